From an optimization exercise on the open Yosys and OpenROAD flow, aimed at small area, a short achievable clock period and few clock cycles per item; shortcuts taken in it are not production practice. Function was checked by simulation only, so behaviour that the tests miss may differ from the original. Runs are listed by start time; runs that overlapped did not see each other's results, and the first one shown may already differ from the original design. The series may have gaps, and a smaller design here may also do less where the tests do not look. Power and IR drop assume default switching activity.

File: flow/run.sh
#!/bin/bash
# synth_recipe.tcl (not shown) runs the flow's synth.tcl, then flattens the netlist and writes it again
# the make line also repeats each setting of config.mk as NAME=value (left out here)
make -C /OpenROAD-flow-scripts/flow DESIGN_CONFIG=/design/flow/config.mk WORK_HOME=/design/flow/orfs CLKGATE_MAP_FILE= SYNTH_SCRIPT=/design/flow/synth_recipe.tcl finish
File: flow/design.v
module srgbtf_lut_rom (
    input  wire [7:0]  idx,
    output wire [31:0] word
);
    reg [31:0] rom [0:255];
    initial $readmemh("lut.hex", rom);
    assign word = rom[idx];
endmodule
module srgbtf_alpha_dec_rom (
    input  wire [7:0]  idx,
    output wire [31:0] word
);
    reg [31:0] rom [0:255];
    initial $readmemh("alpha_dec.hex", rom);
    assign word = rom[idx];
endmodule
module srgbtf_enc_color(input [31:0] x, output [7:0] q);
  wire [7:0] e = x[30:23];
  wire [7:0] p = {e[3:0], x[22:19]};
  wire [18:0] xl = x[18:0];
  reg [7:0] base; reg [4:0] h;
  reg [18:0] t0;
  reg [18:0] t1;
  reg [18:0] t2;
  reg [18:0] t3;
  reg [18:0] t4;
  always @* begin
    case (p)
      8'd32: begin base=8'd0; t0=19'd0; t1=19'd0; t2=19'd0; t3=19'd0; t4=19'd0; h=5'b00000; end
      8'd33: begin base=8'd0; t0=19'd0; t1=19'd0; t2=19'd0; t3=19'd0; t4=19'd0; h=5'b00000; end
      8'd34: begin base=8'd0; t0=19'd0; t1=19'd0; t2=19'd0; t3=19'd0; t4=19'd0; h=5'b00000; end
      8'd35: begin base=8'd0; t0=19'd467636; t1=19'd0; t2=19'd0; t3=19'd0; t4=19'd0; h=5'b00001; end
      8'd36: begin base=8'd1; t0=19'd467636; t1=19'd0; t2=19'd0; t3=19'd0; t4=19'd0; h=5'b00000; end
      8'd37: begin base=8'd1; t0=19'd467636; t1=19'd0; t2=19'd0; t3=19'd0; t4=19'd0; h=5'b00000; end
      8'd38: begin base=8'd1; t0=19'd467636; t1=19'd0; t2=19'd0; t3=19'd0; t4=19'd0; h=5'b00000; end
      8'd39: begin base=8'd1; t0=19'd467636; t1=19'd0; t2=19'd0; t3=19'd0; t4=19'd0; h=5'b00000; end
      8'd40: begin base=8'd1; t0=19'd467636; t1=19'd0; t2=19'd0; t3=19'd0; t4=19'd0; h=5'b00000; end
      8'd41: begin base=8'd1; t0=19'd467636; t1=19'd0; t2=19'd0; t3=19'd0; t4=19'd0; h=5'b00000; end
      8'd42: begin base=8'd1; t0=19'd467636; t1=19'd0; t2=19'd0; t3=19'd0; t4=19'd0; h=5'b00000; end
      8'd43: begin base=8'd1; t0=19'd467636; t1=19'd0; t2=19'd0; t3=19'd0; t4=19'd0; h=5'b00000; end
      8'd44: begin base=8'd1; t0=19'd467636; t1=19'd0; t2=19'd0; t3=19'd0; t4=19'd0; h=5'b00000; end
      8'd45: begin base=8'd1; t0=19'd467636; t1=19'd0; t2=19'd0; t3=19'd0; t4=19'd0; h=5'b00000; end
      8'd46: begin base=8'd1; t0=19'd467636; t1=19'd0; t2=19'd0; t3=19'd0; t4=19'd0; h=5'b00000; end
      8'd47: begin base=8'd1; t0=19'd467636; t1=19'd0; t2=19'd0; t3=19'd0; t4=19'd0; h=5'b00000; end
      8'd48: begin base=8'd1; t0=19'd467636; t1=19'd0; t2=19'd0; t3=19'd0; t4=19'd0; h=5'b00000; end
      8'd49: begin base=8'd1; t0=19'd467636; t1=19'd0; t2=19'd0; t3=19'd0; t4=19'd0; h=5'b00000; end
      8'd50: begin base=8'd1; t0=19'd467636; t1=19'd0; t2=19'd0; t3=19'd0; t4=19'd0; h=5'b00000; end
      8'd51: begin base=8'd1; t0=19'd467636; t1=19'd0; t2=19'd0; t3=19'd0; t4=19'd0; h=5'b00000; end
      8'd52: begin base=8'd1; t0=19'd467636; t1=19'd0; t2=19'd0; t3=19'd0; t4=19'd0; h=5'b00000; end
      8'd53: begin base=8'd1; t0=19'd467636; t1=19'd0; t2=19'd0; t3=19'd0; t4=19'd0; h=5'b00000; end
      8'd54: begin base=8'd1; t0=19'd467636; t1=19'd0; t2=19'd0; t3=19'd0; t4=19'd0; h=5'b00000; end
      8'd55: begin base=8'd1; t0=19'd467636; t1=19'd0; t2=19'd0; t3=19'd0; t4=19'd0; h=5'b00000; end
      8'd56: begin base=8'd1; t0=19'd467636; t1=19'd0; t2=19'd0; t3=19'd0; t4=19'd0; h=5'b00000; end
      8'd57: begin base=8'd1; t0=19'd467636; t1=19'd0; t2=19'd0; t3=19'd0; t4=19'd0; h=5'b00000; end
      8'd58: begin base=8'd1; t0=19'd467636; t1=19'd0; t2=19'd0; t3=19'd0; t4=19'd0; h=5'b00000; end
      8'd59: begin base=8'd1; t0=19'd467636; t1=19'd0; t2=19'd0; t3=19'd0; t4=19'd0; h=5'b00000; end
      8'd60: begin base=8'd1; t0=19'd467636; t1=19'd0; t2=19'd0; t3=19'd0; t4=19'd0; h=5'b00000; end
      8'd61: begin base=8'd1; t0=19'd439310; t1=19'd0; t2=19'd0; t3=19'd0; t4=19'd0; h=5'b00001; end
      8'd62: begin base=8'd2; t0=19'd439310; t1=19'd0; t2=19'd0; t3=19'd0; t4=19'd0; h=5'b00000; end
      8'd63: begin base=8'd2; t0=19'd439310; t1=19'd0; t2=19'd0; t3=19'd0; t4=19'd0; h=5'b00000; end
      8'd64: begin base=8'd2; t0=19'd439310; t1=19'd0; t2=19'd0; t3=19'd0; t4=19'd0; h=5'b00000; end
      8'd65: begin base=8'd2; t0=19'd439310; t1=19'd0; t2=19'd0; t3=19'd0; t4=19'd0; h=5'b00000; end
      8'd66: begin base=8'd2; t0=19'd439310; t1=19'd0; t2=19'd0; t3=19'd0; t4=19'd0; h=5'b00000; end
      8'd67: begin base=8'd2; t0=19'd439310; t1=19'd0; t2=19'd0; t3=19'd0; t4=19'd0; h=5'b00000; end
      8'd68: begin base=8'd2; t0=19'd439310; t1=19'd0; t2=19'd0; t3=19'd0; t4=19'd0; h=5'b00000; end
      8'd69: begin base=8'd2; t0=19'd439310; t1=19'd0; t2=19'd0; t3=19'd0; t4=19'd0; h=5'b00000; end
      8'd70: begin base=8'd2; t0=19'd439310; t1=19'd0; t2=19'd0; t3=19'd0; t4=19'd0; h=5'b00000; end
      8'd71: begin base=8'd2; t0=19'd439310; t1=19'd0; t2=19'd0; t3=19'd0; t4=19'd0; h=5'b00000; end
      8'd72: begin base=8'd2; t0=19'd453473; t1=19'd0; t2=19'd0; t3=19'd0; t4=19'd0; h=5'b00001; end
      8'd73: begin base=8'd3; t0=19'd453473; t1=19'd0; t2=19'd0; t3=19'd0; t4=19'd0; h=5'b00000; end
      8'd74: begin base=8'd3; t0=19'd453473; t1=19'd0; t2=19'd0; t3=19'd0; t4=19'd0; h=5'b00000; end
      8'd75: begin base=8'd3; t0=19'd453473; t1=19'd0; t2=19'd0; t3=19'd0; t4=19'd0; h=5'b00000; end
      8'd76: begin base=8'd3; t0=19'd453473; t1=19'd0; t2=19'd0; t3=19'd0; t4=19'd0; h=5'b00000; end
      8'd77: begin base=8'd3; t0=19'd453473; t1=19'd0; t2=19'd0; t3=19'd0; t4=19'd0; h=5'b00000; end
      8'd78: begin base=8'd3; t0=19'd453473; t1=19'd0; t2=19'd0; t3=19'd0; t4=19'd0; h=5'b00000; end
      8'd79: begin base=8'd3; t0=19'd453473; t1=19'd0; t2=19'd0; t3=19'd0; t4=19'd0; h=5'b00000; end
      8'd80: begin base=8'd3; t0=19'd453473; t1=19'd0; t2=19'd0; t3=19'd0; t4=19'd0; h=5'b00000; end
      8'd81: begin base=8'd3; t0=19'd212573; t1=19'd0; t2=19'd0; t3=19'd0; t4=19'd0; h=5'b00001; end
      8'd82: begin base=8'd4; t0=19'd212573; t1=19'd0; t2=19'd0; t3=19'd0; t4=19'd0; h=5'b00000; end
      8'd83: begin base=8'd4; t0=19'd212573; t1=19'd0; t2=19'd0; t3=19'd0; t4=19'd0; h=5'b00000; end
      8'd84: begin base=8'd4; t0=19'd212573; t1=19'd0; t2=19'd0; t3=19'd0; t4=19'd0; h=5'b00000; end
      8'd85: begin base=8'd4; t0=19'd212573; t1=19'd0; t2=19'd0; t3=19'd0; t4=19'd0; h=5'b00000; end
      8'd86: begin base=8'd4; t0=19'd198411; t1=19'd0; t2=19'd0; t3=19'd0; t4=19'd0; h=5'b00001; end
      8'd87: begin base=8'd5; t0=19'd198411; t1=19'd0; t2=19'd0; t3=19'd0; t4=19'd0; h=5'b00000; end
      8'd88: begin base=8'd5; t0=19'd198411; t1=19'd0; t2=19'd0; t3=19'd0; t4=19'd0; h=5'b00000; end
      8'd89: begin base=8'd5; t0=19'd198411; t1=19'd0; t2=19'd0; t3=19'd0; t4=19'd0; h=5'b00000; end
      8'd90: begin base=8'd5; t0=19'd198411; t1=19'd0; t2=19'd0; t3=19'd0; t4=19'd0; h=5'b00000; end
      8'd91: begin base=8'd5; t0=19'd184247; t1=19'd0; t2=19'd0; t3=19'd0; t4=19'd0; h=5'b00001; end
      8'd92: begin base=8'd6; t0=19'd184247; t1=19'd0; t2=19'd0; t3=19'd0; t4=19'd0; h=5'b00000; end
      8'd93: begin base=8'd6; t0=19'd184247; t1=19'd0; t2=19'd0; t3=19'd0; t4=19'd0; h=5'b00000; end
      8'd94: begin base=8'd6; t0=19'd184247; t1=19'd0; t2=19'd0; t3=19'd0; t4=19'd0; h=5'b00000; end
      8'd95: begin base=8'd6; t0=19'd184247; t1=19'd0; t2=19'd0; t3=19'd0; t4=19'd0; h=5'b00000; end
      8'd96: begin base=8'd6; t0=19'd85042; t1=19'd0; t2=19'd0; t3=19'd0; t4=19'd0; h=5'b00001; end
      8'd97: begin base=8'd7; t0=19'd85042; t1=19'd0; t2=19'd0; t3=19'd0; t4=19'd0; h=5'b00000; end
      8'd98: begin base=8'd7; t0=19'd340105; t1=19'd0; t2=19'd0; t3=19'd0; t4=19'd0; h=5'b00001; end
      8'd99: begin base=8'd8; t0=19'd340105; t1=19'd0; t2=19'd0; t3=19'd0; t4=19'd0; h=5'b00000; end
      8'd100: begin base=8'd8; t0=19'd340105; t1=19'd0; t2=19'd0; t3=19'd0; t4=19'd0; h=5'b00000; end
      8'd101: begin base=8'd8; t0=19'd70879; t1=19'd0; t2=19'd0; t3=19'd0; t4=19'd0; h=5'b00001; end
      8'd102: begin base=8'd9; t0=19'd70879; t1=19'd0; t2=19'd0; t3=19'd0; t4=19'd0; h=5'b00000; end
      8'd103: begin base=8'd9; t0=19'd325942; t1=19'd0; t2=19'd0; t3=19'd0; t4=19'd0; h=5'b00001; end
      8'd104: begin base=8'd10; t0=19'd325942; t1=19'd0; t2=19'd0; t3=19'd0; t4=19'd0; h=5'b00000; end
      8'd105: begin base=8'd10; t0=19'd325942; t1=19'd0; t2=19'd0; t3=19'd0; t4=19'd0; h=5'b00000; end
      8'd106: begin base=8'd10; t0=19'd62161; t1=19'd0; t2=19'd0; t3=19'd0; t4=19'd0; h=5'b00001; end
      8'd107: begin base=8'd11; t0=19'd62161; t1=19'd0; t2=19'd0; t3=19'd0; t4=19'd0; h=5'b00000; end
      8'd108: begin base=8'd11; t0=19'd392090; t1=19'd0; t2=19'd0; t3=19'd0; t4=19'd0; h=5'b00001; end
      8'd109: begin base=8'd12; t0=19'd392090; t1=19'd0; t2=19'd0; t3=19'd0; t4=19'd0; h=5'b00000; end
      8'd110: begin base=8'd12; t0=19'd392090; t1=19'd0; t2=19'd0; t3=19'd0; t4=19'd0; h=5'b00000; end
      8'd111: begin base=8'd12; t0=19'd275460; t1=19'd0; t2=19'd0; t3=19'd0; t4=19'd0; h=5'b00001; end
      8'd112: begin base=8'd13; t0=19'd275460; t1=19'd0; t2=19'd0; t3=19'd0; t4=19'd0; h=5'b00000; end
      8'd113: begin base=8'd13; t0=19'd118880; t1=19'd0; t2=19'd0; t3=19'd0; t4=19'd0; h=5'b00001; end
      8'd114: begin base=8'd14; t0=19'd402227; t1=19'd0; t2=19'd0; t3=19'd0; t4=19'd0; h=5'b00001; end
      8'd115: begin base=8'd15; t0=19'd402227; t1=19'd0; t2=19'd0; t3=19'd0; t4=19'd0; h=5'b00000; end
      8'd116: begin base=8'd15; t0=19'd201918; t1=19'd0; t2=19'd0; t3=19'd0; t4=19'd0; h=5'b00001; end
      8'd117: begin base=8'd16; t0=19'd201918; t1=19'd0; t2=19'd0; t3=19'd0; t4=19'd0; h=5'b00000; end
      8'd118: begin base=8'd16; t0=19'd42801; t1=19'd0; t2=19'd0; t3=19'd0; t4=19'd0; h=5'b00001; end
      8'd119: begin base=8'd17; t0=19'd449718; t1=19'd0; t2=19'd0; t3=19'd0; t4=19'd0; h=5'b00001; end
      8'd120: begin base=8'd18; t0=19'd449718; t1=19'd0; t2=19'd0; t3=19'd0; t4=19'd0; h=5'b00000; end
      8'd121: begin base=8'd18; t0=19'd374636; t1=19'd0; t2=19'd0; t3=19'd0; t4=19'd0; h=5'b00001; end
      8'd122: begin base=8'd19; t0=19'd374636; t1=19'd0; t2=19'd0; t3=19'd0; t4=19'd0; h=5'b00000; end
      8'd123: begin base=8'd19; t0=19'd342374; t1=19'd0; t2=19'd0; t3=19'd0; t4=19'd0; h=5'b00001; end
      8'd124: begin base=8'd20; t0=19'd342374; t1=19'd0; t2=19'd0; t3=19'd0; t4=19'd0; h=5'b00000; end
      8'd125: begin base=8'd20; t0=19'd353454; t1=19'd0; t2=19'd0; t3=19'd0; t4=19'd0; h=5'b00001; end
      8'd126: begin base=8'd21; t0=19'd353454; t1=19'd0; t2=19'd0; t3=19'd0; t4=19'd0; h=5'b00000; end
      8'd127: begin base=8'd21; t0=19'd408388; t1=19'd0; t2=19'd0; t3=19'd0; t4=19'd0; h=5'b00001; end
      8'd128: begin base=8'd22; t0=19'd515984; t1=19'd0; t2=19'd0; t3=19'd0; t4=19'd0; h=5'b00001; end
      8'd129: begin base=8'd23; t0=19'd515984; t1=19'd0; t2=19'd0; t3=19'd0; t4=19'd0; h=5'b00000; end
      8'd130: begin base=8'd23; t0=19'd63769; t1=19'd0; t2=19'd0; t3=19'd0; t4=19'd0; h=5'b00001; end
      8'd131: begin base=8'd24; t0=19'd158514; t1=19'd0; t2=19'd0; t3=19'd0; t4=19'd0; h=5'b00001; end
      8'd132: begin base=8'd25; t0=19'd276167; t1=19'd0; t2=19'd0; t3=19'd0; t4=19'd0; h=5'b00001; end
      8'd133: begin base=8'd26; t0=19'd416967; t1=19'd0; t2=19'd0; t3=19'd0; t4=19'd0; h=5'b00001; end
      8'd134: begin base=8'd27; t0=19'd416967; t1=19'd0; t2=19'd0; t3=19'd0; t4=19'd0; h=5'b00000; end
      8'd135: begin base=8'd27; t0=19'd56857; t1=19'd0; t2=19'd0; t3=19'd0; t4=19'd0; h=5'b00001; end
      8'd136: begin base=8'd28; t0=19'd244643; t1=19'd0; t2=19'd0; t3=19'd0; t4=19'd0; h=5'b00001; end
      8'd137: begin base=8'd29; t0=19'd456262; t1=19'd0; t2=19'd0; t3=19'd0; t4=19'd0; h=5'b00001; end
      8'd138: begin base=8'd30; t0=19'd456262; t1=19'd0; t2=19'd0; t3=19'd0; t4=19'd0; h=5'b00000; end
      8'd139: begin base=8'd30; t0=19'd167650; t1=19'd0; t2=19'd0; t3=19'd0; t4=19'd0; h=5'b00001; end
      8'd140: begin base=8'd31; t0=19'd427604; t1=19'd0; t2=19'd0; t3=19'd0; t4=19'd0; h=5'b00001; end
      8'd141: begin base=8'd32; t0=19'd427604; t1=19'd0; t2=19'd0; t3=19'd0; t4=19'd0; h=5'b00000; end
      8'd142: begin base=8'd32; t0=19'd187763; t1=19'd0; t2=19'd0; t3=19'd0; t4=19'd0; h=5'b00001; end
      8'd143: begin base=8'd33; t0=19'd496914; t1=19'd0; t2=19'd0; t3=19'd0; t4=19'd0; h=5'b00001; end
      8'd144: begin base=8'd34; t0=19'd415491; t1=19'd0; t2=19'd0; t3=19'd0; t4=19'd0; h=5'b00001; end
      8'd145: begin base=8'd35; t0=19'd332944; t1=19'd0; t2=19'd0; t3=19'd0; t4=19'd0; h=5'b00001; end
      8'd146: begin base=8'd36; t0=19'd263062; t1=19'd0; t2=19'd0; t3=19'd0; t4=19'd0; h=5'b00001; end
      8'd147: begin base=8'd37; t0=19'd205948; t1=19'd0; t2=19'd0; t3=19'd0; t4=19'd0; h=5'b00001; end
      8'd148: begin base=8'd38; t0=19'd161704; t1=19'd0; t2=19'd0; t3=19'd0; t4=19'd0; h=5'b00001; end
      8'd149: begin base=8'd39; t0=19'd130425; t1=19'd0; t2=19'd0; t3=19'd0; t4=19'd0; h=5'b00001; end
      8'd150: begin base=8'd40; t0=19'd112212; t1=19'd0; t2=19'd0; t3=19'd0; t4=19'd0; h=5'b00001; end
      8'd151: begin base=8'd41; t0=19'd107161; t1=19'd0; t2=19'd0; t3=19'd0; t4=19'd0; h=5'b00001; end
      8'd152: begin base=8'd42; t0=19'd115369; t1=19'd0; t2=19'd0; t3=19'd0; t4=19'd0; h=5'b00001; end
      8'd153: begin base=8'd43; t0=19'd136931; t1=19'd0; t2=19'd0; t3=19'd0; t4=19'd0; h=5'b00001; end
      8'd154: begin base=8'd44; t0=19'd171940; t1=19'd0; t2=19'd0; t3=19'd0; t4=19'd0; h=5'b00001; end
      8'd155: begin base=8'd45; t0=19'd220493; t1=19'd0; t2=19'd0; t3=19'd0; t4=19'd0; h=5'b00001; end
      8'd156: begin base=8'd46; t0=19'd282676; t1=19'd0; t2=19'd0; t3=19'd0; t4=19'd0; h=5'b00001; end
      8'd157: begin base=8'd47; t0=19'd358582; t1=19'd0; t2=19'd0; t3=19'd0; t4=19'd0; h=5'b00001; end
      8'd158: begin base=8'd48; t0=19'd448303; t1=19'd0; t2=19'd0; t3=19'd0; t4=19'd0; h=5'b00001; end
      8'd159: begin base=8'd49; t0=19'd448303; t1=19'd0; t2=19'd0; t3=19'd0; t4=19'd0; h=5'b00000; end
      8'd160: begin base=8'd49; t0=19'd13820; t1=19'd334774; t2=19'd0; t3=19'd0; t4=19'd0; h=5'b00011; end
      8'd161: begin base=8'd51; t0=19'd138478; t1=19'd473553; t2=19'd0; t3=19'd0; t4=19'd0; h=5'b00011; end
      8'd162: begin base=8'd53; t0=19'd291466; t1=19'd473553; t2=19'd0; t3=19'd0; t4=19'd0; h=5'b00001; end
      8'd163: begin base=8'd54; t0=19'd116549; t1=19'd473131; t2=19'd0; t3=19'd0; t4=19'd0; h=5'b00011; end
      8'd164: begin base=8'd56; t0=19'd312682; t1=19'd473131; t2=19'd0; t3=19'd0; t4=19'd0; h=5'b00001; end
      8'd165: begin base=8'd57; t0=19'd159524; t1=19'd473131; t2=19'd0; t3=19'd0; t4=19'd0; h=5'b00001; end
      8'd166: begin base=8'd58; t0=19'd13702; t1=19'd399545; t2=19'd0; t3=19'd0; t4=19'd0; h=5'b00011; end
      8'd167: begin base=8'd60; t0=19'd268518; t1=19'd399545; t2=19'd0; t3=19'd0; t4=19'd0; h=5'b00001; end
      8'd168: begin base=8'd61; t0=19'd144948; t1=19'd399545; t2=19'd0; t3=19'd0; t4=19'd0; h=5'b00001; end
      8'd169: begin base=8'd62; t0=19'd28875; t1=19'd444627; t2=19'd0; t3=19'd0; t4=19'd0; h=5'b00011; end
      8'd170: begin base=8'd64; t0=19'd343668; t1=19'd444627; t2=19'd0; t3=19'd0; t4=19'd0; h=5'b00001; end
      8'd171: begin base=8'd65; t0=19'd250323; t1=19'd444627; t2=19'd0; t3=19'd0; t4=19'd0; h=5'b00001; end
      8'd172: begin base=8'd66; t0=19'd164633; t1=19'd444627; t2=19'd0; t3=19'd0; t4=19'd0; h=5'b00001; end
      8'd173: begin base=8'd67; t0=19'd86634; t1=19'd444627; t2=19'd0; t3=19'd0; t4=19'd0; h=5'b00001; end
      8'd174: begin base=8'd68; t0=19'd16366; t1=19'd478158; t2=19'd0; t3=19'd0; t4=19'd0; h=5'b00011; end
      8'd175: begin base=8'd70; t0=19'd423463; t1=19'd478158; t2=19'd0; t3=19'd0; t4=19'd0; h=5'b00001; end
      8'd176: begin base=8'd71; t0=19'd188306; t1=19'd430964; t2=19'd0; t3=19'd0; t4=19'd0; h=5'b00011; end
      8'd177: begin base=8'd73; t0=19'd153292; t1=19'd403885; t2=19'd0; t3=19'd0; t4=19'd0; h=5'b00011; end
      8'd178: begin base=8'd75; t0=19'd134184; t1=19'd392784; t2=19'd0; t3=19'd0; t4=19'd0; h=5'b00011; end
      8'd179: begin base=8'd77; t0=19'd131126; t1=19'd397804; t2=19'd0; t3=19'd0; t4=19'd0; h=5'b00011; end
      8'd180: begin base=8'd79; t0=19'd144260; t1=19'd419088; t2=19'd0; t3=19'd0; t4=19'd0; h=5'b00011; end
      8'd181: begin base=8'd81; t0=19'd173728; t1=19'd456775; t2=19'd0; t3=19'd0; t4=19'd0; h=5'b00011; end
      8'd182: begin base=8'd83; t0=19'd219671; t1=19'd511005; t2=19'd0; t3=19'd0; t4=19'd0; h=5'b00011; end
      8'd183: begin base=8'd85; t0=19'd282220; t1=19'd511005; t2=19'd0; t3=19'd0; t4=19'd0; h=5'b00001; end
      8'd184: begin base=8'd86; t0=19'd57622; t1=19'd361514; t2=19'd0; t3=19'd0; t4=19'd0; h=5'b00011; end
      8'd185: begin base=8'd88; t0=19'd145338; t1=19'd457687; t2=19'd0; t3=19'd0; t4=19'd0; h=5'b00011; end
      8'd186: begin base=8'd90; t0=19'd250000; t1=19'd457687; t2=19'd0; t3=19'd0; t4=19'd0; h=5'b00001; end
      8'd187: begin base=8'd91; t0=19'd46582; t1=19'd371737; t2=19'd0; t3=19'd0; t4=19'd0; h=5'b00011; end
      8'd188: begin base=8'd93; t0=19'd176906; t1=19'd510681; t2=19'd0; t3=19'd0; t4=19'd0; h=5'b00011; end
      8'd189: begin base=8'd95; t0=19'd324501; t1=19'd510681; t2=19'd0; t3=19'd0; t4=19'd0; h=5'b00001; end
      8'd190: begin base=8'd96; t0=19'd142671; t1=19'd489498; t2=19'd0; t3=19'd0; t4=19'd0; h=5'b00011; end
      8'd191: begin base=8'd98; t0=19'd316414; t1=19'd489498; t2=19'd0; t3=19'd0; t4=19'd0; h=5'b00001; end
      8'd192: begin base=8'd99; t0=19'd73864; t1=19'd253871; t2=19'd436092; t3=19'd0; t4=19'd0; h=5'b00111; end
      8'd193: begin base=8'd102; t0=19'd96247; t1=19'd282919; t2=19'd471828; t3=19'd0; t4=19'd0; h=5'b00111; end
      8'd194: begin base=8'd105; t0=19'd138694; t1=19'd332100; t2=19'd471828; t3=19'd0; t4=19'd0; h=5'b00011; end
      8'd195: begin base=8'd107; t0=19'd3477; t1=19'd201410; t2=19'd401617; t3=19'd0; t4=19'd0; h=5'b00111; end
      8'd196: begin base=8'd110; t0=19'd79819; t1=19'd284599; t2=19'd491674; t3=19'd0; t4=19'd0; h=5'b00111; end
      8'd197: begin base=8'd113; t0=19'd176764; t1=19'd388455; t2=19'd491674; t3=19'd0; t4=19'd0; h=5'b00011; end
      8'd198: begin base=8'd115; t0=19'd78176; t1=19'd294511; t2=19'd513181; t3=19'd0; t4=19'd0; h=5'b00111; end
      8'd199: begin base=8'd118; t0=19'd209901; t1=19'd433256; t2=19'd513181; t3=19'd0; t4=19'd0; h=5'b00011; end
      8'd200: begin base=8'd120; t0=19'd134676; t1=19'd362746; t2=19'd513181; t3=19'd0; t4=19'd0; h=5'b00011; end
      8'd201: begin base=8'd122; t0=19'd68897; t1=19'd301711; t2=19'd513181; t3=19'd0; t4=19'd0; h=5'b00011; end
      8'd202: begin base=8'd124; t0=19'd12619; t1=19'd250204; t2=19'd490185; t3=19'd0; t4=19'd0; h=5'b00111; end
      8'd203: begin base=8'd127; t0=19'd208281; t1=19'd453074; t2=19'd490185; t3=19'd0; t4=19'd0; h=5'b00011; end
      8'd204: begin base=8'd129; t0=19'd175996; t1=19'd425629; t2=19'd490185; t3=19'd0; t4=19'd0; h=5'b00011; end
      8'd205: begin base=8'd131; t0=19'd153408; t1=19'd407907; t2=19'd490185; t3=19'd0; t4=19'd0; h=5'b00011; end
      8'd206: begin base=8'd133; t0=19'd140562; t1=19'd399955; t2=19'd490185; t3=19'd0; t4=19'd0; h=5'b00011; end
      8'd207: begin base=8'd135; t0=19'd137517; t1=19'd401830; t2=19'd490185; t3=19'd0; t4=19'd0; h=5'b00011; end
      8'd208: begin base=8'd137; t0=19'd72162; t1=19'd206792; t2=19'd342663; t3=19'd479778; t4=19'd0; h=5'b01111; end
      8'd209: begin base=8'd141; t0=19'd93854; t1=19'd233468; t2=19'd374337; t3=19'd516464; t4=19'd0; h=5'b01111; end
      8'd210: begin base=8'd145; t0=19'd135563; t1=19'd280214; t2=19'd426132; t3=19'd516464; t4=19'd0; h=5'b00111; end
      8'd211: begin base=8'd148; t0=19'd49033; t1=19'd197495; t2=19'd347233; t3=19'd498251; t4=19'd0; h=5'b01111; end
      8'd212: begin base=8'd152; t0=19'd126264; t1=19'd279850; t2=19'd434725; t3=19'd498251; t4=19'd0; h=5'b00111; end
      8'd213: begin base=8'd155; t0=19'd66605; t1=19'd224067; t2=19'd382827; t3=19'd498251; t4=19'd0; h=5'b00111; end
      8'd214: begin base=8'd158; t0=19'd18601; t1=19'd179969; t2=19'd342642; t3=19'd506625; t4=19'd0; h=5'b01111; end
      8'd215: begin base=8'd162; t0=19'd147634; t1=19'd314246; t2=19'd482178; t3=19'd506625; t4=19'd0; h=5'b00111; end
      8'd216: begin base=8'd165; t0=19'd127143; t1=19'd297722; t2=19'd469629; t3=19'd506625; t4=19'd0; h=5'b00111; end
      8'd217: begin base=8'd168; t0=19'd118578; t1=19'd293150; t2=19'd469058; t3=19'd506625; t4=19'd0; h=5'b00111; end
      8'd218: begin base=8'd171; t0=19'd122018; t1=19'd300609; t2=19'd480545; t3=19'd506625; t4=19'd0; h=5'b00111; end
      8'd219: begin base=8'd174; t0=19'd137541; t1=19'd320177; t2=19'd504167; t3=19'd506625; t4=19'd0; h=5'b00111; end
      8'd220: begin base=8'd177; t0=19'd165226; t1=19'd351932; t2=19'd504167; t3=19'd506625; t4=19'd0; h=5'b00011; end
      8'd221: begin base=8'd179; t0=19'd15714; t1=19'd205148; t2=19'd395951; t3=19'd506625; t4=19'd0; h=5'b00111; end
      8'd222: begin base=8'd182; t0=19'd63837; t1=19'd257385; t2=19'd452310; t3=19'd506625; t4=19'd0; h=5'b00111; end
      8'd223: begin base=8'd185; t0=19'd124326; t1=19'd322016; t2=19'd521087; t3=19'd506625; t4=19'd0; h=5'b00111; end
      8'd224: begin base=8'd188; t0=19'd98629; t1=19'd199554; t2=19'd301176; t3=19'd403495; t4=19'd506514; h=5'b11111; end
      8'd225: begin base=8'd193; t0=19'd85946; t1=19'd190367; t2=19'd295492; t3=19'd401322; t4=19'd507858; h=5'b11111; end
      8'd226: begin base=8'd198; t0=19'd90814; t1=19'd198766; t2=19'd307428; t3=19'd416802; t4=19'd507858; h=5'b01111; end
      8'd227: begin base=8'd202; t0=19'd2601; t1=19'd113401; t2=19'd224917; t3=19'd337150; t4=19'd450101; h=5'b11111; end
      8'd228: begin base=8'd207; t0=19'd39483; t1=19'd153874; t2=19'd268987; t3=19'd384823; t4=19'd501384; h=5'b11111; end
      8'd229: begin base=8'd212; t0=19'd94382; t1=19'd212396; t2=19'd331140; t3=19'd450611; t4=19'd501384; h=5'b01111; end
      8'd230: begin base=8'd216; t0=19'd46526; t1=19'd167461; t2=19'd289129; t3=19'd411532; t4=19'd501384; h=5'b01111; end
      8'd231: begin base=8'd220; t0=19'd10383; t1=19'd134259; t2=19'd258874; t3=19'd384229; t4=19'd510325; h=5'b11111; end
      8'd232: begin base=8'd225; t0=19'd112875; t1=19'd240456; t2=19'd368783; t3=19'd497855; t4=19'd510325; h=5'b01111; end
      8'd233: begin base=8'd229; t0=19'd103386; t1=19'd233954; t2=19'd365272; t3=19'd497341; t4=19'd510325; h=5'b01111; end
      8'd234: begin base=8'd233; t0=19'd105873; t1=19'd239448; t2=19'd373776; t3=19'd508861; t4=19'd510325; h=5'b01111; end
      8'd235: begin base=8'd237; t0=19'd120414; t1=19'd257014; t2=19'd394373; t3=19'd508861; t4=19'd510325; h=5'b00111; end
      8'd236: begin base=8'd240; t0=19'd8205; t1=19'd147089; t2=19'd286731; t3=19'd427142; t4=19'd510325; h=5'b01111; end
      8'd237: begin base=8'd244; t0=19'd44026; t1=19'd185969; t2=19'd328675; t3=19'd472155; t4=19'd510325; h=5'b01111; end
      8'd238: begin base=8'd248; t0=19'd92112; t1=19'd237133; t2=19'd382922; t3=19'd472155; t4=19'd510325; h=5'b00111; end
      8'd239: begin base=8'd251; t0=19'd5202; t1=19'd152539; t2=19'd300657; t3=19'd449550; t4=19'd510325; h=5'b01111; end
      default: begin base=8'd0; t0=0; t1=0; t2=0; t3=0; t4=0; h=0; end
    endcase
  end
  wire nan = (e==8'hff) && (x[22:0]!=0);
  wire [7:0] mid = base + {7'd0, h[0] && (xl >= t0)} + {7'd0, h[1] && (xl >= t1)} + {7'd0, h[2] && (xl >= t2)} + {7'd0, h[3] && (xl >= t3)} + {7'd0, h[4] && (xl >= t4)};
  assign q = (x[31] || nan || e < 8'd114) ? 8'd0 : (e >= 8'd127) ? 8'd255 : mid;
endmodule
module srgbtf_enc_alpha(input [31:0] x, output [7:0] q);
  wire [7:0] e = x[30:23];
  wire [9:0] p = {e[3:0], x[22:17]};
  wire [16:0] xl = x[16:0];
  reg [7:0] base; reg [1:0] h;
  reg [16:0] t0;
  reg [16:0] t1;
  always @* begin
    case (p)
      10'd384: begin base=8'd0; t0=17'd32897; t1=17'd0; h=2'b01; end
      10'd385: begin base=8'd1; t0=17'd32897; t1=17'd0; h=2'b00; end
      10'd386: begin base=8'd1; t0=17'd32897; t1=17'd0; h=2'b00; end
      10'd387: begin base=8'd1; t0=17'd32897; t1=17'd0; h=2'b00; end
      10'd388: begin base=8'd1; t0=17'd32897; t1=17'd0; h=2'b00; end
      10'd389: begin base=8'd1; t0=17'd32897; t1=17'd0; h=2'b00; end
      10'd390: begin base=8'd1; t0=17'd32897; t1=17'd0; h=2'b00; end
      10'd391: begin base=8'd1; t0=17'd32897; t1=17'd0; h=2'b00; end
      10'd392: begin base=8'd1; t0=17'd32897; t1=17'd0; h=2'b00; end
      10'd393: begin base=8'd1; t0=17'd32897; t1=17'd0; h=2'b00; end
      10'd394: begin base=8'd1; t0=17'd32897; t1=17'd0; h=2'b00; end
      10'd395: begin base=8'd1; t0=17'd32897; t1=17'd0; h=2'b00; end
      10'd396: begin base=8'd1; t0=17'd32897; t1=17'd0; h=2'b00; end
      10'd397: begin base=8'd1; t0=17'd32897; t1=17'd0; h=2'b00; end
      10'd398: begin base=8'd1; t0=17'd32897; t1=17'd0; h=2'b00; end
      10'd399: begin base=8'd1; t0=17'd32897; t1=17'd0; h=2'b00; end
      10'd400: begin base=8'd1; t0=17'd32897; t1=17'd0; h=2'b00; end
      10'd401: begin base=8'd1; t0=17'd32897; t1=17'd0; h=2'b00; end
      10'd402: begin base=8'd1; t0=17'd32897; t1=17'd0; h=2'b00; end
      10'd403: begin base=8'd1; t0=17'd32897; t1=17'd0; h=2'b00; end
      10'd404: begin base=8'd1; t0=17'd32897; t1=17'd0; h=2'b00; end
      10'd405: begin base=8'd1; t0=17'd32897; t1=17'd0; h=2'b00; end
      10'd406: begin base=8'd1; t0=17'd32897; t1=17'd0; h=2'b00; end
      10'd407: begin base=8'd1; t0=17'd32897; t1=17'd0; h=2'b00; end
      10'd408: begin base=8'd1; t0=17'd32897; t1=17'd0; h=2'b00; end
      10'd409: begin base=8'd1; t0=17'd32897; t1=17'd0; h=2'b00; end
      10'd410: begin base=8'd1; t0=17'd32897; t1=17'd0; h=2'b00; end
      10'd411: begin base=8'd1; t0=17'd32897; t1=17'd0; h=2'b00; end
      10'd412: begin base=8'd1; t0=17'd32897; t1=17'd0; h=2'b00; end
      10'd413: begin base=8'd1; t0=17'd32897; t1=17'd0; h=2'b00; end
      10'd414: begin base=8'd1; t0=17'd32897; t1=17'd0; h=2'b00; end
      10'd415: begin base=8'd1; t0=17'd32897; t1=17'd0; h=2'b00; end
      10'd416: begin base=8'd1; t0=17'd32897; t1=17'd0; h=2'b00; end
      10'd417: begin base=8'd1; t0=17'd32897; t1=17'd0; h=2'b00; end
      10'd418: begin base=8'd1; t0=17'd32897; t1=17'd0; h=2'b00; end
      10'd419: begin base=8'd1; t0=17'd32897; t1=17'd0; h=2'b00; end
      10'd420: begin base=8'd1; t0=17'd32897; t1=17'd0; h=2'b00; end
      10'd421: begin base=8'd1; t0=17'd32897; t1=17'd0; h=2'b00; end
      10'd422: begin base=8'd1; t0=17'd32897; t1=17'd0; h=2'b00; end
      10'd423: begin base=8'd1; t0=17'd32897; t1=17'd0; h=2'b00; end
      10'd424: begin base=8'd1; t0=17'd32897; t1=17'd0; h=2'b00; end
      10'd425: begin base=8'd1; t0=17'd32897; t1=17'd0; h=2'b00; end
      10'd426: begin base=8'd1; t0=17'd32897; t1=17'd0; h=2'b00; end
      10'd427: begin base=8'd1; t0=17'd32897; t1=17'd0; h=2'b00; end
      10'd428: begin base=8'd1; t0=17'd32897; t1=17'd0; h=2'b00; end
      10'd429: begin base=8'd1; t0=17'd32897; t1=17'd0; h=2'b00; end
      10'd430: begin base=8'd1; t0=17'd32897; t1=17'd0; h=2'b00; end
      10'd431: begin base=8'd1; t0=17'd32897; t1=17'd0; h=2'b00; end
      10'd432: begin base=8'd1; t0=17'd32897; t1=17'd0; h=2'b00; end
      10'd433: begin base=8'd1; t0=17'd32897; t1=17'd0; h=2'b00; end
      10'd434: begin base=8'd1; t0=17'd32897; t1=17'd0; h=2'b00; end
      10'd435: begin base=8'd1; t0=17'd32897; t1=17'd0; h=2'b00; end
      10'd436: begin base=8'd1; t0=17'd32897; t1=17'd0; h=2'b00; end
      10'd437: begin base=8'd1; t0=17'd32897; t1=17'd0; h=2'b00; end
      10'd438: begin base=8'd1; t0=17'd32897; t1=17'd0; h=2'b00; end
      10'd439: begin base=8'd1; t0=17'd32897; t1=17'd0; h=2'b00; end
      10'd440: begin base=8'd1; t0=17'd32897; t1=17'd0; h=2'b00; end
      10'd441: begin base=8'd1; t0=17'd32897; t1=17'd0; h=2'b00; end
      10'd442: begin base=8'd1; t0=17'd32897; t1=17'd0; h=2'b00; end
      10'd443: begin base=8'd1; t0=17'd32897; t1=17'd0; h=2'b00; end
      10'd444: begin base=8'd1; t0=17'd32897; t1=17'd0; h=2'b00; end
      10'd445: begin base=8'd1; t0=17'd32897; t1=17'd0; h=2'b00; end
      10'd446: begin base=8'd1; t0=17'd32897; t1=17'd0; h=2'b00; end
      10'd447: begin base=8'd1; t0=17'd32897; t1=17'd0; h=2'b00; end
      10'd448: begin base=8'd1; t0=17'd32897; t1=17'd0; h=2'b00; end
      10'd449: begin base=8'd1; t0=17'd32897; t1=17'd0; h=2'b00; end
      10'd450: begin base=8'd1; t0=17'd32897; t1=17'd0; h=2'b00; end
      10'd451: begin base=8'd1; t0=17'd32897; t1=17'd0; h=2'b00; end
      10'd452: begin base=8'd1; t0=17'd32897; t1=17'd0; h=2'b00; end
      10'd453: begin base=8'd1; t0=17'd32897; t1=17'd0; h=2'b00; end
      10'd454: begin base=8'd1; t0=17'd32897; t1=17'd0; h=2'b00; end
      10'd455: begin base=8'd1; t0=17'd32897; t1=17'd0; h=2'b00; end
      10'd456: begin base=8'd1; t0=17'd32897; t1=17'd0; h=2'b00; end
      10'd457: begin base=8'd1; t0=17'd32897; t1=17'd0; h=2'b00; end
      10'd458: begin base=8'd1; t0=17'd32897; t1=17'd0; h=2'b00; end
      10'd459: begin base=8'd1; t0=17'd32897; t1=17'd0; h=2'b00; end
      10'd460: begin base=8'd1; t0=17'd32897; t1=17'd0; h=2'b00; end
      10'd461: begin base=8'd1; t0=17'd32897; t1=17'd0; h=2'b00; end
      10'd462: begin base=8'd1; t0=17'd32897; t1=17'd0; h=2'b00; end
      10'd463: begin base=8'd1; t0=17'd32897; t1=17'd0; h=2'b00; end
      10'd464: begin base=8'd1; t0=17'd32897; t1=17'd0; h=2'b00; end
      10'd465: begin base=8'd1; t0=17'd32897; t1=17'd0; h=2'b00; end
      10'd466: begin base=8'd1; t0=17'd32897; t1=17'd0; h=2'b00; end
      10'd467: begin base=8'd1; t0=17'd32897; t1=17'd0; h=2'b00; end
      10'd468: begin base=8'd1; t0=17'd32897; t1=17'd0; h=2'b00; end
      10'd469: begin base=8'd1; t0=17'd32897; t1=17'd0; h=2'b00; end
      10'd470: begin base=8'd1; t0=17'd32897; t1=17'd0; h=2'b00; end
      10'd471: begin base=8'd1; t0=17'd32897; t1=17'd0; h=2'b00; end
      10'd472: begin base=8'd1; t0=17'd32897; t1=17'd0; h=2'b00; end
      10'd473: begin base=8'd1; t0=17'd32897; t1=17'd0; h=2'b00; end
      10'd474: begin base=8'd1; t0=17'd32897; t1=17'd0; h=2'b00; end
      10'd475: begin base=8'd1; t0=17'd32897; t1=17'd0; h=2'b00; end
      10'd476: begin base=8'd1; t0=17'd32897; t1=17'd0; h=2'b00; end
      10'd477: begin base=8'd1; t0=17'd32897; t1=17'd0; h=2'b00; end
      10'd478: begin base=8'd1; t0=17'd32897; t1=17'd0; h=2'b00; end
      10'd479: begin base=8'd1; t0=17'd32897; t1=17'd0; h=2'b00; end
      10'd480: begin base=8'd1; t0=17'd49345; t1=17'd0; h=2'b01; end
      10'd481: begin base=8'd2; t0=17'd49345; t1=17'd0; h=2'b00; end
      10'd482: begin base=8'd2; t0=17'd49345; t1=17'd0; h=2'b00; end
      10'd483: begin base=8'd2; t0=17'd49345; t1=17'd0; h=2'b00; end
      10'd484: begin base=8'd2; t0=17'd49345; t1=17'd0; h=2'b00; end
      10'd485: begin base=8'd2; t0=17'd49345; t1=17'd0; h=2'b00; end
      10'd486: begin base=8'd2; t0=17'd49345; t1=17'd0; h=2'b00; end
      10'd487: begin base=8'd2; t0=17'd49345; t1=17'd0; h=2'b00; end
      10'd488: begin base=8'd2; t0=17'd49345; t1=17'd0; h=2'b00; end
      10'd489: begin base=8'd2; t0=17'd49345; t1=17'd0; h=2'b00; end
      10'd490: begin base=8'd2; t0=17'd49345; t1=17'd0; h=2'b00; end
      10'd491: begin base=8'd2; t0=17'd49345; t1=17'd0; h=2'b00; end
      10'd492: begin base=8'd2; t0=17'd49345; t1=17'd0; h=2'b00; end
      10'd493: begin base=8'd2; t0=17'd49345; t1=17'd0; h=2'b00; end
      10'd494: begin base=8'd2; t0=17'd49345; t1=17'd0; h=2'b00; end
      10'd495: begin base=8'd2; t0=17'd49345; t1=17'd0; h=2'b00; end
      10'd496: begin base=8'd2; t0=17'd49345; t1=17'd0; h=2'b00; end
      10'd497: begin base=8'd2; t0=17'd49345; t1=17'd0; h=2'b00; end
      10'd498: begin base=8'd2; t0=17'd49345; t1=17'd0; h=2'b00; end
      10'd499: begin base=8'd2; t0=17'd49345; t1=17'd0; h=2'b00; end
      10'd500: begin base=8'd2; t0=17'd49345; t1=17'd0; h=2'b00; end
      10'd501: begin base=8'd2; t0=17'd49345; t1=17'd0; h=2'b00; end
      10'd502: begin base=8'd2; t0=17'd49345; t1=17'd0; h=2'b00; end
      10'd503: begin base=8'd2; t0=17'd49345; t1=17'd0; h=2'b00; end
      10'd504: begin base=8'd2; t0=17'd49345; t1=17'd0; h=2'b00; end
      10'd505: begin base=8'd2; t0=17'd49345; t1=17'd0; h=2'b00; end
      10'd506: begin base=8'd2; t0=17'd49345; t1=17'd0; h=2'b00; end
      10'd507: begin base=8'd2; t0=17'd49345; t1=17'd0; h=2'b00; end
      10'd508: begin base=8'd2; t0=17'd49345; t1=17'd0; h=2'b00; end
      10'd509: begin base=8'd2; t0=17'd49345; t1=17'd0; h=2'b00; end
      10'd510: begin base=8'd2; t0=17'd49345; t1=17'd0; h=2'b00; end
      10'd511: begin base=8'd2; t0=17'd49345; t1=17'd0; h=2'b00; end
      10'd512: begin base=8'd2; t0=17'd49345; t1=17'd0; h=2'b00; end
      10'd513: begin base=8'd2; t0=17'd49345; t1=17'd0; h=2'b00; end
      10'd514: begin base=8'd2; t0=17'd49345; t1=17'd0; h=2'b00; end
      10'd515: begin base=8'd2; t0=17'd49345; t1=17'd0; h=2'b00; end
      10'd516: begin base=8'd2; t0=17'd49345; t1=17'd0; h=2'b00; end
      10'd517: begin base=8'd2; t0=17'd49345; t1=17'd0; h=2'b00; end
      10'd518: begin base=8'd2; t0=17'd49345; t1=17'd0; h=2'b00; end
      10'd519: begin base=8'd2; t0=17'd49345; t1=17'd0; h=2'b00; end
      10'd520: begin base=8'd2; t0=17'd49345; t1=17'd0; h=2'b00; end
      10'd521: begin base=8'd2; t0=17'd49345; t1=17'd0; h=2'b00; end
      10'd522: begin base=8'd2; t0=17'd49345; t1=17'd0; h=2'b00; end
      10'd523: begin base=8'd2; t0=17'd49345; t1=17'd0; h=2'b00; end
      10'd524: begin base=8'd2; t0=17'd49345; t1=17'd0; h=2'b00; end
      10'd525: begin base=8'd2; t0=17'd49345; t1=17'd0; h=2'b00; end
      10'd526: begin base=8'd2; t0=17'd49345; t1=17'd0; h=2'b00; end
      10'd527: begin base=8'd2; t0=17'd49345; t1=17'd0; h=2'b00; end
      10'd528: begin base=8'd2; t0=17'd41121; t1=17'd0; h=2'b01; end
      10'd529: begin base=8'd3; t0=17'd41121; t1=17'd0; h=2'b00; end
      10'd530: begin base=8'd3; t0=17'd41121; t1=17'd0; h=2'b00; end
      10'd531: begin base=8'd3; t0=17'd41121; t1=17'd0; h=2'b00; end
      10'd532: begin base=8'd3; t0=17'd41121; t1=17'd0; h=2'b00; end
      10'd533: begin base=8'd3; t0=17'd41121; t1=17'd0; h=2'b00; end
      10'd534: begin base=8'd3; t0=17'd41121; t1=17'd0; h=2'b00; end
      10'd535: begin base=8'd3; t0=17'd41121; t1=17'd0; h=2'b00; end
      10'd536: begin base=8'd3; t0=17'd41121; t1=17'd0; h=2'b00; end
      10'd537: begin base=8'd3; t0=17'd41121; t1=17'd0; h=2'b00; end
      10'd538: begin base=8'd3; t0=17'd41121; t1=17'd0; h=2'b00; end
      10'd539: begin base=8'd3; t0=17'd41121; t1=17'd0; h=2'b00; end
      10'd540: begin base=8'd3; t0=17'd41121; t1=17'd0; h=2'b00; end
      10'd541: begin base=8'd3; t0=17'd41121; t1=17'd0; h=2'b00; end
      10'd542: begin base=8'd3; t0=17'd41121; t1=17'd0; h=2'b00; end
      10'd543: begin base=8'd3; t0=17'd41121; t1=17'd0; h=2'b00; end
      10'd544: begin base=8'd3; t0=17'd41121; t1=17'd0; h=2'b00; end
      10'd545: begin base=8'd3; t0=17'd41121; t1=17'd0; h=2'b00; end
      10'd546: begin base=8'd3; t0=17'd41121; t1=17'd0; h=2'b00; end
      10'd547: begin base=8'd3; t0=17'd41121; t1=17'd0; h=2'b00; end
      10'd548: begin base=8'd3; t0=17'd41121; t1=17'd0; h=2'b00; end
      10'd549: begin base=8'd3; t0=17'd41121; t1=17'd0; h=2'b00; end
      10'd550: begin base=8'd3; t0=17'd41121; t1=17'd0; h=2'b00; end
      10'd551: begin base=8'd3; t0=17'd41121; t1=17'd0; h=2'b00; end
      10'd552: begin base=8'd3; t0=17'd41121; t1=17'd0; h=2'b00; end
      10'd553: begin base=8'd3; t0=17'd41121; t1=17'd0; h=2'b00; end
      10'd554: begin base=8'd3; t0=17'd41121; t1=17'd0; h=2'b00; end
      10'd555: begin base=8'd3; t0=17'd41121; t1=17'd0; h=2'b00; end
      10'd556: begin base=8'd3; t0=17'd41121; t1=17'd0; h=2'b00; end
      10'd557: begin base=8'd3; t0=17'd41121; t1=17'd0; h=2'b00; end
      10'd558: begin base=8'd3; t0=17'd41121; t1=17'd0; h=2'b00; end
      10'd559: begin base=8'd3; t0=17'd41121; t1=17'd0; h=2'b00; end
      10'd560: begin base=8'd3; t0=17'd57569; t1=17'd0; h=2'b01; end
      10'd561: begin base=8'd4; t0=17'd57569; t1=17'd0; h=2'b00; end
      10'd562: begin base=8'd4; t0=17'd57569; t1=17'd0; h=2'b00; end
      10'd563: begin base=8'd4; t0=17'd57569; t1=17'd0; h=2'b00; end
      10'd564: begin base=8'd4; t0=17'd57569; t1=17'd0; h=2'b00; end
      10'd565: begin base=8'd4; t0=17'd57569; t1=17'd0; h=2'b00; end
      10'd566: begin base=8'd4; t0=17'd57569; t1=17'd0; h=2'b00; end
      10'd567: begin base=8'd4; t0=17'd57569; t1=17'd0; h=2'b00; end
      10'd568: begin base=8'd4; t0=17'd57569; t1=17'd0; h=2'b00; end
      10'd569: begin base=8'd4; t0=17'd57569; t1=17'd0; h=2'b00; end
      10'd570: begin base=8'd4; t0=17'd57569; t1=17'd0; h=2'b00; end
      10'd571: begin base=8'd4; t0=17'd57569; t1=17'd0; h=2'b00; end
      10'd572: begin base=8'd4; t0=17'd57569; t1=17'd0; h=2'b00; end
      10'd573: begin base=8'd4; t0=17'd57569; t1=17'd0; h=2'b00; end
      10'd574: begin base=8'd4; t0=17'd57569; t1=17'd0; h=2'b00; end
      10'd575: begin base=8'd4; t0=17'd57569; t1=17'd0; h=2'b00; end
      10'd576: begin base=8'd4; t0=17'd57569; t1=17'd0; h=2'b00; end
      10'd577: begin base=8'd4; t0=17'd57569; t1=17'd0; h=2'b00; end
      10'd578: begin base=8'd4; t0=17'd57569; t1=17'd0; h=2'b00; end
      10'd579: begin base=8'd4; t0=17'd57569; t1=17'd0; h=2'b00; end
      10'd580: begin base=8'd4; t0=17'd57569; t1=17'd0; h=2'b00; end
      10'd581: begin base=8'd4; t0=17'd57569; t1=17'd0; h=2'b00; end
      10'd582: begin base=8'd4; t0=17'd57569; t1=17'd0; h=2'b00; end
      10'd583: begin base=8'd4; t0=17'd57569; t1=17'd0; h=2'b00; end
      10'd584: begin base=8'd4; t0=17'd37009; t1=17'd0; h=2'b01; end
      10'd585: begin base=8'd5; t0=17'd37009; t1=17'd0; h=2'b00; end
      10'd586: begin base=8'd5; t0=17'd37009; t1=17'd0; h=2'b00; end
      10'd587: begin base=8'd5; t0=17'd37009; t1=17'd0; h=2'b00; end
      10'd588: begin base=8'd5; t0=17'd37009; t1=17'd0; h=2'b00; end
      10'd589: begin base=8'd5; t0=17'd37009; t1=17'd0; h=2'b00; end
      10'd590: begin base=8'd5; t0=17'd37009; t1=17'd0; h=2'b00; end
      10'd591: begin base=8'd5; t0=17'd37009; t1=17'd0; h=2'b00; end
      10'd592: begin base=8'd5; t0=17'd37009; t1=17'd0; h=2'b00; end
      10'd593: begin base=8'd5; t0=17'd37009; t1=17'd0; h=2'b00; end
      10'd594: begin base=8'd5; t0=17'd37009; t1=17'd0; h=2'b00; end
      10'd595: begin base=8'd5; t0=17'd37009; t1=17'd0; h=2'b00; end
      10'd596: begin base=8'd5; t0=17'd37009; t1=17'd0; h=2'b00; end
      10'd597: begin base=8'd5; t0=17'd37009; t1=17'd0; h=2'b00; end
      10'd598: begin base=8'd5; t0=17'd37009; t1=17'd0; h=2'b00; end
      10'd599: begin base=8'd5; t0=17'd37009; t1=17'd0; h=2'b00; end
      10'd600: begin base=8'd5; t0=17'd45233; t1=17'd0; h=2'b01; end
      10'd601: begin base=8'd6; t0=17'd45233; t1=17'd0; h=2'b00; end
      10'd602: begin base=8'd6; t0=17'd45233; t1=17'd0; h=2'b00; end
      10'd603: begin base=8'd6; t0=17'd45233; t1=17'd0; h=2'b00; end
      10'd604: begin base=8'd6; t0=17'd45233; t1=17'd0; h=2'b00; end
      10'd605: begin base=8'd6; t0=17'd45233; t1=17'd0; h=2'b00; end
      10'd606: begin base=8'd6; t0=17'd45233; t1=17'd0; h=2'b00; end
      10'd607: begin base=8'd6; t0=17'd45233; t1=17'd0; h=2'b00; end
      10'd608: begin base=8'd6; t0=17'd45233; t1=17'd0; h=2'b00; end
      10'd609: begin base=8'd6; t0=17'd45233; t1=17'd0; h=2'b00; end
      10'd610: begin base=8'd6; t0=17'd45233; t1=17'd0; h=2'b00; end
      10'd611: begin base=8'd6; t0=17'd45233; t1=17'd0; h=2'b00; end
      10'd612: begin base=8'd6; t0=17'd45233; t1=17'd0; h=2'b00; end
      10'd613: begin base=8'd6; t0=17'd45233; t1=17'd0; h=2'b00; end
      10'd614: begin base=8'd6; t0=17'd45233; t1=17'd0; h=2'b00; end
      10'd615: begin base=8'd6; t0=17'd45233; t1=17'd0; h=2'b00; end
      10'd616: begin base=8'd6; t0=17'd53457; t1=17'd0; h=2'b01; end
      10'd617: begin base=8'd7; t0=17'd53457; t1=17'd0; h=2'b00; end
      10'd618: begin base=8'd7; t0=17'd53457; t1=17'd0; h=2'b00; end
      10'd619: begin base=8'd7; t0=17'd53457; t1=17'd0; h=2'b00; end
      10'd620: begin base=8'd7; t0=17'd53457; t1=17'd0; h=2'b00; end
      10'd621: begin base=8'd7; t0=17'd53457; t1=17'd0; h=2'b00; end
      10'd622: begin base=8'd7; t0=17'd53457; t1=17'd0; h=2'b00; end
      10'd623: begin base=8'd7; t0=17'd53457; t1=17'd0; h=2'b00; end
      10'd624: begin base=8'd7; t0=17'd53457; t1=17'd0; h=2'b00; end
      10'd625: begin base=8'd7; t0=17'd53457; t1=17'd0; h=2'b00; end
      10'd626: begin base=8'd7; t0=17'd53457; t1=17'd0; h=2'b00; end
      10'd627: begin base=8'd7; t0=17'd53457; t1=17'd0; h=2'b00; end
      10'd628: begin base=8'd7; t0=17'd53457; t1=17'd0; h=2'b00; end
      10'd629: begin base=8'd7; t0=17'd53457; t1=17'd0; h=2'b00; end
      10'd630: begin base=8'd7; t0=17'd53457; t1=17'd0; h=2'b00; end
      10'd631: begin base=8'd7; t0=17'd53457; t1=17'd0; h=2'b00; end
      10'd632: begin base=8'd7; t0=17'd61681; t1=17'd0; h=2'b01; end
      10'd633: begin base=8'd8; t0=17'd61681; t1=17'd0; h=2'b00; end
      10'd634: begin base=8'd8; t0=17'd61681; t1=17'd0; h=2'b00; end
      10'd635: begin base=8'd8; t0=17'd61681; t1=17'd0; h=2'b00; end
      10'd636: begin base=8'd8; t0=17'd61681; t1=17'd0; h=2'b00; end
      10'd637: begin base=8'd8; t0=17'd61681; t1=17'd0; h=2'b00; end
      10'd638: begin base=8'd8; t0=17'd61681; t1=17'd0; h=2'b00; end
      10'd639: begin base=8'd8; t0=17'd61681; t1=17'd0; h=2'b00; end
      10'd640: begin base=8'd8; t0=17'd61681; t1=17'd0; h=2'b00; end
      10'd641: begin base=8'd8; t0=17'd61681; t1=17'd0; h=2'b00; end
      10'd642: begin base=8'd8; t0=17'd61681; t1=17'd0; h=2'b00; end
      10'd643: begin base=8'd8; t0=17'd61681; t1=17'd0; h=2'b00; end
      10'd644: begin base=8'd8; t0=17'd34953; t1=17'd0; h=2'b01; end
      10'd645: begin base=8'd9; t0=17'd34953; t1=17'd0; h=2'b00; end
      10'd646: begin base=8'd9; t0=17'd34953; t1=17'd0; h=2'b00; end
      10'd647: begin base=8'd9; t0=17'd34953; t1=17'd0; h=2'b00; end
      10'd648: begin base=8'd9; t0=17'd34953; t1=17'd0; h=2'b00; end
      10'd649: begin base=8'd9; t0=17'd34953; t1=17'd0; h=2'b00; end
      10'd650: begin base=8'd9; t0=17'd34953; t1=17'd0; h=2'b00; end
      10'd651: begin base=8'd9; t0=17'd34953; t1=17'd0; h=2'b00; end
      10'd652: begin base=8'd9; t0=17'd39065; t1=17'd0; h=2'b01; end
      10'd653: begin base=8'd10; t0=17'd39065; t1=17'd0; h=2'b00; end
      10'd654: begin base=8'd10; t0=17'd39065; t1=17'd0; h=2'b00; end
      10'd655: begin base=8'd10; t0=17'd39065; t1=17'd0; h=2'b00; end
      10'd656: begin base=8'd10; t0=17'd39065; t1=17'd0; h=2'b00; end
      10'd657: begin base=8'd10; t0=17'd39065; t1=17'd0; h=2'b00; end
      10'd658: begin base=8'd10; t0=17'd39065; t1=17'd0; h=2'b00; end
      10'd659: begin base=8'd10; t0=17'd39065; t1=17'd0; h=2'b00; end
      10'd660: begin base=8'd10; t0=17'd43177; t1=17'd0; h=2'b01; end
      10'd661: begin base=8'd11; t0=17'd43177; t1=17'd0; h=2'b00; end
      10'd662: begin base=8'd11; t0=17'd43177; t1=17'd0; h=2'b00; end
      10'd663: begin base=8'd11; t0=17'd43177; t1=17'd0; h=2'b00; end
      10'd664: begin base=8'd11; t0=17'd43177; t1=17'd0; h=2'b00; end
      10'd665: begin base=8'd11; t0=17'd43177; t1=17'd0; h=2'b00; end
      10'd666: begin base=8'd11; t0=17'd43177; t1=17'd0; h=2'b00; end
      10'd667: begin base=8'd11; t0=17'd43177; t1=17'd0; h=2'b00; end
      10'd668: begin base=8'd11; t0=17'd47289; t1=17'd0; h=2'b01; end
      10'd669: begin base=8'd12; t0=17'd47289; t1=17'd0; h=2'b00; end
      10'd670: begin base=8'd12; t0=17'd47289; t1=17'd0; h=2'b00; end
      10'd671: begin base=8'd12; t0=17'd47289; t1=17'd0; h=2'b00; end
      10'd672: begin base=8'd12; t0=17'd47289; t1=17'd0; h=2'b00; end
      10'd673: begin base=8'd12; t0=17'd47289; t1=17'd0; h=2'b00; end
      10'd674: begin base=8'd12; t0=17'd47289; t1=17'd0; h=2'b00; end
      10'd675: begin base=8'd12; t0=17'd47289; t1=17'd0; h=2'b00; end
      10'd676: begin base=8'd12; t0=17'd51401; t1=17'd0; h=2'b01; end
      10'd677: begin base=8'd13; t0=17'd51401; t1=17'd0; h=2'b00; end
      10'd678: begin base=8'd13; t0=17'd51401; t1=17'd0; h=2'b00; end
      10'd679: begin base=8'd13; t0=17'd51401; t1=17'd0; h=2'b00; end
      10'd680: begin base=8'd13; t0=17'd51401; t1=17'd0; h=2'b00; end
      10'd681: begin base=8'd13; t0=17'd51401; t1=17'd0; h=2'b00; end
      10'd682: begin base=8'd13; t0=17'd51401; t1=17'd0; h=2'b00; end
      10'd683: begin base=8'd13; t0=17'd51401; t1=17'd0; h=2'b00; end
      10'd684: begin base=8'd13; t0=17'd55513; t1=17'd0; h=2'b01; end
      10'd685: begin base=8'd14; t0=17'd55513; t1=17'd0; h=2'b00; end
      10'd686: begin base=8'd14; t0=17'd55513; t1=17'd0; h=2'b00; end
      10'd687: begin base=8'd14; t0=17'd55513; t1=17'd0; h=2'b00; end
      10'd688: begin base=8'd14; t0=17'd55513; t1=17'd0; h=2'b00; end
      10'd689: begin base=8'd14; t0=17'd55513; t1=17'd0; h=2'b00; end
      10'd690: begin base=8'd14; t0=17'd55513; t1=17'd0; h=2'b00; end
      10'd691: begin base=8'd14; t0=17'd55513; t1=17'd0; h=2'b00; end
      10'd692: begin base=8'd14; t0=17'd59625; t1=17'd0; h=2'b01; end
      10'd693: begin base=8'd15; t0=17'd59625; t1=17'd0; h=2'b00; end
      10'd694: begin base=8'd15; t0=17'd59625; t1=17'd0; h=2'b00; end
      10'd695: begin base=8'd15; t0=17'd59625; t1=17'd0; h=2'b00; end
      10'd696: begin base=8'd15; t0=17'd59625; t1=17'd0; h=2'b00; end
      10'd697: begin base=8'd15; t0=17'd59625; t1=17'd0; h=2'b00; end
      10'd698: begin base=8'd15; t0=17'd59625; t1=17'd0; h=2'b00; end
      10'd699: begin base=8'd15; t0=17'd59625; t1=17'd0; h=2'b00; end
      10'd700: begin base=8'd15; t0=17'd63737; t1=17'd0; h=2'b01; end
      10'd701: begin base=8'd16; t0=17'd63737; t1=17'd0; h=2'b00; end
      10'd702: begin base=8'd16; t0=17'd63737; t1=17'd0; h=2'b00; end
      10'd703: begin base=8'd16; t0=17'd63737; t1=17'd0; h=2'b00; end
      10'd704: begin base=8'd16; t0=17'd63737; t1=17'd0; h=2'b00; end
      10'd705: begin base=8'd16; t0=17'd63737; t1=17'd0; h=2'b00; end
      10'd706: begin base=8'd16; t0=17'd33925; t1=17'd0; h=2'b01; end
      10'd707: begin base=8'd17; t0=17'd33925; t1=17'd0; h=2'b00; end
      10'd708: begin base=8'd17; t0=17'd33925; t1=17'd0; h=2'b00; end
      10'd709: begin base=8'd17; t0=17'd33925; t1=17'd0; h=2'b00; end
      10'd710: begin base=8'd17; t0=17'd35981; t1=17'd0; h=2'b01; end
      10'd711: begin base=8'd18; t0=17'd35981; t1=17'd0; h=2'b00; end
      10'd712: begin base=8'd18; t0=17'd35981; t1=17'd0; h=2'b00; end
      10'd713: begin base=8'd18; t0=17'd35981; t1=17'd0; h=2'b00; end
      10'd714: begin base=8'd18; t0=17'd38037; t1=17'd0; h=2'b01; end
      10'd715: begin base=8'd19; t0=17'd38037; t1=17'd0; h=2'b00; end
      10'd716: begin base=8'd19; t0=17'd38037; t1=17'd0; h=2'b00; end
      10'd717: begin base=8'd19; t0=17'd38037; t1=17'd0; h=2'b00; end
      10'd718: begin base=8'd19; t0=17'd40093; t1=17'd0; h=2'b01; end
      10'd719: begin base=8'd20; t0=17'd40093; t1=17'd0; h=2'b00; end
      10'd720: begin base=8'd20; t0=17'd40093; t1=17'd0; h=2'b00; end
      10'd721: begin base=8'd20; t0=17'd40093; t1=17'd0; h=2'b00; end
      10'd722: begin base=8'd20; t0=17'd42149; t1=17'd0; h=2'b01; end
      10'd723: begin base=8'd21; t0=17'd42149; t1=17'd0; h=2'b00; end
      10'd724: begin base=8'd21; t0=17'd42149; t1=17'd0; h=2'b00; end
      10'd725: begin base=8'd21; t0=17'd42149; t1=17'd0; h=2'b00; end
      10'd726: begin base=8'd21; t0=17'd44205; t1=17'd0; h=2'b01; end
      10'd727: begin base=8'd22; t0=17'd44205; t1=17'd0; h=2'b00; end
      10'd728: begin base=8'd22; t0=17'd44205; t1=17'd0; h=2'b00; end
      10'd729: begin base=8'd22; t0=17'd44205; t1=17'd0; h=2'b00; end
      10'd730: begin base=8'd22; t0=17'd46261; t1=17'd0; h=2'b01; end
      10'd731: begin base=8'd23; t0=17'd46261; t1=17'd0; h=2'b00; end
      10'd732: begin base=8'd23; t0=17'd46261; t1=17'd0; h=2'b00; end
      10'd733: begin base=8'd23; t0=17'd46261; t1=17'd0; h=2'b00; end
      10'd734: begin base=8'd23; t0=17'd48317; t1=17'd0; h=2'b01; end
      10'd735: begin base=8'd24; t0=17'd48317; t1=17'd0; h=2'b00; end
      10'd736: begin base=8'd24; t0=17'd48317; t1=17'd0; h=2'b00; end
      10'd737: begin base=8'd24; t0=17'd48317; t1=17'd0; h=2'b00; end
      10'd738: begin base=8'd24; t0=17'd50373; t1=17'd0; h=2'b01; end
      10'd739: begin base=8'd25; t0=17'd50373; t1=17'd0; h=2'b00; end
      10'd740: begin base=8'd25; t0=17'd50373; t1=17'd0; h=2'b00; end
      10'd741: begin base=8'd25; t0=17'd50373; t1=17'd0; h=2'b00; end
      10'd742: begin base=8'd25; t0=17'd52429; t1=17'd0; h=2'b01; end
      10'd743: begin base=8'd26; t0=17'd52429; t1=17'd0; h=2'b00; end
      10'd744: begin base=8'd26; t0=17'd52429; t1=17'd0; h=2'b00; end
      10'd745: begin base=8'd26; t0=17'd52429; t1=17'd0; h=2'b00; end
      10'd746: begin base=8'd26; t0=17'd54485; t1=17'd0; h=2'b01; end
      10'd747: begin base=8'd27; t0=17'd54485; t1=17'd0; h=2'b00; end
      10'd748: begin base=8'd27; t0=17'd54485; t1=17'd0; h=2'b00; end
      10'd749: begin base=8'd27; t0=17'd54485; t1=17'd0; h=2'b00; end
      10'd750: begin base=8'd27; t0=17'd56541; t1=17'd0; h=2'b01; end
      10'd751: begin base=8'd28; t0=17'd56541; t1=17'd0; h=2'b00; end
      10'd752: begin base=8'd28; t0=17'd56541; t1=17'd0; h=2'b00; end
      10'd753: begin base=8'd28; t0=17'd56541; t1=17'd0; h=2'b00; end
      10'd754: begin base=8'd28; t0=17'd58597; t1=17'd0; h=2'b01; end
      10'd755: begin base=8'd29; t0=17'd58597; t1=17'd0; h=2'b00; end
      10'd756: begin base=8'd29; t0=17'd58597; t1=17'd0; h=2'b00; end
      10'd757: begin base=8'd29; t0=17'd58597; t1=17'd0; h=2'b00; end
      10'd758: begin base=8'd29; t0=17'd60653; t1=17'd0; h=2'b01; end
      10'd759: begin base=8'd30; t0=17'd60653; t1=17'd0; h=2'b00; end
      10'd760: begin base=8'd30; t0=17'd60653; t1=17'd0; h=2'b00; end
      10'd761: begin base=8'd30; t0=17'd60653; t1=17'd0; h=2'b00; end
      10'd762: begin base=8'd30; t0=17'd62709; t1=17'd0; h=2'b01; end
      10'd763: begin base=8'd31; t0=17'd62709; t1=17'd0; h=2'b00; end
      10'd764: begin base=8'd31; t0=17'd62709; t1=17'd0; h=2'b00; end
      10'd765: begin base=8'd31; t0=17'd62709; t1=17'd0; h=2'b00; end
      10'd766: begin base=8'd31; t0=17'd64765; t1=17'd0; h=2'b01; end
      10'd767: begin base=8'd32; t0=17'd64765; t1=17'd0; h=2'b00; end
      10'd768: begin base=8'd32; t0=17'd64765; t1=17'd0; h=2'b00; end
      10'd769: begin base=8'd32; t0=17'd33411; t1=17'd0; h=2'b01; end
      10'd770: begin base=8'd33; t0=17'd33411; t1=17'd0; h=2'b00; end
      10'd771: begin base=8'd33; t0=17'd34439; t1=17'd0; h=2'b01; end
      10'd772: begin base=8'd34; t0=17'd34439; t1=17'd0; h=2'b00; end
      10'd773: begin base=8'd34; t0=17'd35467; t1=17'd0; h=2'b01; end
      10'd774: begin base=8'd35; t0=17'd35467; t1=17'd0; h=2'b00; end
      10'd775: begin base=8'd35; t0=17'd36495; t1=17'd0; h=2'b01; end
      10'd776: begin base=8'd36; t0=17'd36495; t1=17'd0; h=2'b00; end
      10'd777: begin base=8'd36; t0=17'd37523; t1=17'd0; h=2'b01; end
      10'd778: begin base=8'd37; t0=17'd37523; t1=17'd0; h=2'b00; end
      10'd779: begin base=8'd37; t0=17'd38551; t1=17'd0; h=2'b01; end
      10'd780: begin base=8'd38; t0=17'd38551; t1=17'd0; h=2'b00; end
      10'd781: begin base=8'd38; t0=17'd39579; t1=17'd0; h=2'b01; end
      10'd782: begin base=8'd39; t0=17'd39579; t1=17'd0; h=2'b00; end
      10'd783: begin base=8'd39; t0=17'd40607; t1=17'd0; h=2'b01; end
      10'd784: begin base=8'd40; t0=17'd40607; t1=17'd0; h=2'b00; end
      10'd785: begin base=8'd40; t0=17'd41635; t1=17'd0; h=2'b01; end
      10'd786: begin base=8'd41; t0=17'd41635; t1=17'd0; h=2'b00; end
      10'd787: begin base=8'd41; t0=17'd42663; t1=17'd0; h=2'b01; end
      10'd788: begin base=8'd42; t0=17'd42663; t1=17'd0; h=2'b00; end
      10'd789: begin base=8'd42; t0=17'd43691; t1=17'd0; h=2'b01; end
      10'd790: begin base=8'd43; t0=17'd43691; t1=17'd0; h=2'b00; end
      10'd791: begin base=8'd43; t0=17'd44719; t1=17'd0; h=2'b01; end
      10'd792: begin base=8'd44; t0=17'd44719; t1=17'd0; h=2'b00; end
      10'd793: begin base=8'd44; t0=17'd45747; t1=17'd0; h=2'b01; end
      10'd794: begin base=8'd45; t0=17'd45747; t1=17'd0; h=2'b00; end
      10'd795: begin base=8'd45; t0=17'd46775; t1=17'd0; h=2'b01; end
      10'd796: begin base=8'd46; t0=17'd46775; t1=17'd0; h=2'b00; end
      10'd797: begin base=8'd46; t0=17'd47803; t1=17'd0; h=2'b01; end
      10'd798: begin base=8'd47; t0=17'd47803; t1=17'd0; h=2'b00; end
      10'd799: begin base=8'd47; t0=17'd48831; t1=17'd0; h=2'b01; end
      10'd800: begin base=8'd48; t0=17'd48831; t1=17'd0; h=2'b00; end
      10'd801: begin base=8'd48; t0=17'd49859; t1=17'd0; h=2'b01; end
      10'd802: begin base=8'd49; t0=17'd49859; t1=17'd0; h=2'b00; end
      10'd803: begin base=8'd49; t0=17'd50887; t1=17'd0; h=2'b01; end
      10'd804: begin base=8'd50; t0=17'd50887; t1=17'd0; h=2'b00; end
      10'd805: begin base=8'd50; t0=17'd51915; t1=17'd0; h=2'b01; end
      10'd806: begin base=8'd51; t0=17'd51915; t1=17'd0; h=2'b00; end
      10'd807: begin base=8'd51; t0=17'd52943; t1=17'd0; h=2'b01; end
      10'd808: begin base=8'd52; t0=17'd52943; t1=17'd0; h=2'b00; end
      10'd809: begin base=8'd52; t0=17'd53971; t1=17'd0; h=2'b01; end
      10'd810: begin base=8'd53; t0=17'd53971; t1=17'd0; h=2'b00; end
      10'd811: begin base=8'd53; t0=17'd54999; t1=17'd0; h=2'b01; end
      10'd812: begin base=8'd54; t0=17'd54999; t1=17'd0; h=2'b00; end
      10'd813: begin base=8'd54; t0=17'd56027; t1=17'd0; h=2'b01; end
      10'd814: begin base=8'd55; t0=17'd56027; t1=17'd0; h=2'b00; end
      10'd815: begin base=8'd55; t0=17'd57055; t1=17'd0; h=2'b01; end
      10'd816: begin base=8'd56; t0=17'd57055; t1=17'd0; h=2'b00; end
      10'd817: begin base=8'd56; t0=17'd58083; t1=17'd0; h=2'b01; end
      10'd818: begin base=8'd57; t0=17'd58083; t1=17'd0; h=2'b00; end
      10'd819: begin base=8'd57; t0=17'd59111; t1=17'd0; h=2'b01; end
      10'd820: begin base=8'd58; t0=17'd59111; t1=17'd0; h=2'b00; end
      10'd821: begin base=8'd58; t0=17'd60139; t1=17'd0; h=2'b01; end
      10'd822: begin base=8'd59; t0=17'd60139; t1=17'd0; h=2'b00; end
      10'd823: begin base=8'd59; t0=17'd61167; t1=17'd0; h=2'b01; end
      10'd824: begin base=8'd60; t0=17'd61167; t1=17'd0; h=2'b00; end
      10'd825: begin base=8'd60; t0=17'd62195; t1=17'd0; h=2'b01; end
      10'd826: begin base=8'd61; t0=17'd62195; t1=17'd0; h=2'b00; end
      10'd827: begin base=8'd61; t0=17'd63223; t1=17'd0; h=2'b01; end
      10'd828: begin base=8'd62; t0=17'd63223; t1=17'd0; h=2'b00; end
      10'd829: begin base=8'd62; t0=17'd64251; t1=17'd0; h=2'b01; end
      10'd830: begin base=8'd63; t0=17'd64251; t1=17'd0; h=2'b00; end
      10'd831: begin base=8'd63; t0=17'd65279; t1=17'd0; h=2'b01; end
      10'd832: begin base=8'd64; t0=17'd98690; t1=17'd0; h=2'b01; end
      10'd833: begin base=8'd65; t0=17'd99204; t1=17'd0; h=2'b01; end
      10'd834: begin base=8'd66; t0=17'd99718; t1=17'd0; h=2'b01; end
      10'd835: begin base=8'd67; t0=17'd100232; t1=17'd0; h=2'b01; end
      10'd836: begin base=8'd68; t0=17'd100746; t1=17'd0; h=2'b01; end
      10'd837: begin base=8'd69; t0=17'd101260; t1=17'd0; h=2'b01; end
      10'd838: begin base=8'd70; t0=17'd101774; t1=17'd0; h=2'b01; end
      10'd839: begin base=8'd71; t0=17'd102288; t1=17'd0; h=2'b01; end
      10'd840: begin base=8'd72; t0=17'd102802; t1=17'd0; h=2'b01; end
      10'd841: begin base=8'd73; t0=17'd103316; t1=17'd0; h=2'b01; end
      10'd842: begin base=8'd74; t0=17'd103830; t1=17'd0; h=2'b01; end
      10'd843: begin base=8'd75; t0=17'd104344; t1=17'd0; h=2'b01; end
      10'd844: begin base=8'd76; t0=17'd104858; t1=17'd0; h=2'b01; end
      10'd845: begin base=8'd77; t0=17'd105372; t1=17'd0; h=2'b01; end
      10'd846: begin base=8'd78; t0=17'd105886; t1=17'd0; h=2'b01; end
      10'd847: begin base=8'd79; t0=17'd106400; t1=17'd0; h=2'b01; end
      10'd848: begin base=8'd80; t0=17'd106914; t1=17'd0; h=2'b01; end
      10'd849: begin base=8'd81; t0=17'd107428; t1=17'd0; h=2'b01; end
      10'd850: begin base=8'd82; t0=17'd107942; t1=17'd0; h=2'b01; end
      10'd851: begin base=8'd83; t0=17'd108456; t1=17'd0; h=2'b01; end
      10'd852: begin base=8'd84; t0=17'd108970; t1=17'd0; h=2'b01; end
      10'd853: begin base=8'd85; t0=17'd109484; t1=17'd0; h=2'b01; end
      10'd854: begin base=8'd86; t0=17'd109998; t1=17'd0; h=2'b01; end
      10'd855: begin base=8'd87; t0=17'd110512; t1=17'd0; h=2'b01; end
      10'd856: begin base=8'd88; t0=17'd111026; t1=17'd0; h=2'b01; end
      10'd857: begin base=8'd89; t0=17'd111540; t1=17'd0; h=2'b01; end
      10'd858: begin base=8'd90; t0=17'd112054; t1=17'd0; h=2'b01; end
      10'd859: begin base=8'd91; t0=17'd112568; t1=17'd0; h=2'b01; end
      10'd860: begin base=8'd92; t0=17'd113082; t1=17'd0; h=2'b01; end
      10'd861: begin base=8'd93; t0=17'd113596; t1=17'd0; h=2'b01; end
      10'd862: begin base=8'd94; t0=17'd114110; t1=17'd0; h=2'b01; end
      10'd863: begin base=8'd95; t0=17'd114624; t1=17'd0; h=2'b01; end
      10'd864: begin base=8'd96; t0=17'd115138; t1=17'd0; h=2'b01; end
      10'd865: begin base=8'd97; t0=17'd115652; t1=17'd0; h=2'b01; end
      10'd866: begin base=8'd98; t0=17'd116166; t1=17'd0; h=2'b01; end
      10'd867: begin base=8'd99; t0=17'd116680; t1=17'd0; h=2'b01; end
      10'd868: begin base=8'd100; t0=17'd117194; t1=17'd0; h=2'b01; end
      10'd869: begin base=8'd101; t0=17'd117708; t1=17'd0; h=2'b01; end
      10'd870: begin base=8'd102; t0=17'd118222; t1=17'd0; h=2'b01; end
      10'd871: begin base=8'd103; t0=17'd118736; t1=17'd0; h=2'b01; end
      10'd872: begin base=8'd104; t0=17'd119250; t1=17'd0; h=2'b01; end
      10'd873: begin base=8'd105; t0=17'd119764; t1=17'd0; h=2'b01; end
      10'd874: begin base=8'd106; t0=17'd120278; t1=17'd0; h=2'b01; end
      10'd875: begin base=8'd107; t0=17'd120792; t1=17'd0; h=2'b01; end
      10'd876: begin base=8'd108; t0=17'd121306; t1=17'd0; h=2'b01; end
      10'd877: begin base=8'd109; t0=17'd121820; t1=17'd0; h=2'b01; end
      10'd878: begin base=8'd110; t0=17'd122334; t1=17'd0; h=2'b01; end
      10'd879: begin base=8'd111; t0=17'd122848; t1=17'd0; h=2'b01; end
      10'd880: begin base=8'd112; t0=17'd123362; t1=17'd0; h=2'b01; end
      10'd881: begin base=8'd113; t0=17'd123876; t1=17'd0; h=2'b01; end
      10'd882: begin base=8'd114; t0=17'd124390; t1=17'd0; h=2'b01; end
      10'd883: begin base=8'd115; t0=17'd124904; t1=17'd0; h=2'b01; end
      10'd884: begin base=8'd116; t0=17'd125418; t1=17'd0; h=2'b01; end
      10'd885: begin base=8'd117; t0=17'd125932; t1=17'd0; h=2'b01; end
      10'd886: begin base=8'd118; t0=17'd126446; t1=17'd0; h=2'b01; end
      10'd887: begin base=8'd119; t0=17'd126960; t1=17'd0; h=2'b01; end
      10'd888: begin base=8'd120; t0=17'd127474; t1=17'd0; h=2'b01; end
      10'd889: begin base=8'd121; t0=17'd127988; t1=17'd0; h=2'b01; end
      10'd890: begin base=8'd122; t0=17'd128502; t1=17'd0; h=2'b01; end
      10'd891: begin base=8'd123; t0=17'd129016; t1=17'd0; h=2'b01; end
      10'd892: begin base=8'd124; t0=17'd129530; t1=17'd0; h=2'b01; end
      10'd893: begin base=8'd125; t0=17'd130044; t1=17'd0; h=2'b01; end
      10'd894: begin base=8'd126; t0=17'd130558; t1=17'd0; h=2'b01; end
      10'd895: begin base=8'd127; t0=17'd130558; t1=17'd0; h=2'b00; end
      10'd896: begin base=8'd127; t0=17'd0; t1=17'd65793; h=2'b11; end
      10'd897: begin base=8'd129; t0=17'd514; t1=17'd66307; h=2'b11; end
      10'd898: begin base=8'd131; t0=17'd1028; t1=17'd66821; h=2'b11; end
      10'd899: begin base=8'd133; t0=17'd1542; t1=17'd67335; h=2'b11; end
      10'd900: begin base=8'd135; t0=17'd2056; t1=17'd67849; h=2'b11; end
      10'd901: begin base=8'd137; t0=17'd2570; t1=17'd68363; h=2'b11; end
      10'd902: begin base=8'd139; t0=17'd3084; t1=17'd68877; h=2'b11; end
      10'd903: begin base=8'd141; t0=17'd3598; t1=17'd69391; h=2'b11; end
      10'd904: begin base=8'd143; t0=17'd4112; t1=17'd69905; h=2'b11; end
      10'd905: begin base=8'd145; t0=17'd4626; t1=17'd70419; h=2'b11; end
      10'd906: begin base=8'd147; t0=17'd5140; t1=17'd70933; h=2'b11; end
      10'd907: begin base=8'd149; t0=17'd5654; t1=17'd71447; h=2'b11; end
      10'd908: begin base=8'd151; t0=17'd6168; t1=17'd71961; h=2'b11; end
      10'd909: begin base=8'd153; t0=17'd6682; t1=17'd72475; h=2'b11; end
      10'd910: begin base=8'd155; t0=17'd7196; t1=17'd72989; h=2'b11; end
      10'd911: begin base=8'd157; t0=17'd7710; t1=17'd73503; h=2'b11; end
      10'd912: begin base=8'd159; t0=17'd8224; t1=17'd74017; h=2'b11; end
      10'd913: begin base=8'd161; t0=17'd8738; t1=17'd74531; h=2'b11; end
      10'd914: begin base=8'd163; t0=17'd9252; t1=17'd75045; h=2'b11; end
      10'd915: begin base=8'd165; t0=17'd9766; t1=17'd75559; h=2'b11; end
      10'd916: begin base=8'd167; t0=17'd10280; t1=17'd76073; h=2'b11; end
      10'd917: begin base=8'd169; t0=17'd10794; t1=17'd76587; h=2'b11; end
      10'd918: begin base=8'd171; t0=17'd11308; t1=17'd77101; h=2'b11; end
      10'd919: begin base=8'd173; t0=17'd11822; t1=17'd77615; h=2'b11; end
      10'd920: begin base=8'd175; t0=17'd12336; t1=17'd78129; h=2'b11; end
      10'd921: begin base=8'd177; t0=17'd12850; t1=17'd78643; h=2'b11; end
      10'd922: begin base=8'd179; t0=17'd13364; t1=17'd79157; h=2'b11; end
      10'd923: begin base=8'd181; t0=17'd13878; t1=17'd79671; h=2'b11; end
      10'd924: begin base=8'd183; t0=17'd14392; t1=17'd80185; h=2'b11; end
      10'd925: begin base=8'd185; t0=17'd14906; t1=17'd80699; h=2'b11; end
      10'd926: begin base=8'd187; t0=17'd15420; t1=17'd81213; h=2'b11; end
      10'd927: begin base=8'd189; t0=17'd15934; t1=17'd81727; h=2'b11; end
      10'd928: begin base=8'd191; t0=17'd16448; t1=17'd82241; h=2'b11; end
      10'd929: begin base=8'd193; t0=17'd16962; t1=17'd82755; h=2'b11; end
      10'd930: begin base=8'd195; t0=17'd17476; t1=17'd83269; h=2'b11; end
      10'd931: begin base=8'd197; t0=17'd17990; t1=17'd83783; h=2'b11; end
      10'd932: begin base=8'd199; t0=17'd18504; t1=17'd84297; h=2'b11; end
      10'd933: begin base=8'd201; t0=17'd19018; t1=17'd84811; h=2'b11; end
      10'd934: begin base=8'd203; t0=17'd19532; t1=17'd85325; h=2'b11; end
      10'd935: begin base=8'd205; t0=17'd20046; t1=17'd85839; h=2'b11; end
      10'd936: begin base=8'd207; t0=17'd20560; t1=17'd86353; h=2'b11; end
      10'd937: begin base=8'd209; t0=17'd21074; t1=17'd86867; h=2'b11; end
      10'd938: begin base=8'd211; t0=17'd21588; t1=17'd87381; h=2'b11; end
      10'd939: begin base=8'd213; t0=17'd22102; t1=17'd87895; h=2'b11; end
      10'd940: begin base=8'd215; t0=17'd22616; t1=17'd88409; h=2'b11; end
      10'd941: begin base=8'd217; t0=17'd23130; t1=17'd88923; h=2'b11; end
      10'd942: begin base=8'd219; t0=17'd23644; t1=17'd89437; h=2'b11; end
      10'd943: begin base=8'd221; t0=17'd24158; t1=17'd89951; h=2'b11; end
      10'd944: begin base=8'd223; t0=17'd24672; t1=17'd90465; h=2'b11; end
      10'd945: begin base=8'd225; t0=17'd25186; t1=17'd90979; h=2'b11; end
      10'd946: begin base=8'd227; t0=17'd25700; t1=17'd91493; h=2'b11; end
      10'd947: begin base=8'd229; t0=17'd26214; t1=17'd92007; h=2'b11; end
      10'd948: begin base=8'd231; t0=17'd26728; t1=17'd92521; h=2'b11; end
      10'd949: begin base=8'd233; t0=17'd27242; t1=17'd93035; h=2'b11; end
      10'd950: begin base=8'd235; t0=17'd27756; t1=17'd93549; h=2'b11; end
      10'd951: begin base=8'd237; t0=17'd28270; t1=17'd94063; h=2'b11; end
      10'd952: begin base=8'd239; t0=17'd28784; t1=17'd94577; h=2'b11; end
      10'd953: begin base=8'd241; t0=17'd29298; t1=17'd95091; h=2'b11; end
      10'd954: begin base=8'd243; t0=17'd29812; t1=17'd95605; h=2'b11; end
      10'd955: begin base=8'd245; t0=17'd30326; t1=17'd96119; h=2'b11; end
      10'd956: begin base=8'd247; t0=17'd30840; t1=17'd96633; h=2'b11; end
      10'd957: begin base=8'd249; t0=17'd31354; t1=17'd97147; h=2'b11; end
      10'd958: begin base=8'd251; t0=17'd31868; t1=17'd97661; h=2'b11; end
      10'd959: begin base=8'd253; t0=17'd32382; t1=17'd98175; h=2'b11; end
      default: begin base=8'd0; t0=0; t1=0; h=0; end
    endcase
  end
  wire nan = (e==8'hff) && (x[22:0]!=0);
  wire [7:0] mid = base + {7'd0, h[0] && (xl >= t0)} + {7'd0, h[1] && (xl >= t1)};
  assign q = (x[31] || nan || e < 8'd118) ? 8'd0 : (e >= 8'd127) ? 8'd255 : mid;
endmodule
module srgbtf (
    input  wire         clk,
    input  wire         rst,
    input  wire         cmd_valid,
    output wire         cmd_ready,
    input  wire [7:0]   cmd_cw,
    input  wire [127:0] cmd_a,
    input  wire [7:0]   cmd_b,
    output wire         rsp_valid,
    input  wire         rsp_ready,
    output wire [1:0]   rsp_st,
    output wire [127:0] rsp_d
);
    localparam [1:0] ST_OK      = 2'd0;
    localparam [1:0] ST_BAD_HEX = 2'd1;
    localparam [1:0] ST_ILLEGAL = 2'd2;
    localparam [1:0] K_PASS = 2'd0;      
    localparam [1:0] K_E2L  = 2'd1;      
    localparam [1:0] K_LUT  = 2'd2;      
    localparam [1:0] K_HEX  = 2'd3;      
    reg          v1;
    reg  [7:0]   s1_cw;
    reg  [127:0] s1_a;
    reg          s1_len8;
    reg          va, vb;                 
    wire         s1_take = !v1 || !vb;   
    assign cmd_ready = s1_take;
    always @(posedge clk) begin
        if (rst)
            v1 <= 1'b0;
        else if (s1_take)
            v1 <= cmd_valid;
        if (s1_take) begin
            s1_cw   <= cmd_cw;
            s1_a    <= cmd_a;
            s1_len8 <= (cmd_b == 8'd8);
        end
    end
    wire [3:0] op    = s1_cw[7:4];
    wire       z0    = (s1_cw[3:1] == 3'd0);
    wire       z     = z0 && !s1_cw[0];
    wire       c_enc = (op == 4'h1) && z;
    wire       c_lut = (op == 4'h2) && z;
    wire       c_pk  = (op == 4'h3 || op == 4'h4) && z0;
    wire       c_hxf = (op == 4'h5) && z;
    wire       c_hxp = (op == 4'h6) && z;
    wire       c_e2l = (op == 4'h7) && z;
    wire       c_l2e = (op == 4'h8) && z;
    wire       legal = c_enc | c_lut | c_pk | c_hxf | c_hxp | c_e2l | c_l2e;
    wire [31:0] enc_r_in = c_enc ? s1_a[31:0] : s1_a[127:96];
    wire [7:0]  enc_r, enc_g, enc_b, enc_a;
    srgbtf_enc_color u_enc_r (.x(enc_r_in),     .q(enc_r));
    srgbtf_enc_color u_enc_g (.x(s1_a[95:64]),  .q(enc_g));
    srgbtf_enc_color u_enc_b (.x(s1_a[63:32]),  .q(enc_b));
    srgbtf_enc_alpha u_enc_a (.x(s1_a[31:0]),   .q(enc_a));
    wire [31:0] swapped = s1_cw[0] ? {s1_a[15:8], s1_a[23:16], s1_a[31:24], s1_a[7:0]}
                                   : s1_a[31:0];
    reg [31:0] hex_value;
    reg        hex_ok;
    reg [7:0]  ch;
    integer j;
    always @* begin
        hex_ok    = s1_len8;
        hex_value = 32'd0;
        for (j = 0; j < 8; j = j + 1) begin
            ch = s1_a[8*j +: 8];
            if (ch >= 8'h30 && ch <= 8'h39)
                hex_value[4*j +: 4] = ch[3:0];
            else if ((ch >= 8'h41 && ch <= 8'h46) || (ch >= 8'h61 && ch <= 8'h66))
                hex_value[4*j +: 4] = ch[3:0] + 4'd9;
            else
                hex_ok = 1'b0;
        end
    end
    wire [31:0] n_d = ({32{c_l2e}} & {enc_r, enc_g, enc_b, enc_a})
                    | ({32{c_enc}} & {24'd0, enc_r})
                    | ({32{c_lut}} & {s1_a[7:0], 24'd0})
                    | ({32{c_pk}}  & swapped)
                    | ({32{c_hxp}} & hex_value)
                    | ({32{c_e2l | c_hxf}} & s1_a[31:0]);
    wire [1:0]  n_k = c_e2l ? K_E2L : c_lut ? K_LUT : c_hxf ? K_HEX : K_PASS;
    wire [1:0]  n_st = !legal ? ST_ILLEGAL : (c_hxp && !hex_ok) ? ST_BAD_HEX : ST_OK;
    reg  [31:0] a_d, b_d;
    reg  [1:0]  a_k, b_k, a_st, b_st;
    reg         v3;
    wire        s3_take = !v3 || rsp_ready;
    wire        pop     = va && s3_take;
    wire        push    = v1 && !vb;
    always @(posedge clk) begin
        if (rst) begin
            va <= 1'b0;
            vb <= 1'b0;
        end else begin
            if (pop || !va)
                va <= vb || push;
            if (pop)
                vb <= 1'b0;
            else if (push && va)
                vb <= 1'b1;
        end
        if (pop || !va) begin
            a_d  <= vb ? b_d  : n_d;
            a_k  <= vb ? b_k  : n_k;
            a_st <= vb ? b_st : n_st;
        end
        if (!vb) begin
            b_d  <= n_d;
            b_k  <= n_k;
            b_st <= n_st;
        end
    end
    wire [31:0] dec_r, dec_g, dec_b, dec_a;
    srgbtf_lut_rom       u_lut_r (.idx(a_d[31:24]), .word(dec_r));
    srgbtf_lut_rom       u_lut_g (.idx(a_d[23:16]), .word(dec_g));
    srgbtf_lut_rom       u_lut_b (.idx(a_d[15:8]),  .word(dec_b));
    srgbtf_alpha_dec_rom u_adec  (.idx(a_d[7:0]),   .word(dec_a));
    function [7:0] hex_char;
        input [3:0] v;
        begin
            hex_char = (v <= 4'd9) ? (8'h30 + {4'd0, v}) : (8'h57 + {4'd0, v});
        end
    endfunction
    reg [63:0] hex_text;
    integer k;
    always @* begin
        for (k = 0; k < 8; k = k + 1)
            hex_text[8*k +: 8] = hex_char(a_d[4*k +: 4]);
    end
    wire k_pass = (a_k == K_PASS);
    wire k_e2l  = (a_k == K_E2L);
    wire k_lut  = (a_k == K_LUT);
    wire k_hex  = (a_k == K_HEX);
    wire [127:0] r_d;
    assign r_d[127:64] = {64{k_e2l}} & {dec_r, dec_g};
    assign r_d[63:32]  = ({32{k_e2l}} & dec_b) | ({32{k_hex}} & hex_text[63:32]);
    assign r_d[31:0]   = ({32{k_e2l}} & dec_a) | ({32{k_lut}} & dec_r)
                       | ({32{k_hex}} & hex_text[31:0]) | ({32{k_pass}} & a_d);
    reg  [1:0]   out_st;
    reg  [127:0] out_d;
    always @(posedge clk) begin
        if (rst)
            v3 <= 1'b0;
        else if (s3_take)
            v3 <= va;
        if (s3_take) begin
            out_st <= a_st;
            out_d  <= r_d;
        end
    end
    assign rsp_valid = v3;
    assign rsp_st    = out_st;
    assign rsp_d     = out_d;
endmodule
File: flow/alpha_dec.hex
00000000
3b808081
3c008081
3c40c0c1
3c808081
3ca0a0a1
3cc0c0c1
3ce0e0e1
3d008081
3d109091
3d20a0a1
3d30b0b1
3d40c0c1
3d50d0d1
3d60e0e1
3d70f0f1
3d808081
3d888889
3d909091
3d989899
3da0a0a1
3da8a8a9
3db0b0b1
3db8b8b9
3dc0c0c1
3dc8c8c9
3dd0d0d1
3dd8d8d9
3de0e0e1
3de8e8e9
3df0f0f1
3df8f8f9
3e008081
3e048485
3e088889
3e0c8c8d
3e109091
3e149495
3e189899
3e1c9c9d
3e20a0a1
3e24a4a5
3e28a8a9
3e2cacad
3e30b0b1
3e34b4b5
3e38b8b9
3e3cbcbd
3e40c0c1
3e44c4c5
3e48c8c9
3e4ccccd
3e50d0d1
3e54d4d5
3e58d8d9
3e5cdcdd
3e60e0e1
3e64e4e5
3e68e8e9
3e6ceced
3e70f0f1
3e74f4f5
3e78f8f9
3e7cfcfd
3e808081
3e828283
3e848485
3e868687
3e888889
3e8a8a8b
3e8c8c8d
3e8e8e8f
3e909091
3e929293
3e949495
3e969697
3e989899
3e9a9a9b
3e9c9c9d
3e9e9e9f
3ea0a0a1
3ea2a2a3
3ea4a4a5
3ea6a6a7
3ea8a8a9
3eaaaaab
3eacacad
3eaeaeaf
3eb0b0b1
3eb2b2b3
3eb4b4b5
3eb6b6b7
3eb8b8b9
3ebababb
3ebcbcbd
3ebebebf
3ec0c0c1
3ec2c2c3
3ec4c4c5
3ec6c6c7
3ec8c8c9
3ecacacb
3ecccccd
3ecececf
3ed0d0d1
3ed2d2d3
3ed4d4d5
3ed6d6d7
3ed8d8d9
3edadadb
3edcdcdd
3edededf
3ee0e0e1
3ee2e2e3
3ee4e4e5
3ee6e6e7
3ee8e8e9
3eeaeaeb
3eececed
3eeeeeef
3ef0f0f1
3ef2f2f3
3ef4f4f5
3ef6f6f7
3ef8f8f9
3efafafb
3efcfcfd
3efefeff
3f008081
3f018182
3f028283
3f038384
3f048485
3f058586
3f068687
3f078788
3f088889
3f09898a
3f0a8a8b
3f0b8b8c
3f0c8c8d
3f0d8d8e
3f0e8e8f
3f0f8f90
3f109091
3f119192
3f129293
3f139394
3f149495
3f159596
3f169697
3f179798
3f189899
3f19999a
3f1a9a9b
3f1b9b9c
3f1c9c9d
3f1d9d9e
3f1e9e9f
3f1f9fa0
3f20a0a1
3f21a1a2
3f22a2a3
3f23a3a4
3f24a4a5
3f25a5a6
3f26a6a7
3f27a7a8
3f28a8a9
3f29a9aa
3f2aaaab
3f2babac
3f2cacad
3f2dadae
3f2eaeaf
3f2fafb0
3f30b0b1
3f31b1b2
3f32b2b3
3f33b3b4
3f34b4b5
3f35b5b6
3f36b6b7
3f37b7b8
3f38b8b9
3f39b9ba
3f3ababb
3f3bbbbc
3f3cbcbd
3f3dbdbe
3f3ebebf
3f3fbfc0
3f40c0c1
3f41c1c2
3f42c2c3
3f43c3c4
3f44c4c5
3f45c5c6
3f46c6c7
3f47c7c8
3f48c8c9
3f49c9ca
3f4acacb
3f4bcbcc
3f4ccccd
3f4dcdce
3f4ececf
3f4fcfd0
3f50d0d1
3f51d1d2
3f52d2d3
3f53d3d4
3f54d4d5
3f55d5d6
3f56d6d7
3f57d7d8
3f58d8d9
3f59d9da
3f5adadb
3f5bdbdc
3f5cdcdd
3f5dddde
3f5ededf
3f5fdfe0
3f60e0e1
3f61e1e2
3f62e2e3
3f63e3e4
3f64e4e5
3f65e5e6
3f66e6e7
3f67e7e8
3f68e8e9
3f69e9ea
3f6aeaeb
3f6bebec
3f6ceced
3f6dedee
3f6eeeef
3f6feff0
3f70f0f1
3f71f1f2
3f72f2f3
3f73f3f4
3f74f4f5
3f75f5f6
3f76f6f7
3f77f7f8
3f78f8f9
3f79f9fa
3f7afafb
3f7bfbfc
3f7cfcfd
3f7dfdfe
3f7efeff
3f800000
File: flow/lut.hex
00000000
399f22b4
3a1f22b4
3a6eb40e
3a9f22b4
3ac6eb61
3aeeb40e
3b0b3e5d
3b1f22b4
3b33070a
3b46eb61
3b5b518e
3b70f18f
3b83e1c6
3b8fe616
3b9c87fd
3ba9c9b6
3bb7ad6f
3bc6354a
3bd56360
3be539c1
3bf5ba71
3c0373b6
3c0c6153
3c15a705
3c1f45be
3c293e6b
3c3391f7
3c3e4149
3c494d44
3c54b6c9
3c607eb4
3c6ca5df
3c792d22
3c830aa9
3c89af9f
3c9085dc
3c978dc6
3c9ec7c2
3ca63433
3cadd37d
3cb5a602
3cbdac21
3cc5e63a
3cce54ac
3cd6f7d5
3cdfd010
3ce8ddba
3cf2212d
3cfb9ac3
3d02a56a
3d0798dd
3d0ca7e6
3d11d2af
3d171964
3d1c7c30
3d21fb3c
3d2796b2
3d2d4ebb
3d332381
3d39152b
3d3f23e4
3d454fd2
3d4b991d
3d51ffec
3d588468
3d5f26b6
3d65e6fd
3d6cc563
3d73c20e
3d7add24
3d810b65
3d84b793
3d88732e
3d8c3e48
3d9018f4
3d940344
3d97fd49
3d9c0715
3da020ba
3da44a4a
3da883d6
3daccd6f
3db12727
3db5910f
3dba0b38
3dbe95b3
3dc33090
3dc7dbe0
3dcc97b4
3dd1641d
3dd6412b
3ddb2eee
3de02d76
3de53cd4
3dea5d18
3def8e51
3df4d090
3dfa23e5
3dff885e
3e027f06
3e05427f
3e080ea2
3e0ae377
3e0dc104
3e10a753
3e13966a
3e168e51
3e198f0f
3e1c98ac
3e1fab30
3e22c6a1
3e25eb07
3e29186a
3e2c4ed0
3e2f8e42
3e32d6c5
3e362862
3e39831f
3e3ce703
3e405417
3e43ca60
3e4749e6
3e4ad2af
3e4e64c3
3e520029
3e55a4e7
3e595305
3e5d0a89
3e60cb7a
3e6495df
3e6869be
3e6c471f
3e702e07
3e741e7e
3e78188b
3e7c1c33
3e8014bf
3e822039
3e84308b
3e8645b8
3e885fc3
3e8a7eb0
3e8ca281
3e8ecb3b
3e90f8df
3e932b72
3e9562f6
3e979f6f
3e99e0e0
3e9c274c
3e9e72b6
3ea0c321
3ea31890
3ea57307
3ea7d288
3eaa3716
3eaca0b6
3eaf0f68
3eb18332
3eb3fc15
3eb67a14
3eb8fd34
3ebb8576
3ebe12de
3ec0a56e
3ec33d2a
3ec5da14
3ec87c30
3ecb2380
3ecdd008
3ed081ca
3ed338c9
3ed5f508
3ed8b68a
3edb7d52
3ede4963
3ee11abf
3ee3f169
3ee6cd65
3ee9aeb5
3eec955b
3eef815c
3ef272b8
3ef56974
3ef86593
3efb6716
3efe6e00
3f00bd2b
3f02460c
3f03d1a5
3f055ff7
3f06f104
3f0884cd
3f0a1b54
3f0bb499
3f0d509f
3f0eef65
3f1090ef
3f12353d
3f13dc50
3f15862a
3f1732cc
3f18e237
3f1a946e
3f1c4970
3f1e0140
3f1fbbde
3f21794d
3f23398c
3f24fc9f
3f26c285
3f288b41
3f2a56d2
3f2c253c
3f2df67f
3f2fca9c
3f31a194
3f337b6a
3f35581d
3f3737b0
3f391a24
3f3aff7a
3f3ce7b2
3f3ed2cf
3f40c0d2
3f42b1bc
3f44a58e
3f469c49
3f4895ef
3f4a9280
3f4c91ff
3f4e946c
3f5099c9
3f52a216
3f54ad56
3f56bb88
3f58ccaf
3f5ae0cc
3f5cf7df
3f5f11ea
3f612eef
3f634eee
3f6571e9
3f6797e0
3f69c0d5
3f6becca
3f6e1bbf
3f704db5
3f7282ae
3f74baab
3f76f5ae
3f7933b6
3f7b74c6
3f7db8de
3f800000
File: flow/config.mk
export PLATFORM = sky130hd
export DESIGN_NAME = srgbtf
export DESIGN_NICKNAME = srgbtf
export VERILOG_FILES = /design/flow/design.v
export SDC_FILE = /design/flow/constraint.sdc
export NUM_CORES = 4
export LEC_CHECK = 0
export CAP_MARGIN = 40
export CORE_MARGIN = 2
export CORE_UTILIZATION = 30
export PLACE_DENSITY = 0.45
export SLEW_MARGIN = 40
export SYNTH_MEMORY_MAX_BITS = 16384
File: flow/constraint.sdc
create_clock -name core_clock -period 22.0 [get_ports {clk}]
set_input_delay 4.4000 -clock core_clock [delete_from_list [all_inputs] [get_ports {clk}]]
set_output_delay 4.4000 -clock core_clock [all_outputs]
set_load 0.01 [all_outputs]
==> run summary, run 1 <==
status=did not finish; Exit stage=synthesis (1_2_yosys); tool error=ERROR: TCL interpreter returned an error: Source files actually used in the design:; Syn. warnings=5
Testbench counts, summed over its fixed seeds: cycles 32,024, items 32,000.
==> inputs of run 2 (changes only) <==
--- a/flow/design.v
+++ b/flow/design.v
@@ -855,10 +855,13 @@
     localparam [1:0] K_HEX  = 2'd3;      
     reg          v1;
-    reg  [7:0]   s1_cw;
     reg  [127:0] s1_a;
     reg          s1_len8;
+    reg          c_enc, c_lut, c_pk, c_ord, c_hxf, c_hxp, c_e2l, c_l2e;
     reg          va, vb;                 
     wire         s1_take = !v1 || !vb;   
     assign cmd_ready = s1_take;
+    wire [3:0] op = cmd_cw[7:4];
+    wire       z0 = (cmd_cw[3:1] == 3'd0);
+    wire       z  = z0 && !cmd_cw[0];
     always @(posedge clk) begin
         if (rst)
@@ -867,27 +870,24 @@
             v1 <= cmd_valid;
         if (s1_take) begin
-            s1_cw   <= cmd_cw;
             s1_a    <= cmd_a;
             s1_len8 <= (cmd_b == 8'd8);
+            c_enc   <= (op == 4'h1) && z;
+            c_lut   <= (op == 4'h2) && z;
+            c_pk    <= (op == 4'h3 || op == 4'h4) && z0;
+            c_ord   <= cmd_cw[0];
+            c_hxf   <= (op == 4'h5) && z;
+            c_hxp   <= (op == 4'h6) && z;
+            c_e2l   <= (op == 4'h7) && z;
+            c_l2e   <= (op == 4'h8) && z;
         end
     end
-    wire [3:0] op    = s1_cw[7:4];
-    wire       z0    = (s1_cw[3:1] == 3'd0);
-    wire       z     = z0 && !s1_cw[0];
-    wire       c_enc = (op == 4'h1) && z;
-    wire       c_lut = (op == 4'h2) && z;
-    wire       c_pk  = (op == 4'h3 || op == 4'h4) && z0;
-    wire       c_hxf = (op == 4'h5) && z;
-    wire       c_hxp = (op == 4'h6) && z;
-    wire       c_e2l = (op == 4'h7) && z;
-    wire       c_l2e = (op == 4'h8) && z;
-    wire       legal = c_enc | c_lut | c_pk | c_hxf | c_hxp | c_e2l | c_l2e;
-    wire [31:0] enc_r_in = c_enc ? s1_a[31:0] : s1_a[127:96];
+    wire legal = c_enc | c_lut | c_pk | c_hxf | c_hxp | c_e2l | c_l2e;
+    wire [31:0] enc_r_in = ({32{c_enc}} & s1_a[31:0]) | ({32{c_l2e}} & s1_a[127:96]);
     wire [7:0]  enc_r, enc_g, enc_b, enc_a;
-    srgbtf_enc_color u_enc_r (.x(enc_r_in),     .q(enc_r));
-    srgbtf_enc_color u_enc_g (.x(s1_a[95:64]),  .q(enc_g));
-    srgbtf_enc_color u_enc_b (.x(s1_a[63:32]),  .q(enc_b));
-    srgbtf_enc_alpha u_enc_a (.x(s1_a[31:0]),   .q(enc_a));
-    wire [31:0] swapped = s1_cw[0] ? {s1_a[15:8], s1_a[23:16], s1_a[31:24], s1_a[7:0]}
+    srgbtf_enc_color u_enc_r (.x(enc_r_in),                  .q(enc_r));
+    srgbtf_enc_color u_enc_g (.x({32{c_l2e}} & s1_a[95:64]), .q(enc_g));
+    srgbtf_enc_color u_enc_b (.x({32{c_l2e}} & s1_a[63:32]), .q(enc_b));
+    srgbtf_enc_alpha u_enc_a (.x({32{c_l2e}} & s1_a[31:0]),  .q(enc_a));
+    wire [31:0] swapped = c_ord ? {s1_a[15:8], s1_a[23:16], s1_a[31:24], s1_a[7:0]}
                                    : s1_a[31:0];
     reg [31:0] hex_value;
@@ -908,6 +908,5 @@
         end
     end
-    wire [31:0] n_d = ({32{c_l2e}} & {enc_r, enc_g, enc_b, enc_a})
-                    | ({32{c_enc}} & {24'd0, enc_r})
+    wire [31:0] n_d = {{8{c_l2e}} & enc_r, enc_g, enc_b, enc_a | ({8{c_enc}} & enc_r)}
                     | ({32{c_lut}} & {s1_a[7:0], 24'd0})
                     | ({32{c_pk}}  & swapped)
@@ -945,9 +944,13 @@
         end
     end
+    wire k_pass = (a_k == K_PASS);
+    wire k_e2l  = (a_k == K_E2L);
+    wire k_lut  = (a_k == K_LUT);
+    wire k_hex  = (a_k == K_HEX);
     wire [31:0] dec_r, dec_g, dec_b, dec_a;
-    srgbtf_lut_rom       u_lut_r (.idx(a_d[31:24]), .word(dec_r));
-    srgbtf_lut_rom       u_lut_g (.idx(a_d[23:16]), .word(dec_g));
-    srgbtf_lut_rom       u_lut_b (.idx(a_d[15:8]),  .word(dec_b));
-    srgbtf_alpha_dec_rom u_adec  (.idx(a_d[7:0]),   .word(dec_a));
+    srgbtf_lut_rom       u_lut_r (.idx({8{k_e2l | k_lut}} & a_d[31:24]), .word(dec_r));
+    srgbtf_lut_rom       u_lut_g (.idx({8{k_e2l}} & a_d[23:16]),         .word(dec_g));
+    srgbtf_lut_rom       u_lut_b (.idx({8{k_e2l}} & a_d[15:8]),          .word(dec_b));
+    srgbtf_alpha_dec_rom u_adec  (.idx({8{k_e2l}} & a_d[7:0]),           .word(dec_a));
     function [7:0] hex_char;
         input [3:0] v;
@@ -962,12 +965,9 @@
             hex_text[8*k +: 8] = hex_char(a_d[4*k +: 4]);
     end
-    wire k_pass = (a_k == K_PASS);
-    wire k_e2l  = (a_k == K_E2L);
-    wire k_lut  = (a_k == K_LUT);
-    wire k_hex  = (a_k == K_HEX);
     wire [127:0] r_d;
-    assign r_d[127:64] = {64{k_e2l}} & {dec_r, dec_g};
-    assign r_d[63:32]  = ({32{k_e2l}} & dec_b) | ({32{k_hex}} & hex_text[63:32]);
-    assign r_d[31:0]   = ({32{k_e2l}} & dec_a) | ({32{k_lut}} & dec_r)
+    assign r_d[127:96] = {32{k_e2l}} & dec_r;
+    assign r_d[95:64]  = dec_g;
+    assign r_d[63:32]  = dec_b | ({32{k_hex}} & hex_text[63:32]);
+    assign r_d[31:0]   = dec_a | ({32{k_lut}} & dec_r)
                        | ({32{k_hex}} & hex_text[31:0]) | ({32{k_pass}} & a_d);
     reg  [1:0]   out_st;
==> flow/flow/run.sh (new file) <==
#!/bin/bash
# The standard layout (standard.sh, unchanged synthesis), with ORFS's
# timing repair steps asked to leave setup slack of at least MARGIN ns
# against the design's clock, so that the achieved period shrinks.
set -uo pipefail
MARGIN=16
bash standard.sh SETUP_SLACK_MARGIN=$MARGIN finish > flow_standard.log 2>&1
==> flow/standard.sh (new file) <==
#!/bin/bash
# synth_recipe.tcl (not shown) runs the flow's synth.tcl, then flattens the netlist and writes it again
# the make line also repeats each setting of config.mk as NAME=value (left out here)
make -C /OpenROAD-flow-scripts/flow DESIGN_CONFIG=/design/flow/config.mk WORK_HOME=/design/flow/orfs CLKGATE_MAP_FILE= SYNTH_SCRIPT=/design/flow/synth_recipe.tcl "${@:-finish}"
--- a/flow/config.mk
+++ b/flow/config.mk
@@ -8,6 +8,6 @@
 export CAP_MARGIN = 40
 export CORE_MARGIN = 2
-export CORE_UTILIZATION = 30
-export PLACE_DENSITY = 0.45
+export CORE_UTILIZATION = 50
+export PLACE_DENSITY = 0.65
 export SLEW_MARGIN = 40
-export SYNTH_MEMORY_MAX_BITS = 16384
+export SYNTH_MEMORY_MAX_BITS = 1048576
removed: flow/run.sh
==> run 2 against run 1 <==
The run fails in global routing (5_1_grt).
==> run summary, run 2 <==
status=did not finish; Exit stage=global routing (5_1_grt); tool error=[ERROR GRT-0116] Global routing finished with congestion. Check the congestion regions in the DRC Viewer.; most common library cells after synthesis=nand2_1 (1302), o21ai_0 (1293), a21oi_1 (1260); I/O pins=280; DP HPWL=343000 um; GRT Total Usage=0.867; #FFs+latches synth=334; post-synthesis sequential area ratio=0.141; post-synthesis cell area=68500 um^2; cts-stage hold buffer count=0; routability-driven placement congestion ratio=1.37; Cells after Synth=10600; Post-synth EDFFs=294; TritonCTS Buffers=43; vias in the first global route=116000; Syn. warnings=5 (unchanged); H-Tree Depth=2; grt ovf=937; count leader, synth=nand2_1; Cell Rows=roughly 140; Placed Area=72900 um^2; largest net degree at the start of global routing=between 80 and 90; area leader, netlist=edfxtp_1; Synth area leaders=edfxtp_1 (13%), ha_1 (9.9%), o21ai_0 (9.4%); Max clock buf depth=3; initial core utilization=0.504; post-synth top area share=0.129; Post-synth top flop=edfxtp_1; Root Driver=clkbuf_16; die width=374 um; first-pass GRT wire length=~920000 um; asr flop ratio synth=0; Die Y=between 300 and 400 um; syn_area_per_cell=6.44 um^2; clk sink count=334; PortBufs=between 200 and 300; count of different cell masters after synthesis=102
## run 2: repair_timing
action	4_1_cts
hold endpoints to repair	0
setup buffers	214
gates cloned	46
resized for setup	762
pin swaps	105
setup endpoints to repair	155
## run 2: kinds of logic after synthesis
kind of cell / synth area share
AO/OA/AOI/OAI: 0.437
AND/OR/NAND/NOR: 0.239
buffers and inverters: 0.0699
adder cells (fa/ha/maj): 0.102
flip-flops: 0.141
XOR/XNOR: 0.00716
multiplexers: 0.00493
other: 0.0000547
## run 2: power by group through the flow
stage               registers (mW)  clock network, mW  logic [mW]
CTS                          0.753              0.770       0.512
floorplan                    0.750                  0       0.268
global placement             0.766                  0       0.475
detailed placement           0.767                  0       0.478
## run 2: worst max-delay path by stage
stage,from,slack (ns),depth (start not counted),end
2_1_floorplan,rsp_ready,15.28,2,out_d[0]$_DFFE_PP_
3_3_place_gp,c_l2e$_DFFE_PP_,13.15,31,a_d[20]$_DFFE_PP_
3_5_place_dp,c_l2e$_DFFE_PP_,13.20,31,a_d[20]$_DFFE_PP_
4_1_cts,c_l2e$_DFFE_PP_,15.13,35,a_d[6]$_DFFE_PP_
## run 2: per-stage QoR
step,worst slack [ns],total power [mW],instances,utilization
2_1_floorplan,15.28,1.02,10600,-
3_3_place_gp,13.15,1.24,12000,0.536
3_5_place_dp,13.20,1.24,12000,0.537
4_1_cts,15.13,2.04,12300,0.591
## run 2: metal layers
metal  overflow  global-route usage
met5         19               0.637
met4        348               0.804
met3        114               0.816
met2        392               0.951
met1         64               0.874
Testbench counts for the RTL of run 2, summed over its fixed seeds: cycles 32,024, items 32,000.
==> inputs of run 3 (changes only) <==
==> flow/design.v (replaced) <==
module srgbtf_lut_rom (
    input  wire [7:0]  idx,
    output wire [31:0] word
);
    reg [31:0] rom [0:255];
    initial $readmemh("lut.hex", rom);
    assign word = rom[idx];
endmodule
module srgbtf_alpha_dec_rom (
    input  wire [7:0]  idx,
    output wire [31:0] word
);
    reg [31:0] rom [0:255];
    initial $readmemh("alpha_dec.hex", rom);
    assign word = rom[idx];
endmodule
module srgbtf_enc_color (
    input  wire [31:0] x,
    output wire [7:0]  base,
    output wire [4:0]  c
);
    wire [7:0]  e  = x[30:23];
    wire [3:0]  eo = e[3:0] - 4'd2;    
    wire [7:0]  p  = {eo, x[22:19]};
    wire [18:0] xl = x[18:0];
    reg  [7:0]  b;
    reg  [4:0]  h;
    reg  [18:0] t0;
    reg  [18:0] t1;
    reg  [18:0] t2;
    reg  [18:0] t3;
    reg  [18:0] t4;
    always @* begin
        case (p)
            8'd0: begin b = 8'd0; t0 = 19'd0; t1 = 19'd0; t2 = 19'd0; t3 = 19'd0; t4 = 19'd0; h = 5'b00000; end
            8'd1: begin b = 8'd0; t0 = 19'd0; t1 = 19'd0; t2 = 19'd0; t3 = 19'd0; t4 = 19'd0; h = 5'b00000; end
            8'd2: begin b = 8'd0; t0 = 19'd0; t1 = 19'd0; t2 = 19'd0; t3 = 19'd0; t4 = 19'd0; h = 5'b00000; end
            8'd3: begin b = 8'd0; t0 = 19'd467636; t1 = 19'd0; t2 = 19'd0; t3 = 19'd0; t4 = 19'd0; h = 5'b00001; end
            8'd4: begin b = 8'd1; t0 = 19'd467636; t1 = 19'd0; t2 = 19'd0; t3 = 19'd0; t4 = 19'd0; h = 5'b00000; end
            8'd5: begin b = 8'd1; t0 = 19'd467636; t1 = 19'd0; t2 = 19'd0; t3 = 19'd0; t4 = 19'd0; h = 5'b00000; end
            8'd6: begin b = 8'd1; t0 = 19'd467636; t1 = 19'd0; t2 = 19'd0; t3 = 19'd0; t4 = 19'd0; h = 5'b00000; end
            8'd7: begin b = 8'd1; t0 = 19'd467636; t1 = 19'd0; t2 = 19'd0; t3 = 19'd0; t4 = 19'd0; h = 5'b00000; end
            8'd8: begin b = 8'd1; t0 = 19'd467636; t1 = 19'd0; t2 = 19'd0; t3 = 19'd0; t4 = 19'd0; h = 5'b00000; end
            8'd9: begin b = 8'd1; t0 = 19'd467636; t1 = 19'd0; t2 = 19'd0; t3 = 19'd0; t4 = 19'd0; h = 5'b00000; end
            8'd10: begin b = 8'd1; t0 = 19'd467636; t1 = 19'd0; t2 = 19'd0; t3 = 19'd0; t4 = 19'd0; h = 5'b00000; end
            8'd11: begin b = 8'd1; t0 = 19'd467636; t1 = 19'd0; t2 = 19'd0; t3 = 19'd0; t4 = 19'd0; h = 5'b00000; end
            8'd12: begin b = 8'd1; t0 = 19'd467636; t1 = 19'd0; t2 = 19'd0; t3 = 19'd0; t4 = 19'd0; h = 5'b00000; end
            8'd13: begin b = 8'd1; t0 = 19'd467636; t1 = 19'd0; t2 = 19'd0; t3 = 19'd0; t4 = 19'd0; h = 5'b00000; end
            8'd14: begin b = 8'd1; t0 = 19'd467636; t1 = 19'd0; t2 = 19'd0; t3 = 19'd0; t4 = 19'd0; h = 5'b00000; end
            8'd15: begin b = 8'd1; t0 = 19'd467636; t1 = 19'd0; t2 = 19'd0; t3 = 19'd0; t4 = 19'd0; h = 5'b00000; end
            8'd16: begin b = 8'd1; t0 = 19'd467636; t1 = 19'd0; t2 = 19'd0; t3 = 19'd0; t4 = 19'd0; h = 5'b00000; end
            8'd17: begin b = 8'd1; t0 = 19'd467636; t1 = 19'd0; t2 = 19'd0; t3 = 19'd0; t4 = 19'd0; h = 5'b00000; end
            8'd18: begin b = 8'd1; t0 = 19'd467636; t1 = 19'd0; t2 = 19'd0; t3 = 19'd0; t4 = 19'd0; h = 5'b00000; end
            8'd19: begin b = 8'd1; t0 = 19'd467636; t1 = 19'd0; t2 = 19'd0; t3 = 19'd0; t4 = 19'd0; h = 5'b00000; end
            8'd20: begin b = 8'd1; t0 = 19'd467636; t1 = 19'd0; t2 = 19'd0; t3 = 19'd0; t4 = 19'd0; h = 5'b00000; end
            8'd21: begin b = 8'd1; t0 = 19'd467636; t1 = 19'd0; t2 = 19'd0; t3 = 19'd0; t4 = 19'd0; h = 5'b00000; end
            8'd22: begin b = 8'd1; t0 = 19'd467636; t1 = 19'd0; t2 = 19'd0; t3 = 19'd0; t4 = 19'd0; h = 5'b00000; end
            8'd23: begin b = 8'd1; t0 = 19'd467636; t1 = 19'd0; t2 = 19'd0; t3 = 19'd0; t4 = 19'd0; h = 5'b00000; end
            8'd24: begin b = 8'd1; t0 = 19'd467636; t1 = 19'd0; t2 = 19'd0; t3 = 19'd0; t4 = 19'd0; h = 5'b00000; end
            8'd25: begin b = 8'd1; t0 = 19'd467636; t1 = 19'd0; t2 = 19'd0; t3 = 19'd0; t4 = 19'd0; h = 5'b00000; end
            8'd26: begin b = 8'd1; t0 = 19'd467636; t1 = 19'd0; t2 = 19'd0; t3 = 19'd0; t4 = 19'd0; h = 5'b00000; end
            8'd27: begin b = 8'd1; t0 = 19'd467636; t1 = 19'd0; t2 = 19'd0; t3 = 19'd0; t4 = 19'd0; h = 5'b00000; end
            8'd28: begin b = 8'd1; t0 = 19'd467636; t1 = 19'd0; t2 = 19'd0; t3 = 19'd0; t4 = 19'd0; h = 5'b00000; end
            8'd29: begin b = 8'd1; t0 = 19'd439310; t1 = 19'd0; t2 = 19'd0; t3 = 19'd0; t4 = 19'd0; h = 5'b00001; end
            8'd30: begin b = 8'd2; t0 = 19'd439310; t1 = 19'd0; t2 = 19'd0; t3 = 19'd0; t4 = 19'd0; h = 5'b00000; end
            8'd31: begin b = 8'd2; t0 = 19'd439310; t1 = 19'd0; t2 = 19'd0; t3 = 19'd0; t4 = 19'd0; h = 5'b00000; end
            8'd32: begin b = 8'd2; t0 = 19'd439310; t1 = 19'd0; t2 = 19'd0; t3 = 19'd0; t4 = 19'd0; h = 5'b00000; end
            8'd33: begin b = 8'd2; t0 = 19'd439310; t1 = 19'd0; t2 = 19'd0; t3 = 19'd0; t4 = 19'd0; h = 5'b00000; end
            8'd34: begin b = 8'd2; t0 = 19'd439310; t1 = 19'd0; t2 = 19'd0; t3 = 19'd0; t4 = 19'd0; h = 5'b00000; end
            8'd35: begin b = 8'd2; t0 = 19'd439310; t1 = 19'd0; t2 = 19'd0; t3 = 19'd0; t4 = 19'd0; h = 5'b00000; end
            8'd36: begin b = 8'd2; t0 = 19'd439310; t1 = 19'd0; t2 = 19'd0; t3 = 19'd0; t4 = 19'd0; h = 5'b00000; end
            8'd37: begin b = 8'd2; t0 = 19'd439310; t1 = 19'd0; t2 = 19'd0; t3 = 19'd0; t4 = 19'd0; h = 5'b00000; end
            8'd38: begin b = 8'd2; t0 = 19'd439310; t1 = 19'd0; t2 = 19'd0; t3 = 19'd0; t4 = 19'd0; h = 5'b00000; end
            8'd39: begin b = 8'd2; t0 = 19'd439310; t1 = 19'd0; t2 = 19'd0; t3 = 19'd0; t4 = 19'd0; h = 5'b00000; end
            8'd40: begin b = 8'd2; t0 = 19'd453473; t1 = 19'd0; t2 = 19'd0; t3 = 19'd0; t4 = 19'd0; h = 5'b00001; end
            8'd41: begin b = 8'd3; t0 = 19'd453473; t1 = 19'd0; t2 = 19'd0; t3 = 19'd0; t4 = 19'd0; h = 5'b00000; end
            8'd42: begin b = 8'd3; t0 = 19'd453473; t1 = 19'd0; t2 = 19'd0; t3 = 19'd0; t4 = 19'd0; h = 5'b00000; end
            8'd43: begin b = 8'd3; t0 = 19'd453473; t1 = 19'd0; t2 = 19'd0; t3 = 19'd0; t4 = 19'd0; h = 5'b00000; end
            8'd44: begin b = 8'd3; t0 = 19'd453473; t1 = 19'd0; t2 = 19'd0; t3 = 19'd0; t4 = 19'd0; h = 5'b00000; end
            8'd45: begin b = 8'd3; t0 = 19'd453473; t1 = 19'd0; t2 = 19'd0; t3 = 19'd0; t4 = 19'd0; h = 5'b00000; end
            8'd46: begin b = 8'd3; t0 = 19'd453473; t1 = 19'd0; t2 = 19'd0; t3 = 19'd0; t4 = 19'd0; h = 5'b00000; end
            8'd47: begin b = 8'd3; t0 = 19'd453473; t1 = 19'd0; t2 = 19'd0; t3 = 19'd0; t4 = 19'd0; h = 5'b00000; end
            8'd48: begin b = 8'd3; t0 = 19'd453473; t1 = 19'd0; t2 = 19'd0; t3 = 19'd0; t4 = 19'd0; h = 5'b00000; end
            8'd49: begin b = 8'd3; t0 = 19'd212573; t1 = 19'd0; t2 = 19'd0; t3 = 19'd0; t4 = 19'd0; h = 5'b00001; end
            8'd50: begin b = 8'd4; t0 = 19'd212573; t1 = 19'd0; t2 = 19'd0; t3 = 19'd0; t4 = 19'd0; h = 5'b00000; end
            8'd51: begin b = 8'd4; t0 = 19'd212573; t1 = 19'd0; t2 = 19'd0; t3 = 19'd0; t4 = 19'd0; h = 5'b00000; end
            8'd52: begin b = 8'd4; t0 = 19'd212573; t1 = 19'd0; t2 = 19'd0; t3 = 19'd0; t4 = 19'd0; h = 5'b00000; end
            8'd53: begin b = 8'd4; t0 = 19'd212573; t1 = 19'd0; t2 = 19'd0; t3 = 19'd0; t4 = 19'd0; h = 5'b00000; end
            8'd54: begin b = 8'd4; t0 = 19'd198411; t1 = 19'd0; t2 = 19'd0; t3 = 19'd0; t4 = 19'd0; h = 5'b00001; end
            8'd55: begin b = 8'd5; t0 = 19'd198411; t1 = 19'd0; t2 = 19'd0; t3 = 19'd0; t4 = 19'd0; h = 5'b00000; end
            8'd56: begin b = 8'd5; t0 = 19'd198411; t1 = 19'd0; t2 = 19'd0; t3 = 19'd0; t4 = 19'd0; h = 5'b00000; end
            8'd57: begin b = 8'd5; t0 = 19'd198411; t1 = 19'd0; t2 = 19'd0; t3 = 19'd0; t4 = 19'd0; h = 5'b00000; end
            8'd58: begin b = 8'd5; t0 = 19'd198411; t1 = 19'd0; t2 = 19'd0; t3 = 19'd0; t4 = 19'd0; h = 5'b00000; end
            8'd59: begin b = 8'd5; t0 = 19'd184247; t1 = 19'd0; t2 = 19'd0; t3 = 19'd0; t4 = 19'd0; h = 5'b00001; end
            8'd60: begin b = 8'd6; t0 = 19'd184247; t1 = 19'd0; t2 = 19'd0; t3 = 19'd0; t4 = 19'd0; h = 5'b00000; end
            8'd61: begin b = 8'd6; t0 = 19'd184247; t1 = 19'd0; t2 = 19'd0; t3 = 19'd0; t4 = 19'd0; h = 5'b00000; end
            8'd62: begin b = 8'd6; t0 = 19'd184247; t1 = 19'd0; t2 = 19'd0; t3 = 19'd0; t4 = 19'd0; h = 5'b00000; end
            8'd63: begin b = 8'd6; t0 = 19'd184247; t1 = 19'd0; t2 = 19'd0; t3 = 19'd0; t4 = 19'd0; h = 5'b00000; end
            8'd64: begin b = 8'd6; t0 = 19'd85042; t1 = 19'd0; t2 = 19'd0; t3 = 19'd0; t4 = 19'd0; h = 5'b00001; end
            8'd65: begin b = 8'd7; t0 = 19'd85042; t1 = 19'd0; t2 = 19'd0; t3 = 19'd0; t4 = 19'd0; h = 5'b00000; end
            8'd66: begin b = 8'd7; t0 = 19'd340105; t1 = 19'd0; t2 = 19'd0; t3 = 19'd0; t4 = 19'd0; h = 5'b00001; end
            8'd67: begin b = 8'd8; t0 = 19'd340105; t1 = 19'd0; t2 = 19'd0; t3 = 19'd0; t4 = 19'd0; h = 5'b00000; end
            8'd68: begin b = 8'd8; t0 = 19'd340105; t1 = 19'd0; t2 = 19'd0; t3 = 19'd0; t4 = 19'd0; h = 5'b00000; end
            8'd69: begin b = 8'd8; t0 = 19'd70879; t1 = 19'd0; t2 = 19'd0; t3 = 19'd0; t4 = 19'd0; h = 5'b00001; end
            8'd70: begin b = 8'd9; t0 = 19'd70879; t1 = 19'd0; t2 = 19'd0; t3 = 19'd0; t4 = 19'd0; h = 5'b00000; end
            8'd71: begin b = 8'd9; t0 = 19'd325942; t1 = 19'd0; t2 = 19'd0; t3 = 19'd0; t4 = 19'd0; h = 5'b00001; end
            8'd72: begin b = 8'd10; t0 = 19'd325942; t1 = 19'd0; t2 = 19'd0; t3 = 19'd0; t4 = 19'd0; h = 5'b00000; end
            8'd73: begin b = 8'd10; t0 = 19'd325942; t1 = 19'd0; t2 = 19'd0; t3 = 19'd0; t4 = 19'd0; h = 5'b00000; end
            8'd74: begin b = 8'd10; t0 = 19'd62161; t1 = 19'd0; t2 = 19'd0; t3 = 19'd0; t4 = 19'd0; h = 5'b00001; end
            8'd75: begin b = 8'd11; t0 = 19'd62161; t1 = 19'd0; t2 = 19'd0; t3 = 19'd0; t4 = 19'd0; h = 5'b00000; end
            8'd76: begin b = 8'd11; t0 = 19'd392090; t1 = 19'd0; t2 = 19'd0; t3 = 19'd0; t4 = 19'd0; h = 5'b00001; end
            8'd77: begin b = 8'd12; t0 = 19'd392090; t1 = 19'd0; t2 = 19'd0; t3 = 19'd0; t4 = 19'd0; h = 5'b00000; end
            8'd78: begin b = 8'd12; t0 = 19'd392090; t1 = 19'd0; t2 = 19'd0; t3 = 19'd0; t4 = 19'd0; h = 5'b00000; end
            8'd79: begin b = 8'd12; t0 = 19'd275460; t1 = 19'd0; t2 = 19'd0; t3 = 19'd0; t4 = 19'd0; h = 5'b00001; end
            8'd80: begin b = 8'd13; t0 = 19'd275460; t1 = 19'd0; t2 = 19'd0; t3 = 19'd0; t4 = 19'd0; h = 5'b00000; end
            8'd81: begin b = 8'd13; t0 = 19'd118880; t1 = 19'd0; t2 = 19'd0; t3 = 19'd0; t4 = 19'd0; h = 5'b00001; end
            8'd82: begin b = 8'd14; t0 = 19'd402227; t1 = 19'd0; t2 = 19'd0; t3 = 19'd0; t4 = 19'd0; h = 5'b00001; end
            8'd83: begin b = 8'd15; t0 = 19'd402227; t1 = 19'd0; t2 = 19'd0; t3 = 19'd0; t4 = 19'd0; h = 5'b00000; end
            8'd84: begin b = 8'd15; t0 = 19'd201918; t1 = 19'd0; t2 = 19'd0; t3 = 19'd0; t4 = 19'd0; h = 5'b00001; end
            8'd85: begin b = 8'd16; t0 = 19'd201918; t1 = 19'd0; t2 = 19'd0; t3 = 19'd0; t4 = 19'd0; h = 5'b00000; end
            8'd86: begin b = 8'd16; t0 = 19'd42801; t1 = 19'd0; t2 = 19'd0; t3 = 19'd0; t4 = 19'd0; h = 5'b00001; end
            8'd87: begin b = 8'd17; t0 = 19'd449718; t1 = 19'd0; t2 = 19'd0; t3 = 19'd0; t4 = 19'd0; h = 5'b00001; end
            8'd88: begin b = 8'd18; t0 = 19'd449718; t1 = 19'd0; t2 = 19'd0; t3 = 19'd0; t4 = 19'd0; h = 5'b00000; end
            8'd89: begin b = 8'd18; t0 = 19'd374636; t1 = 19'd0; t2 = 19'd0; t3 = 19'd0; t4 = 19'd0; h = 5'b00001; end
            8'd90: begin b = 8'd19; t0 = 19'd374636; t1 = 19'd0; t2 = 19'd0; t3 = 19'd0; t4 = 19'd0; h = 5'b00000; end
            8'd91: begin b = 8'd19; t0 = 19'd342374; t1 = 19'd0; t2 = 19'd0; t3 = 19'd0; t4 = 19'd0; h = 5'b00001; end
            8'd92: begin b = 8'd20; t0 = 19'd342374; t1 = 19'd0; t2 = 19'd0; t3 = 19'd0; t4 = 19'd0; h = 5'b00000; end
            8'd93: begin b = 8'd20; t0 = 19'd353454; t1 = 19'd0; t2 = 19'd0; t3 = 19'd0; t4 = 19'd0; h = 5'b00001; end
            8'd94: begin b = 8'd21; t0 = 19'd353454; t1 = 19'd0; t2 = 19'd0; t3 = 19'd0; t4 = 19'd0; h = 5'b00000; end
            8'd95: begin b = 8'd21; t0 = 19'd408388; t1 = 19'd0; t2 = 19'd0; t3 = 19'd0; t4 = 19'd0; h = 5'b00001; end
            8'd96: begin b = 8'd22; t0 = 19'd515984; t1 = 19'd0; t2 = 19'd0; t3 = 19'd0; t4 = 19'd0; h = 5'b00001; end
            8'd97: begin b = 8'd23; t0 = 19'd515984; t1 = 19'd0; t2 = 19'd0; t3 = 19'd0; t4 = 19'd0; h = 5'b00000; end
            8'd98: begin b = 8'd23; t0 = 19'd63769; t1 = 19'd0; t2 = 19'd0; t3 = 19'd0; t4 = 19'd0; h = 5'b00001; end
            8'd99: begin b = 8'd24; t0 = 19'd158514; t1 = 19'd0; t2 = 19'd0; t3 = 19'd0; t4 = 19'd0; h = 5'b00001; end
            8'd100: begin b = 8'd25; t0 = 19'd276167; t1 = 19'd0; t2 = 19'd0; t3 = 19'd0; t4 = 19'd0; h = 5'b00001; end
            8'd101: begin b = 8'd26; t0 = 19'd416967; t1 = 19'd0; t2 = 19'd0; t3 = 19'd0; t4 = 19'd0; h = 5'b00001; end
            8'd102: begin b = 8'd27; t0 = 19'd416967; t1 = 19'd0; t2 = 19'd0; t3 = 19'd0; t4 = 19'd0; h = 5'b00000; end
            8'd103: begin b = 8'd27; t0 = 19'd56857; t1 = 19'd0; t2 = 19'd0; t3 = 19'd0; t4 = 19'd0; h = 5'b00001; end
            8'd104: begin b = 8'd28; t0 = 19'd244643; t1 = 19'd0; t2 = 19'd0; t3 = 19'd0; t4 = 19'd0; h = 5'b00001; end
            8'd105: begin b = 8'd29; t0 = 19'd456262; t1 = 19'd0; t2 = 19'd0; t3 = 19'd0; t4 = 19'd0; h = 5'b00001; end
            8'd106: begin b = 8'd30; t0 = 19'd456262; t1 = 19'd0; t2 = 19'd0; t3 = 19'd0; t4 = 19'd0; h = 5'b00000; end
            8'd107: begin b = 8'd30; t0 = 19'd167650; t1 = 19'd0; t2 = 19'd0; t3 = 19'd0; t4 = 19'd0; h = 5'b00001; end
            8'd108: begin b = 8'd31; t0 = 19'd427604; t1 = 19'd0; t2 = 19'd0; t3 = 19'd0; t4 = 19'd0; h = 5'b00001; end
            8'd109: begin b = 8'd32; t0 = 19'd427604; t1 = 19'd0; t2 = 19'd0; t3 = 19'd0; t4 = 19'd0; h = 5'b00000; end
            8'd110: begin b = 8'd32; t0 = 19'd187763; t1 = 19'd0; t2 = 19'd0; t3 = 19'd0; t4 = 19'd0; h = 5'b00001; end
            8'd111: begin b = 8'd33; t0 = 19'd496914; t1 = 19'd0; t2 = 19'd0; t3 = 19'd0; t4 = 19'd0; h = 5'b00001; end
            8'd112: begin b = 8'd34; t0 = 19'd415491; t1 = 19'd0; t2 = 19'd0; t3 = 19'd0; t4 = 19'd0; h = 5'b00001; end
            8'd113: begin b = 8'd35; t0 = 19'd332944; t1 = 19'd0; t2 = 19'd0; t3 = 19'd0; t4 = 19'd0; h = 5'b00001; end
            8'd114: begin b = 8'd36; t0 = 19'd263062; t1 = 19'd0; t2 = 19'd0; t3 = 19'd0; t4 = 19'd0; h = 5'b00001; end
            8'd115: begin b = 8'd37; t0 = 19'd205948; t1 = 19'd0; t2 = 19'd0; t3 = 19'd0; t4 = 19'd0; h = 5'b00001; end
            8'd116: begin b = 8'd38; t0 = 19'd161704; t1 = 19'd0; t2 = 19'd0; t3 = 19'd0; t4 = 19'd0; h = 5'b00001; end
            8'd117: begin b = 8'd39; t0 = 19'd130425; t1 = 19'd0; t2 = 19'd0; t3 = 19'd0; t4 = 19'd0; h = 5'b00001; end
            8'd118: begin b = 8'd40; t0 = 19'd112212; t1 = 19'd0; t2 = 19'd0; t3 = 19'd0; t4 = 19'd0; h = 5'b00001; end
            8'd119: begin b = 8'd41; t0 = 19'd107161; t1 = 19'd0; t2 = 19'd0; t3 = 19'd0; t4 = 19'd0; h = 5'b00001; end
            8'd120: begin b = 8'd42; t0 = 19'd115369; t1 = 19'd0; t2 = 19'd0; t3 = 19'd0; t4 = 19'd0; h = 5'b00001; end
            8'd121: begin b = 8'd43; t0 = 19'd136931; t1 = 19'd0; t2 = 19'd0; t3 = 19'd0; t4 = 19'd0; h = 5'b00001; end
            8'd122: begin b = 8'd44; t0 = 19'd171940; t1 = 19'd0; t2 = 19'd0; t3 = 19'd0; t4 = 19'd0; h = 5'b00001; end
            8'd123: begin b = 8'd45; t0 = 19'd220493; t1 = 19'd0; t2 = 19'd0; t3 = 19'd0; t4 = 19'd0; h = 5'b00001; end
            8'd124: begin b = 8'd46; t0 = 19'd282676; t1 = 19'd0; t2 = 19'd0; t3 = 19'd0; t4 = 19'd0; h = 5'b00001; end
            8'd125: begin b = 8'd47; t0 = 19'd358582; t1 = 19'd0; t2 = 19'd0; t3 = 19'd0; t4 = 19'd0; h = 5'b00001; end
            8'd126: begin b = 8'd48; t0 = 19'd448303; t1 = 19'd0; t2 = 19'd0; t3 = 19'd0; t4 = 19'd0; h = 5'b00001; end
            8'd127: begin b = 8'd49; t0 = 19'd448303; t1 = 19'd0; t2 = 19'd0; t3 = 19'd0; t4 = 19'd0; h = 5'b00000; end
            8'd128: begin b = 8'd49; t0 = 19'd13820; t1 = 19'd334774; t2 = 19'd0; t3 = 19'd0; t4 = 19'd0; h = 5'b00011; end
            8'd129: begin b = 8'd51; t0 = 19'd138478; t1 = 19'd473553; t2 = 19'd0; t3 = 19'd0; t4 = 19'd0; h = 5'b00011; end
            8'd130: begin b = 8'd53; t0 = 19'd291466; t1 = 19'd473553; t2 = 19'd0; t3 = 19'd0; t4 = 19'd0; h = 5'b00001; end
            8'd131: begin b = 8'd54; t0 = 19'd116549; t1 = 19'd473131; t2 = 19'd0; t3 = 19'd0; t4 = 19'd0; h = 5'b00011; end
            8'd132: begin b = 8'd56; t0 = 19'd312682; t1 = 19'd473131; t2 = 19'd0; t3 = 19'd0; t4 = 19'd0; h = 5'b00001; end
            8'd133: begin b = 8'd57; t0 = 19'd159524; t1 = 19'd473131; t2 = 19'd0; t3 = 19'd0; t4 = 19'd0; h = 5'b00001; end
            8'd134: begin b = 8'd58; t0 = 19'd13702; t1 = 19'd399545; t2 = 19'd0; t3 = 19'd0; t4 = 19'd0; h = 5'b00011; end
            8'd135: begin b = 8'd60; t0 = 19'd268518; t1 = 19'd399545; t2 = 19'd0; t3 = 19'd0; t4 = 19'd0; h = 5'b00001; end
            8'd136: begin b = 8'd61; t0 = 19'd144948; t1 = 19'd399545; t2 = 19'd0; t3 = 19'd0; t4 = 19'd0; h = 5'b00001; end
            8'd137: begin b = 8'd62; t0 = 19'd28875; t1 = 19'd444627; t2 = 19'd0; t3 = 19'd0; t4 = 19'd0; h = 5'b00011; end
            8'd138: begin b = 8'd64; t0 = 19'd343668; t1 = 19'd444627; t2 = 19'd0; t3 = 19'd0; t4 = 19'd0; h = 5'b00001; end
            8'd139: begin b = 8'd65; t0 = 19'd250323; t1 = 19'd444627; t2 = 19'd0; t3 = 19'd0; t4 = 19'd0; h = 5'b00001; end
            8'd140: begin b = 8'd66; t0 = 19'd164633; t1 = 19'd444627; t2 = 19'd0; t3 = 19'd0; t4 = 19'd0; h = 5'b00001; end
            8'd141: begin b = 8'd67; t0 = 19'd86634; t1 = 19'd444627; t2 = 19'd0; t3 = 19'd0; t4 = 19'd0; h = 5'b00001; end
            8'd142: begin b = 8'd68; t0 = 19'd16366; t1 = 19'd478158; t2 = 19'd0; t3 = 19'd0; t4 = 19'd0; h = 5'b00011; end
            8'd143: begin b = 8'd70; t0 = 19'd423463; t1 = 19'd478158; t2 = 19'd0; t3 = 19'd0; t4 = 19'd0; h = 5'b00001; end
            8'd144: begin b = 8'd71; t0 = 19'd188306; t1 = 19'd430964; t2 = 19'd0; t3 = 19'd0; t4 = 19'd0; h = 5'b00011; end
            8'd145: begin b = 8'd73; t0 = 19'd153292; t1 = 19'd403885; t2 = 19'd0; t3 = 19'd0; t4 = 19'd0; h = 5'b00011; end
            8'd146: begin b = 8'd75; t0 = 19'd134184; t1 = 19'd392784; t2 = 19'd0; t3 = 19'd0; t4 = 19'd0; h = 5'b00011; end
            8'd147: begin b = 8'd77; t0 = 19'd131126; t1 = 19'd397804; t2 = 19'd0; t3 = 19'd0; t4 = 19'd0; h = 5'b00011; end
            8'd148: begin b = 8'd79; t0 = 19'd144260; t1 = 19'd419088; t2 = 19'd0; t3 = 19'd0; t4 = 19'd0; h = 5'b00011; end
            8'd149: begin b = 8'd81; t0 = 19'd173728; t1 = 19'd456775; t2 = 19'd0; t3 = 19'd0; t4 = 19'd0; h = 5'b00011; end
            8'd150: begin b = 8'd83; t0 = 19'd219671; t1 = 19'd511005; t2 = 19'd0; t3 = 19'd0; t4 = 19'd0; h = 5'b00011; end
            8'd151: begin b = 8'd85; t0 = 19'd282220; t1 = 19'd511005; t2 = 19'd0; t3 = 19'd0; t4 = 19'd0; h = 5'b00001; end
            8'd152: begin b = 8'd86; t0 = 19'd57622; t1 = 19'd361514; t2 = 19'd0; t3 = 19'd0; t4 = 19'd0; h = 5'b00011; end
            8'd153: begin b = 8'd88; t0 = 19'd145338; t1 = 19'd457687; t2 = 19'd0; t3 = 19'd0; t4 = 19'd0; h = 5'b00011; end
            8'd154: begin b = 8'd90; t0 = 19'd250000; t1 = 19'd457687; t2 = 19'd0; t3 = 19'd0; t4 = 19'd0; h = 5'b00001; end
            8'd155: begin b = 8'd91; t0 = 19'd46582; t1 = 19'd371737; t2 = 19'd0; t3 = 19'd0; t4 = 19'd0; h = 5'b00011; end
            8'd156: begin b = 8'd93; t0 = 19'd176906; t1 = 19'd510681; t2 = 19'd0; t3 = 19'd0; t4 = 19'd0; h = 5'b00011; end
            8'd157: begin b = 8'd95; t0 = 19'd324501; t1 = 19'd510681; t2 = 19'd0; t3 = 19'd0; t4 = 19'd0; h = 5'b00001; end
            8'd158: begin b = 8'd96; t0 = 19'd142671; t1 = 19'd489498; t2 = 19'd0; t3 = 19'd0; t4 = 19'd0; h = 5'b00011; end
            8'd159: begin b = 8'd98; t0 = 19'd316414; t1 = 19'd489498; t2 = 19'd0; t3 = 19'd0; t4 = 19'd0; h = 5'b00001; end
            8'd160: begin b = 8'd99; t0 = 19'd73864; t1 = 19'd253871; t2 = 19'd436092; t3 = 19'd0; t4 = 19'd0; h = 5'b00111; end
            8'd161: begin b = 8'd102; t0 = 19'd96247; t1 = 19'd282919; t2 = 19'd471828; t3 = 19'd0; t4 = 19'd0; h = 5'b00111; end
            8'd162: begin b = 8'd105; t0 = 19'd138694; t1 = 19'd332100; t2 = 19'd471828; t3 = 19'd0; t4 = 19'd0; h = 5'b00011; end
            8'd163: begin b = 8'd107; t0 = 19'd3477; t1 = 19'd201410; t2 = 19'd401617; t3 = 19'd0; t4 = 19'd0; h = 5'b00111; end
            8'd164: begin b = 8'd110; t0 = 19'd79819; t1 = 19'd284599; t2 = 19'd491674; t3 = 19'd0; t4 = 19'd0; h = 5'b00111; end
            8'd165: begin b = 8'd113; t0 = 19'd176764; t1 = 19'd388455; t2 = 19'd491674; t3 = 19'd0; t4 = 19'd0; h = 5'b00011; end
            8'd166: begin b = 8'd115; t0 = 19'd78176; t1 = 19'd294511; t2 = 19'd513181; t3 = 19'd0; t4 = 19'd0; h = 5'b00111; end
            8'd167: begin b = 8'd118; t0 = 19'd209901; t1 = 19'd433256; t2 = 19'd513181; t3 = 19'd0; t4 = 19'd0; h = 5'b00011; end
            8'd168: begin b = 8'd120; t0 = 19'd134676; t1 = 19'd362746; t2 = 19'd513181; t3 = 19'd0; t4 = 19'd0; h = 5'b00011; end
            8'd169: begin b = 8'd122; t0 = 19'd68897; t1 = 19'd301711; t2 = 19'd513181; t3 = 19'd0; t4 = 19'd0; h = 5'b00011; end
            8'd170: begin b = 8'd124; t0 = 19'd12619; t1 = 19'd250204; t2 = 19'd490185; t3 = 19'd0; t4 = 19'd0; h = 5'b00111; end
            8'd171: begin b = 8'd127; t0 = 19'd208281; t1 = 19'd453074; t2 = 19'd490185; t3 = 19'd0; t4 = 19'd0; h = 5'b00011; end
            8'd172: begin b = 8'd129; t0 = 19'd175996; t1 = 19'd425629; t2 = 19'd490185; t3 = 19'd0; t4 = 19'd0; h = 5'b00011; end
            8'd173: begin b = 8'd131; t0 = 19'd153408; t1 = 19'd407907; t2 = 19'd490185; t3 = 19'd0; t4 = 19'd0; h = 5'b00011; end
            8'd174: begin b = 8'd133; t0 = 19'd140562; t1 = 19'd399955; t2 = 19'd490185; t3 = 19'd0; t4 = 19'd0; h = 5'b00011; end
            8'd175: begin b = 8'd135; t0 = 19'd137517; t1 = 19'd401830; t2 = 19'd490185; t3 = 19'd0; t4 = 19'd0; h = 5'b00011; end
            8'd176: begin b = 8'd137; t0 = 19'd72162; t1 = 19'd206792; t2 = 19'd342663; t3 = 19'd479778; t4 = 19'd0; h = 5'b01111; end
            8'd177: begin b = 8'd141; t0 = 19'd93854; t1 = 19'd233468; t2 = 19'd374337; t3 = 19'd516464; t4 = 19'd0; h = 5'b01111; end
            8'd178: begin b = 8'd145; t0 = 19'd135563; t1 = 19'd280214; t2 = 19'd426132; t3 = 19'd516464; t4 = 19'd0; h = 5'b00111; end
            8'd179: begin b = 8'd148; t0 = 19'd49033; t1 = 19'd197495; t2 = 19'd347233; t3 = 19'd498251; t4 = 19'd0; h = 5'b01111; end
            8'd180: begin b = 8'd152; t0 = 19'd126264; t1 = 19'd279850; t2 = 19'd434725; t3 = 19'd498251; t4 = 19'd0; h = 5'b00111; end
            8'd181: begin b = 8'd155; t0 = 19'd66605; t1 = 19'd224067; t2 = 19'd382827; t3 = 19'd498251; t4 = 19'd0; h = 5'b00111; end
            8'd182: begin b = 8'd158; t0 = 19'd18601; t1 = 19'd179969; t2 = 19'd342642; t3 = 19'd506625; t4 = 19'd0; h = 5'b01111; end
            8'd183: begin b = 8'd162; t0 = 19'd147634; t1 = 19'd314246; t2 = 19'd482178; t3 = 19'd506625; t4 = 19'd0; h = 5'b00111; end
            8'd184: begin b = 8'd165; t0 = 19'd127143; t1 = 19'd297722; t2 = 19'd469629; t3 = 19'd506625; t4 = 19'd0; h = 5'b00111; end
            8'd185: begin b = 8'd168; t0 = 19'd118578; t1 = 19'd293150; t2 = 19'd469058; t3 = 19'd506625; t4 = 19'd0; h = 5'b00111; end
            8'd186: begin b = 8'd171; t0 = 19'd122018; t1 = 19'd300609; t2 = 19'd480545; t3 = 19'd506625; t4 = 19'd0; h = 5'b00111; end
            8'd187: begin b = 8'd174; t0 = 19'd137541; t1 = 19'd320177; t2 = 19'd504167; t3 = 19'd506625; t4 = 19'd0; h = 5'b00111; end
            8'd188: begin b = 8'd177; t0 = 19'd165226; t1 = 19'd351932; t2 = 19'd504167; t3 = 19'd506625; t4 = 19'd0; h = 5'b00011; end
            8'd189: begin b = 8'd179; t0 = 19'd15714; t1 = 19'd205148; t2 = 19'd395951; t3 = 19'd506625; t4 = 19'd0; h = 5'b00111; end
            8'd190: begin b = 8'd182; t0 = 19'd63837; t1 = 19'd257385; t2 = 19'd452310; t3 = 19'd506625; t4 = 19'd0; h = 5'b00111; end
            8'd191: begin b = 8'd185; t0 = 19'd124326; t1 = 19'd322016; t2 = 19'd521087; t3 = 19'd506625; t4 = 19'd0; h = 5'b00111; end
            8'd192: begin b = 8'd188; t0 = 19'd98629; t1 = 19'd199554; t2 = 19'd301176; t3 = 19'd403495; t4 = 19'd506514; h = 5'b11111; end
            8'd193: begin b = 8'd193; t0 = 19'd85946; t1 = 19'd190367; t2 = 19'd295492; t3 = 19'd401322; t4 = 19'd507858; h = 5'b11111; end
            8'd194: begin b = 8'd198; t0 = 19'd90814; t1 = 19'd198766; t2 = 19'd307428; t3 = 19'd416802; t4 = 19'd507858; h = 5'b01111; end
            8'd195: begin b = 8'd202; t0 = 19'd2601; t1 = 19'd113401; t2 = 19'd224917; t3 = 19'd337150; t4 = 19'd450101; h = 5'b11111; end
            8'd196: begin b = 8'd207; t0 = 19'd39483; t1 = 19'd153874; t2 = 19'd268987; t3 = 19'd384823; t4 = 19'd501384; h = 5'b11111; end
            8'd197: begin b = 8'd212; t0 = 19'd94382; t1 = 19'd212396; t2 = 19'd331140; t3 = 19'd450611; t4 = 19'd501384; h = 5'b01111; end
            8'd198: begin b = 8'd216; t0 = 19'd46526; t1 = 19'd167461; t2 = 19'd289129; t3 = 19'd411532; t4 = 19'd501384; h = 5'b01111; end
            8'd199: begin b = 8'd220; t0 = 19'd10383; t1 = 19'd134259; t2 = 19'd258874; t3 = 19'd384229; t4 = 19'd510325; h = 5'b11111; end
            8'd200: begin b = 8'd225; t0 = 19'd112875; t1 = 19'd240456; t2 = 19'd368783; t3 = 19'd497855; t4 = 19'd510325; h = 5'b01111; end
            8'd201: begin b = 8'd229; t0 = 19'd103386; t1 = 19'd233954; t2 = 19'd365272; t3 = 19'd497341; t4 = 19'd510325; h = 5'b01111; end
            8'd202: begin b = 8'd233; t0 = 19'd105873; t1 = 19'd239448; t2 = 19'd373776; t3 = 19'd508861; t4 = 19'd510325; h = 5'b01111; end
            8'd203: begin b = 8'd237; t0 = 19'd120414; t1 = 19'd257014; t2 = 19'd394373; t3 = 19'd508861; t4 = 19'd510325; h = 5'b00111; end
            8'd204: begin b = 8'd240; t0 = 19'd8205; t1 = 19'd147089; t2 = 19'd286731; t3 = 19'd427142; t4 = 19'd510325; h = 5'b01111; end
            8'd205: begin b = 8'd244; t0 = 19'd44026; t1 = 19'd185969; t2 = 19'd328675; t3 = 19'd472155; t4 = 19'd510325; h = 5'b01111; end
            8'd206: begin b = 8'd248; t0 = 19'd92112; t1 = 19'd237133; t2 = 19'd382922; t3 = 19'd472155; t4 = 19'd510325; h = 5'b00111; end
            8'd207: begin b = 8'd251; t0 = 19'd5202; t1 = 19'd152539; t2 = 19'd300657; t3 = 19'd449550; t4 = 19'd510325; h = 5'b01111; end
            default: begin b = 8'd0; t0 = 19'd0; t1 = 19'd0; t2 = 19'd0; t3 = 19'd0; t4 = 19'd0; h = 5'd0; end
        endcase
    end
    wire nan  = (e == 8'hff) && (x[22:0] != 23'd0);
    wire zero = x[31] || nan || (e < 8'd114);
    wire one  = !zero && (e >= 8'd127);
    wire mid  = !zero && !one;
    assign base = one ? 8'd255 : mid ? b : 8'd0;
    assign c[0] = mid && h[0] && (xl >= t0);
    assign c[1] = mid && h[1] && (xl >= t1);
    assign c[2] = mid && h[2] && (xl >= t2);
    assign c[3] = mid && h[3] && (xl >= t3);
    assign c[4] = mid && h[4] && (xl >= t4);
endmodule
module srgbtf_enc_alpha (
    input  wire [31:0] x,
    output wire [7:0]  q
);
    wire [7:0]  e    = x[30:23];
    wire [23:0] m    = {1'b1, x[22:0]};
    wire [31:0] p    = {m, 8'd0} - {8'd0, m};
    wire        big  = p[31];
    wire [23:0] keep = big ? p[31:8] : p[30:7];
    wire        g    = big ? p[7] : p[6];
    wire        st   = big ? (p[6:0] != 7'd0) : (p[5:0] != 6'd0);
    wire [24:0] r    = {1'b0, keep} + {24'd0, g & (st | keep[0])};
    wire [3:0]  amt  = (4'd14 - e[3:0]) + {3'd0, !big};
    wire [9:0]  u    = r[24:15] >> amt;
    wire [9:0]  q9   = (u + 10'd1) >> 1;
    wire        nan  = (e == 8'hff) && (x[22:0] != 23'd0);
    assign q = (x[31] || nan || e < 8'd118) ? 8'd0 : (e >= 8'd127) ? 8'd255 : q9[7:0];
endmodule
module srgbtf (
    input  wire         clk,
    input  wire         rst,
    input  wire         cmd_valid,
    output wire         cmd_ready,
    input  wire [7:0]   cmd_cw,
    input  wire [127:0] cmd_a,
    input  wire [7:0]   cmd_b,
    output wire         rsp_valid,
    input  wire         rsp_ready,
    output wire [1:0]   rsp_st,
    output wire [127:0] rsp_d
);
    localparam [1:0] ST_OK      = 2'd0;
    localparam [1:0] ST_BAD_HEX = 2'd1;
    localparam [1:0] ST_ILLEGAL = 2'd2;
    localparam [1:0] K_PASS = 2'd0;      
    localparam [1:0] K_E2L  = 2'd1;      
    localparam [1:0] K_LUT  = 2'd2;      
    localparam [1:0] K_HEX  = 2'd3;      
    reg  v1, vA, va, vb, v3;
    wire s3_take = !v3 || rsp_ready;
    wire pop     = va && s3_take;            
    wire sA_take = !vA || !vb;               
    wire s1_take = !v1 || sA_take;           
    reg  rdy;
    wire v1_n = !rst && (s1_take ? cmd_valid : v1);
    wire vA_n = !rst && (sA_take ? v1 : vA);
    wire vb_n = !rst && !pop && (vb || (vA && !vb && va));
    always @(posedge clk)
        rdy <= !v1_n || !vA_n || !vb_n;
    assign cmd_ready = rdy;
    reg  [127:0] s1_a;
    reg          s1_len8;
    reg          c_enc, c_lut, c_pk, c_ord, c_hxf, c_hxp, c_e2l, c_l2e;
    wire [3:0] op = cmd_cw[7:4];
    wire       z0 = (cmd_cw[3:1] == 3'd0);
    wire       z  = z0 && !cmd_cw[0];
    always @(posedge clk) begin
        if (rst)
            v1 <= 1'b0;
        else if (s1_take)
            v1 <= cmd_valid;
        if (s1_take) begin
            s1_a    <= cmd_a;
            s1_len8 <= (cmd_b == 8'd8);
            c_enc   <= (op == 4'h1) && z;
            c_lut   <= (op == 4'h2) && z;
            c_pk    <= (op == 4'h3 || op == 4'h4) && z0;
            c_ord   <= cmd_cw[0];
            c_hxf   <= (op == 4'h5) && z;
            c_hxp   <= (op == 4'h6) && z;
            c_e2l   <= (op == 4'h7) && z;
            c_l2e   <= (op == 4'h8) && z;
        end
    end
    wire legal = c_enc | c_lut | c_pk | c_hxf | c_hxp | c_e2l | c_l2e;
    wire [31:0] enc_r_in = c_enc ? s1_a[31:0] : s1_a[127:96];
    wire [7:0]  eb_r, eb_g, eb_b, eb_a;
    wire [4:0]  ec_r, ec_g, ec_b;
    srgbtf_enc_color u_enc_r (.x(enc_r_in),    .base(eb_r), .c(ec_r));
    srgbtf_enc_color u_enc_g (.x(s1_a[95:64]), .base(eb_g), .c(ec_g));
    srgbtf_enc_color u_enc_b (.x(s1_a[63:32]), .base(eb_b), .c(ec_b));
    srgbtf_enc_alpha u_enc_a (.x(s1_a[31:0]),  .q(eb_a));
    wire [31:0] swapped = c_ord ? {s1_a[15:8], s1_a[23:16], s1_a[31:24], s1_a[7:0]}
                                : s1_a[31:0];
    reg [31:0] hex_value;
    reg        hex_ok;
    reg [7:0]  ch;
    integer j;
    always @* begin
        hex_ok    = s1_len8;
        hex_value = 32'd0;
        for (j = 0; j < 8; j = j + 1) begin
            ch = s1_a[8*j +: 8];
            if (ch >= 8'h30 && ch <= 8'h39)
                hex_value[4*j +: 4] = ch[3:0];
            else if ((ch >= 8'h41 && ch <= 8'h46) || (ch >= 8'h61 && ch <= 8'h66))
                hex_value[4*j +: 4] = ch[3:0] + 4'd9;
            else
                hex_ok = 1'b0;
        end
    end
    wire        e_any = c_l2e | c_enc;
    wire [31:0] nA_w  = e_any ? {eb_r, eb_g, eb_b, eb_a}
                      : ({32{c_lut}} & {s1_a[7:0], 24'd0})
                      | ({32{c_pk}}  & swapped)
                      | ({32{c_hxp}} & hex_value)
                      | ({32{c_e2l | c_hxf}} & s1_a[31:0]);
    wire [1:0]  nA_k  = c_e2l ? K_E2L : c_lut ? K_LUT : c_hxf ? K_HEX : K_PASS;
    wire [1:0]  nA_st = !legal ? ST_ILLEGAL : (c_hxp && !hex_ok) ? ST_BAD_HEX : ST_OK;
    reg  [31:0] A_w;
    reg  [4:0]  A_cr, A_cg, A_cb;
    reg  [1:0]  A_k, A_st;
    reg         A_l2e, A_enc;
    always @(posedge clk) begin
        if (rst)
            vA <= 1'b0;
        else if (sA_take)
            vA <= v1;
        if (sA_take) begin
            A_w   <= nA_w;
            A_cr  <= ec_r;
            A_cg  <= ec_g;
            A_cb  <= ec_b;
            A_k   <= nA_k;
            A_st  <= nA_st;
            A_l2e <= c_l2e;
            A_enc <= c_enc;
        end
    end
    function [7:0] therm_add;
        input [7:0] b;
        input [4:0] c;
        begin
            therm_add = b + {5'd0, c[0]} + {5'd0, c[1]} + {5'd0, c[2]}
                          + {5'd0, c[3]} + {5'd0, c[4]};
        end
    endfunction
    wire [7:0] q_r = therm_add(A_w[31:24], A_cr);
    wire [7:0] q_g = therm_add(A_w[23:16], A_cg);
    wire [7:0] q_b = therm_add(A_w[15:8],  A_cb);
    wire [31:0] n_d = A_l2e ? {q_r, q_g, q_b, A_w[7:0]}
                    : A_enc ? {24'd0, q_r}
                    : A_w;
    reg  [31:0] a_d, b_d;
    reg  [1:0]  a_k, b_k, a_st, b_st;
    wire        push = vA && !vb;
    always @(posedge clk) begin
        if (rst) begin
            va <= 1'b0;
            vb <= 1'b0;
        end else begin
            if (pop || !va)
                va <= vb || push;
            if (pop)
                vb <= 1'b0;
            else if (push && va)
                vb <= 1'b1;
        end
        if (pop || !va) begin
            a_d  <= vb ? b_d  : n_d;
            a_k  <= vb ? b_k  : A_k;
            a_st <= vb ? b_st : A_st;
        end
        if (!vb) begin
            b_d  <= n_d;
            b_k  <= A_k;
            b_st <= A_st;
        end
    end
    wire k_pass = (a_k == K_PASS);
    wire k_e2l  = (a_k == K_E2L);
    wire k_lut  = (a_k == K_LUT);
    wire k_hex  = (a_k == K_HEX);
    wire [31:0] dec_r, dec_g, dec_b, dec_a;
    srgbtf_lut_rom       u_lut_r (.idx({8{k_e2l | k_lut}} & a_d[31:24]), .word(dec_r));
    srgbtf_lut_rom       u_lut_g (.idx({8{k_e2l}} & a_d[23:16]),         .word(dec_g));
    srgbtf_lut_rom       u_lut_b (.idx({8{k_e2l}} & a_d[15:8]),          .word(dec_b));
    srgbtf_alpha_dec_rom u_adec  (.idx({8{k_e2l}} & a_d[7:0]),           .word(dec_a));
    function [7:0] hex_char;
        input [3:0] v;
        begin
            hex_char = (v <= 4'd9) ? (8'h30 + {4'd0, v}) : (8'h57 + {4'd0, v});
        end
    endfunction
    reg [63:0] hex_text;
    integer k;
    always @* begin
        for (k = 0; k < 8; k = k + 1)
            hex_text[8*k +: 8] = hex_char(a_d[4*k +: 4]);
    end
    wire [127:0] r_d;
    assign r_d[127:96] = {32{k_e2l}} & dec_r;
    assign r_d[95:64]  = dec_g;
    assign r_d[63:32]  = dec_b | ({32{k_hex}} & hex_text[63:32]);
    assign r_d[31:0]   = dec_a | ({32{k_lut}} & dec_r)
                       | ({32{k_hex}} & hex_text[31:0]) | ({32{k_pass}} & a_d);
    reg  [1:0]   out_st;
    reg  [127:0] out_d;
    always @(posedge clk) begin
        if (rst)
            v3 <= 1'b0;
        else if (s3_take)
            v3 <= va;
        if (s3_take) begin
            out_st <= a_st;
            out_d  <= r_d;
        end
    end
    assign rsp_valid = v3;
    assign rsp_st    = out_st;
    assign rsp_d     = out_d;
endmodule
==> flow/flow/run.sh (replaced) <==
#!/bin/bash
# The standard layout (standard.sh) with these changes:
#  - synthesis maps logic with Yosys's own ABC script (delay target 5 ns)
#    instead of ORFS's speed script; everything else in the synthesis,
#    including register mapping, flattening and renaming, is the standard flow's own;
#  - ORFS's timing repair steps are asked to leave setup slack of at least
#    MARGIN ns against the design's clock;
#  - every input and output port still gets its own buffer, but a plain
#    buf_4 instead of the delay cell the resizer picks by default;
#  - ABC gets no driver/load constraint file (so it does no buffering or
#    sizing of its own; the layout's repair steps do that), and Yosys's
#    full-adder extraction and Kogge-Stone carry mapping are left out
#    (ADDER_MAP_FILE empty; SYNTH_OPERATIONS_ARGS replaces the default
#    -extra-map with a flag the synth call already has).
set -uo pipefail
MARGIN=16
W=$PWD
{
  cat <<'EOT'
proc abc {args} {
  set i [lsearch -exact $args -script]
  if {$i >= 0} { set args [lreplace $args $i [expr {$i + 1}]] }
  set i [lsearch -exact $args -D]
  if {$i >= 0} { set args [lreplace $args $i [expr {$i + 1}]] }
  set i [lsearch -exact $args -constr]
  if {$i >= 0} { set args [lreplace $args $i [expr {$i + 1}]] }
  yosys abc -D 5000 {*}$args
}
EOT
  cat synth_recipe.tcl
} > flow_synth.tcl
sed "s#SYNTH_SCRIPT=[^ ]*#SYNTH_SCRIPT=$W/flow_synth.tcl#" standard.sh > standard_mine.sh
bash standard_mine.sh SETUP_SLACK_MARGIN=$MARGIN ADDER_MAP_FILE= SYNTH_OPERATIONS_ARGS=-noshare \
  "BUFFER_PORTS_ARGS=-buffer_cell sky130_fd_sc_hd__buf_4" \
  finish > flow_standard.log 2>&1
--- a/flow/config.mk
+++ b/flow/config.mk
@@ -6,8 +6,10 @@
 export NUM_CORES = 4
 export LEC_CHECK = 0
-export CAP_MARGIN = 40
+export CAP_MARGIN = 20
 export CORE_MARGIN = 2
-export CORE_UTILIZATION = 50
-export PLACE_DENSITY = 0.65
-export SLEW_MARGIN = 40
+export CORE_UTILIZATION = 22
+export GPL_TIMING_DRIVEN = 0
+export PLACE_DENSITY = 0.38
+export SLEW_MARGIN = 20
 export SYNTH_MEMORY_MAX_BITS = 1048576
+export TNS_END_PERCENT = 5
==> run 3 against run 2 <==
Now clean on timing, DRC and antenna. Synthesized cell count down 26%. Synthesized area decreased by 25%.
==> run summary, run 3 <==
status=no timing/DRC/antenna violations; Post-synth top flop=edfxtp_1; clock power share=0.303; vias in the first global route=77100; CP Launch Type=register; drc violations=0; Relative slew margins=0.107; hold_ws=around 0.45 ns; #FFs+latches synth=389 (+16%); Slew @ Worst Pin=between 1 and 1.5 ns; CP max stage cell=nor2_2; Critical Path Sink Type=register; grt ovf=0; Clock Latency Late Sink=around 0.74 ns; Final Hold Vio Count=0; PortBufs=274 (unchanged); Setup violations, final=0; setup TNS=0 ns; clock skew=0.0229 ns; Largest regs=s1_a: 128 flops, out_d: 119 flops; CP peak stage delay=1.04 ns; WL final=about 540000 um; Cells after Synth=7818 (-26%); Setup WS pre-CTS=13.29 ns (+0.0930 ns); register area=11300 um^2; Reg power frac=0.308; GRT Total Usage=0.436; commonest non-fill, non-tap cells in the layout=nand2_1 (1137), a21oi_1 (1056), o21ai_0 (1024); CTS tree=built; post-synthesis sequential area ratio=0.220 (+0.0798); Tmin final=6.37 ns; max-cap viol count=0; final worst path period share=0.290; cell chain of the critical path=buf_4 -> nor2b_4 -> buf_12 -> and2_0 -> nand2b_1 -> nor2_2 -> o21ai_0 -> nand2_1 -> nor3_1 -> o21ai_0 -> a311oi_1 -> or4_1; CP most frequent cell=o21ai_0; count leader, synth=nand2_1; Post-Place Cells=11400 (-5.3%); clk sink count=389 (+16%); Int Pwr=~1.6 mW; post-synthesis cell area=51100 um^2 (-25%); syn_area_per_cell=6.54 um^2 (+1.4%); via count=around 84000; Final Max Tran Viols=0; area leader, netlist=edfxtp_1; Max clock buf depth=3 (unchanged); count of different cell masters after synthesis=71 (-30%); Root Driver=clkbuf_16; DR pass1 iterations=12; largest net degree at the start of global routing=122; Cell Rows=176 (+30%); TritonCTS Buffers=52 (+21%); Pwr Density=42.7 nW/um^2; asr flop ratio synth=0 (unchanged); core box area=about 230000 um^2; Hold Path Class=register to register; area growth from synthesis to layout=30.0%; first-pass GRT wire length=715000 um; NetSw=1.25 mW; clk slew on worst S/H paths=approximately 0.060 ns; unrepaired setup endpoints after global routing=true; Die Y=486 um (+30%); most common library cells after synthesis=nand2_1 (1236), nor2_1 (1090), a21oi_1 (1071); Multi-input gate area=41600 um^2; Reg2Reg Launch Point=a_k[1]$_DFFE_PP_; Largest Register=s1_a; antenna violation net count after detailed routing=0; vias per inst=7.21; routability-driven placement congestion ratio=1.08 (-21%); Synth area leaders=edfxtp_1 (20%), a21oi_1 (10%), o21ai_0 (10%); Setup WS post-layout=15.63 ns; max reg flops=128; die area=around 240000 um^2; Max Fclk=between 150 and 200 MHz; VDD IR max=0.0000596 V; initial core utilization=0.222 (-0.283); hold path start=b_d[26]$_DFF_P_; share of layout cells above drive strength 1=0.135; Max FO, Critical Path=20; Comb power frac=0.390; switching part of the total=0.442; cts-stage hold buffer count=0 (unchanged); initial antenna violation count=39; WL/cell=46.7 um; Fill cells=about 26000; WP data arrival=6.80 ns; die width=486 um (+30%); Setup crit start=a_k[1]$_DFFE_PP_; initial DRC count=15100; static leakage=about 23 nW; worst path required time=about 22 ns; Setup CP Type=register to register; Non-Filler Instances=about 12000; I/O pins=280 (unchanged); Post-synth EDFFs=347 (+18%); final net count=8659; H-Tree Depth=2 (unchanged); post-synth top area share=0.204 (+0.0751); DP HPWL=406000 um (+18%); commonest non-fill, non-tap cell in the layout=nand2_1; Syn. warnings=4 (-1)
[run 3: layout make-up]
cell class                 instances  area share
tap                             3026      0.0570
timing repair buffer             634       0.116
sequential                       389       0.170
multi-input combinational       7363       0.627
clock inverter                    30     0.00418
inverter                          62     0.00377
antenna                           23    0.000866
clock buffer                      64      0.0211
buffer                             9     0.00102
[run 3: critical path: cells and delay by family, from the launching register on]
kind            cells  cell delay (ns)
simple gates        7             3.93
flops               1             0.59
compound gates      3             1.06
buf+inv             2             0.45
[run 3: logic make-up after synthesis]
| kind of cell | count (synthesis) | synth area share |
|---|---|---|
| adder cells (fa/ha/maj) | 35 | 0.00686 |
| XOR/XNOR | 100 | 0.0171 |
| buffers and inverters | 71 | 0.00588 |
| AO/OA/AOI/OAI | 3666 | 0.438 |
| multiplexers | 46 | 0.00945 |
| other | 1 | 0.0000734 |
| flip-flops | 389 | 0.220 |
| AND/OR/NAND/NOR | 3510 | 0.302 |
[run 3: path summary, 6_finish.rpt]
check	end	cells after the start	slack [ns]
worst max-delay path	out_d[45]$_DFFE_PP_	12	15.63
worst min-delay path	b_d[26]$_DFF_P_	2	0.45
worst max register to register	out_d[45]$_DFFE_PP_	12	15.63
worst min register to register	b_d[26]$_DFF_P_	2	0.45
[run 3: per-stage QoR]
step	power, mW	area [um^2]	util
final	2.84	66400	0.288
after global routing	2.89	66400	0.288
after CTS	2.77	65500	0.284
after detailed placement	1.86	62700	0.272
after global placement	1.82	57000	0.247
after floorplan	1.30	51100	-
[run 3: per-layer routing]
metal / up-vias / part of all wire / GRT usage
met3: 2106 / 0.13 / 0.163
met1: 41100 / 0.38 / 0.539
met2: 7805 / 0.40 / 0.620
met4: 30 / 0.089 / 0.302
met5: - / 0.00095 / 0
li1: 32500 / - / -
[run 3: timing repair]
item | in CTS | in global routing
gates resized for setup | 176 | 107
cloned | 1 | 0
pin swaps | 10 | 21
endpoints found under the setup margin | 74 | 39
setup buffers | 69 | 43
[run 3: power groups by stage]
stage	sequential, mW	combinational, mW	clock (mW)
after floorplan	0.875	0.423	0
after global placement	0.927	0.890	0
after detailed placement	0.895	0.966	0
after CTS	0.872	1.01	0.890
after global routing	0.873	1.10	0.912
final	0.873	1.11	0.859
Testbench counts for the RTL of run 3, summed over its fixed seeds: cycles 32,032, items 32,000.
==> inputs of run 4 (changes only) <==
--- a/flow/config.mk
+++ b/flow/config.mk
@@ -8,7 +8,7 @@
 export CAP_MARGIN = 20
 export CORE_MARGIN = 2
-export CORE_UTILIZATION = 22
+export CORE_UTILIZATION = 15
 export GPL_TIMING_DRIVEN = 0
-export PLACE_DENSITY = 0.38
+export PLACE_DENSITY = 0.3
 export SLEW_MARGIN = 20
 export SYNTH_MEMORY_MAX_BITS = 1048576
==> run 4 against run 3 <==
Critical path depth is 2 higher. Total power is 4.5% higher. Clock skew is 0.0033 ns higher. Combinational power hardly changed. Non-clock buffer count is 1 higher. Highest routed layer unchanged. Synthesized area stayed put. Clock power is 13% higher. Largest cell class unchanged. Utilization is 8.6 points lower. Register-to-register slack worse by 0.07 ns. Sequential share of layout area is 0.54 points lower.
==> run summary, run 4 <==
CP Launch Type=register; first-pass GRT wire length=749000 um (+4.7%); commonest non-fill, non-tap cells in the layout=nand2_1 (1141), a21oi_1 (1053), o21ai_0 (1031); post-synthesis cell area=51100 um^2 (unchanged); Cell Rows=214 (+22%); Tmin final=6.44 ns (+0.0702 ns); WL final=572000 um (+5.5%); routability-driven placement congestion ratio=1.03 (-4.9%); initial DRC count=14000 (-7.1%); Placed Area=64700 um^2 (+3.2%); Largest Register=s1_a; area growth from synthesis to layout=34.3%; share of layout cells above drive strength 1=0.138 (+0.00263); Pwr Density=43.2 nW/um^2 (+1.2%); Final Hold Vio Count=0 (unchanged); cts-stage hold buffer count=0 (unchanged); Synth area leaders=edfxtp_1 (20%), a21oi_1 (10%), o21ai_0 (10%); critical path depth in cells=14 (+2); Largest regs=s1_a: 128 flops, out_d: 119 flops; hold path start=a_st[1]$_DFFE_PP_; DP HPWL=436000 um (+7.3%); Reg2Reg Capture Point=out_d[17]$_DFFE_PP_; status=no timing/DRC/antenna violations; static leakage=23.4 nW (+0.57%); commonest non-fill, non-tap cell in the layout=nand2_1; Die Y=588 um (+21%); WL/cell=43.6 um (-6.7%); Slew @ Worst Pin=1.30 ns (-0.0191 ns); post-synthesis sequential area ratio=0.220 (unchanged); Syn. warnings=4 (unchanged); cell chain of the critical path=nand2b_4 -> nand2_4 -> nand2_2 -> nor2_1 -> nand2_1 -> nand2_1 -> nand3_1 -> a221oi_1 -> a31oi_1 -> o31ai_1 -> a21oi_1 -> o21ai_0 -> nand2_1 -> nand4_1; max-cap viol count=0 (unchanged); syn_area_per_cell=6.54 um^2 (unchanged); clk slew on worst S/H paths=0.06 ns (about the same); Bufs and invs on worst path=0 (-2); core box area=340000 um^2 (+47%); Tot Pwr=2.97 mW (+4.5%); grt ovf=0 (unchanged); CP top delay family=simple AND/OR/NAND/NOR gates; WP data arrival=7.06 ns (+0.26 ns); Max FO, Critical Path=20 (unchanged); antenna violation net count after detailed routing=0 (unchanged); largest net degree at the start of global routing=92 (-25%); CP max stage cell=o21ai_0; GRT Total Usage=0.314 (-0.122); max reg flops=128 (unchanged); Worst Hold End=out_st[1]$_DFFE_PP_; Max Fclk=155 MHz (-1.1%); PortBufs=274 (unchanged); I/O pins=280 (unchanged); count leader, synth=nand2_1; CP peak stage delay=1.00 ns (-0.04 ns); Setup violations, final=0 (unchanged); Critical Path Sink Type=register; clk sink count=389 (unchanged); flop-to-flop setup slack=15.56 ns (-0.07 ns); post-synth top area share=0.204 (unchanged); Hold Path Class=register to register; vias in the first global route=76700 (-0.51%); drc violations=0 (unchanged); cells on worst reg2reg path=14 (+2); worst path required time=22.61 ns (+0.18 ns); final net count=8664 (+0.058%); Root Driver=clkbuf_16; area leader, netlist=edfxtp_1; design area=68600 um^2 (+3.3%); asr flop ratio synth=0 (unchanged); count of different cell masters after synthesis=71 (unchanged); Max clock buf depth=3 (unchanged); #FFs+latches synth=389 (unchanged); initial antenna violation count=50 (+28%); Post-synth top flop=edfxtp_1; H-Tree Depth=2 (unchanged); vias per inst=6.27 (-13%); initial core utilization=0.150 (-0.0711); Reg2Reg Launch Point=a_k[1]$_DFFE_PP_; die width=588 um (+21%); die area=345000 um^2 (+46%); clock skew=0.0261 ns (+0.00326 ns); CP most frequent cell=nand2_1; setup TNS=0 ns (unchanged); Relative slew margins=0.122 (+0.0147); TritonCTS Buffers=56 (+7.7%); Cells after Synth=7818 (unchanged); CTS tree=built; Final Max Tran Viols=0 (unchanged); DR pass1 iterations=7 (-5); VDD IR max=0.0000648 V (+8.7%); worst hold path stage count=0 (-2); Setup CP Type=register to register; Post-synth EDFFs=347 (unchanged); via count=82300 (-1.5%); most common library cells after synthesis=nand2_1 (1236), nor2_1 (1090), a21oi_1 (1071); unrepaired setup endpoints after global routing=true; Clock Latency Late Sink=0.78 ns (+0.04 ns); final worst path period share=0.293 (+0.00319)
==> run 4: cell types whose count changed in the layout (fill, tap and decap cells not counted), moves of 6 or more <==
cell | previous run | this run
nor2_2 | 96 | 113
buf_4 | 397 | 381
nor2_1 | 929 | 915
buf_8 | 99 | 108
nand2_2 | 62 | 55
nand2_4 | 30 | 37
o21ai_0 | 1024 | 1031
and2_2 | 16 | 10
buf_6 | 30 | 36
o21ai_1 | 31 | 25
==> run 4: worst max path at each step <==
stage | from | end | slack, ns
after global routing | a_k[1]$_DFFE_PP_ | out_d[8]$_DFFE_PP_ | 15.73
after CTS | s1_a[23]$_DFFE_PN_ | A_cr[2]$_DFFE_PN_ | 15.74
after global placement | c_enc$_DFFE_PN_ | A_cr[2]$_DFFE_PN_ | 3.40
after detailed placement | c_enc$_DFFE_PN_ | A_cr[1]$_DFFE_PN_ | 13.88
final | a_k[1]$_DFFE_PP_ | out_d[17]$_DFFE_PP_ | 15.56
after floorplan | c_enc$_DFFE_PN_ | A_cr[1]$_DFFE_PN_ | 13.54
==> run 4: layout make-up <==
class                           instances  area [um^2]
Antenna cell                           24         60.1
Fill cell                           39100       271000
Tap cell                             4536         5680
Sequential cell                       389        11300
Buffer                                  9         67.6
Clock inverter                         41          464
Multi-Input combinational cell       7363        41700
Timing Repair Buffer                  635         7730
Clock buffer                           63         1430
Inverter                               62          253
==> run 4: what timing repair did <==
action / 4_1_cts / 5_1_grt
hold endpoints to repair: 0 / 0
setup buffers: 67 / 38
gates cloned: 1 / 0
pin swaps: 8 / 13
resized for setup: 184 / 83
endpoints found under the setup margin: 89 / 54
==> run 4: power breakdown <==
group | leakage (nW) | switching, mW | internal [mW]
logic | 18.1 | 0.833 | 0.292
registers | 4.36 | 0.0506 | 0.821
clock network | 0.912 | 0.435 | 0.535
==> run 4: layer usage <==
| layer | up-vias | share of wire | global-route usage |
|---|---|---|---|
| met2 | 6652 | 0.40 | 0.449 |
| li1 | 32600 | - | - |
| met4 | 24 | 0.068 | 0.181 |
| met1 | 41500 | 0.42 | 0.421 |
| met5 | - | 0.00028 | 0 |
| met3 | 1543 | 0.11 | 0.0856 |
==> run 4: cell families after synthesis <==
logic type                 after synthesis  synth area share
other                                    1         0.0000734
and+or+nand+nor                       3510             0.302
xor gates and xnor gates               100            0.0171
muxes                                   46           0.00945
buffers and inverters                   71           0.00588
DFF                                    389             0.220
adders and majority gates               35           0.00686
AOI/OAI and AO/OA                     3666             0.438
==> run 4: metrics by stage <==
stage | std cells | util | hold WS, ns | setup WS (ns)
6_report | 13100 | 0.202 | 0.419 | 15.56
2_1_floorplan | 7822 | - | 0.400 | 13.54
4_1_cts | 13100 | 0.200 | 0.424 | 15.74
5_1_grt | 13100 | 0.202 | 0.442 | 15.73
3_5_place_dp | 12900 | 0.191 | 0.417 | 13.88
3_3_place_gp | 12600 | 0.173 | 0.411 | 3.40

## afterwards: timing with drivers on the ports
In the flow no input, the clock included, has a driving cell. The finished layouts below were timed again as built, in two steps. Step 1: set_driving_cell puts a clkbuf_16 on clk and a buf_2 on each other input, an assumption about the parent block. Step 2, shift: input delay + t, output delay - t, t = (earliest + latest rising clock arrival at the registers) / 2. This alone moves slack from input paths to output paths. Three values: ideal, step 1, step 2; two values: the first two.
| run | t (ns) | slack for setup (ns) | worst data-port slew with drivers (ns) | cell pins on the clock port's net |
|---|---|---|---|---|
| run 3 | 0.822 | 15.627 / 15.627 / 15.490 | 0.27 | 1 |
| run 4 | 0.846 | 15.556 / 15.556 / 15.556 | 0.29 | 1 |
After both steps setup and hold are still met in every run listed. The setup slack of run 3, which loses most, moves by 0.000 ns with the drivers and by -0.137 ns with both steps.
